This is an optimization exercise on Yosys and OpenROAD, whose aim is small area, not a production implementation.
Where RTL was checked, it was by simulation tests only, not by an equivalence proof against the original.
Runs are listed by start time; runs that overlapped did not see each other's results, and the first one shown may already differ from the original design.
The series may have gaps, and a smaller design here may also do less where the tests do not look.
The RTL of runs 4, 7 and 8 was laid out without a check of its function.
Power figures rest on the tool's default switching activity, not on a simulated workload.

==> flow/design.v <==
module htm_core (
    input  wire        clk,
    input  wire        rst,
    input  wire        cfg_dialect,    
    input  wire        cfg_xor_reg,    
    input  wire [16:0] prog_len,       
    input  wire        cmd_valid,
    output wire        cmd_ready,
    input  wire [15:0] cmd_count,
    input  wire        cmd_inject,
    input  wire [39:0] cmd_instr,
    output wire [15:0] imem_addr,
    input  wire [39:0] imem_rdata,
    output wire [7:0]  gin_addr,
    input  wire [15:0] gin_rdata,
    output wire        gout_we,
    output wire [7:0]  gout_addr,
    output wire [15:0] gout_data,
    input  wire [5:0]  dbg_addr,
    output wire [15:0] dbg_data,
    output wire [5:0]  slen,
    output wire        runnable,
    output wire        faulted,
    output wire [2:0]  fault_code
);
    localparam DEPTH = 32;
    localparam [7:0] OP_CONST = 8'h01, OP_PUSH  = 8'h02, OP_POP    = 8'h03,
                     OP_LOAD  = 8'h04, OP_STORE = 8'h05, OP_COPY   = 8'h06,
                     OP_JUMPIF= 8'h07, OP_NOT   = 8'h08, OP_ADD    = 8'h09,
                     OP_MULT  = 8'h0A, OP_AND   = 8'h0B, OP_OR     = 8'h0C,
                     OP_XOR   = 8'h0D, OP_LSHIFT= 8'h0E, OP_RSHIFT = 8'h0F,
                     OP_EQUALS= 8'h10, OP_LESS  = 8'h11, OP_INPUT  = 8'h12,
                     OP_OUTPUT= 8'h13;
    localparam [2:0] F_NONE = 3'd0, F_HALTED = 3'd1, F_UNREC = 3'd2,
                     F_REG  = 3'd3, F_UNDER  = 3'd4, F_GRID  = 3'd5,
                     F_OVER = 3'd6;
    localparam [2:0] S_IDLE = 3'd0, S_FETCH = 3'd1, S_LOAD = 3'd2, S_EXEC = 3'd3,
                     S_GRID = 3'd4;
    reg [2:0]  state;
    reg [15:0] x [0:7];
    reg [15:0] stk [0:DEPTH-1];
    reg [5:0]  len;
    reg        flt;
    reg [2:0]  fcode;
    reg [39:0] ir;
    reg [15:0] remaining;     
    integer i;
    wire [15:0] pc = x[0];
    wire        pc_ok = {1'b0, pc} < prog_len;
    assign cmd_ready  = (state == S_IDLE);
    assign imem_addr  = pc;
    assign slen       = len;
    assign runnable   = pc_ok;
    assign faulted    = flt;
    assign fault_code = fcode;
    assign dbg_data   = dbg_addr[5] ? stk[dbg_addr[4:0]] : x[dbg_addr[2:0]];
    wire [7:0]  op = ir[39:32];
    wire [15:0] fa = ir[31:16];
    wire [15:0] fb = ir[15:0];
    wire        rd = cfg_dialect;
    wire [15:0] pc_inc = pc + 16'd1;
    wire [15:0] va = (fa[2:0] == 3'd0) ? pc_inc : x[fa[2:0]];
    wire [15:0] vb = (fb[2:0] == 3'd0) ? pc_inc : x[fb[2:0]];
    wire [15:0] s_top = stk[len[4:0] - 5'd1];
    wire [15:0] s_nxt = stk[len[4:0] - 5'd2];
    wire [16:0] ld_addr = {1'b0, x[1]} + {1'b0, vb};
    wire        ld_ok   = ld_addr < {11'd0, len};
    wire [15:0] s_idx = stk[ld_addr[4:0]];
    reg legal, use_a, use_b;
    always @* begin
        legal = 1'b1; use_a = 1'b0; use_b = 1'b0;
        case (op)
            OP_CONST:  use_a = rd;
            OP_PUSH, OP_POP: use_a = 1'b1;
            OP_LOAD, OP_STORE, OP_COPY: begin use_a = 1'b1; use_b = 1'b1; end
            OP_JUMPIF: begin use_a = 1'b1; use_b = rd; end
            OP_NOT:    use_a = rd;
            OP_ADD, OP_MULT, OP_AND, OP_OR, OP_LSHIFT, OP_RSHIFT,
            OP_EQUALS, OP_LESS, OP_INPUT, OP_OUTPUT: begin use_a = rd; use_b = rd; end
            OP_XOR: begin legal = ~rd | cfg_xor_reg; use_a = rd; use_b = rd; end
            default: legal = 1'b0;
        endcase
    end
    wire bad_reg = (use_a && fa[15:3] != 13'd0) || (use_b && fb[15:3] != 13'd0);
    wire [15:0] lhs = rd ? va : s_nxt;
    wire [15:0] rhs = rd ? vb : s_top;
    reg [15:0] alu;
    always @* begin
        case (op)
            OP_NOT:    alu = rd ? ~va : ~s_top;
            OP_ADD:    alu = lhs + rhs;
            OP_MULT:   alu = lhs * rhs;
            OP_AND:    alu = lhs & rhs;
            OP_OR:     alu = lhs | rhs;
            OP_XOR:    alu = lhs ^ rhs;
            OP_LSHIFT: alu = (rhs[15:4] != 12'd0) ? 16'd0 : (lhs << rhs[3:0]);
            OP_RSHIFT: alu = (rhs[15:4] != 12'd0) ? 16'd0 : (lhs >> rhs[3:0]);
            OP_EQUALS: alu = {15'd0, lhs == rhs};
            OP_LESS:   alu = {15'd0, lhs < rhs};
            default:   alu = 16'd0;
        endcase
    end
    wire [15:0] gx = lhs;
    wire [15:0] gy = rhs;
    wire        grid_ok = (gx[15:4] == 12'd0) && (gy[15:4] == 12'd0);
    reg        f_any;
    reg [2:0]  f_code;
    reg        reg_we;
    reg [2:0]  reg_wa;
    reg [15:0] reg_wd;
    reg        jump;
    reg [15:0] jump_to;
    reg        stk_we;
    reg [4:0]  stk_wa;
    reg [15:0] stk_wd;
    reg [5:0]  len_nx;
    reg        out_we;
    reg        is_input;
    always @* begin
        f_any = 1'b0; f_code = F_NONE;
        reg_we = 1'b0; reg_wa = fa[2:0]; reg_wd = 16'd0;
        jump = 1'b0; jump_to = va;
        stk_we = 1'b0; stk_wa = len[4:0]; stk_wd = 16'd0;
        len_nx = len;
        out_we = 1'b0; is_input = 1'b0;
        if (!legal) begin
            f_any = 1'b1; f_code = F_UNREC;
        end else if (bad_reg) begin
            f_any = 1'b1; f_code = F_REG;
        end else begin
            case (op)
                OP_CONST: begin
                    if (rd) begin
                        reg_we = 1'b1; reg_wd = fb;
                    end else if (len == DEPTH) begin
                        f_any = 1'b1; f_code = F_OVER;
                    end else begin
                        stk_we = 1'b1; stk_wd = fb; len_nx = len + 6'd1;
                    end
                end
                OP_PUSH: begin
                    if (len == DEPTH) begin
                        f_any = 1'b1; f_code = F_OVER;
                    end else begin
                        stk_we = 1'b1; stk_wd = va; len_nx = len + 6'd1;
                    end
                end
                OP_POP: begin
                    if (len == 6'd0) begin
                        f_any = 1'b1; f_code = F_UNDER;
                    end else begin
                        reg_we = 1'b1; reg_wd = s_top; len_nx = len - 6'd1;
                    end
                end
                OP_LOAD: begin
                    if (!ld_ok) begin
                        f_any = 1'b1; f_code = F_UNDER;
                    end else begin
                        reg_we = 1'b1; reg_wd = s_idx;
                    end
                end
                OP_STORE: begin
                    if (!ld_ok) begin
                        f_any = 1'b1; f_code = F_UNDER;
                    end else begin
                        stk_we = 1'b1; stk_wa = ld_addr[4:0]; stk_wd = va;
                    end
                end
                OP_COPY: begin
                    reg_we = 1'b1; reg_wd = vb;
                end
                OP_JUMPIF: begin
                    if (rd) begin
                        jump = (vb == 16'd0);
                    end else if (len == 6'd0) begin
                        f_any = 1'b1; f_code = F_UNDER;
                    end else begin
                        jump = (s_top == 16'd0); len_nx = len - 6'd1;
                    end
                end
                OP_NOT: begin
                    if (rd) begin
                        reg_we = 1'b1; reg_wd = alu;
                    end else if (len == 6'd0) begin
                        f_any = 1'b1; f_code = F_UNDER;
                    end else begin
                        stk_we = 1'b1; stk_wa = len[4:0] - 5'd1; stk_wd = alu;
                    end
                end
                OP_INPUT, OP_OUTPUT: begin
                    if (!rd && len < 6'd2) begin
                        f_any = 1'b1; f_code = F_UNDER;
                    end else if (!grid_ok) begin
                        f_any = 1'b1; f_code = F_GRID;
                    end else begin
                        if (!rd) len_nx = len - 6'd2;
                        if (op == OP_INPUT) is_input = 1'b1;
                        else out_we = 1'b1;
                    end
                end
                default: begin  
                    if (rd) begin
                        reg_we = 1'b1; reg_wd = alu;
                    end else if (len < 6'd2) begin
                        f_any = 1'b1; f_code = F_UNDER;
                    end else begin
                        stk_we = 1'b1; stk_wa = len[4:0] - 5'd2; stk_wd = alu;
                        len_nx = len - 6'd1;
                    end
                end
            endcase
        end
    end
    wire [15:0] pc_nx = jump ? jump_to : ((reg_we && reg_wa == 3'd0) ? reg_wd : pc_inc);
    assign gin_addr  = is_input ? {gy[3:0], gx[3:0]} : 8'd0;
    assign gout_we   = (state == S_EXEC) && out_we;
    assign gout_addr = {gy[3:0], gx[3:0]};
    assign gout_data = x[2];
    wire go_fetch = !flt && pc_ok;
    always @(posedge clk) begin
        if (rst) begin
            state <= S_IDLE;
            for (i = 0; i < 8; i = i + 1) x[i] <= 16'd0;
            len <= 6'd0;
            flt <= 1'b0;
            fcode <= F_NONE;
            ir <= 40'd0;
            remaining <= 16'd0;
        end else begin
            case (state)
                S_IDLE: begin
                    if (cmd_valid && !flt) begin
                        if (cmd_inject) begin
                            ir <= cmd_instr;
                            remaining <= 16'd0;
                            state <= S_EXEC;
                        end else if (cmd_count != 16'd0) begin
                            if (!pc_ok) begin
                                flt <= 1'b1;
                                fcode <= F_HALTED;
                            end else begin
                                remaining <= cmd_count - 16'd1;
                                state <= S_FETCH;
                            end
                        end
                    end
                end
                S_FETCH: begin
                    state <= S_LOAD;
                end
                S_LOAD: begin
                    ir <= imem_rdata;
                    state <= S_EXEC;
                end
                S_EXEC: begin
                    if (f_any) begin
                        flt <= 1'b1;
                        fcode <= f_code;
                        state <= S_IDLE;
                    end else begin
                        x[0] <= pc_nx;
                        if (reg_we && reg_wa != 3'd0) x[reg_wa] <= reg_wd;
                        if (stk_we) stk[stk_wa] <= stk_wd;
                        len <= len_nx;
                        if (is_input)
                            state <= S_GRID;
                        else if (remaining != 16'd0 && {1'b0, pc_nx} < prog_len)
                            state <= S_FETCH;
                        else
                            state <= S_IDLE;
                        if (!is_input && remaining != 16'd0) remaining <= remaining - 16'd1;
                    end
                end
                S_GRID: begin
                    x[2] <= gin_rdata;
                    if (remaining != 16'd0 && go_fetch) begin
                        remaining <= remaining - 16'd1;
                        state <= S_FETCH;
                    end else begin
                        state <= S_IDLE;
                    end
                end
                default: state <= S_IDLE;
            endcase
        end
    end
endmodule
==> flow/run.sh <==
#!/bin/bash
# synth_recipe.tcl (not shown) runs the flow's synth.tcl, then flattens the netlist and writes it again
# the make line also repeats each setting of config.mk as NAME=value (left out here)
make -C /OpenROAD-flow-scripts/flow DESIGN_CONFIG=/design/flow/config.mk WORK_HOME=/design/flow/orfs CLKGATE_MAP_FILE= SYNTH_SCRIPT=/design/flow/synth_recipe.tcl finish
==> flow/config.mk <==
export PLATFORM = sky130hd
export DESIGN_NAME = htm_core
export DESIGN_NICKNAME = htm_core
export VERILOG_FILES = /design/flow/design.v
export SDC_FILE = /design/flow/constraint.sdc
export NUM_CORES = 4
export LEC_CHECK = 0
export CAP_MARGIN = 20
export CELL_PAD_IN_SITES_DETAIL_PLACEMENT = 1
export CELL_PAD_IN_SITES_GLOBAL_PLACEMENT = 2
export CORE_MARGIN = 2
export CORE_UTILIZATION = 30
export SLEW_MARGIN = 20
==> flow/constraint.sdc <==
create_clock -name core_clock -period 14.0 [get_ports {clk}]
set_input_delay 2.8000 -clock core_clock [delete_from_list [all_inputs] [get_ports {clk}]]
set_output_delay 2.8000 -clock core_clock [all_outputs]
set_load 0.01 [all_outputs]
==> results of run 1 <==
==> worst min path at each step <==
stage | start | end | depth (start not counted)
floorplan | remaining[11] | remaining[11] | 2
global placement | remaining[11] | remaining[11] | 2
detailed placement | remaining[12] | remaining[12] | 2
CTS | remaining[12] | remaining[12] | 2
global route | remaining[12] | remaining[12] | 2
finish | remaining[12] | remaining[12] | 2
==> synthesized netlist by cell type (all sizes together), types with 13 or more instances <==
master and count:
or3 23, edfxtp 640, ha 159, a32oi 18, and3 21, clkbuf 190, o22ai 22, fa 83
o21bai 14, nand3 53, dfxtp 75, mux4 667, nor3 85, a221oi 26, o31ai 20, a21oi 201
a31oi 23, o21a 13, nand4 21, nor2b 56, nand2b 30, inv 218, xor2 19, nor4 39
o21ai 132, o221ai 17, nand2 313, buf 145, or2 14, mux2 26, a21o 39, mux2i 240
o211ai 20, a211oi 86, a22oi 33, and2 27, xnor2 62, nor2 453
==> power groups by stage <==
stage	clock network, W	registers, W	logic [W]
final	0.00232	0.00244	0.00346
after global routing	0.00244	0.00244	0.00371
after CTS	0.00237	0.00244	0.00346
after detailed placement	0	0.00248	0.00345
after global placement	0	0.00248	0.00344
after floorplan	0	0.00243	0.00212
==> through the flow <==
step	utilization [%]	instances	hold WS (ps)	power, W
after global placement	33.3	7064	457	0.00592
after detailed placement	33.3	7065	474	0.00593
after global routing	34.9	7234	511	0.00859
after CTS	34.8	7230	482	0.00826
after floorplan	-	4488	444	0.00455
final	34.9	7238	480	0.00822
==> flip-flops by register name, indices dropped and copies added, names as in the netlist, named ones only <==
signal / cells
stk: 512
x: 128
ir: 40
remaining: 16
len: 6
fcode: 3
state: 3
flt: 1
==> kinds of logic (layout without fill, tap and decap cells) <==
group / count (synthesis) / count (layout) / synth area share (%)
compound gates: 782 / 782 / 9.48
xor+xnor: 84 / 84 / 1.40
fa+ha+maj: 242 / 242 / 6.51
buf+inv: 560 / 826 / 4.39
flops: 715 / 715 / 37.0
mux: 933 / 933 / 31.6
other cells: 0 / 4 / 0
simple gates: 1172 / 1172 / 9.65
==> final cells by class <==
class | count | area [sq um] | area share, %
Multi-Input combinational cell | 3213 | 33200 | 51.4
Sequential cell | 715 | 20700 | 32.0
Timing Repair Buffer | 436 | 3920 | 6.05
Tap cell | 2480 | 3100 | 4.80
Clock buffer | 114 | 2380 | 3.67
Inverter | 225 | 845 | 1.31
Clock inverter | 51 | 503 | 0.777
Antenna cell | 4 | 10.0 | 0.0155
==> metal layers <==
metal  vias up  routed length [microns]
li1      18200                        -
met1     23800                   107000
met2      2246                   124000
met3       471                    20100
met4         6                    12800
met5         -                       41
==> critical path: cells and delay by family (launching register included) <==
| kind | cells | cell delay, ps |
|---|---|---|
| xor gates and xnor gates | 2 | 810 |
| and+or+nand+nor | 9 | 1740 |
| muxes | 2 | 1620 |
| buffers and inverters | 8 | 1390 |
| DFF | 1 | 590 |
| adders and majority gates | 10 | 4280 |
| AOI/OAI and AO/OA | 8 | 2000 |
==> results.ini, run 1 <==
[status]
run_status = no timing/DRC/antenna violations

[yosys]
syn_avg_cell_area_sq_um = 12.5
synthArstFlopShare_pct = 0
synth_top_area_share_pct = 34.3
ys_ff_latch = 715
synth_cell_types = 103
synthesis.instances = 4488
netlist_area_sq_mm = 0.0561
synthTopCellsByArea = edfxtp_1 (34%), mux4_2 (27%), mux2i_1 (4.3%)
ys.warnings.count = 1
synth_edf_count = 640
yosys.area.top_type = edfxtp_1
synth_flop_cell = edfxtp_1
seq_area_frac_synth_pct = 37.0

[finish]
fin_area_sq_mm = 0.0647
final_nets = 5062
final_common_cell = mux4_2
fill_cells = 19800
drive_gt1_share_pct = 24.6
area_delta_synth_final_pct = 15.4
final_cell_mix = mux4_2 (667), edfxtp_1 (640), nor2_1 (408)

[floorplan]
initial_utilization_pct = 30.2
fp.dieArea_sq_mm = 0.190
die_h_microns = 436
rows = 158
ios = 218
core-area_sq_mm = 0.186
die_w_microns = 436

[sta]
setup_viol = 0
hold_viol = 0
rsz0062_at_grt = false
max_slew_margin_pct = 10.4
worstMarginPinSlew_ps = 1340
period_needed_ps = 12560
fmax_mhz = 79.6
clock_skew_ps = 34.8
finalWorstSetupSlack_ps = 1440
setup_tns_ps = 0
fin_crit_sh_pct = 89.7
drv_slew = 0

[clock_network]
cts_made_buffers = 88
cts_root_buf = clkbuf_16
clock_latency_ps = 720
post_cts_resized = 0
holdBufCountCts = 0
cts_max_level = 3
path_clk_slew_ps = 60
cts.sinks = 715
cts_setup_buffers = 0
cts_tree = done
cts_buffer_depth = 3

[worst_setup_path]
cp_max_fo = 23
r2r-start = len[1]
setup.worst_path.end = state[0]
critPathSlowestCell = mux2i_1
rr_worst_depth = 39
timing.rr.end = state[0]
criticalPathCategory = reg -> reg
cp-start-kind = flip-flop
cp-end-kind = flip-flop
arrival_ps = 13200
slowest_delay_ps = 850
cp.required_ps = 14640
crit_start = len[1]
reg2reg_slack_ps = 1440

[global_routing]
grt_usage_pct = 27.2
grt_start_max_net_pins = 90
globalRoute.totalOverflow = 0
grt_pass1_vias = 45100
busiest_layer = met2
grtUsageMet1_pct = 36.1
antenna_found_initial = 11
use_met2_pct = 43.7
grt_pass1_wl_microns = 368000
met3_usage_pct = 4.53

[power]
switchingPower_w = 0.00327
swShare_pct = 39.8
p_clk_share_pct = 28.2
p_int_w = 0.00495
ir_drop_v = 0.000228
power_density_mw_per_mm2 = 127
p_comb_share_pct = 42.1
p_leak_nw = 22.9
p_seq_share_pct = 29.7

[routing]
first_iter_violations = 5091
post-route-drc-count = 0
drt-vias-per-instance = 6.18
drt_pass1_iterations = 8
ant_nets = 0
wl_per_cell_microns = 36.4
vias = 44700
drt_wl_total_microns = 264000

[flow_run]
maxCapViolations = 0

[placed_design]
dp_slack_ps = 1260
io_buffers = 217
hpwl_microns = 190000
dpl-instance-area_sq_mm = 0.0618
place_congestion = 0.953

[worst_hold_path]
hold_class = reg -> reg

==> run 2: changes to the inputs <==
==> flow/design.v (replaced) <==
module htm_core (
    input  wire        clk,
    input  wire        rst,
    input  wire        cfg_dialect,
    input  wire        cfg_xor_reg,
    input  wire [16:0] prog_len,
    input  wire        cmd_valid,
    output wire        cmd_ready,
    input  wire [15:0] cmd_count,
    input  wire        cmd_inject,
    input  wire [39:0] cmd_instr,
    output wire [15:0] imem_addr,
    input  wire [39:0] imem_rdata,
    output wire [7:0]  gin_addr,
    input  wire [15:0] gin_rdata,
    output wire        gout_we,
    output wire [7:0]  gout_addr,
    output wire [15:0] gout_data,
    input  wire [5:0]  dbg_addr,
    output wire [15:0] dbg_data,
    output wire [5:0]  slen,
    output wire        runnable,
    output wire        faulted,
    output wire [2:0]  fault_code
);
    localparam [4:0] OP_CONST = 5'h01, OP_PUSH  = 5'h02, OP_POP    = 5'h03,
                     OP_LOAD  = 5'h04, OP_STORE = 5'h05, OP_COPY   = 5'h06,
                     OP_JUMPIF= 5'h07, OP_NOT   = 5'h08, OP_ADD    = 5'h09,
                     OP_MULT  = 5'h0A, OP_AND   = 5'h0B, OP_OR     = 5'h0C,
                     OP_XOR   = 5'h0D, OP_LSHIFT= 5'h0E, OP_RSHIFT = 5'h0F,
                     OP_EQUALS= 5'h10, OP_LESS  = 5'h11, OP_INPUT  = 5'h12,
                     OP_OUTPUT= 5'h13;
    localparam [2:0] F_HALTED = 3'd1, F_UNREC = 3'd2, F_REG = 3'd3,
                     F_UNDER = 3'd4, F_GRID = 3'd5, F_OVER = 3'd6;
    localparam [4:0] S_IDLE  = 5'd0,  S_LATCH = 5'd1,  S_DEC   = 5'd2,
                     S_INC   = 5'd3,  S_DONE  = 5'd4,  S_LDT   = 5'd5,
                     S_WRA   = 5'd6,  S_WRLEN = 5'd7,  S_WRC   = 5'd8,
                     S_ADR   = 5'd9,  S_JZ    = 5'd10, S_JLD   = 5'd11,
                     S_WRPC  = 5'd12, S_B2    = 5'd13, S_FLAG  = 5'd14,
                     S_SH    = 5'd15, S_MA    = 5'd16, S_MB    = 5'd17,
                     S_WB    = 5'd18, S_G1    = 5'd19, S_GSH   = 5'd20,
                     S_G2    = 5'd21, S_G3    = 5'd22, S_IN1   = 5'd23,
                     S_IN2   = 5'd24, S_OUT   = 5'd25, S_RB1   = 5'd26,
                     S_RB2   = 5'd27, S_LD2   = 5'd28, S_ST2   = 5'd29,
                     S_FETCH = 5'd30;
    localparam [3:0] A_DBG = 4'd0, A_X0 = 4'd1, A_XA = 4'd2, A_XB = 4'd3,
                     A_X1 = 4'd4, A_X2 = 4'd5, A_TOP = 4'd6, A_NXT = 4'd7,
                     A_LEN = 4'd8, A_C = 4'd9;
    reg [4:0]  st;
    reg [4:0]  ir_op;       
    reg [2:0]  ir_a, ir_b;
    reg        ir_bad;      
    reg        inj;
    reg [15:0] rem;         
    reg [15:0] t;
    reg [4:0]  cnt;
    reg        flag, big;
    reg [5:0]  len;
    reg        flt;
    reg [2:0]  fcode;
    reg        runf;
    wire rd = cfg_dialect;
    reg [3:0]  asel;
    reg        we, te;
    reg [1:0]  xsel;        
    reg [1:0]  ysel;        
    reg        yen, yinv, cin;
    reg [1:0]  mode;        
    reg  [5:0]  raddr;
    wire [4:0]  len_m1 = len[4:0] - 5'd1;
    wire [4:0]  len_m2 = len[4:0] - 5'd2;
    always @* begin
        case (asel)
            A_DBG: raddr = dbg_addr;
            A_X0:  raddr = 6'd0;
            A_XA:  raddr = {3'd0, ir_a};
            A_XB:  raddr = {3'd0, ir_b};
            A_X1:  raddr = 6'd1;
            A_X2:  raddr = 6'd2;
            A_TOP: raddr = {1'b1, len_m1};
            A_NXT: raddr = {1'b1, len_m2};
            A_LEN: raddr = {1'b1, len[4:0]};
            default: raddr = {1'b1, cnt};
        endcase
    end
    wire [15:0] wd;                  
    wire [15:0] r;                   
    wire [39:0] sel;
    wire [15:0] q [0:39];
    genvar g, b;
    generate
        for (g = 0; g < 40; g = g + 1) begin : word
            if (g < 8)
                assign sel[g] = !raddr[5] && raddr[2:0] == g;
            else
                assign sel[g] = raddr[5] && raddr[4:0] == g - 8;
            wire s = we && !rst && sel[g];
            wire k = !(s || rst);
            reg  [15:0] m;
            wire [15:0] nx;
            for (b = 0; b < 16; b = b + 1) begin : wbit
                htm_hold u (.q(m[b]), .k(k), .d(wd[b]), .s(s), .y(nx[b]));
            end
            always @(posedge clk) m <= nx;
            assign q[g] = m;
        end
        for (b = 0; b < 16; b = b + 1) begin : rbit
            wire [13:0] n;
            for (g = 0; g < 13; g = g + 1) begin : grp
                htm_ao3 u (.a(q[3*g][b]), .sa(sel[3*g]), .b(q[3*g+1][b]), .sb(sel[3*g+1]),
                           .c(q[3*g+2][b]), .sc(sel[3*g+2]), .y(n[g]));
            end
            assign n[13] = !(q[39][b] && sel[39]);
            assign r[b] = !(&n);
        end
    endgenerate
    reg [15:0] xv, yv0;
    always @* begin
        case (xsel)
            2'd0: xv = 16'd0;
            2'd1: xv = t;
            2'd2: xv = {t[14:0], 1'b0};
            default: xv = {1'b0, t[15:1]};
        endcase
        case (ysel)
            2'd0: yv0 = r;
            2'd1: yv0 = gin_rdata;
            2'd2: yv0 = imem_rdata[15:0];
            default: yv0 = rem;
        endcase
    end
    wire [15:0] yv = (yv0 & {16{yen}}) ^ {16{yinv}};
    wire [16:0] sum = {1'b0, xv} + {1'b0, yv} + {16'd0, cin};
    reg  [15:0] alu;
    always @* begin
        case (mode)
            2'd0: alu = sum[15:0];
            2'd1: alu = xv & yv;
            2'd2: alu = xv | yv;
            default: alu = xv ^ yv;
        endcase
    end
    assign wd = alu;
    wire cout  = sum[16];
    wire z_hi  = alu[15:4] == 12'd0;
    wire z_all = z_hi && alu[3:0] == 4'd0;
    wire [39:0] iw = (st == S_IDLE) ? cmd_instr : imem_rdata;
    wire [7:0]  iop = iw[39:32];
    wire        a_hi = iw[31:19] != 13'd0;
    wire        b_hi = iw[15:3] != 13'd0;
    reg         i_legal, i_ua, i_ub;
    always @* begin
        i_legal = 1'b1; i_ua = 1'b0; i_ub = 1'b0;
        case (iop)
            8'h01: i_ua = rd;
            8'h02, 8'h03: i_ua = 1'b1;
            8'h04, 8'h05, 8'h06: begin i_ua = 1'b1; i_ub = 1'b1; end
            8'h07: begin i_ua = 1'b1; i_ub = rd; end
            8'h08: i_ua = rd;
            8'h09, 8'h0A, 8'h0B, 8'h0C, 8'h0E, 8'h0F, 8'h10, 8'h11, 8'h12, 8'h13:
                begin i_ua = rd; i_ub = rd; end
            8'h0D: begin i_legal = !rd || cfg_xor_reg; i_ua = rd; i_ub = rd; end
            default: i_legal = 1'b0;
        endcase
    end
    wire [4:0] i_op  = i_legal ? iop[4:0] : 5'd0;
    wire       i_bad = (i_ua && a_hi) || (i_ub && b_hi);
    wire op_bin  = ir_op >= OP_ADD && ir_op <= OP_LESS;
    wire op_io   = ir_op == OP_INPUT || ir_op == OP_OUTPUT;
    wire len0    = len == 6'd0;
    wire len_lt2 = len[5:1] == 5'd0;
    wire len_ful = len[5];
    reg        sf;           
    reg [2:0]  sf_code;
    always @* begin
        sf = 1'b1; sf_code = F_UNDER;
        if (ir_op == 5'd0)       sf_code = F_UNREC;
        else if (ir_bad)         sf_code = F_REG;
        else begin
            sf = 1'b0;
            if (!rd) begin
                case (ir_op)
                    OP_CONST, OP_PUSH: if (len_ful) begin sf = 1'b1; sf_code = F_OVER; end
                    OP_POP, OP_JUMPIF, OP_NOT: if (len0) sf = 1'b1;
                    OP_LOAD, OP_STORE, OP_COPY: ;
                    default: if (len_lt2) sf = 1'b1;
                endcase
            end else if (ir_op == OP_POP && len0) sf = 1'b1;
            else if ((ir_op == OP_CONST || ir_op == OP_PUSH) && len_ful) begin
                sf = (ir_op == OP_PUSH); sf_code = F_OVER;
            end
        end
    end
    wire ld_ok = !cout && wd[15:5] == 11'd0 && {1'b0, wd[4:0]} < len;
    assign cmd_ready  = (st == S_IDLE);
    assign imem_addr  = r;
    assign dbg_data   = r;
    assign slen       = len;
    assign runnable   = runf;
    assign faulted    = flt;
    assign fault_code = fcode;
    assign gin_addr   = {t[3:0], t[7:4]};
    assign gout_addr  = {t[3:0], t[7:4]};
    assign gout_data  = r;
    assign gout_we    = (st == S_OUT);
    wire last = inj || rem == 16'd1 || !runf;
    wire mbit = r[cnt[3:0]];
    reg [4:0] nst;
    reg       set_flt;
    reg [2:0] set_code;
    reg [1:0] len_op;       
    reg       cnt_ld, cnt_dec, cnt_15, cnt_4;
    reg       flag_ld, big_ld;
    reg       flag_v;
    always @* begin
        nst = st; asel = A_X0; we = 1'b0; te = 1'b0;
        xsel = 2'd0; ysel = 2'd0; yen = 1'b1; yinv = 1'b0; cin = 1'b0; mode = 2'd0;
        set_flt = 1'b0; set_code = F_UNDER; len_op = 2'd0;
        cnt_ld = 1'b0; cnt_dec = 1'b0; cnt_15 = 1'b0; cnt_4 = 1'b0;
        flag_ld = 1'b0; flag_v = 1'b0; big_ld = 1'b0;
        case (st)
            S_IDLE: begin
                asel = A_DBG;
            end
            S_FETCH: begin
                asel = A_X0; nst = S_LATCH;
            end
            S_LATCH: begin
                asel = A_X0;
                nst = S_DEC;
            end
            S_DEC: begin
                if (sf) begin
                    set_flt = 1'b1; set_code = sf_code; nst = S_IDLE;
                end else if (ir_op == OP_CONST) begin
                    asel = rd ? A_XA : A_LEN;
                    ysel = inj ? 2'd3 : 2'd2;
                    we = 1'b1;
                    if (!rd) len_op = 2'd1;
                    nst = (rd && ir_a == 3'd0) ? S_DONE : S_INC;
                end else begin
                    nst = S_INC;
                end
            end
            S_INC: begin
                asel = A_X0; cin = 1'b1; we = 1'b1;
                case (ir_op)
                    OP_CONST: nst = S_DONE;
                    OP_PUSH: nst = S_LDT;
                    OP_POP, OP_COPY, OP_LOAD, OP_STORE: nst = S_LDT;
                    OP_JUMPIF: nst = S_JZ;
                    OP_NOT: nst = S_WB;
                    OP_INPUT, OP_OUTPUT: nst = S_G1;
                    default: nst = S_LDT;    
                endcase
            end
            S_LDT: begin
                te = 1'b1;
                case (ir_op)
                    OP_PUSH: begin asel = A_XA; nst = S_WRLEN; end
                    OP_POP:  begin asel = A_TOP; len_op = 2'd2; nst = S_WRA; end
                    OP_COPY, OP_LOAD, OP_STORE: begin asel = A_XB;
                        nst = (ir_op == OP_COPY) ? S_WRA : S_ADR; end
                    OP_MULT: begin asel = rd ? A_XA : A_NXT; yen = 1'b0;
                        cnt_15 = 1'b1; nst = S_MA; end
                    default: begin asel = rd ? A_XA : A_NXT; nst = S_B2; end
                endcase
            end
            S_WRA: begin
                asel = A_XA; xsel = 2'd1; yen = 1'b0; we = 1'b1; nst = S_DONE;
            end
            S_WRLEN: begin
                asel = A_LEN; xsel = 2'd1; yen = 1'b0; we = 1'b1; len_op = 2'd1;
                nst = S_DONE;
            end
            S_ADR: begin
                asel = A_X1; xsel = 2'd1; te = 1'b1; cnt_ld = 1'b1;
                if (!ld_ok) begin
                    set_flt = 1'b1; set_code = F_UNDER; nst = S_RB1;
                end else
                    nst = (ir_op == OP_LOAD) ? S_LD2 : S_ST2;
            end
            S_LD2: begin
                asel = A_C; te = 1'b1; nst = S_WRA;
            end
            S_ST2: begin
                asel = A_XA; te = 1'b1; nst = S_WRC;
            end
            S_WRC: begin
                asel = A_C; xsel = 2'd1; yen = 1'b0; we = 1'b1; nst = S_DONE;
            end
            S_JZ: begin
                asel = rd ? A_XB : A_TOP; flag_ld = 1'b1; flag_v = z_all;
                if (!rd) len_op = 2'd2;
                nst = S_JLD;
            end
            S_JLD: begin
                asel = A_XA; te = 1'b1;
                nst = flag ? S_WRPC : S_DONE;
            end
            S_WRPC: begin
                asel = A_X0; xsel = 2'd1; yen = 1'b0; we = 1'b1; nst = S_DONE;
            end
            S_B2: begin
                asel = rd ? A_XB : A_TOP; xsel = 2'd1;
                case (ir_op)
                    OP_ADD: begin te = 1'b1; nst = S_WB; end
                    OP_AND: begin te = 1'b1; mode = 2'd1; nst = S_WB; end
                    OP_OR:  begin te = 1'b1; mode = 2'd2; nst = S_WB; end
                    OP_XOR: begin te = 1'b1; mode = 2'd3; nst = S_WB; end
                    OP_EQUALS: begin mode = 2'd3; flag_ld = 1'b1; flag_v = z_all;
                        nst = S_FLAG; end
                    OP_LESS: begin yinv = 1'b1; cin = 1'b1; flag_ld = 1'b1;
                        flag_v = !cout; nst = S_FLAG; end
                    default: begin  
                        xsel = 2'd0; cnt_ld = 1'b1; big_ld = 1'b1; nst = S_SH; end
                endcase
            end
            S_FLAG: begin
                yen = 1'b0; cin = flag; te = 1'b1; nst = S_WB;
            end
            S_SH: begin
                te = 1'b1; yen = 1'b0;
                if (big) begin
                    xsel = 2'd0; nst = S_WB;
                end else if (cnt[3:0] == 4'd0) begin
                    xsel = 2'd1; nst = S_WB;
                end else begin
                    xsel = (ir_op == OP_LSHIFT) ? 2'd2 : 2'd3; cnt_dec = 1'b1;
                end
            end
            S_MA: begin
                asel = rd ? A_XB : A_TOP; flag_ld = 1'b1; flag_v = mbit;
                nst = S_MB;
            end
            S_MB: begin
                asel = rd ? A_XA : A_NXT; xsel = 2'd2; yen = flag; te = 1'b1;
                cnt_dec = 1'b1;
                nst = (cnt[3:0] == 4'd0) ? S_WB : S_MA;
            end
            S_WB: begin
                if (ir_op == OP_NOT) begin
                    asel = rd ? A_XA : A_TOP; yinv = 1'b1;
                end else begin
                    asel = rd ? A_XA : A_NXT; xsel = 2'd1; yen = 1'b0;
                    if (!rd) len_op = 2'd2;
                end
                we = 1'b1; nst = S_DONE;
            end
            S_G1: begin
                asel = rd ? A_XA : A_NXT; te = 1'b1; big_ld = 1'b1; cnt_4 = 1'b1;
                nst = S_GSH;
            end
            S_GSH: begin
                xsel = 2'd2; yen = 1'b0; te = 1'b1; cnt_dec = 1'b1;
                if (cnt[1:0] == 2'd1) nst = S_G2;
            end
            S_G2: begin
                asel = rd ? A_XB : A_TOP;
                if (big || !z_hi) begin
                    set_flt = 1'b1; set_code = F_GRID; nst = S_RB1;
                end else
                    nst = S_G3;
            end
            S_G3: begin
                asel = rd ? A_XB : A_TOP; xsel = 2'd1; te = 1'b1;
                nst = (ir_op == OP_INPUT) ? S_IN1 : S_OUT;
            end
            S_IN1: begin
                nst = S_IN2;
            end
            S_IN2: begin
                asel = A_X2; ysel = 2'd1; we = 1'b1;
                if (!rd) len_op = 2'd3;
                nst = S_DONE;
            end
            S_OUT: begin
                asel = A_X2;
                if (!rd) len_op = 2'd3;
                nst = S_DONE;
            end
            S_RB1: begin
                asel = A_X0; yinv = 1'b1; cin = 1'b1; we = 1'b1; nst = S_RB2;
            end
            S_RB2: begin
                asel = A_X0; yinv = 1'b1; we = 1'b1; nst = S_IDLE;
            end
            S_DONE: begin
                asel = A_X0;
                nst = last ? S_IDLE : S_LATCH;
            end
            default: nst = S_IDLE;
        endcase
    end
    always @(posedge clk) begin
        if (rst) begin
            st <= S_IDLE;
            len <= 6'd0;
            flt <= 1'b0;
            fcode <= 3'd0;
            runf <= prog_len != 17'd0;
        end else begin
            st <= nst;
            if (we && raddr == 6'd0) runf <= {1'b0, wd} < prog_len;
            if (set_flt) begin flt <= 1'b1; fcode <= set_code; end
            case (len_op)
                2'd1: len <= len + 6'd1;
                2'd2: len <= len - 6'd1;
                2'd3: len <= len - 6'd2;
                default: ;
            endcase
            if (st == S_IDLE && cmd_valid && !flt) begin
                if (cmd_inject) begin
                    inj <= 1'b1;
                    rem <= cmd_instr[15:0];
                    st <= S_DEC;
                end else if (cmd_count != 16'd0) begin
                    inj <= 1'b0;
                    rem <= cmd_count;
                    if (!runf) begin
                        flt <= 1'b1; fcode <= F_HALTED;
                    end else
                        st <= S_FETCH;
                end
            end
            if (st == S_DONE) rem <= rem - 16'd1;
        end
        if ((st == S_IDLE) || (st == S_LATCH)) begin
            ir_op <= i_op; ir_a <= iw[18:16]; ir_b <= iw[2:0]; ir_bad <= i_bad;
        end
        if (te) t <= wd;
        if (cnt_ld) cnt <= wd[4:0];
        else if (cnt_15) cnt <= 5'd15;
        else if (cnt_4) cnt <= 5'd4;
        else if (cnt_dec) cnt <= cnt - 5'd1;
        if (flag_ld) flag <= flag_v;
        if (big_ld) big <= !z_hi;
    end
endmodule
module htm_hold (input wire q, input wire k, input wire d, input wire s, output wire y);
    assign y = (q & k) | (d & s);
endmodule
module htm_ao3 (input wire a, input wire sa, input wire b, input wire sb,
                input wire c, input wire sc, output wire y);
    assign y = !((a & sa) | (b & sb) | (c & sc));
endmodule
--- a/flow/config.mk
+++ b/flow/config.mk
@@ -11,3 +11,5 @@
 export CORE_MARGIN = 2
 export CORE_UTILIZATION = 30
 export SLEW_MARGIN = 20
+export SYNTH_HIERARCHICAL = 1
+export SYNTH_MINIMUM_KEEP_SIZE = 0
==> run 2 against run 1 <==
Register-to-register slack improved by 1100 ps. Sequential power shrank 7%. Maximum frequency down 3.2%. Largest cell class unchanged. Largest power group unchanged.
==> results.ini, run 2 <==
[finish]
top_register = word.m
final_nets = 3681
final_common_cell = dfxtp_1
area_delta_synth_final_pct = 23.6
final_cell_mix = dfxtp_1 (660), a22o_1 (642), clkdlybuf4s50_1 (216)
fill_cells = 11700
largest_reg_flops = 640
drive_gt1_share_pct = 11.7
reg_top3 = word.m (640), rem (16), t (16)

[sta]
setup_viol = 0
drv_slew = 0
fin_crit_sh_pct = 92.7
hold_viol = 0
period_needed_ps = 12980
max_slew_margin_pct = 28.7
worstMarginPinSlew_ps = 1070
rsz0062_at_grt = false
fmax_mhz = 77.1
clock_skew_ps = 34.0
setup_tns_ps = 0

[yosys]
synthesis.instances = 3142
synthTopCellsByArea = dfxtp_1 (41%), a22o_1 (18%), a222oi_1 (6.5%)
synth_flop_cell = dfxtp_1
muxShareOfSynthArea_pct = 1.09
syn_avg_cell_area_sq_um = 10.2
ys_ff_latch = 713
netlist_area_sq_mm = 0.0319
synth-compound-area-share_pct = 33.0
synth_comb_area_leader = compound AO/OA/AOI/OAI gates
synth_xor_area_share_pct = 1.84
synthArstFlopShare_pct = 0
yosysMostFrequentCell = dfxtp_1
synthSimpleGateAreaFrac_pct = 11.4
yosys.area_share.adder_pct = 2.77
ys.warnings.count = 7
seq_area_frac_synth_pct = 46.4
yosys.area.top_type = dfxtp_1
ys_top_cells_by_count = dfxtp_1 (660), a22o_1 (642), nor2_1 (222)
synth_edf_count = 53
synth_cell_types = 105
synth_top_area_share_pct = 41.4

[floorplan]
ios = 218
fp.dieArea_sq_mm = 0.109
die_h_microns = 330
die_w_microns = 330
rows = 119
initial_utilization_pct = 30.3
core-area_sq_mm = 0.105

[worst_hold_path]
hold_class = reg -> reg

[placed_design]
hpwl_microns = 106000
place_congestion = 0.898
io_buffers = 217

[clock_network]
cts_setup_buffers = 0
cts_made_buffers = 85
cts_buffer_depth = 3
cts_root_buf = clkbuf_16
holdBufCountCts = 0
path_clk_slew_ps = 50
post_cts_resized = 0
clock_latency_ps = 670
cts_max_level = 3
cts_tree = done
cts.sinks = 713

[global_routing]
grt_usage_pct = 26.6
grt_pass1_vias = 30600
grt_pass1_wl_microns = 217000
grt_start_max_net_pins = 50
globalRoute.totalOverflow = 0
antenna_found_initial = 2

[worst_setup_path]
arrival_ps = 10180
cp-end-kind = output port
critPathSlowestCell = a21boi_0
slowest_delay_ps = 850
crit_chain = clkdlybuf4s50_1 > buf_4 > nor4_1 > a22oi_2 > o2111a_1 > a2111o_1 > nand3_1 > o21ai_0 > nand2_1 > nor2_1 > buf_4 > a222oi_1 > nand4_1 > nor4_1 > a21boi_0 > inv_1 > clkdlybuf4s50_1
criticalPathCategory = in -> out
cp_max_fo = 14
cp.required_ps = 11200
cp-start-kind = input pin

[status]
run_status = no timing/DRC/antenna violations

[routing]
drt_pass1_iterations = 19
vias = 30300
drt_wl_total_microns = 149000
first_iter_violations = 3318
ant_nets = 0
wl_per_cell_microns = 30.2
post-route-drc-count = 0
drt-vias-per-instance = 6.14

[flow_run]
maxCapViolations = 0

[power]
switchingPower_w = 0.00288
ir_drop_v = 0.000102
power_w = 0.00705
p_comb_share_pct = 35.1
p_clk_share_pct = 32.8
p_leak_nw = 15.1
swShare_pct = 40.9
p_seq_share_pct = 32.2
p_int_w = 0.00416
power_density_mw_per_mm2 = 179

run 2: cell types whose count changed in the layout (fill, tap and decap cells not counted), moves of 90 or more:
cell / previous run / this run
a21oi_1: 198 / 108
a222oi_1: 12 / 208
a22o_1: 6 / 642
dfxtp_1: 71 / 660
edfxtp_1: 640 / 53
ha_1: 157 / 66
inv_1: 215 / 86
mux2i_1: 237 / 27
mux4_2: 667 / 0
nand2_1: 312 / 213
nor2_1: 408 / 192
run 2: per-module statistics from Yosys, one instance, submodules excluded:
module	flip-flops and latches	area, sq um
htm_ao3	0	10.0
htm_core	713	24300
htm_hold	0	8.76
run 2: worst max-delay path: cells and delay by family:
family / cells / cell delay [ps]
buffers and inverters: 5 / 1840
and+or+nand+nor: 6 / 2820
AOI/OAI and AO/OA: 6 / 2690
run 2: power by group through the flow:
| stage | Clock, W | Combinational (W) | Sequential [W] |
|---|---|---|---|
| CTS | 0.00236 | 0.00245 | 0.00227 |
| global route | 0.00243 | 0.00263 | 0.00227 |
| global placement | 0 | 0.00239 | 0.00231 |
| floorplan | 0 | 0.00137 | 0.00223 |
| finish | 0.00231 | 0.00247 | 0.00227 |
| detailed placement | 0 | 0.00244 | 0.00231 |
run 2: final cells by class:
type	count	area [sq um]	area share [%]
Multi-Input combinational cell	2196	16300	41.2
Clock buffer	120	2470	6.25
Inverter	90	338	0.856
Tap cell	1391	1740	4.41
Timing Repair Buffer	385	3430	8.70
Antenna cell	1	2.50	0.00634
Sequential cell	713	14800	37.5
Clock inverter	33	433	1.10
run 2: worst paths after layout:
check | depth (start not counted) | to | slack, ps | start
min | 1 | word[28].m[7] | 480 | word[28].m[7]
min reg2reg | 1 | word[28].m[7] | 480 | word[28].m[7]
max reg2reg | 33 | flag | 2510 | st[0]
max | 17 | imem_addr[11] | 1020 | cfg_dialect
run 2: per-stage QoR:
step	area (sq um)	hold WS (ps)	utilization, %	worst slack [ps]	std cells
final	39500	485	37.4	1020	4929
after global routing	39500	497	37.4	700	4928
after CTS	39400	487	37.4	1050	4926
after detailed placement	36500	471	34.7	402	4773
after global placement	36500	465	34.7	521	4773
after floorplan	31900	455	-	1290	3142
run 2: kinds of logic after synthesis:
group | count (synthesis)
AO/OA/AOI/OAI | 1274
XOR/XNOR | 67
AND/OR/NAND/NOR | 752
buffers and inverters | 233
adder cells (fa/ha/maj) | 69
flip-flops | 713
multiplexers | 34
run 2: layer usage:
metal / up-vias / track usage, % / part of all wire, %
met5: - / 0 / 0
met4: 0 / 7.15 / 2.5
met3: 188 / 3.83 / 5.7
met2: 1057 / 40.6 / 44
met1: 15700 / 38.8 / 48
li1: 13300 / - / -
==> run 3: changes to the inputs <==
==> flow/config.mk (replaced) <==
export PLATFORM = sky130hd
export DESIGN_NAME = htm_core
export DESIGN_NICKNAME = htm_core
export VERILOG_FILES = /design/flow/design.v
export SDC_FILE = /design/flow/constraint.sdc
export NUM_CORES = 4
export LEC_CHECK = 0
export CAP_MARGIN = 20
export CORE_MARGIN = 2
export CORE_UTILIZATION = 60
export SLEW_MARGIN = 20
export SYNTH_HIERARCHICAL = 1
export SYNTH_MINIMUM_KEEP_SIZE = 0
==> run 3 against run 2 <==
Still clean. Non-clock buffer count is 34 lower. Count of clock-buffer cells in the layout down 20. Critical path type is now in -> reg. Sequential share of layout area is 1.7 points higher. Setup slack gained 370 ps. Combinational power fell by 6%. Maximum frequency is 3.0% higher. Largest power group unchanged.
==> results.ini, run 3 <==
[routing]
drt_pass1_iterations = 13
first_iter_violations = 5703
ant_nets = 0
drt-vias-per-instance = 7.42
post-route-drc-count = 0
vias = 30900
drt_wl_total_microns = 121000
wl_per_cell_microns = 29.1

[yosys]
synth_comb_area_leader = compound AO/OA/AOI/OAI gates
synth_top_area_share_pct = 41.4
synth_cell_types = 105
yosys.area_share.adder_pct = 2.77
synthArstFlopShare_pct = 0
synthesis.instances = 3142
synth_xor_area_share_pct = 1.84
synthTopCellsByArea = dfxtp_1 (41%), a22o_1 (18%), a222oi_1 (6.5%)
yosysMostFrequentCell = dfxtp_1
ys_ff_latch = 713
syn_avg_cell_area_sq_um = 10.2
synth-compound-area-share_pct = 33.0
synth_flop_cell = dfxtp_1
netlist_area_sq_mm = 0.0319
ys.warnings.count = 7
yosys.area.top_type = dfxtp_1
synth_edf_count = 53
synthSimpleGateAreaFrac_pct = 11.4
muxShareOfSynthArea_pct = 1.09
ys_top_cells_by_count = dfxtp_1 (660), a22o_1 (642), nor2_1 (222)
seq_area_frac_synth_pct = 46.4

[finish]
fill_cells = 3926
multi_input_area_sq_mm = 0.0162
final_nets = 3633
reg_top3 = word.m (640), rem (16), t (16)
largest_reg_flops = 640
final_common_cell = dfxtp_1
top_register = word.m
drive_gt1_share_pct = 10.4
register_area_sq_mm = 0.0148
final_cell_mix = dfxtp_1 (660), a22o_1 (642), clkdlybuf4s50_1 (215)
area_delta_synth_final_pct = 18.3

[sta]
clock_skew_ps = 25.7
setup_viol = 0
drv_slew = 0
hold_viol = 0
setup_tns_ps = 0
worstMarginPinSlew_ps = 1160
max_slew_margin_pct = 22.7
rsz0062_at_grt = false
period_needed_ps = 12600
fin_crit_sh_pct = 90.0
fmax_mhz = 79.3

[worst_setup_path]
critPathSlowestCell = a2111oi_0
path_buf_inv = 3
slowest_delay_ps = 730
crit_top_cell = a21oi_1
crit_family = compound AO/OA/AOI/OAI gates
timing.rr.end = fcode[0]
r2r-start = st[4]
cp.required_ps = 14510
arrival_ps = 13120
criticalPathCategory = in -> reg
reg2reg_slack_ps = 2780
cp-end-kind = flip-flop
rr_worst_depth = 35
cp_max_fo = 16
cp-start-kind = input pin

[floorplan]
ios = 218
initial_utilization_pct = 60.8
fp.dieArea_sq_mm = 0.0551
core-area_sq_mm = 0.0526
rows = 84
die_w_microns = 235
die_h_microns = 235

[placed_design]
hpwl_microns = 81000
io_buffers = 217
place_congestion = 1.03

[clock_network]
cts_made_buffers = 71
path_clk_slew_ps = 60
post_cts_resized = 0
holdBufCountCts = 0
cts.sinks = 713
clock_latency_ps = 630
cts_setup_buffers = 0
cts_root_buf = clkbuf_16
cts_max_level = 3
cts_buffer_depth = 3
cts_tree = done

[worst_hold_path]
holdCritStartpoint = word[1].m[0]
hold_depth = 1
hold_class = reg -> reg
hold_end = word[1].m[0]

[global_routing]
grt_start_max_net_pins = 55
globalRoute.totalOverflow = 0
grt_usage_pct = 41.7
grt_pass1_wl_microns = 180000
grt_pass1_vias = 28700
antenna_found_initial = 6

[power]
power_w = 0.00653
p_leak_nw = 14.6
power_density_mw_per_mm2 = 173
ir_drop_v = 0.000123

[flow_run]
maxCapViolations = 0

[status]
run_status = no timing/DRC/antenna violations

-- run 3: cell counts after synthesis --
No cell type changed its count.
-- run 3: layout make-up --
cell class              instances  area share [%]
repair buffers                351            8.40
diodes                          2          0.0132
inverters                      90           0.894
well taps                     688            2.28
clock buffers                 100            5.58
flip-flops and latches        713            39.2
clock inverters                28           0.725
multi-input cells            2196            42.9
-- run 3: metal layers --
| layer | vias up | global-route usage, % | routed length (microns) |
|---|---|---|---|
| met5 | - | 0 | 48 |
| met4 | 6 | 16.8 | 5490 |
| met3 | 354 | 10.4 | 16300 |
| met2 | 2320 | 60.5 | 50800 |
| met1 | 15100 | 59.5 | 48400 |
| li1 | 13200 | - | - |
-- run 3: worst register-to-register path, delay by kind of cell, from the launching register on --
family | cells | cell delay, ps
simple gates | 13 | 4600
xor+xnor | 1 | 190
compound gates | 15 | 3620
buf+inv | 4 | 1500
flops | 1 | 310
fa+ha+maj | 2 | 880
-- run 3: worst max-delay path by stage --
| stage | start | end | slack (ps) | cells after the start |
|---|---|---|---|---|
| after floorplan | cfg_dialect | runf | 1290 | 38 |
| after global placement | cfg_dialect | flag | 1270 | 35 |
| after detailed placement | cfg_dialect | flag | 1010 | 34 |
| final | cfg_dialect | fcode[0] | 1400 | 34 |
| after CTS | cfg_dialect | flag | 1610 | 34 |
| after global routing | cfg_dialect | flag | 980 | 35 |
-- run 3: per-module statistics from Yosys, one instance, submodules excluded --
module | flip-flops and latches | area, sq um | copies in the design
htm_core | 713 | 24300 | 1
htm_ao3 | 0 | 10.0 | 208
htm_hold | 0 | 8.76 | 640
-- run 3: through the flow --
stage	area [sq um]	cells	util, %	setup WS [ps]	hold WS (ps)
6_report	37800	4168	71.9	1400	487
5_1_grt	37800	4167	71.9	980	494
4_1_cts	37700	4162	71.7	1610	487
3_5_place_dp	35300	4034	67.2	1010	470
3_3_place_gp	35200	4029	67.1	1270	465
2_1_floorplan	31900	3142	-	1290	455
-- run 3: kinds of logic (layout without fill, tap and decap cells) --
| group | Yosys count | in the layout |
|---|---|---|
| buffers and inverters | 233 | 569 |
| muxes | 34 | 34 |
| AOI/OAI and AO/OA | 1274 | 1274 |
| DFF | 713 | 713 |
| xor gates and xnor gates | 67 | 67 |
| adders and majority gates | 69 | 69 |
| other | 0 | 2 |
| and+or+nand+nor | 752 | 752 |
-- run 3: report_power, final --
| group | leakage, nW | switching, W | internal, W |
|---|---|---|---|
| clock | 1.17 | 0.000839 | 0.00110 |
| sequential | 5.81 | 0.000102 | 0.00215 |
| combinational | 7.65 | 0.00170 | 0.000634 |
| total | 14.6 | 0.00264 | 0.00389 |
==> run 4: changes to the inputs <==
==> flow/design.v (replaced) <==
module htm_core (
    input  wire        clk,
    input  wire        rst,
    input  wire        cfg_dialect,
    input  wire        cfg_xor_reg,
    input  wire [16:0] prog_len,
    input  wire        cmd_valid,
    output wire        cmd_ready,
    input  wire [15:0] cmd_count,
    input  wire        cmd_inject,
    input  wire [39:0] cmd_instr,
    output wire [15:0] imem_addr,
    input  wire [39:0] imem_rdata,
    output wire [7:0]  gin_addr,
    input  wire [15:0] gin_rdata,
    output wire        gout_we,
    output wire [7:0]  gout_addr,
    output wire [15:0] gout_data,
    input  wire [5:0]  dbg_addr,
    output wire [15:0] dbg_data,
    output wire [5:0]  slen,
    output wire        runnable,
    output wire        faulted,
    output wire [2:0]  fault_code
);
    localparam [4:0] OP_CONST = 5'h01, OP_PUSH  = 5'h02, OP_POP    = 5'h03,
                     OP_LOAD  = 5'h04, OP_STORE = 5'h05, OP_COPY   = 5'h06,
                     OP_JUMPIF= 5'h07, OP_NOT   = 5'h08, OP_ADD    = 5'h09,
                     OP_MULT  = 5'h0A, OP_AND   = 5'h0B, OP_OR     = 5'h0C,
                     OP_XOR   = 5'h0D, OP_LSHIFT= 5'h0E, OP_RSHIFT = 5'h0F,
                     OP_EQUALS= 5'h10, OP_LESS  = 5'h11, OP_INPUT  = 5'h12,
                     OP_OUTPUT= 5'h13;
    localparam [2:0] F_HALTED = 3'd1, F_UNREC = 3'd2, F_REG = 3'd3,
                     F_UNDER = 3'd4, F_GRID = 3'd5, F_OVER = 3'd6;
    localparam [5:0] S_IDLE  = 6'd0,  S_LDREM = 6'd1,  S_FETCH = 6'd2,
                     S_LATCH = 6'd3,  S_DEC   = 6'd4,  S_INC   = 6'd5,
                     S_DONE  = 6'd6,  S_LDT   = 6'd7,  S_WRA   = 6'd8,
                     S_WRLEN = 6'd9,  S_ADR   = 6'd10, S_LD2   = 6'd11,
                     S_ST2   = 6'd12, S_WRC   = 6'd13, S_JZ    = 6'd14,
                     S_JLD   = 6'd15, S_WRPC  = 6'd16, S_B1    = 6'd17,
                     S_B2    = 6'd18, S_FLAG  = 6'd19, S_SH    = 6'd20,
                     S_MA    = 6'd21, S_MB    = 6'd22, S_WB    = 6'd23,
                     S_NOT   = 6'd24, S_G1    = 6'd25, S_GSH   = 6'd26,
                     S_G2    = 6'd27, S_G3    = 6'd28, S_IN1   = 6'd29,
                     S_IN2   = 6'd30, S_OUT   = 6'd31, S_CHK   = 6'd32,
                     S_CHKA  = 6'd33, S_RB1   = 6'd34, S_RB2   = 6'd35;
    localparam [3:0] A_DBG = 4'd0, A_X0 = 4'd1, A_XA = 4'd2, A_XB = 4'd3,
                     A_X1 = 4'd4, A_X2 = 4'd5, A_TOP = 4'd6, A_LEN = 4'd7,
                     A_C = 4'd8, A_REM = 4'd9;
    reg [5:0]  st;
    reg        rd;          
    reg [4:0]  ir_op;       
    reg [2:0]  ir_a, ir_b;
    reg        ir_bad;      
    reg        inj;
    reg [15:0] t;
    reg [4:0]  cnt;
    reg        flag;
    reg [5:0]  len;
    reg [2:0]  fcode;
    reg        runf;
    reg [3:0]  asel;
    reg        we, te;
    reg        xt, xl, xr;    
    reg        yr;            
    reg [1:0]  es;            
    reg        yinv, cin;
    reg  [6:0]  raddr;        
    wire [4:0]  len_m1;
    always @* begin
        case (asel)
            A_DBG: raddr = {1'b0, dbg_addr};
            A_X0:  raddr = 7'd0;
            A_XA:  raddr = {4'd0, ir_a};
            A_XB:  raddr = {4'd0, ir_b};
            A_X1:  raddr = 7'd1;
            A_X2:  raddr = 7'd2;
            A_TOP: raddr = {2'b01, len_m1};
            A_LEN: raddr = {2'b01, len[4:0]};
            A_C:   raddr = {2'b01, cnt};
            default: raddr = 7'b1000000;
        endcase
    end
    wire [15:0] wd;                  
    wire [15:0] r;                   
    localparam NW = 41;
    wire [NW-1:0] sel;
    wire [15:0] q [0:NW-1];
    genvar g, b;
    generate
        for (g = 0; g < NW; g = g + 1) begin : word
            if (g < 8)
                assign sel[g] = raddr[6:5] == 2'b00 && raddr[2:0] == g;
            else if (g < 40)
                assign sel[g] = raddr[6:5] == 2'b01 && raddr[4:0] == g - 8;
            else
                assign sel[g] = raddr[6];
            wire s = we && !rst && sel[g];
            wire k = !(s || rst);
            reg  [15:0] m;
            wire [15:0] nx;
            for (b = 0; b < 16; b = b + 1) begin : wbit
                htm_hold u (.q(m[b]), .k(k), .d(wd[b]), .s(s), .y(nx[b]));
            end
            always @(posedge clk) m <= nx;
            assign q[g] = m;
        end
        for (b = 0; b < 16; b = b + 1) begin : rbit
            wire [13:0] n;
            for (g = 0; g < 13; g = g + 1) begin : grp
                htm_ao3 u (.a(q[3*g][b]), .sa(sel[3*g]), .b(q[3*g+1][b]), .sb(sel[3*g+1]),
                           .c(q[3*g+2][b]), .sc(sel[3*g+2]), .y(n[g]));
            end
            htm_ao2 u (.a(q[39][b]), .sa(sel[39]), .b(q[40][b]), .sb(sel[40]), .y(n[13]));
            assign r[b] = !(&n);
        end
    endgenerate
    wire [15:0] xv = (t & {16{xt}}) | ({t[14:0], 1'b0} & {16{xl}}) | ({1'b0, t[15:1]} & {16{xr}});
    wire [15:0] ev = (es == 2'd1) ? (cmd_inject ? cmd_instr[15:0] : cmd_count) :
                     (es == 2'd2) ? imem_rdata[15:0] :
                     (es == 2'd3) ? gin_rdata : 16'd0;
    wire [15:0] yv = ((r & {16{yr}}) | ev) ^ {16{yinv}};
    wire [16:0] cc;
    assign cc[0] = cin;
    generate
        for (b = 0; b < 16; b = b + 1) begin : add
            htm_fa u (.a(xv[b]), .b(yv[b]), .c(cc[b]), .s(wd[b]), .co(cc[b+1]));
        end
    endgenerate
    wire cout  = cc[16];
    wire r_hi  = r[15:4] != 12'd0;        
    wire r_z   = !r_hi && r[3:0] == 4'd0;
    wire r_ones = &r;
    wire t_z   = t == 16'd0;
    function [5:0] incdec6(input [5:0] v, input dec);
        integer j; reg c;
        begin
            c = 1'b1;
            for (j = 0; j < 6; j = j + 1) begin
                incdec6[j] = v[j] ^ c;
                c = c & (v[j] ^ dec);
            end
        end
    endfunction
    function [4:0] dec5(input [4:0] v);
        integer j; reg c;
        begin
            c = 1'b1;
            for (j = 0; j < 5; j = j + 1) begin
                dec5[j] = v[j] ^ c;
                c = c & !v[j];
            end
        end
    endfunction
    function lt17(input [16:0] x, input [16:0] y);    
        integer j; reg l;
        begin
            l = 1'b0;
            for (j = 0; j < 17; j = j + 1)
                l = (!x[j] && y[j]) || (!(x[j] ^ y[j]) && l);
            lt17 = l;
        end
    endfunction
    wire [39:0] iw = (st == S_IDLE) ? cmd_instr : imem_rdata;
    wire [7:0]  iop = iw[39:32];
    wire        a_hi = iw[31:19] != 13'd0;
    wire        b_hi = iw[15:3] != 13'd0;
    reg         i_legal, i_ua, i_ub;
    always @* begin
        i_legal = 1'b1; i_ua = 1'b0; i_ub = 1'b0;
        case (iop)
            8'h01: i_ua = rd;
            8'h02, 8'h03: i_ua = 1'b1;
            8'h04, 8'h05, 8'h06: begin i_ua = 1'b1; i_ub = 1'b1; end
            8'h07: begin i_ua = 1'b1; i_ub = rd; end
            8'h08: i_ua = rd;
            8'h09, 8'h0A, 8'h0B, 8'h0C, 8'h0E, 8'h0F, 8'h10, 8'h11, 8'h12, 8'h13:
                begin i_ua = rd; i_ub = rd; end
            8'h0D: begin i_legal = !rd || cfg_xor_reg; i_ua = rd; i_ub = rd; end
            default: i_legal = 1'b0;
        endcase
    end
    wire [4:0] i_op  = i_legal ? iop[4:0] : 5'd0;
    wire       i_bad = (i_ua && a_hi) || (i_ub && b_hi);
    wire len0    = len == 6'd0;
    wire len_lt2 = len[5:1] == 5'd0;
    wire len_ful = len[5];
    reg        sf;
    reg [2:0]  sf_code;
    always @* begin
        sf = 1'b1; sf_code = F_UNDER;
        if (ir_op == 5'd0)       sf_code = F_UNREC;
        else if (ir_bad)         sf_code = F_REG;
        else begin
            sf = 1'b0;
            case (ir_op)
                OP_CONST: if (!rd && len_ful) begin sf = 1'b1; sf_code = F_OVER; end
                OP_PUSH:  if (len_ful) begin sf = 1'b1; sf_code = F_OVER; end
                OP_POP:   sf = len0;
                OP_JUMPIF, OP_NOT: sf = !rd && len0;
                OP_LOAD, OP_STORE, OP_COPY: ;
                default:  sf = !rd && len_lt2;
            endcase
        end
    end
    assign len_m1 = dec5(len[4:0]);
    wire ld_ok = !flag && t[15:5] == 11'd0 && lt17({12'd0, t[4:0]}, {11'd0, len});
    assign cmd_ready  = (st == S_IDLE);
    assign imem_addr  = r;
    assign dbg_data   = r;
    assign slen       = len;
    assign runnable   = runf;
    assign faulted    = fcode != 3'd0;
    assign fault_code = fcode;
    assign gin_addr   = t[7:0];
    assign gout_addr  = t[7:0];
    assign gout_data  = r;
    assign gout_we    = (st == S_OUT);
    wire mbit = r[cnt[3:0]];
    wire [3:0]  A_LA  = rd ? A_XA : A_TOP;    
    wire [3:0]  A_RA1 = rd ? A_XB : A_TOP;    
    wire [3:0]  A_RA2 = rd ? A_XB : A_LEN;    
    reg [5:0] nst;
    reg       set_flt;
    reg [2:0] set_code;
    reg [1:0] len_op;       
    reg       cnt_ld, cnt_dec, cnt_15, cnt_4;
    reg       flag_ld;
    reg       flag_v;
    always @* begin
        nst = st; asel = A_X0; we = 1'b0; te = 1'b0;
        xt = 1'b0; xl = 1'b0; xr = 1'b0; yr = 1'b1; es = 2'd0;
        yinv = 1'b0; cin = 1'b0;
        set_flt = 1'b0; set_code = F_UNDER; len_op = 2'd0;
        cnt_ld = 1'b0; cnt_dec = 1'b0; cnt_15 = 1'b0; cnt_4 = 1'b0;
        flag_ld = 1'b0; flag_v = 1'b0;
        case (st)
            S_RB1: begin
                asel = A_X0; yinv = 1'b1; cin = 1'b1; we = 1'b1; nst = S_RB2;
                if (ir_op[4] && !rd) len_op = 2'd1;
            end
            S_RB2: begin
                asel = A_X0; yinv = 1'b1; we = 1'b1; nst = S_IDLE;
            end
            S_IDLE: begin
                asel = A_DBG; yr = 1'b0; es = 2'd1; te = 1'b1;
                yinv = !cmd_inject; cin = !cmd_inject;
            end
            S_LDREM: begin
                asel = A_REM; xt = 1'b1; yr = 1'b0; we = 1'b1; nst = S_FETCH;
            end
            S_FETCH: begin
                asel = A_X0; nst = S_LATCH;
            end
            S_LATCH: begin
                asel = A_X0; yr = 1'b0; es = 2'd2; te = 1'b1; nst = S_DEC;
            end
            S_DEC: begin
                if (sf) begin
                    set_flt = 1'b1; set_code = sf_code; nst = S_IDLE;
                end else if (ir_op == OP_CONST) begin
                    asel = rd ? A_XA : A_LEN; xt = 1'b1; yr = 1'b0; we = 1'b1;
                    if (!rd) len_op = 2'd1;
                    nst = (rd && ir_a == 3'd0) ? S_CHK : S_INC;
                end else
                    nst = S_INC;
            end
            S_INC: begin
                asel = A_X0; cin = 1'b1; we = 1'b1;
                case (ir_op)
                    OP_CONST: nst = S_CHK;
                    OP_JUMPIF: nst = S_JZ;
                    OP_NOT: nst = S_NOT;
                    OP_PUSH, OP_POP, OP_COPY, OP_LOAD, OP_STORE: nst = S_LDT;
                    OP_INPUT, OP_OUTPUT: nst = S_G1;
                    default: nst = S_B1;
                endcase
            end
            S_LDT: begin
                te = 1'b1;
                case (ir_op)
                    OP_PUSH: begin asel = A_XA; nst = S_WRLEN; end
                    OP_POP:  begin asel = A_TOP; len_op = 2'd2; nst = S_WRA; end
                    OP_COPY: begin asel = A_XB; nst = S_WRA; end
                    default: begin asel = A_XB; nst = S_ADR; end
                endcase
            end
            S_WRA: begin
                asel = A_XA; xt = 1'b1; yr = 1'b0; we = 1'b1; nst = S_CHK;
            end
            S_WRLEN: begin
                asel = A_LEN; xt = 1'b1; yr = 1'b0; we = 1'b1; len_op = 2'd1;
                nst = S_CHK;
            end
            S_ADR: begin
                asel = A_X1; xt = 1'b1; te = 1'b1; cnt_ld = 1'b1;
                flag_ld = 1'b1; flag_v = cout; nst = S_CHKA;
            end
            S_CHKA: begin
                if (!ld_ok) begin
                    set_flt = 1'b1; nst = S_RB1;
                end else
                    nst = (ir_op == OP_LOAD) ? S_LD2 : S_ST2;
            end
            S_LD2: begin
                asel = A_C; te = 1'b1; nst = S_WRA;
            end
            S_ST2: begin
                asel = A_XA; te = 1'b1; nst = S_WRC;
            end
            S_WRC: begin
                asel = A_C; xt = 1'b1; yr = 1'b0; we = 1'b1; nst = S_CHK;
            end
            S_JZ: begin
                asel = A_RA1; flag_ld = 1'b1; flag_v = r_z;
                if (!rd) len_op = 2'd2;
                nst = S_JLD;
            end
            S_JLD: begin
                asel = A_XA; te = 1'b1;
                nst = flag ? S_WRPC : S_CHK;
            end
            S_WRPC: begin
                asel = A_X0; xt = 1'b1; yr = 1'b0; we = 1'b1; nst = S_CHK;
            end
            S_NOT: begin
                asel = rd ? A_XA : A_TOP; yinv = 1'b1; we = 1'b1; nst = S_CHK;
            end
            S_B1: begin
                asel = A_RA1;
                if (!rd) len_op = 2'd2;
                case (ir_op)
                    OP_ADD, OP_EQUALS, OP_LESS: begin te = 1'b1; nst = S_B2; end
                    OP_LSHIFT, OP_RSHIFT: begin cnt_ld = 1'b1; flag_ld = 1'b1; flag_v = r_hi; nst = S_B2; end
                    default: begin yr = 1'b0; te = 1'b1; cnt_15 = 1'b1; nst = S_MA; end
                endcase
            end
            S_B2: begin
                asel = A_LA; xt = 1'b1;
                case (ir_op)
                    OP_ADD: begin te = 1'b1; nst = S_WB; end
                    OP_EQUALS: begin
                        yinv = 1'b1; cin = 1'b1; te = 1'b1; nst = S_FLAG; end
                    OP_LESS: begin
                        yinv = 1'b1; flag_ld = 1'b1; flag_v = cout; nst = S_FLAG; end
                    default: begin xt = 1'b0; te = 1'b1; nst = S_SH; end
                endcase
            end
            S_FLAG: begin
                yr = 1'b0; cin = (ir_op == OP_EQUALS) ? t_z : flag; te = 1'b1; nst = S_WB;
            end
            S_SH: begin
                te = 1'b1; yr = 1'b0;
                if (flag) begin
                    nst = S_WB;
                end else if (cnt[3:0] == 4'd0) begin
                    xt = 1'b1; nst = S_WB;
                end else begin
                    xl = (ir_op == OP_LSHIFT); xr = (ir_op != OP_LSHIFT); cnt_dec = 1'b1;
                end
            end
            S_MA: begin
                asel = A_RA2; flag_ld = 1'b1; flag_v = mbit; nst = S_MB;
            end
            S_MB: begin
                asel = A_LA; xl = 1'b1; te = 1'b1; cnt_dec = 1'b1;
                if (ir_op == OP_MULT) yr = flag;
                else begin
                    yr = 1'b0;
                    cin = (ir_op == OP_AND) ? (mbit & flag) :
                          (ir_op == OP_OR)  ? (mbit | flag) : (mbit ^ flag);
                end
                nst = (cnt[3:0] == 4'd0) ? S_WB : S_MA;
            end
            S_WB: begin
                asel = A_LA; xt = 1'b1; yr = 1'b0; we = 1'b1; nst = S_CHK;
            end
            S_G1: begin
                asel = A_RA1; te = 1'b1; flag_ld = 1'b1; flag_v = r_hi; cnt_4 = 1'b1;
                if (!rd) len_op = 2'd2;
                nst = S_GSH;
            end
            S_GSH: begin
                xl = 1'b1; yr = 1'b0; te = 1'b1; cnt_dec = 1'b1;
                if (cnt[1:0] == 2'd1) nst = S_G2;
            end
            S_G2: begin
                asel = A_LA;
                if (flag || r_hi) begin
                    set_flt = 1'b1; set_code = F_GRID; nst = S_RB1;
                end else
                    nst = S_G3;
            end
            S_G3: begin
                asel = A_LA; xt = 1'b1; te = 1'b1;
                if (!rd) len_op = 2'd2;
                nst = (ir_op == OP_INPUT) ? S_IN1 : S_OUT;
            end
            S_IN1: begin
                nst = S_IN2;
            end
            S_IN2: begin
                asel = A_X2; yr = 1'b0; es = 2'd3; we = 1'b1; nst = S_CHK;
            end
            S_OUT: begin
                asel = A_X2; nst = S_CHK;
            end
            S_CHK: begin
                asel = A_X0; nst = S_DONE;
            end
            S_DONE: begin
                asel = A_REM; cin = 1'b1; we = !inj;
                nst = (inj || r_ones || !runf) ? S_IDLE : S_FETCH;
            end
            default: nst = S_IDLE;
        endcase
    end
    always @(posedge clk) begin
        if (rst) begin
            st <= S_IDLE;
            len <= 6'd0;
            fcode <= 3'd0;
            runf <= prog_len != 17'd0;
        end else begin
            st <= nst;
            if (st == S_CHK) runf <= lt17({1'b0, r}, prog_len);
            if (set_flt) fcode <= set_code;
            if (len_op != 2'd0) len <= incdec6(len, len_op[1]);
            if (st == S_IDLE && cmd_valid && !faulted) begin
                inj <= cmd_inject;
                if (cmd_inject)
                    st <= S_DEC;
                else if (cmd_count != 16'd0) begin
                    if (!runf) begin
                        fcode <= F_HALTED;
                    end else
                        st <= S_LDREM;
                end
            end
        end
        if ((st == S_IDLE) || (st == S_LATCH)) begin
            ir_op <= i_op; ir_a <= iw[18:16]; ir_b <= iw[2:0]; ir_bad <= i_bad;
        end
        if (te) t <= wd;
        if (cnt_ld) cnt <= wd[4:0];
        else if (cnt_15) cnt <= 5'd15;
        else if (cnt_4) cnt <= 5'd4;
        else if (cnt_dec) cnt <= dec5(cnt);
        if (flag_ld) flag <= flag_v;
        rd <= cfg_dialect;
    end
endmodule
module htm_hold (input wire q, input wire k, input wire d, input wire s, output wire y);
    assign y = (q & k) | (d & s);
endmodule
module htm_ao3 (input wire a, input wire sa, input wire b, input wire sb,
                input wire c, input wire sc, output wire y);
    assign y = !((a & sa) | (b & sb) | (c & sc));
endmodule
module htm_ao2 (input wire a, input wire sa, input wire b, input wire sb, output wire y);
    assign y = !((a & sa) | (b & sb));
endmodule
module htm_fa (input wire a, input wire b, input wire c, output wire s, output wire co);
    assign s  = a ^ b ^ c;
    assign co = (a & b) | (c & (a ^ b));
endmodule
==> flow/flow/run.sh (new file) <==
#!/bin/bash
# Standard ORFS layout with smaller port buffers, ABC's buffers removed before
# placement, and no CTS dummy loads. Each tool's output goes to the ORFS logs
# under orfs/logs; make's own output goes to flow_make.log here.
set -euo pipefail
bash standard.sh \
  REMOVE_ABC_BUFFERS=1 \
  "BUFFER_PORTS_ARGS=-buffer_cell sky130_fd_sc_hd__buf_1" \
  "CTS_ARGS=-sink_clustering_enable -repair_clock_nets -dont_use_dummy_load -buf_list {sky130_fd_sc_hd__clkbuf_4 sky130_fd_sc_hd__clkbuf_8}" \
  finish > flow_make.log 2>&1
==> flow/standard.sh (new file) <==
#!/bin/bash
# synth_recipe.tcl (not shown) runs the flow's synth.tcl, then flattens the netlist and writes it again
# the make line also repeats each setting of config.mk as NAME=value (left out here)
make -C /OpenROAD-flow-scripts/flow DESIGN_CONFIG=/design/flow/config.mk WORK_HOME=/design/flow/orfs CLKGATE_MAP_FILE= SYNTH_SCRIPT=/design/flow/synth_recipe.tcl "${@:-finish}"
--- a/flow/config.mk
+++ b/flow/config.mk
@@ -7,7 +7,10 @@
 export LEC_CHECK = 0
 export CAP_MARGIN = 20
 export CORE_MARGIN = 2
-export CORE_UTILIZATION = 60
+export CORE_UTILIZATION = 50
+export CTS_BUF_LIST = sky130_fd_sc_hd__clkbuf_4 sky130_fd_sc_hd__clkbuf_8
+export GPL_TIMING_DRIVEN = 0
+export PLACE_DENSITY = 0.65
 export SLEW_MARGIN = 20
 export SYNTH_HIERARCHICAL = 1
 export SYNTH_MINIMUM_KEEP_SIZE = 0
removed: flow/run.sh
==> run 4 against run 3 <==
Now fails the layout checks on setup timing. Final cell count decreased by 4.8%. Die area increased by 13%. Synthesized area down 6.0%. Sequential power up 4%. Sequential share of layout area up 0.88 points. Critical endpoint is now word[16].m[15]. Largest cell class unchanged. Largest power group unchanged.
==> results.ini, run 4 <==
[status]
run_status = failed layout checks
so_faults = setup timing

[finish]
register_area_sq_mm = 0.0147
reg_top3 = word.m (656), t (16)
final_nets = 3382
top_register = word.m
area_delta_synth_final_pct = 21.9
multi_input_area_sq_mm = 0.0157
final_common_cell = dfxtp_1
final_core_util_pct = 61.8
fill_cells = 4800
n_antenna_cell = 0
largest_reg_flops = 656
final_cell_mix = dfxtp_1 (670), a22o_1 (661), a222oi_1 (223)
drive_gt1_share_pct = 19.2

[clock_network]
path_clk_slew_ps = 70
cts_buffer_depth = 3
cts_tree = done
clock_latency_ps = 730
cts.sinks = 713
cts_max_level = 3
cts_root_buf = clkbuf_8
cts_made_buffers = 113

[yosys]
ys_ff_latch = 713
yosys.area.top_type = dfxtp_1
synthesis.instances = 2731
synth_cell_types = 81
synthTopCellsByArea = dfxtp_1 (45%), a22o_1 (19%), a222oi_1 (7.4%)
synth_edf_count = 36
synthArstFlopShare_pct = 0
syn_avg_cell_area_sq_um = 11.0
seq_area_frac_synth_pct = 48.7
netlist_area_sq_mm = 0.0300
yosysMostFrequentCell = dfxtp_1
synth_flop_cell = dfxtp_1
synth_top_area_share_pct = 45.1
ys.warnings.count = 7
ys_top_cells_by_count = dfxtp_1 (677), a22o_1 (661), a222oi_1 (223)

[sta]
drv_slew = 0
finalWorstSetupSlack_ps = -35.6
fmax_mhz = 71.2
fin_crit_sh_pct = 100
worstMarginPinSlew_ps = 1230
setup_viol = 21
clock_skew_ps = 96.0
period_needed_ps = 14040
max_slew_margin_pct = 17.5
hold_viol = 0

[worst_setup_path]
setup.worst_path.end = word[16].m[15]
critPathSlowestCell = nand4_1
cp-start-kind = input pin
crit_start = dbg_addr[1]
reg2reg_slack_ps = 30
arrival_ps = 14620
criticalPathCategory = in -> reg
cp-end-kind = flip-flop
slowest_delay_ps = 570
r2r-start = st[0]
rr_worst_depth = 42
timing.rr.end = word[16].m[15]
crit_top_cell = fa_4
cp.required_ps = 14590
cp_max_fo = 7

[routing]
drt_wl_total_microns = 122000
first_iter_violations = 4448
drt_pass1_iterations = 11
post-route-drc-count = 0
drt-vias-per-instance = 7.28
ant_nets = 0
wl_per_cell_microns = 30.6
vias = 28900

[floorplan]
fp.dieArea_sq_mm = 0.0620
rows = 89
die_h_microns = 249
ios = 218
initial_utilization_pct = 50.7
die_w_microns = 249
core-area_sq_mm = 0.0592

[placed_design]
io_buffers = 217
hpwl_microns = 78400
place_congestion = 0.986

[worst_hold_path]
holdCritStartpoint = fcode[2]
hold_class = reg -> reg

[power]
power_density_mw_per_mm2 = 220
power_w = 0.00803
p_leak_nw = 13.8
ir_drop_v = 0.000341

[global_routing]
grt_start_max_net_pins = 44
grt_usage_pct = 36.8
grt_pass1_vias = 27000
antenna_found_initial = 0
grt_pass1_wl_microns = 175000
globalRoute.totalOverflow = 0

[flow_run]
maxCapViolations = 0

[run 4: cell types whose count changed after synthesis, moves of 27 or more]
| cell | delta |
|---|---|
| a21oi_1 | -59 |
| xor2_1 | -29 |
| nand2_1 | -115 |
| nor2_1 | -104 |
| ha_1 | -38 |
| inv_1 | -27 |
| o21ai_0 | -44 |
[run 4: worst min-delay path by stage]
| stage | cells after the start | slack [ps] | to |
|---|---|---|---|
| 2_1_floorplan | 1 | 460 | word[0].m[0] |
| 3_3_place_gp | 2 | 450 | fcode[2] |
| 3_5_place_dp | 2 | 470 | fcode[2] |
| 4_1_cts | 2 | 480 | fcode[2] |
| 5_1_grt | 1 | 490 | word[18].m[8] |
| 6_report | 2 | 480 | fcode[2] |
[run 4: Yosys stat by module, one instance, submodules excluded]
module	copies in the design	cell area (sq um)	cells	flops+latches
htm_ao2	16	12.5	1	0
htm_core	1	21700	1835	713
htm_ao3	208	10.0	1	0
htm_hold	656	8.76	1	0
htm_fa	16	20.0	1	0
[run 4: power breakdown]
part           internal (W)  leakage (nW)  total, W  switching, W
combinational       0.00114          7.21   0.00424       0.00311
sequential          0.00220          5.82   0.00233      0.000128
clock              0.000706         0.812   0.00146      0.000750
[run 4: final cells by class]
class / count / area share, %
Sequential cell: 713 / 40.1
Timing Repair inverter: 1 / 0.0137
Tap cell: 773 / 2.64
Inverter: 64 / 0.681
Timing Repair Buffer: 477 / 9.46
Clock buffer: 113 / 4.25
Multi-Input combinational cell: 1827 / 42.9
[run 4: cell families (layout without fill, tap and decap cells)]
| family | count (synthesis) | count (layout) | share of synthesized area, % |
|---|---|---|---|
| AO/OA/AOI/OAI | 1169 | 1169 | 33.5 |
| XOR/XNOR | 28 | 28 | 0.817 |
| adder cells (fa/ha/maj) | 44 | 44 | 2.23 |
| buffers and inverters | 194 | 655 | 3.43 |
| flip-flops | 713 | 713 | 48.7 |
| multiplexers | 37 | 37 | 1.51 |
| AND/OR/NAND/NOR | 546 | 549 | 9.75 |
[run 4: routing by layer]
| metal | GRT usage [%] | wire [microns] |
|---|---|---|
| met1 | 48.4 | 48100 |
| met2 | 55.7 | 53500 |
| met3 | 8.94 | 13000 |
| met4 | 19.9 | 7020 |
| met5 | 0 | 0 |
[run 4: critical path: cells and delay by family]
family | cells | cell delay (ps)
buffers and inverters | 7 | 1090
muxes | 2 | 570
AOI/OAI and AO/OA | 8 | 1670
adders and majority gates | 17 | 7130
and+or+nand+nor | 5 | 1360
[run 4: stage by stage]
step	setup WS (ps)	hold WS (ps)	TNS, ps	cells	instance area, sq um
final	-35.6	477	-283	3968	36600
after global routing	-10.7	493	-18.6	3968	36600
after CTS	4.91	476	0	3878	35600
after detailed placement	-3140	469	-664960	3666	32400
after global placement	-5190	452	-1565380	3591	31000
after floorplan	-240	455	-7690	2601	29200
[run 4: repair_timing]
action / in CTS / in global routing
gates resized for setup: 114 / 42
hold buffers: 0 / 0
setup endpoints to repair: 381 / 127
pin swaps: 54 / 38
setup buffers: 95 / 90
cloned: 4 / 2
==> run 5: changes to the inputs <==
==> flow/design.v (replaced) <==
module htm_core (
    input  wire        clk,
    input  wire        rst,
    input  wire        cfg_dialect,
    input  wire        cfg_xor_reg,
    input  wire [16:0] prog_len,
    input  wire        cmd_valid,
    output wire        cmd_ready,
    input  wire [15:0] cmd_count,
    input  wire        cmd_inject,
    input  wire [39:0] cmd_instr,
    output wire [15:0] imem_addr,
    input  wire [39:0] imem_rdata,
    output wire [7:0]  gin_addr,
    input  wire [15:0] gin_rdata,
    output wire        gout_we,
    output wire [7:0]  gout_addr,
    output wire [15:0] gout_data,
    input  wire [5:0]  dbg_addr,
    output wire [15:0] dbg_data,
    output wire [5:0]  slen,
    output wire        runnable,
    output wire        faulted,
    output wire [2:0]  fault_code
);
    localparam [4:0] OP_CONST = 5'h01, OP_PUSH  = 5'h02, OP_POP    = 5'h03,
                     OP_LOAD  = 5'h04, OP_STORE = 5'h05, OP_COPY   = 5'h06,
                     OP_JUMPIF= 5'h07, OP_NOT   = 5'h08, OP_ADD    = 5'h09,
                     OP_MULT  = 5'h0A, OP_AND   = 5'h0B, OP_OR     = 5'h0C,
                     OP_XOR   = 5'h0D, OP_LSHIFT= 5'h0E, OP_RSHIFT = 5'h0F,
                     OP_EQUALS= 5'h10, OP_LESS  = 5'h11, OP_INPUT  = 5'h12,
                     OP_OUTPUT= 5'h13;
    localparam [2:0] F_HALTED = 3'd1, F_UNREC = 3'd2, F_REG = 3'd3,
                     F_UNDER = 3'd4, F_GRID = 3'd5, F_OVER = 3'd6;
    localparam [5:0] S_IDLE  = 6'd0,  S_LDREM = 6'd1,  S_FETCH = 6'd2,
                     S_FWAIT = 6'd3,  S_LATCH = 6'd4,  S_DEC   = 6'd5,
                     S_INC1  = 6'd6,  S_INC2  = 6'd7,  S_OPS   = 6'd8,
                     S_TLD   = 6'd9,  S_WRA   = 6'd10, S_WRLEN = 6'd11,
                     S_ADR1  = 6'd12, S_ADR2  = 6'd13, S_CHKA  = 6'd14,
                     S_LS1   = 6'd15, S_WRC   = 6'd16, S_JZ    = 6'd17,
                     S_JT    = 6'd18, S_WRPC  = 6'd19, S_NOT   = 6'd20,
                     S_B2    = 6'd21, S_B3    = 6'd22, S_FLAG  = 6'd23,
                     S_SH    = 6'd24, S_MA    = 6'd25, S_MB    = 6'd26,
                     S_WB    = 6'd27, S_G2    = 6'd28, S_GSH   = 6'd29,
                     S_G3    = 6'd30, S_IN1   = 6'd31, S_IN2   = 6'd32,
                     S_OUT1  = 6'd33, S_OUT2  = 6'd34, S_CHK1  = 6'd35,
                     S_CHK2  = 6'd36, S_DONE  = 6'd37, S_RB1   = 6'd38,
                     S_RB2   = 6'd39, S_RB3   = 6'd40, S_RB4   = 6'd41,
                     S_CLR   = 6'd42, S_MA0   = 6'd43;
    localparam [3:0] A_DBG = 4'd0, A_X0 = 4'd1, A_XA = 4'd2, A_XB = 4'd3,
                     A_X1 = 4'd4, A_X2 = 4'd5, A_TOP = 4'd6, A_LEN = 4'd7,
                     A_C = 4'd8, A_REM = 4'd9;
    reg [5:0]  st;
    reg        rd;          
    reg [4:0]  ir_op;       
    reg [2:0]  ir_a, ir_b;
    reg        ir_bad;      
    reg        inj;
    reg [15:0] t;
    reg [15:0] rq;          
    reg [4:0]  cnt;
    reg        flag;
    reg [5:0]  len;
    reg [2:0]  fcode;
    reg        runf;
    reg [4:0]  rot;         
    reg [3:0]  asel;
    reg        we, te;
    reg        xt, xl, xr;    
    reg        yr;            
    reg [1:0]  es;            
    reg        yinv, cin;
    reg        xclr;          
    function [5:0] incdec6(input [5:0] v, input dec);
        integer j; reg c;
        begin
            c = 1'b1;
            for (j = 0; j < 6; j = j + 1) begin
                incdec6[j] = v[j] ^ c;
                c = c & (v[j] ^ dec);
            end
        end
    endfunction
    function [4:0] dec5(input [4:0] v);
        integer j; reg c;
        begin
            c = 1'b1;
            for (j = 0; j < 5; j = j + 1) begin
                dec5[j] = v[j] ^ c;
                c = c & !v[j];
            end
        end
    endfunction
    function [4:0] inc5(input [4:0] v);
        integer j; reg c;
        begin
            c = 1'b1;
            for (j = 0; j < 5; j = j + 1) begin
                inc5[j] = v[j] ^ c;
                c = c & v[j];
            end
        end
    endfunction
    function [4:0] add5(input [4:0] x, input [4:0] y);
        integer j; reg c;
        begin
            c = 1'b0;
            for (j = 0; j < 5; j = j + 1) begin
                add5[j] = x[j] ^ y[j] ^ c;
                c = (x[j] & y[j]) | (c & (x[j] ^ y[j]));
            end
        end
    endfunction
    function lt17(input [16:0] x, input [16:0] y);    
        integer j; reg l;
        begin
            l = 1'b0;
            for (j = 0; j < 17; j = j + 1)
                l = (!x[j] && y[j]) || (!(x[j] ^ y[j]) && l);
            lt17 = l;
        end
    endfunction
    reg  [6:0]  raddr;        
    wire [4:0]  len_m1 = dec5(len[4:0]);
    always @* begin
        case (asel)
            A_DBG: raddr = {1'b0, dbg_addr};
            A_X0:  raddr = 7'd0;
            A_XA:  raddr = {4'd0, ir_a};
            A_XB:  raddr = {4'd0, ir_b};
            A_X1:  raddr = 7'd1;
            A_X2:  raddr = 7'd2;
            A_TOP: raddr = {2'b01, len_m1};
            A_LEN: raddr = {2'b01, len[4:0]};
            A_C:   raddr = {2'b01, cnt};
            default: raddr = 7'b1000000;
        endcase
    end
    wire [15:0] wd;                  
    wire [15:0] r;                   
    localparam NW = 41;
    wire [NW-1:0] sel;
    wire [15:0] q [0:NW-1];
    wire [4:0] ps = add5(raddr[4:0], rot);
    wire is_x = raddr[6:5] == 2'b00;
    wire is_s = raddr[6:5] == 2'b01;
    wire wok  = is_x ? (ps[2:0] == 3'd7) : is_s ? (ps == 5'd31) : 1'b1;
    wire wx = (we && is_x && ps[2:0] == 3'd7) || xclr;
    wire ws = we && is_s && ps == 5'd31;
    wire wr = we && raddr[6];
    genvar g, b;
    generate
        for (g = 0; g < NW; g = g + 1) begin : word
            reg  [15:0] m;
            if (g < 8)
                assign sel[g] = is_x && ps[2:0] == g;
            else if (g < 40)
                assign sel[g] = is_s && ps == g - 8;
            else
                assign sel[g] = raddr[6];
            if (g == 0 || g == 8) begin : head
                wire [15:0] nx;
                wire s = (g == 0) ? wx : ws;
                for (b = 0; b < 16; b = b + 1) begin : wbit
                    htm_hold u (.q(q[g + (g == 0 ? 7 : 31)][b]), .k(!s), .d(wd[b]), .s(s), .y(nx[b]));
                end
                always @(posedge clk) m <= nx;
            end else if (g < 40) begin : body
                always @(posedge clk) m <= q[g - 1];
            end else begin : cntw
                wire [15:0] nx;
                for (b = 0; b < 16; b = b + 1) begin : wbit
                    htm_hold u (.q(m[b]), .k(!wr), .d(wd[b]), .s(wr), .y(nx[b]));
                end
                always @(posedge clk) m <= nx;
            end
            assign q[g] = m;
        end
        for (b = 0; b < 16; b = b + 1) begin : rbit
            wire [13:0] n;
            for (g = 0; g < 13; g = g + 1) begin : grp
                htm_ao3 u (.a(q[3*g][b]), .sa(sel[3*g]), .b(q[3*g+1][b]), .sb(sel[3*g+1]),
                           .c(q[3*g+2][b]), .sc(sel[3*g+2]), .y(n[g]));
            end
            htm_ao2 u (.a(q[39][b]), .sa(sel[39]), .b(q[40][b]), .sb(sel[40]), .y(n[13]));
            assign r[b] = !(&n);
        end
    endgenerate
    wire [15:0] xv = (t & {16{xt}}) | ({t[14:0], 1'b0} & {16{xl}}) | ({1'b0, t[15:1]} & {16{xr}});
    wire [15:0] ev = (es == 2'd1) ? (cmd_inject ? cmd_instr[15:0] : cmd_count) :
                     (es == 2'd2) ? imem_rdata[15:0] :
                     (es == 2'd3) ? gin_rdata : 16'd0;
    wire [15:0] yv = ((rq & {16{yr}}) | ev) ^ {16{yinv}};
    wire [16:0] cc;
    assign cc[0] = cin;
    generate
        for (b = 0; b < 16; b = b + 1) begin : add
            htm_fa u (.a(xv[b]), .b(yv[b]), .c(cc[b]), .s(wd[b]), .co(cc[b+1]));
        end
    endgenerate
    wire cout   = cc[16];
    wire q_hi   = rq[15:4] != 12'd0;        
    wire q_z    = !q_hi && rq[3:0] == 4'd0;
    wire q_ones = &rq;
    wire t_z    = t == 16'd0;
    wire mbit   = rq[cnt[3:0]];
    wire [39:0] iw = (st == S_IDLE) ? cmd_instr : imem_rdata;
    wire [7:0]  iop = iw[39:32];
    wire        a_hi = iw[31:19] != 13'd0;
    wire        b_hi = iw[15:3] != 13'd0;
    reg         i_legal, i_ua, i_ub;
    always @* begin
        i_legal = 1'b1; i_ua = 1'b0; i_ub = 1'b0;
        case (iop)
            8'h01: i_ua = rd;
            8'h02, 8'h03: i_ua = 1'b1;
            8'h04, 8'h05, 8'h06: begin i_ua = 1'b1; i_ub = 1'b1; end
            8'h07: begin i_ua = 1'b1; i_ub = rd; end
            8'h08: i_ua = rd;
            8'h09, 8'h0A, 8'h0B, 8'h0C, 8'h0E, 8'h0F, 8'h10, 8'h11, 8'h12, 8'h13:
                begin i_ua = rd; i_ub = rd; end
            8'h0D: begin i_legal = !rd || cfg_xor_reg; i_ua = rd; i_ub = rd; end
            default: i_legal = 1'b0;
        endcase
    end
    wire [4:0] i_op  = i_legal ? iop[4:0] : 5'd0;
    wire       i_bad = (i_ua && a_hi) || (i_ub && b_hi);
    wire len0    = len == 6'd0;
    wire len_lt2 = len[5:1] == 5'd0;
    wire len_ful = len[5];
    reg        sf;
    reg [2:0]  sf_code;
    always @* begin
        sf = 1'b1; sf_code = F_UNDER;
        if (ir_op == 5'd0)       sf_code = F_UNREC;
        else if (ir_bad)         sf_code = F_REG;
        else begin
            sf = 1'b0;
            case (ir_op)
                OP_CONST: if (!rd && len_ful) begin sf = 1'b1; sf_code = F_OVER; end
                OP_PUSH:  if (len_ful) begin sf = 1'b1; sf_code = F_OVER; end
                OP_POP:   sf = len0;
                OP_JUMPIF, OP_NOT: sf = !rd && len0;
                OP_LOAD, OP_STORE, OP_COPY: ;
                default:  sf = !rd && len_lt2;
            endcase
        end
    end
    wire ld_ok = !flag && t[15:5] == 11'd0 && lt17({12'd0, t[4:0]}, {11'd0, len});
    assign cmd_ready  = (st == S_IDLE);
    assign imem_addr  = rq;
    assign dbg_data   = r;
    assign slen       = len;
    assign runnable   = runf;
    assign faulted    = fcode != 3'd0;
    assign fault_code = fcode;
    assign gin_addr   = t[7:0];
    assign gout_addr  = t[7:0];
    assign gout_data  = rq;
    assign gout_we    = (st == S_OUT2);
    wire [3:0]  A_LA  = rd ? A_XA : A_TOP;    
    wire [3:0]  A_RA1 = rd ? A_XB : A_TOP;    
    wire [3:0]  A_RA2 = rd ? A_XB : A_LEN;    
    wire        op_ser = ir_op == OP_MULT || ir_op == OP_AND || ir_op == OP_OR ||
                         ir_op == OP_XOR;
    reg [5:0] nst;
    reg       set_flt;
    reg [2:0] set_code;
    reg [1:0] len_op;       
    reg       cnt_ld, cnt_dec, cnt_15, cnt_4;
    reg       flag_ld;
    reg       flag_v;
    always @* begin
        nst = st; asel = A_X0; we = 1'b0; te = 1'b0;
        xt = 1'b0; xl = 1'b0; xr = 1'b0; yr = 1'b1; es = 2'd0;
        yinv = 1'b0; cin = 1'b0; xclr = 1'b0;
        set_flt = 1'b0; set_code = F_UNDER; len_op = 2'd0;
        cnt_ld = 1'b0; cnt_dec = 1'b0; cnt_15 = 1'b0; cnt_4 = 1'b0;
        flag_ld = 1'b0; flag_v = 1'b0;
        case (st)
            S_IDLE: begin
                asel = A_DBG; yr = 1'b0; es = 2'd1; te = 1'b1;
                yinv = !cmd_inject; cin = !cmd_inject;
            end
            S_LDREM: begin
                asel = A_REM; xt = 1'b1; yr = 1'b0; we = 1'b1; nst = S_FETCH;
            end
            S_FETCH: begin
                asel = A_X0; nst = S_FWAIT;
            end
            S_FWAIT: begin
                asel = A_X0; nst = S_LATCH;
            end
            S_LATCH: begin
                yr = 1'b0; es = 2'd2; te = 1'b1; nst = S_DEC;
            end
            S_DEC: begin
                if (sf) begin
                    set_flt = 1'b1; set_code = sf_code; nst = S_IDLE;
                end else if (ir_op == OP_CONST) begin
                    asel = rd ? A_XA : A_LEN; xt = 1'b1; yr = 1'b0; we = 1'b1;
                    if (!rd) len_op = 2'd1;
                    nst = (rd && ir_a == 3'd0) ? S_CHK1 : S_INC1;
                end else
                    nst = S_INC1;
            end
            S_INC1: begin
                asel = A_X0; nst = S_INC2;
            end
            S_INC2: begin
                asel = A_X0; cin = 1'b1; we = 1'b1; nst = S_OPS;
            end
            S_OPS: begin
                case (ir_op)
                    OP_CONST: nst = S_CHK1;
                    OP_PUSH:  begin asel = A_XA; nst = S_TLD; end
                    OP_POP:   begin asel = A_TOP; len_op = 2'd2; nst = S_TLD; end
                    OP_COPY:  begin asel = A_XB; nst = S_TLD; end
                    OP_LOAD, OP_STORE: begin asel = A_XB; nst = S_ADR1; end
                    OP_JUMPIF: begin asel = A_RA1; if (!rd) len_op = 2'd2; nst = S_JZ; end
                    OP_NOT:   begin asel = rd ? A_XA : A_TOP; nst = S_NOT; end
                    OP_INPUT, OP_OUTPUT: begin
                        asel = A_RA1; if (!rd) len_op = 2'd2; nst = S_G2; end
                    default: begin
                        asel = A_RA1; if (!rd) len_op = 2'd2;
                        if (op_ser) begin
                            yr = 1'b0; te = 1'b1; cnt_15 = 1'b1; nst = S_MA0;
                        end else
                            nst = S_B2;
                    end
                endcase
            end
            S_TLD: begin
                te = 1'b1;
                nst = (ir_op == OP_PUSH) ? S_WRLEN : S_WRA;
            end
            S_WRA: begin
                asel = A_XA; xt = 1'b1; yr = 1'b0; we = 1'b1; nst = S_CHK1;
            end
            S_WRLEN: begin
                asel = A_LEN; xt = 1'b1; yr = 1'b0; we = 1'b1; len_op = 2'd1;
                nst = S_CHK1;
            end
            S_ADR1: begin
                asel = A_X1; te = 1'b1; nst = S_ADR2;
            end
            S_ADR2: begin
                xt = 1'b1; te = 1'b1; cnt_ld = 1'b1;
                flag_ld = 1'b1; flag_v = cout; nst = S_CHKA;
            end
            S_CHKA: begin
                if (!ld_ok) begin
                    set_flt = 1'b1; nst = S_RB1;
                end else begin
                    asel = (ir_op == OP_LOAD) ? A_C : A_XA; nst = S_LS1;
                end
            end
            S_LS1: begin
                te = 1'b1; nst = (ir_op == OP_LOAD) ? S_WRA : S_WRC;
            end
            S_WRC: begin
                asel = A_C; xt = 1'b1; yr = 1'b0; we = 1'b1; nst = S_CHK1;
            end
            S_JZ: begin
                asel = A_XA; flag_ld = 1'b1; flag_v = q_z; nst = S_JT;
            end
            S_JT: begin
                te = 1'b1; nst = flag ? S_WRPC : S_CHK1;
            end
            S_WRPC: begin
                asel = A_X0; xt = 1'b1; yr = 1'b0; we = 1'b1; nst = S_CHK1;
            end
            S_NOT: begin
                asel = rd ? A_XA : A_TOP; yinv = 1'b1; we = 1'b1; nst = S_CHK1;
            end
            S_B2: begin
                asel = A_LA;
                if (ir_op == OP_LSHIFT || ir_op == OP_RSHIFT) begin
                    cnt_ld = 1'b1; flag_ld = 1'b1; flag_v = q_hi;
                end else
                    te = 1'b1;
                nst = S_B3;
            end
            S_B3: begin
                xt = 1'b1;
                case (ir_op)
                    OP_ADD: begin te = 1'b1; nst = S_WB; end
                    OP_EQUALS: begin
                        yinv = 1'b1; cin = 1'b1; te = 1'b1; nst = S_FLAG; end
                    OP_LESS: begin
                        yinv = 1'b1; flag_ld = 1'b1; flag_v = cout; nst = S_FLAG; end
                    default: begin xt = 1'b0; te = 1'b1; nst = S_SH; end
                endcase
            end
            S_FLAG: begin
                yr = 1'b0; cin = (ir_op == OP_EQUALS) ? t_z : flag; te = 1'b1; nst = S_WB;
            end
            S_SH: begin
                te = 1'b1; yr = 1'b0;
                if (flag) begin
                    nst = S_WB;
                end else if (cnt[3:0] == 4'd0) begin
                    xt = 1'b1; nst = S_WB;
                end else begin
                    xl = (ir_op == OP_LSHIFT); xr = (ir_op != OP_LSHIFT); cnt_dec = 1'b1;
                end
            end
            S_MA0: begin
                asel = A_RA2; nst = S_MA;
            end
            S_MA: begin
                asel = A_LA; flag_ld = 1'b1; flag_v = mbit; nst = S_MB;
            end
            S_MB: begin
                asel = A_RA2; xl = 1'b1; te = 1'b1; cnt_dec = 1'b1;
                if (ir_op == OP_MULT) yr = flag;
                else begin
                    yr = 1'b0;
                    cin = (ir_op == OP_AND) ? (mbit & flag) :
                          (ir_op == OP_OR)  ? (mbit | flag) : (mbit ^ flag);
                end
                nst = (cnt[3:0] == 4'd0) ? S_WB : S_MA;
            end
            S_WB: begin
                asel = A_LA; xt = 1'b1; yr = 1'b0; we = 1'b1; nst = S_CHK1;
            end
            S_G2: begin
                asel = A_LA; te = 1'b1; flag_ld = 1'b1; flag_v = q_hi; cnt_4 = 1'b1;
                nst = S_GSH;
            end
            S_GSH: begin
                asel = A_LA; xl = 1'b1; yr = 1'b0; te = 1'b1; cnt_dec = 1'b1;
                if (cnt[1:0] == 2'd1) nst = S_G3;
            end
            S_G3: begin
                if (flag || q_hi) begin
                    set_flt = 1'b1; set_code = F_GRID; nst = S_RB1;
                end else begin
                    xt = 1'b1; te = 1'b1;
                    if (!rd) len_op = 2'd2;
                    nst = (ir_op == OP_INPUT) ? S_IN1 : S_OUT1;
                end
            end
            S_IN1: begin
                nst = S_IN2;
            end
            S_IN2: begin
                asel = A_X2; yr = 1'b0; es = 2'd3; we = 1'b1; nst = S_CHK1;
            end
            S_OUT1: begin
                asel = A_X2; nst = S_OUT2;
            end
            S_OUT2: begin
                nst = S_CHK1;
            end
            S_CHK1: begin
                asel = A_X0; nst = S_CHK2;
            end
            S_CHK2: begin
                asel = A_REM; nst = inj ? S_IDLE : S_DONE;
            end
            S_DONE: begin
                asel = A_REM; cin = 1'b1; we = 1'b1;
                nst = (q_ones || !runf) ? S_IDLE : S_FETCH;
            end
            S_RB1: begin
                asel = A_X0; nst = S_RB2;
            end
            S_RB2: begin
                asel = A_X0; yinv = 1'b1; cin = 1'b1; we = 1'b1; nst = S_RB3;
                if (ir_op[4] && !rd) len_op = 2'd1;
            end
            S_RB3: begin
                asel = A_X0; nst = S_RB4;
            end
            S_RB4: begin
                asel = A_X0; yinv = 1'b1; we = 1'b1; nst = S_IDLE;
            end
            S_CLR: begin
                xclr = 1'b1; yr = 1'b0; cnt_dec = 1'b1;
                if (cnt[3:0] == 4'd0) nst = S_IDLE;
            end
            default: nst = S_IDLE;
        endcase
        if (we && !wok) begin
            nst = st; te = 1'b0; set_flt = 1'b0; len_op = 2'd0;
            cnt_ld = 1'b0; cnt_dec = 1'b0; cnt_15 = 1'b0; cnt_4 = 1'b0; flag_ld = 1'b0;
        end
    end
    always @(posedge clk) begin
        if (rst) begin
            st <= S_CLR;
            len <= 6'd0;
            fcode <= 3'd0;
            runf <= prog_len != 17'd0;
        end else begin
            st <= nst;
            if (st == S_CHK2) runf <= lt17({1'b0, rq}, prog_len);
            if (set_flt) fcode <= set_code;
            if (len_op != 2'd0) len <= incdec6(len, len_op[1]);
            if (st == S_IDLE && cmd_valid && !faulted) begin
                inj <= cmd_inject;
                if (cmd_inject)
                    st <= S_DEC;
                else if (cmd_count != 16'd0) begin
                    if (!runf)
                        fcode <= F_HALTED;
                    else
                        st <= S_LDREM;
                end
            end
        end
        if ((st == S_IDLE) || (st == S_LATCH)) begin
            ir_op <= i_op; ir_a <= iw[18:16]; ir_b <= iw[2:0]; ir_bad <= i_bad;
        end
        rq <= r;
        if (te) t <= wd;
        if (cnt_ld) cnt <= wd[4:0];
        else if (cnt_15) cnt <= 5'd15;
        else if (cnt_4) cnt <= 5'd4;
        else if (cnt_dec) cnt <= dec5(cnt);
        if (rst) cnt <= 5'd15;
        if (flag_ld) flag <= flag_v;
        rd <= cfg_dialect;
        rot <= rst ? 5'd0 : inc5(rot);
    end
endmodule
module htm_hold (input wire q, input wire k, input wire d, input wire s, output wire y);
    assign y = (q & k) | (d & s);
endmodule
module htm_ao3 (input wire a, input wire sa, input wire b, input wire sb,
                input wire c, input wire sc, output wire y);
    assign y = !((a & sa) | (b & sb) | (c & sc));
endmodule
module htm_ao2 (input wire a, input wire sa, input wire b, input wire sb, output wire y);
    assign y = !((a & sa) | (b & sb));
endmodule
module htm_fa (input wire a, input wire b, input wire c, output wire s, output wire co);
    assign s  = a ^ b ^ c;
    assign co = (a & b) | (c & (a ^ b));
endmodule
==> run 5 against run 4 <==
Now clean on timing, DRC and antenna. Critical endpoint is now dbg_data[6]. Clock power decreased by 5%. Largest cell class is now flip-flops and latches. Largest power group is now sequential cells. Maximum frequency rose by 23%. Critical path depth down 18. Sequential cell count grew 16. Power down 37%.
==> results.ini, run 5 <==
[power]
p_leak_nw = 10.3
ir_drop_v = 0.000110
power_density_mw_per_mm2 = 181

[global_routing]
grt_usage_pct = 33.1
grt_start_max_net_pins = 39
grt_pass1_wl_microns = 123000
grt_pass1_vias = 18900
globalRoute.totalOverflow = 0
antenna_found_initial = 5

[worst_setup_path]
r2r-start = st[3]
arrival_ps = 8610
crit_family = simple AND/OR/NAND/NOR gates
path_buf_inv = 3
crit_start = ir_op[0]
cp-end-kind = output port
reg2reg_slack_ps = 3810
crit_chain = or3b_1 > or4_1 > o21ai_1 > nand3_1 > o21ai_0 > a221oi_1 > o21ai_0 > fa_1 > inv_1 > fa_1 > fa_1 > xnor2_1 > nor2b_1 > a211o_1 > nand2_1 > nor2_2 > buf_6 > a222oi_1 > nand4_1 > or4_1 > buf_1
criticalPathCategory = reg -> out
timing.rr.end = word[8].m[15]
setup.worst_path.end = dbg_data[6]
cp_max_fo = 28
cp.required_ps = 11200
crit_top_cell = fa_1
cp-start-kind = flip-flop
critPathSlowestCell = edfxtp_1
cp.depth = 21
slowest_delay_ps = 970
rr_worst_depth = 25

[sta]
clock_skew_ps = 103
setup_viol = 0
hold_viol = 0
max_slew_margin_pct = 23.6
setup_tns_ps = 0
fmax_mhz = 87.6
period_needed_ps = 11410
drv_slew = 0
rsz0062_at_grt = false
worstMarginPinSlew_ps = 1150
fin_crit_sh_pct = 81.5

[placed_design]
dp.cells = 2863
place_congestion = 0.952
hpwl_microns = 60300
io_buffers = 217

[floorplan]
rows = 81
core-area_sq_mm = 0.0486
ios = 218
fp.dieArea_sq_mm = 0.0507
initial_utilization_pct = 50.3
die_w_microns = 225
die_h_microns = 225

[yosys]
syn_avg_cell_area_sq_um = 11.8
ys_ff_latch = 729
yosys.area.top_type = dfxtp_1
seq_area_frac_synth_pct = 60.9
synthesis.instances = 2075
ys_top_cells_by_count = dfxtp_1 (698), a222oi_1 (223), nand2_1 (107)
synthArstFlopShare_pct = 0
synth_edf_count = 31
synthTopCellsByArea = dfxtp_1 (57%), a222oi_1 (9.1%), edfxtp_1 (3.8%)
ys.warnings.count = 7
yosysMostFrequentCell = dfxtp_1
synth_flop_cell = dfxtp_1
synth_cell_types = 86
netlist_area_sq_mm = 0.0245
synth_top_area_share_pct = 57.1

[clock_network]
holdBufCountCts = 0
post_cts_resized = 0
cts_made_buffers = 107
cts_setup_buffers = 0
cts.sinks = 729
cts_buffer_depth = 3
path_clk_slew_ps = 60
cts_root_buf = clkbuf_8
cts_tree = done
clock_latency_ps = 720
cts_max_level = 3

[finish]
final_cell_mix = dfxtp_1 (692), a222oi_1 (223), buf_1 (215)
top_register = word.m
reg_top3 = word.m (656), rq (16), t (16)
fill_cells = 4108
drive_gt1_share_pct = 11.1
final_nets = 2542
final_common_cell = dfxtp_1
area_delta_synth_final_pct = 13.7
largest_reg_flops = 656
finalNonFillerCells = 2973

[routing]
drt_wl_total_microns = 85700
drt-vias-per-instance = 6.74
wl_per_cell_microns = 28.8
first_iter_violations = 3457
ant_nets = 0
drt_pass1_iterations = 10
post-route-drc-count = 0
vias = 20000

[worst_hold_path]
hold_class = reg -> reg

[status]
run_status = no timing/DRC/antenna violations

[flow_run]
maxCapViolations = 0

-- run 5: cell types whose count changed in the layout (fill, tap and decap cells not counted), moves of 18 or more --
cell / before / now
a21oi_1: 33 / 69
a21oi_2: 19 / 0
a22o_1: 661 / 50
buf_12: 30 / 3
buf_4: 161 / 15
buf_6: 50 / 11
dfxtp_1: 670 / 692
fa_1: 0 / 19
nor3_4: 36 / 0
or4_1: 9 / 27
xnor2_1: 27 / 7
-- run 5: modules after synthesis (local to each module, per instance) --
| module | cell area, sq um | copies in the design | flip-flops and latches | cells |
|---|---|---|---|---|
| htm_hold | 8.76 | 48 | 0 | 1 |
| htm_ao2 | 12.5 | 16 | 0 | 1 |
| htm_fa | 20.0 | 16 | 0 | 1 |
| htm_ao3 | 10.0 | 208 | 0 | 1 |
| htm_core | 21500 | 1 | 729 | 1787 |
-- run 5: per-stage QoR --
stage               hold WS [ps]  power [W]  cell area (sq um)  util (%)  worst slack, ps
global placement             333    0.00355              25500      52.5            -1620
finish                       280    0.00503              27800      57.2             2590
global route                 298    0.00521              27800      57.2             2330
detailed placement           334    0.00365              26400      54.2             2600
CTS                          281    0.00501              27800      57.2             2630
floorplan                    330    0.00303              24000         -             2940
-- run 5: final cells by class --
| type | count | area, sq um | area share [%] |
|---|---|---|---|
| sequential | 729 | 14900 | 53.6 |
| multi-input combinational | 1183 | 9100 | 32.7 |
| clock buffer | 107 | 1470 | 5.29 |
| timing repair buffer | 267 | 1340 | 4.83 |
| tap | 622 | 778 | 2.80 |
| inverter | 62 | 233 | 0.836 |
| antenna | 3 | 7.51 | 0.0270 |
-- run 5: worst min path at each step --
stage	from	end	slack (ps)	cells past startpoint
after global placement	word[17].m[7]	word[18].m[7]	330	0
final	word[6].m[6]	word[7].m[6]	280	0
after global routing	word[6].m[6]	word[7].m[6]	300	0
after floorplan	word[9].m[0]	word[10].m[0]	330	0
after CTS	word[6].m[6]	word[7].m[6]	280	0
after detailed placement	word[30].m[9]	word[31].m[9]	330	0
-- run 5: kinds of logic (layout without fill, tap and decap cells) --
| kind of cell | count (synthesis) | in the layout | synth area share [%] |
|---|---|---|---|
| flops | 729 | 729 | 60.9 |
| compound gates | 570 | 570 | 19.4 |
| simple gates | 505 | 505 | 10.9 |
| buf+inv | 163 | 436 | 3.09 |
| fa+ha+maj | 51 | 51 | 3.19 |
| mux | 32 | 32 | 1.58 |
| xor+xnor | 25 | 25 | 0.894 |
| other cells | 0 | 3 | 0 |
-- run 5: power breakdown --
group	switching, W	leakage (nW)	internal, W	total [W]
clock	0.000709	0.769	0.000670	0.00138
combinational	0.000861	3.62	0.000411	0.00127
sequential	0.000158	5.94	0.00222	0.00238
total	0.00173	10.3	0.00331	0.00503
-- run 5: layer usage --
layer | part of all wire, % | track usage (%) | vias to the layer above
li1 | - | - | 8647
met5 | 0.014 | 0 | -
met3 | 12 | 8.58 | 183
met2 | 44 | 49.2 | 1239
met4 | 3.7 | 14.2 | 2
met1 | 41 | 45.6 | 9957
==> run 6: changes to the inputs <==
==> flow/flow/run.sh (replaced) <==
#!/bin/bash
# The standard ORFS layout (standard.sh), with three changes that only
# make it smaller: port buffers are buf_1, the buffers ABC inserted are
# removed before placement, and CTS uses clkbuf_4 sink clusters of up to 10
# flip-flops and no dummy loads. ORFS writes each tool's log under
# orfs/logs; make's own output goes to flow_make.log here.
set -euo pipefail
bash standard.sh \
  REMOVE_ABC_BUFFERS=1 \
  "BUFFER_PORTS_ARGS=-buffer_cell sky130_fd_sc_hd__buf_1" \
  "CTS_ARGS=-sink_clustering_enable -repair_clock_nets -dont_use_dummy_load -buf_list {sky130_fd_sc_hd__clkbuf_4} -sink_clustering_size 10 -sink_clustering_max_diameter 40" \
  finish > flow_make.log 2>&1
==> flow/config.mk (replaced) <==
export PLATFORM = sky130hd
export DESIGN_NAME = htm_core
export DESIGN_NICKNAME = htm_core
export VERILOG_FILES = /design/flow/design.v
export SDC_FILE = /design/flow/constraint.sdc
export NUM_CORES = 4
export LEC_CHECK = 0
export CAP_MARGIN = 0
export CORE_MARGIN = 2
export CORE_UTILIZATION = 60
export GPL_TIMING_DRIVEN = 0
export PLACE_DENSITY = 0.7
export SLEW_MARGIN = 0
export SYNTH_HIERARCHICAL = 1
export SYNTH_MINIMUM_KEEP_SIZE = 0
==> run 6 against run 5 <==
Utilization increased by 11 points. Still clean on timing, DRC and antenna. Synthesized cell count unchanged. Highest routed layer is now met4. Maximum frequency decreased by 0.93%. Hold slack got worse by 1.5 ps. Critical endpoint is now dbg_data[8]. Largest cell class unchanged.
==> results.ini, run 6 <==
[worst_hold_path]
hold_end = word[27].m[11]
holdCritStartpoint = word[26].m[11]
hold_class = reg -> reg
hold_depth = 0

[sta]
clock_skew_ps = 128
setup_tns_ps = 0
setup_viol = 0
drv_slew = 0
period_needed_ps = 11520
worstMarginPinSlew_ps = 1370
fin_crit_sh_pct = 82.3
fmax_mhz = 86.8
max_slew_margin_pct = 8.58
hold_viol = 0
rsz0062_at_grt = false

[worst_setup_path]
reg2reg_slack_ps = 3190
cp-end-kind = output port
timing.rr.end = flag
cp.required_ps = 11200
r2r-start = st[5]
cp_max_fo = 36
rr_worst_depth = 23
arrival_ps = 8720
cp-start-kind = flip-flop
criticalPathCategory = reg -> out

[yosys]
ys.warnings.count = 7
netlist_area_sq_mm = 0.0245
synthSimpleGateAreaFrac_pct = 10.9
yosys.area.top_type = dfxtp_1
ys_top_cells_by_count = dfxtp_1 (698), a222oi_1 (223), nand2_1 (107)
synth_edf_count = 31
muxShareOfSynthArea_pct = 1.58
synth_flop_cell = dfxtp_1
synth_xor_area_share_pct = 0.894
ys_ff_latch = 729
synth_top_area_share_pct = 57.1
seq_area_frac_synth_pct = 60.9
synth_cell_types = 86
synth-compound-area-share_pct = 19.4
yosysMostFrequentCell = dfxtp_1
synth_comb_area_leader = compound AO/OA/AOI/OAI gates
synthArstFlopShare_pct = 0
yosys.area_share.adder_pct = 3.19
synthTopCellsByArea = dfxtp_1 (57%), a222oi_1 (9.1%), edfxtp_1 (3.8%)
syn_avg_cell_area_sq_um = 11.8
synthesis.instances = 2075

[clock_network]
clock_latency_ps = 880
cts_max_level = 3
cts_root_buf = clkbuf_4
cts.sinks = 729
post_cts_resized = 0
holdBufCountCts = 0
path_clk_slew_ps = 110
cts_made_buffers = 91
cts_buffer_depth = 3
cts_setup_buffers = 0
cts_tree = done

[finish]
finalNonFillerCells = 2866
drive_gt1_share_pct = 10.5
register_area_sq_mm = 0.0149
final_cell_mix = dfxtp_1 (695), a222oi_1 (223), buf_1 (215)
largest_reg_flops = 656
final_core_util_pct = 67.8
multi_input_area_sq_mm = 0.00899
final_common_cell = dfxtp_1
fill_cells = 3094
final_nets = 2530
top_register = word.m
reg_top3 = word.m (656), rq (16), t (16)
area_delta_synth_final_pct = 10.8

[routing]
drt_wl_total_microns = 82800
first_iter_violations = 3458
drt-vias-per-instance = 7.01
drt_pass1_iterations = 14
ant_nets = 0
wl_per_cell_microns = 28.9
post-route-drc-count = 0
vias = 20100

[global_routing]
grt_pass1_wl_microns = 120000
use_met2_pct = 58.8
antenna_found_initial = 3
globalRoute.totalOverflow = 0
grt_usage_pct = 38.3
grtUsageMet1_pct = 50.4
busiest_layer = met2
met3_usage_pct = 9.65
grt_start_max_net_pins = 50
grt_pass1_vias = 18900

[floorplan]
fp.dieArea_sq_mm = 0.0424
ios = 218
die_w_microns = 206
initial_utilization_pct = 61.2
core-area_sq_mm = 0.0400
die_h_microns = 206
rows = 73

[power]
power_density_mw_per_mm2 = 167
p_comb_share_pct = 26.5
p_leak_nw = 10.1
power_w = 0.00453
p_int_w = 0.00291
p_clk_share_pct = 20.5
switchingPower_w = 0.00162
ir_drop_v = 0.000114
swShare_pct = 35.7
p_seq_share_pct = 53.0

[status]
run_status = no timing/DRC/antenna violations

[placed_design]
dp.cells = 2769
hpwl_microns = 59400
place_congestion = 0.983
io_buffers = 217

[flow_run]
maxCapViolations = 0

==> run 6: cell count changes in the layout (fill, tap and decap cells not counted), moves of 9 or more <==
cell      previous run  this run
clkbuf_4             0        91
buf_8                8        18
clkbuf_8           107         0
buf_2               13         2
nor2_4              19         0
buf_16               2        11
nor2_2              13        32
==> run 6: cell families (layout without fill, tap and decap cells) <==
kind of cell / after synthesis / in the layout
xor gates and xnor gates: 25 / 25
other: 0 / 5
AOI/OAI and AO/OA: 570 / 570
muxes: 32 / 32
DFF: 729 / 729
adders and majority gates: 51 / 51
buffers and inverters: 163 / 424
and+or+nand+nor: 505 / 505
==> run 6: power by group through the flow <==
stage / Combinational, W / Clock, W / Sequential (W)
2_1_floorplan: 0.000654 / 0 / 0.00238
3_3_place_gp: 0.00107 / 0 / 0.00244
3_5_place_dp: 0.00114 / 0 / 0.00245
4_1_cts: 0.00115 / 0.000942 / 0.00240
5_1_grt: 0.00125 / 0.00103 / 0.00242
6_report: 0.00120 / 0.000929 / 0.00241
==> run 6: final cells by class <==
cell class / count / area share, %
sequential: 729 / 55.0
multi-input combinational: 1183 / 33.2
timing repair buffer: 271 / 6.00
clock buffer: 91 / 2.52
tap: 525 / 2.42
inverter: 62 / 0.858
antenna: 5 / 0.0461
==> run 6: routing by layer <==
layer  vias up  wire, microns
met5         -              0
met4         0           4280
met3       255           9100
met2      1320          37300
met1      9832          32100
li1       8693              -
==> run 6: critical path: stages, from the launching register on <==
cell      delay, ps
dfxtp_1         760
nor2_1          590
nand3_2         770
inv_1           800
nand2_1         200
o21ai_0         200
a221oi_1        100
o21ai_0         180
fa_1            260
inv_1            50
fa_1            370
fa_1            390
xnor2_1         340
nor2b_1         160
a211o_1         460
nand2_1         250
nor2_2          180
buf_8           220
a222oi_1        330
nand4_1         360
or4_1           680
buf_1           160
==> run 6: modules after synthesis (local to each module, per instance) <==
module | cells inside | flops+latches
htm_ao3 | 1 | 0
htm_fa | 1 | 0
htm_hold | 1 | 0
htm_core | 1787 | 729
htm_ao2 | 1 | 0
==> run 6: worst max-delay path by stage <==
stage	start	to	slack, ps	depth (start not counted)
finish	st[5]	dbg_data[8]	2480	21
global route	st[5]	dbg_data[15]	2150	21
CTS	st[0]	dbg_data[8]	2250	23
detailed placement	cmd_inject	word[8].m[15]	1670	21
global placement	st[2]	dbg_data[8]	-1450	8
floorplan	cmd_inject	flag	2940	21
==> run 6: per-stage QoR <==
| stage | setup WS, ps | area, sq um | hold WS, ps |
|---|---|---|---|
| after floorplan | 2940 | 24000 | 330 |
| after global placement | -1450 | 25400 | 332 |
| after detailed placement | 1670 | 26400 | 336 |
| after CTS | 2250 | 27100 | 266 |
| after global routing | 2150 | 27100 | 291 |
| final | 2480 | 27100 | 279 |
==> run 7: changes to the inputs <==
--- a/flow/design.v
+++ b/flow/design.v
@@ -324,22 +324,14 @@
                     default: begin
                         asel = A_RA1; if (!rd) len_op = 2'd2;
                         if (op_ser) begin
-                            yr = 1'b0; te = 1'b1; cnt_15 = 1'b1; nst = S_MA0;
+                            yr = 1'b0; te = 1'b1; cnt_15 = 1'b1; nst = S_MA;
                         end else
                             nst = S_B2;
                     end
                 endcase
             end
             S_TLD: begin
-                te = 1'b1;
-                nst = (ir_op == OP_PUSH) ? S_WRLEN : S_WRA;
-            end
-            S_WRA: begin
-                asel = A_XA; xt = 1'b1; yr = 1'b0; we = 1'b1; nst = S_CHK1;
-            end
-            S_WRLEN: begin
-                asel = A_LEN; xt = 1'b1; yr = 1'b0; we = 1'b1; len_op = 2'd1;
-                nst = S_CHK1;
+                te = 1'b1; nst = S_WB;
             end
             S_ADR1: begin
                 asel = A_X1; te = 1'b1; nst = S_ADR2;
@@ -352,23 +344,14 @@
                 if (!ld_ok) begin
                     set_flt = 1'b1; nst = S_RB1;
                 end else begin
-                    asel = (ir_op == OP_LOAD) ? A_C : A_XA; nst = S_LS1;
+                    asel = (ir_op == OP_LOAD) ? A_C : A_XA; nst = S_TLD;
                 end
             end
-            S_LS1: begin
-                te = 1'b1; nst = (ir_op == OP_LOAD) ? S_WRA : S_WRC;
-            end
-            S_WRC: begin
-                asel = A_C; xt = 1'b1; yr = 1'b0; we = 1'b1; nst = S_CHK1;
-            end
             S_JZ: begin
                 asel = A_XA; flag_ld = 1'b1; flag_v = q_z; nst = S_JT;
             end
             S_JT: begin
-                te = 1'b1; nst = flag ? S_WRPC : S_CHK1;
-            end
-            S_WRPC: begin
-                asel = A_X0; xt = 1'b1; yr = 1'b0; we = 1'b1; nst = S_CHK1;
+                te = 1'b1; nst = flag ? S_WB : S_CHK1;
             end
             S_NOT: begin
                 asel = rd ? A_XA : A_TOP; yinv = 1'b1; we = 1'b1; nst = S_CHK1;
@@ -405,9 +388,6 @@
                     xl = (ir_op == OP_LSHIFT); xr = (ir_op != OP_LSHIFT); cnt_dec = 1'b1;
                 end
             end
-            S_MA0: begin
-                asel = A_RA2; nst = S_MA;
-            end
             S_MA: begin
                 asel = A_LA; flag_ld = 1'b1; flag_v = mbit; nst = S_MB;
             end
@@ -422,7 +402,14 @@
                 nst = (cnt[3:0] == 4'd0) ? S_WB : S_MA;
             end
             S_WB: begin
-                asel = A_LA; xt = 1'b1; yr = 1'b0; we = 1'b1; nst = S_CHK1;
+                xt = 1'b1; yr = 1'b0; we = 1'b1; nst = S_CHK1;
+                case (ir_op)
+                    OP_PUSH: begin asel = A_LEN; len_op = 2'd1; end
+                    OP_POP, OP_COPY, OP_LOAD: asel = A_XA;
+                    OP_STORE: asel = A_C;
+                    OP_JUMPIF: asel = A_X0;
+                    default: asel = A_LA;
+                endcase
             end
             S_G2: begin
                 asel = A_LA; te = 1'b1; flag_ld = 1'b1; flag_v = q_hi; cnt_4 = 1'b1;
@@ -436,9 +423,9 @@
                 if (flag || q_hi) begin
                     set_flt = 1'b1; set_code = F_GRID; nst = S_RB1;
                 end else begin
-                    xt = 1'b1; te = 1'b1;
+                    asel = A_X2; xt = 1'b1; te = 1'b1;
                     if (!rd) len_op = 2'd2;
-                    nst = (ir_op == OP_INPUT) ? S_IN1 : S_OUT1;
+                    nst = (ir_op == OP_INPUT) ? S_IN1 : S_OUT2;
                 end
             end
             S_IN1: begin
@@ -447,9 +434,6 @@
             S_IN2: begin
                 asel = A_X2; yr = 1'b0; es = 2'd3; we = 1'b1; nst = S_CHK1;
             end
-            S_OUT1: begin
-                asel = A_X2; nst = S_OUT2;
-            end
             S_OUT2: begin
                 nst = S_CHK1;
             end
@@ -467,14 +451,11 @@
                 asel = A_X0; nst = S_RB2;
             end
             S_RB2: begin
-                asel = A_X0; yinv = 1'b1; cin = 1'b1; we = 1'b1; nst = S_RB3;
+                te = 1'b1; nst = S_RB3;
                 if (ir_op[4] && !rd) len_op = 2'd1;
             end
             S_RB3: begin
-                asel = A_X0; nst = S_RB4;
-            end
-            S_RB4: begin
-                asel = A_X0; yinv = 1'b1; we = 1'b1; nst = S_IDLE;
+                asel = A_X0; xt = 1'b1; yr = 1'b0; yinv = 1'b1; we = 1'b1; nst = S_IDLE;
             end
             S_CLR: begin
                 xclr = 1'b1; yr = 1'b0; cnt_dec = 1'b1;
@@ -482,11 +463,8 @@
             end
             default: nst = S_IDLE;
         endcase
-        if (we && !wok) begin
-            nst = st; te = 1'b0; set_flt = 1'b0; len_op = 2'd0;
-            cnt_ld = 1'b0; cnt_dec = 1'b0; cnt_15 = 1'b0; cnt_4 = 1'b0; flag_ld = 1'b0;
-        end
     end
+    wire stall = we && !wok;
     always @(posedge clk) begin
         if (rst) begin
             st <= S_CLR;
@@ -494,10 +472,10 @@
             fcode <= 3'd0;
             runf <= prog_len != 17'd0;
         end else begin
-            st <= nst;
+            if (!stall) st <= nst;
             if (st == S_CHK2) runf <= lt17({1'b0, rq}, prog_len);
             if (set_flt) fcode <= set_code;
-            if (len_op != 2'd0) len <= incdec6(len, len_op[1]);
+            if (len_op != 2'd0 && !stall) len <= incdec6(len, len_op[1]);
             if (st == S_IDLE && cmd_valid && !faulted) begin
                 inj <= cmd_inject;
                 if (cmd_inject)
--- a/flow/flow/run.sh
+++ b/flow/flow/run.sh
@@ -6,7 +6,7 @@
 # orfs/logs; make's own output goes to flow_make.log here.
 set -euo pipefail
 bash standard.sh \
-  REMOVE_ABC_BUFFERS=1 \
+  REMOVE_ABC_BUFFERS=1 RECOVER_POWER=100 \
   "BUFFER_PORTS_ARGS=-buffer_cell sky130_fd_sc_hd__buf_1" \
   "CTS_ARGS=-sink_clustering_enable -repair_clock_nets -dont_use_dummy_load -buf_list {sky130_fd_sc_hd__clkbuf_4} -sink_clustering_size 10 -sink_clustering_max_diameter 40" \
   finish > flow_make.log 2>&1
==> run 7 against run 6 <==
Now fails the layout checks on capacitance limit, slew limit. Combinational power is 4% higher. Critical path depth is the same. Count of clock-buffer cells in the layout fell by 1. Critical path type unchanged. Sequential share of layout area rose by 0.62 points. Power rose by 3.4%. Sequential cell count is the same. Synthesized cell count shrank 1.5%. Hold slack better by 7.6 ps. Register-to-register slack worse by 190 ps. Non-clock buffer count decreased by 6. Utilization down 0.60 points. Maximum frequency shrank 8.6%.
==> results.ini, run 7 <==
[finish]
drive_gt1_share_pct = 9.52
final_common_cell = dfxtp_1
final_nets = 2495
area_delta_synth_final_pct = 10.1
top_register = word.m
final_cell_mix = dfxtp_1 (695), a222oi_1 (224), buf_1 (215)
largest_reg_flops = 656
fill_cells = 3072
reg_top3 = word.m (656), rq (16), t (16)
final_core_util_pct = 67.2

[clock_network]
cts_setup_buffers = 0
clock_latency_ps = 850
cts_buffer_depth = 3
cts_root_buf = clkbuf_4
cts.sinks = 729
cts_max_level = 3
cts_tree = done
cts_made_buffers = 90
post_cts_resized = 0
path_clk_slew_ps = 100
holdBufCountCts = 0

[yosys]
synthArstFlopShare_pct = 0
syn_avg_cell_area_sq_um = 11.9
synth_top_area_share_pct = 57.4
seq_area_frac_synth_pct = 61.2
synthesis.instances = 2043
ys.warnings.count = 7
synth_flop_cell = dfxtp_1
netlist_area_sq_mm = 0.0244
ys_ff_latch = 729
synthTopCellsByArea = dfxtp_1 (57%), a222oi_1 (9.2%), edfxtp_1 (3.8%)
ys_top_cells_by_count = dfxtp_1 (698), a222oi_1 (224), nor2_1 (115)
yosysMostFrequentCell = dfxtp_1
synth_edf_count = 31
yosys.area.top_type = dfxtp_1
synth_cell_types = 96

[routing]
drt-vias-per-instance = 7.00
drt_pass1_iterations = 10
drt_wl_total_microns = 82400
first_iter_violations = 3229
ant_nets = 0
vias = 19800
wl_per_cell_microns = 29.1
post-route-drc-count = 0

[sta]
period_needed_ps = 12610
rsz0062_at_grt = false
fmax_mhz = 79.3
fin_crit_sh_pct = 90.0
hold_viol = 0
clock_skew_ps = 97.6
setup_viol = 0
worstMarginPinSlew_ps = 3360
max_slew_margin_pct = -125
setup_tns_ps = 0
drv_slew = 65

[worst_setup_path]
cp-start-kind = flip-flop
criticalPathCategory = reg -> out
critPathSlowestCell = dfxtp_1
timing.rr.end = word[8].m[15]
cp.required_ps = 11200
rr_worst_depth = 23
r2r-start = st[0]
cp-end-kind = output port
cp_max_fo = 34
crit_top_cell = fa_1
path_buf_inv = 3
slowest_delay_ps = 1200
arrival_ps = 9810
crit_family = simple AND/OR/NAND/NOR gates
crit_chain = nand2b_1 > nor4_1 > o21ai_0 > nand3b_1 > mux2i_1 > nor2_1 > o21ai_0 > nand2_1 > fa_1 > inv_1 > fa_1 > fa_1 > xnor2_1 > xor2_1 > nand4_1 > nor2_1 > clkbuf_1 > a222oi_1 > nand4_1 > or4_1 > buf_1
reg2reg_slack_ps = 3000

[flow_run]
maxCapViolations = 3

[global_routing]
antenna_found_initial = 5
grt_start_max_net_pins = 42
grt_pass1_wl_microns = 119000
grt_pass1_vias = 18800
globalRoute.totalOverflow = 0
grt_usage_pct = 38.5

[floorplan]
initial_utilization_pct = 61.0
fp.dieArea_sq_mm = 0.0422
rows = 73
die_w_microns = 205
die_h_microns = 205
ios = 218
core-area_sq_mm = 0.0399

[placed_design]
io_buffers = 217
hpwl_microns = 58900
place_congestion = 0.979

[worst_hold_path]
holdCritStartpoint = word[16].m[1]
hold_depth = 0
hold_class = reg -> reg
hold_end = word[17].m[1]

[status]
run_status = failed layout checks
so_faults = capacitance limit, slew limit

[power]
ir_drop_v = 0.000131
p_leak_nw = 9.96
power_density_mw_per_mm2 = 175

[run 7: modules after synthesis (local to each module, per instance)]
| module | area [sq um] | flops+latches | copies in the design |
|---|---|---|---|
| htm_ao3 | 10.0 | 0 | 208 |
| htm_ao2 | 12.5 | 0 | 16 |
| htm_hold | 8.76 | 0 | 48 |
| htm_core | 21300 | 729 | 1 |
| htm_fa | 20.0 | 0 | 16 |
[run 7: how the worst max path moves through the flow]
stage	startpoint	endpoint	slack, ps	depth (start not counted)
floorplan	cmd_inject	word[40].m[15]	3020	22
global placement	st[5]	dbg_data[10]	540	22
detailed placement	cmd_inject	word[8].m[15]	2000	24
CTS	st[1]	dbg_data[7]	2130	22
global route	st[0]	dbg_data[7]	1240	21
finish	st[0]	dbg_data[7]	1390	21
[run 7: final cells by class]
class,count,area (sq um),share of cell area (%)
sequential,729,14900,55.6
multi-input combinational,1151,8780,32.8
timing repair buffer,265,1530,5.72
clock buffer,90,676,2.52
tap,525,657,2.45
inverter,66,248,0.924
antenna,2,5.00,0.0187
[run 7: power breakdown]
| part | total (W) | internal [W] | switching [W] |
|---|---|---|---|
| clock | 0.000923 | 0.000295 | 0.000629 |
| sequential | 0.00251 | 0.00228 | 0.000233 |
| combinational | 0.00125 | 0.000435 | 0.000819 |
| total | 0.00469 | 0.00301 | 0.00168 |
[run 7: cell families (layout without fill, tap and decap cells)]
| kind of cell | after synthesis | in the layout | share of synthesized area, % |
|---|---|---|---|
| flops | 729 | 729 | 61.2 |
| compound gates | 538 | 538 | 18.7 |
| simple gates | 491 | 491 | 10.6 |
| buf+inv | 163 | 421 | 3.14 |
| fa+ha+maj | 51 | 51 | 3.21 |
| mux | 45 | 45 | 2.16 |
| xor+xnor | 26 | 26 | 0.966 |
| other cells | 0 | 2 | 0 |
[run 7: stage by stage]
step                      instance area, sq um  setup slack, ps  total power [W]  hold WS [ps]  cells
after floorplan                          23800             3020          0.00316           330   1946
after global placement                   25300              541          0.00369           332   2688
after detailed placement                 26200             2000          0.00377           334   2735
after CTS                                26900             2130          0.00467           287   2825
after global routing                     26800             1240          0.00487           283   2827
final                                    26800             1390          0.00469           287   2828
[run 7: routing by layer]
layer / share of wire, % / vias to the layer above / track usage [%] / wire length (microns)
met2: 43 / 1344 / 57.2 / 35600
li1: - / 8530 / - / -
met4: 4.8 / 6 / 17.6 / 3940
met3: 13 / 238 / 11.8 / 10500
met5: 0.039 / - / 0 / 32
met1: 39 / 9679 / 51.5 / 32300
==> run 8: changes to the inputs <==
==> flow/flow/run.sh (replaced) <==
#!/bin/bash
# The standard ORFS layout (standard.sh), with changes that only make it
# smaller: port buffers are buf_1, the buffers ABC inserted are removed
# before placement, CTS uses clkbuf_4 sink clusters of up to 10 flip-flops
# and no dummy loads, and cells off the critical paths are downsized after
# global routing (RECOVER_POWER). ORFS writes each tool's log under
# orfs/logs; make's own output goes to flow_make.log here.
set -euo pipefail
bash standard.sh \
  REMOVE_ABC_BUFFERS=1 RECOVER_POWER=100 \
  "BUFFER_PORTS_ARGS=-buffer_cell sky130_fd_sc_hd__buf_1" \
  "CTS_ARGS=-sink_clustering_enable -repair_clock_nets -dont_use_dummy_load -buf_list {sky130_fd_sc_hd__clkbuf_4} -sink_clustering_size 10 -sink_clustering_max_diameter 40" \
  finish > flow_make.log 2>&1
==> run 8 against run 7 <==
Still fails the layout checks on capacitance limit, slew limit. Via count unchanged. Combinational power about the same. Die area unchanged. Design area unchanged. Non-clock buffer count unchanged. Highest routed layer unchanged. Maximum frequency unchanged.
==> results.ini, run 8 <==
[floorplan]
rows = 73
die_h_microns = 205
ios = 218
fp.dieArea_sq_mm = 0.0422
die_w_microns = 205
initial_utilization_pct = 61.0
core-area_sq_mm = 0.0399

[status]
run_status = failed layout checks
so_faults = capacitance limit, slew limit

[sta]
setup_viol = 0
finalWorstSetupSlack_ps = 1390
period_needed_ps = 12610
hold_viol = 0
max_slew_margin_pct = -125
clock_skew_ps = 97.6
drv_slew = 65
setup_tns_ps = 0
rsz0062_at_grt = false
worstMarginPinSlew_ps = 3360
fin_crit_sh_pct = 90.0
fmax_mhz = 79.3

[finish]
fill_cells = 3072
top_register = word.m
reg_top3 = word.m (656), rq (16), t (16)
drive_gt1_share_pct = 9.52
area_delta_synth_final_pct = 10.1
fin_area_sq_mm = 0.0268
final_cell_mix = dfxtp_1 (695), a222oi_1 (224), buf_1 (215)
final_nets = 2495
largest_reg_flops = 656
final_common_cell = dfxtp_1

[placed_design]
io_buffers = 217
dpl-instance-area_sq_mm = 0.0262
place_congestion = 0.979
dp_slack_ps = 2000
hpwl_microns = 58900

[worst_setup_path]
cp-start-kind = flip-flop
cp.required_ps = 11200
rr_worst_depth = 23
cp-end-kind = output port
r2r-start = st[0]
arrival_ps = 9810
criticalPathCategory = reg -> out
cp_max_fo = 34
crit_start = st[0]

[yosys]
ys_ff_latch = 729
synthesis.instances = 2043
seq_area_frac_synth_pct = 61.2
synthTopCellsByArea = dfxtp_1 (57%), a222oi_1 (9.2%), edfxtp_1 (3.8%)
yosys.area.top_type = dfxtp_1
yosysMostFrequentCell = dfxtp_1
ys.warnings.count = 7
synth_top_area_share_pct = 57.4
synthArstFlopShare_pct = 0
syn_avg_cell_area_sq_um = 11.9
synth_edf_count = 31
synth_flop_cell = dfxtp_1
netlist_area_sq_mm = 0.0244
ys_top_cells_by_count = dfxtp_1 (698), a222oi_1 (224), nor2_1 (115)
synth_cell_types = 96

[global_routing]
grt_usage_pct = 38.5
grt_pass1_vias = 18800
globalRoute.totalOverflow = 0
grt_pass1_wl_microns = 119000
antenna_found_initial = 5
grt_start_max_net_pins = 42

[power]
p_seq_share_pct = 53.6
ir_drop_v = 0.000131
p_comb_share_pct = 26.7
p_leak_nw = 9.96
swShare_pct = 35.8
p_int_w = 0.00301
switchingPower_w = 0.00168
p_clk_share_pct = 19.7
power_density_mw_per_mm2 = 175
power_w = 0.00469

[clock_network]
cts_max_level = 3
cts_buffer_depth = 3
cts.sinks = 729
cts_tree = done
holdBufCountCts = 0
path_clk_slew_ps = 100
cts_setup_buffers = 0
clock_latency_ps = 850
cts_root_buf = clkbuf_4
post_cts_resized = 0
cts_made_buffers = 90

[flow_run]
maxCapViolations = 3

[worst_hold_path]
hold_class = reg -> reg
holdCritStartpoint = word[16].m[1]
hold_depth = 0

[routing]
ant_nets = 0
wl_per_cell_microns = 29.1
first_iter_violations = 3229
vias = 19800
post-route-drc-count = 0
drt_wl_total_microns = 82400
drt_pass1_iterations = 10
drt-vias-per-instance = 7.00

[run 8: area by class of cell]
type | instances | area (sq um) | share of cell area [%]
diodes | 2 | 5.00 | 0.0187
inverters | 66 | 248 | 0.924
clock buffers | 90 | 676 | 2.52
repair buffers | 265 | 1530 | 5.72
well taps | 525 | 657 | 2.45
flip-flops and latches | 729 | 14900 | 55.6
multi-input cells | 1151 | 8780 | 32.8
[run 8: logic make-up (layout without fill, tap and decap cells)]
| family | after synthesis | in the layout | share of synthesized area [%] |
|---|---|---|---|
| AO/OA/AOI/OAI | 538 | 538 | 18.7 |
| XOR/XNOR | 26 | 26 | 0.966 |
| adder cells (fa/ha/maj) | 51 | 51 | 3.21 |
| buffers and inverters | 163 | 421 | 3.14 |
| flip-flops | 729 | 729 | 61.2 |
| multiplexers | 45 | 45 | 2.16 |
| other | 0 | 2 | 0 |
| AND/OR/NAND/NOR | 491 | 491 | 10.6 |
[run 8: per-module statistics from Yosys, one instance, submodules excluded]
module	cell area, sq um	cells	flops+latches	copies in the design
htm_fa	20.0	1	0	16
htm_core	21300	1755	729	1
htm_ao3	10.0	1	0	208
htm_ao2	12.5	1	0	16
htm_hold	8.76	1	0	48
[run 8: through the flow]
step           util, %  std cells  hold slack, ps
3_5_place_dp      65.7       2735             334
5_1_grt           67.2       2827             283
6_report          67.2       2828             287
3_3_place_gp      63.4       2688             332
4_1_cts           67.3       2825             287
2_1_floorplan        -       1946             330
[run 8: worst max-delay path: stages, from the launching register on]
cell and delay, ps:
dfxtp_1 1200, nand2b_1 340, nor4_1 970, o21ai_0 510
nand3b_1 570, mux2i_1 240, nor2_1 120, o21ai_0 90
nand2_1 150, fa_1 180, inv_1 60, fa_1 370
fa_1 400, xnor2_1 540, xor2_1 460, nand4_1 320
nor2_1 700, clkbuf_1 710, a222oi_1 280, nand4_1 320
or4_1 290, buf_1 180
[run 8: final timing paths]
kind	to	slack (ps)
max	dbg_data[7]	1390
min	word[17].m[1]	290
min reg2reg	word[17].m[1]	290
max reg2reg	word[8].m[15]	3000
[run 8: power groups by stage]
stage / clock (W) / sequential, W / combinational [W]
6_report: 0.000923 / 0.00251 / 0.00125
5_1_grt: 0.00102 / 0.00253 / 0.00132
4_1_cts: 0.000936 / 0.00250 / 0.00123
3_5_place_dp: 0 / 0.00254 / 0.00122
3_3_place_gp: 0 / 0.00254 / 0.00115
2_1_floorplan: 0 / 0.00247 / 0.000695
[run 8: layer usage]
metal | routed length (microns) | share of wire (%) | track usage (%) | vias up
met4 | 3940 | 4.8 | 17.6 | 6
met2 | 35600 | 43 | 57.2 | 1344
met3 | 10500 | 13 | 11.8 | 238
met1 | 32300 | 39 | 51.5 | 9679
met5 | 32 | 0.039 | 0 | -
li1 | - | - | - | 8530
==> run 9: changes to the inputs <==
--- a/flow/design.v
+++ b/flow/design.v
@@ -139,7 +139,7 @@
     wire [15:0] wd;                  
     wire [15:0] r;                   
     localparam NW = 41;
-    wire [NW-1:0] sel;
+    wire [NW-1:0] sel, sel_hi;    
     wire [15:0] q [0:NW-1];
     wire [4:0] ps = add5(raddr[4:0], rot);
     wire is_x = raddr[6:5] == 2'b00;
@@ -148,16 +148,12 @@
     wire wx = (we && is_x && ps[2:0] == 3'd7) || xclr;
     wire ws = we && is_s && ps == 5'd31;
     wire wr = we && raddr[6];
+    htm_dec dec_lo (.ps(ps), .is_x(is_x), .is_s(is_s), .is_c(raddr[6]), .sel(sel));
+    htm_dec dec_hi (.ps(ps), .is_x(is_x), .is_s(is_s), .is_c(raddr[6]), .sel(sel_hi));
     genvar g, b;
     generate
         for (g = 0; g < NW; g = g + 1) begin : word
             reg  [15:0] m;
-            if (g < 8)
-                assign sel[g] = is_x && ps[2:0] == g;
-            else if (g < 40)
-                assign sel[g] = is_s && ps == g - 8;
-            else
-                assign sel[g] = raddr[6];
             if (g == 0 || g == 8) begin : head
                 wire [15:0] nx;
                 wire s = (g == 0) ? wx : ws;
@@ -178,11 +174,12 @@
         end
         for (b = 0; b < 16; b = b + 1) begin : rbit
             wire [13:0] n;
+            wire [NW-1:0] sl = (b < 8) ? sel : sel_hi;
             for (g = 0; g < 13; g = g + 1) begin : grp
-                htm_ao3 u (.a(q[3*g][b]), .sa(sel[3*g]), .b(q[3*g+1][b]), .sb(sel[3*g+1]),
-                           .c(q[3*g+2][b]), .sc(sel[3*g+2]), .y(n[g]));
+                htm_ao3 u (.a(q[3*g][b]), .sa(sl[3*g]), .b(q[3*g+1][b]), .sb(sl[3*g+1]),
+                           .c(q[3*g+2][b]), .sc(sl[3*g+2]), .y(n[g]));
             end
-            htm_ao2 u (.a(q[39][b]), .sa(sel[39]), .b(q[40][b]), .sb(sel[40]), .y(n[13]));
+            htm_ao2 u (.a(q[39][b]), .sa(sl[39]), .b(q[40][b]), .sb(sl[40]), .y(n[13]));
             assign r[b] = !(&n);
         end
     endgenerate
@@ -517,3 +514,17 @@
     assign s  = a ^ b ^ c;
     assign co = (a & b) | (c & (a ^ b));
 endmodule
+module htm_dec (input wire [4:0] ps, input wire is_x, input wire is_s, input wire is_c,
+                output wire [40:0] sel);
+    genvar g;
+    generate
+        for (g = 0; g < 41; g = g + 1) begin : w
+            if (g < 8)
+                assign sel[g] = is_x && ps[2:0] == g;
+            else if (g < 40)
+                assign sel[g] = is_s && ps == g - 8;
+            else
+                assign sel[g] = is_c;
+        end
+    endgenerate
+endmodule
==> run 9 against run 8 <==
The layout still fails its checks (capacitance limit, slew limit). Wire length fell by 7.5%. Synthesized cell count rose by 2.6%. Final cell count rose by 0.14%. Sequential power barely moved. Clock power fell by 0.5%. Critical path type unchanged.
==> results.ini, run 9 <==
[sta]
clock_skew_ps = 91.7
worstMarginPinSlew_ps = 1860
drv_slew = 67
setup_viol = 0
setup_tns_ps = 0
max_slew_margin_pct = -24.7
fmax_mhz = 80.0
period_needed_ps = 12500
fin_crit_sh_pct = 89.3
rsz0062_at_grt = false
hold_viol = 0

[routing]
drt-vias-per-instance = 6.84
ant_nets = 0
first_iter_violations = 3296
drt_pass1_iterations = 13
drt_wl_total_microns = 76200
wl_per_cell_microns = 26.9
vias = 19400
post-route-drc-count = 0

[clock_network]
cts_made_buffers = 89
cts_buffer_depth = 3
cts.sinks = 729
cts_setup_buffers = 0
post_cts_resized = 0
holdBufCountCts = 0
cts_max_level = 3
cts_tree = done
path_clk_slew_ps = 100
cts_root_buf = clkbuf_4
clock_latency_ps = 840

[worst_setup_path]
critPathSlowestCell = dfxtp_1
crit_start = st[2]
criticalPathCategory = reg -> out
cp-end-kind = output port
r2r-start = st[0]
crit_top_cell = fa_1
cp-start-kind = flip-flop
timing.rr.end = flag
cp_max_fo = 38
slowest_delay_ps = 1210
rr_worst_depth = 25
arrival_ps = 9700
reg2reg_slack_ps = 2600
cp.required_ps = 11200
crit_chain = nor2b_1 > and3_1 > o2111ai_1 > a31oi_1 > or2_0 > nand2_1 > o22a_1 > o21ai_0 > fa_1 > inv_1 > fa_1 > fa_1 > xor2_1 > xnor2_1 > clkbuf_1 > or4b_1 > nor2_1 > a222oi_1 > nand4_1 > or4_1 > buf_1

[finish]
reg_top3 = word.m (656), rq (16), t (16)
largest_reg_flops = 656
final_nets = 2493
finalNonFillerCells = 2832
area_delta_synth_final_pct = 6.17
final_cell_mix = dfxtp_1 (698), a222oi_1 (223), buf_1 (215)
top_register = word.m
final_common_cell = dfxtp_1
drive_gt1_share_pct = 6.26

[floorplan]
ios = 218
die_h_microns = 207
core-area_sq_mm = 0.0407
initial_utilization_pct = 60.5
fp.dieArea_sq_mm = 0.0427
rows = 74
die_w_microns = 207

[flow_run]
maxCapViolations = 3

[status]
so_faults = capacitance limit, slew limit
run_status = failed layout checks

[power]
p_leak_nw = 9.58
p_int_w = 0.00295
p_seq_share_pct = 54.3
swShare_pct = 35.6
p_clk_share_pct = 20.1
switchingPower_w = 0.00163
power_w = 0.00458
power_density_mw_per_mm2 = 175
p_comb_share_pct = 25.6
ir_drop_v = 0.000127

[yosys]
synth_cell_types = 86
yosys.area.top_type = dfxtp_1
synth_edf_count = 31
syn_avg_cell_area_sq_um = 11.8
ys_ff_latch = 729
synthTopCellsByArea = dfxtp_1 (57%), a222oi_1 (9.1%), edfxtp_1 (3.8%)
ys.warnings.count = 7
seq_area_frac_synth_pct = 60.4
yosysMostFrequentCell = dfxtp_1
netlist_area_sq_mm = 0.0247
ys_top_cells_by_count = dfxtp_1 (698), a222oi_1 (223), nor2_1 (143)
synthesis.instances = 2096
synth_flop_cell = dfxtp_1
synth_top_area_share_pct = 56.7
synthArstFlopShare_pct = 0

[placed_design]
hpwl_microns = 55400
dp.cells = 2740
place_congestion = 0.981
io_buffers = 217

[global_routing]
globalRoute.totalOverflow = 0
grt_usage_pct = 34.8
grt_pass1_wl_microns = 110000
grt_start_max_net_pins = 39
grt_pass1_vias = 18000
antenna_found_initial = 5

[worst_hold_path]
hold_depth = 0
hold_class = reg -> reg
holdCritStartpoint = word[4].m[0]
hold_end = word[5].m[0]

[run 9: kinds of logic (layout without fill, tap and decap cells)]
logic type      Yosys count  after routing  share of synthesized area, %
fa+ha+maj                51             51                          3.17
compound gates          542            542                          18.5
simple gates            543            543                          11.7
flops                   729            729                          60.4
mux                      33             33                          1.66
other cells               0              1                             0
xor+xnor                 25             25                         0.888
buf+inv                 173            376                          3.59
[run 9: critical path: cells and delay by family, from the launching register on]
family          cells  cell delay, ps
simple gates        8            3220
compound gates      5            1690
flops               1            1210
xor+xnor            2            1010
fa+ha+maj           3            1000
buf+inv             3             760
[run 9: per-module statistics from Yosys, one instance, submodules excluded]
| module | cells inside | flip-flops and latches | times used | area [sq um] |
|---|---|---|---|---|
| htm_ao2 | 1 | 0 | 16 | 12.5 |
| htm_dec | 59 | 0 | 2 | 287 |
| htm_ao3 | 1 | 0 | 208 | 10.0 |
| htm_hold | 1 | 0 | 48 | 8.76 |
| htm_core | 1690 | 729 | 1 | 21100 |
| htm_fa | 1 | 0 | 16 | 20.0 |
[run 9: stage by stage]
step / hold WS (ps) / utilization [%] / cell area, sq um / setup slack (ps)
after global routing: 314 / 64.3 / 26200 / 1150
final: 317 / 64.3 / 26200 / 1500
after CTS: 313 / 64.4 / 26200 / 2630
after detailed placement: 335 / 62.7 / 25500 / 2320
after global placement: 333 / 62.6 / 25500 / 1150
after floorplan: 330 / - / 24000 / 3040
[run 9: area by class of cell]
class	instances	area, sq um
Antenna cell	1	2.50
Clock buffer	89	668
Fill cell	3338	14600
Inverter	66	248
Multi-Input combinational cell	1194	8840
Sequential cell	729	14900
Tap cell	532	666
Timing Repair Buffer	221	856
[run 9: worst max path at each step]
stage	endpoint
after floorplan	word[8].m[15]
after global placement	flag
after detailed placement	flag
after CTS	dbg_data[8]
after global routing	dbg_data[8]
final	dbg_data[15]
[run 9: layer usage]
metal / share of wire, % / vias to the layer above / global-route usage (%)
li1: - / 8578 / -
met1: 41 / 9482 / 48.0
met2: 45 / 1133 / 53.3
met3: 9.8 / 180 / 7.86
met4: 3.8 / 6 / 13.9
met5: 0.056 / - / 0
[run 9: power groups by stage]
| stage | combinational (W) | clock (W) | sequential (W) |
|---|---|---|---|
| 2_1_floorplan | 0.000679 | 0 | 0.00245 |
| 3_3_place_gp | 0.00113 | 0 | 0.00252 |
| 3_5_place_dp | 0.00114 | 0 | 0.00252 |
| 4_1_cts | 0.00115 | 0.000935 | 0.00248 |
| 5_1_grt | 0.00124 | 0.00101 | 0.00250 |
| 6_report | 0.00117 | 0.000918 | 0.00249 |
==> run 10: changes to the inputs <==
==> flow/flow/run.sh (replaced) <==
#!/bin/bash
# The standard ORFS layout (standard.sh), with three changes that only
# make it smaller: port buffers are buf_1, the buffers ABC inserted are
# removed before placement, and CTS uses clkbuf_4 sink clusters of up to 10
# flip-flops and no dummy loads. ORFS writes each tool's log under
# orfs/logs; make's own output goes to flow_make.log here.
set -euo pipefail
bash standard.sh \
  REMOVE_ABC_BUFFERS=1 \
  "BUFFER_PORTS_ARGS=-buffer_cell sky130_fd_sc_hd__buf_1" \
  "CTS_ARGS=-sink_clustering_enable -repair_clock_nets -dont_use_dummy_load -buf_list {sky130_fd_sc_hd__clkbuf_4} -sink_clustering_size 10 -sink_clustering_max_diameter 40" \
  finish > flow_make.log 2>&1
==> run 10 against run 9 <==
Now clean on timing, DRC and antenna. Sequential power hardly changed. Non-clock buffer count stayed put. Utilization is 0.15 points higher. Combinational power hardly changed.
==> results.ini, run 10 <==
[power]
p_leak_nw = 9.62
power_density_mw_per_mm2 = 175
ir_drop_v = 0.000126

[floorplan]
core-area_sq_mm = 0.0407
fp.dieArea_sq_mm = 0.0427
die_h_microns = 207
ios = 218
die_w_microns = 207
initial_utilization_pct = 60.5
rows = 74

[global_routing]
antenna_found_initial = 5
grt_pass1_vias = 18000
grt_pass1_wl_microns = 110000
globalRoute.totalOverflow = 0
grt_usage_pct = 34.8
grt_start_max_net_pins = 39

[yosys]
ys.warnings.count = 7
synthesis.instances = 2096
synth_top_area_share_pct = 56.7
synth_flop_cell = dfxtp_1
synth-compound-area-share_pct = 18.5
synth_xor_area_share_pct = 0.888
synthArstFlopShare_pct = 0
netlist_area_sq_mm = 0.0247
yosys.area.top_type = dfxtp_1
syn_avg_cell_area_sq_um = 11.8
synth_edf_count = 31
synth_cell_types = 86
seq_area_frac_synth_pct = 60.4
synth_comb_area_leader = compound AO/OA/AOI/OAI gates
synthSimpleGateAreaFrac_pct = 11.7
ys_top_cells_by_count = dfxtp_1 (698), a222oi_1 (223), nor2_1 (143)
ys_ff_latch = 729
yosysMostFrequentCell = dfxtp_1
yosys.area_share.adder_pct = 3.17
synthTopCellsByArea = dfxtp_1 (57%), a222oi_1 (9.1%), edfxtp_1 (3.8%)
muxShareOfSynthArea_pct = 1.66

[finish]
area_delta_synth_final_pct = 6.42
fin_area_sq_mm = 0.0262
final_cell_mix = dfxtp_1 (698), a222oi_1 (223), buf_1 (216)
drive_gt1_share_pct = 6.79
final_nets = 2493
largest_reg_flops = 656
top_register = word.m
reg_top3 = word.m (656), rq (16), t (16)
final_common_cell = dfxtp_1

[worst_hold_path]
hold_class = reg -> reg
holdCritStartpoint = word[0].m[9]

[clock_network]
cts_root_buf = clkbuf_4
path_clk_slew_ps = 100
cts_tree = done
cts_max_level = 3
cts_buffer_depth = 3
cts_setup_buffers = 0
clock_latency_ps = 840
post_cts_resized = 0
holdBufCountCts = 0
cts.sinks = 729
cts_made_buffers = 89

[sta]
fin_crit_sh_pct = 82.7
rsz0062_at_grt = false
period_needed_ps = 11570
fmax_mhz = 86.4
hold_viol = 0
setup_tns_ps = 0
drv_slew = 0
setup_viol = 0
worstMarginPinSlew_ps = 1370
clock_skew_ps = 97.8
max_slew_margin_pct = 8.70

[routing]
first_iter_violations = 3389
drt-vias-per-instance = 6.87
drt_wl_total_microns = 76400
wl_per_cell_microns = 27.0
ant_nets = 0
drt_pass1_iterations = 14
post-route-drc-count = 0
vias = 19500

[placed_design]
io_buffers = 217
place_congestion = 0.981
hpwl_microns = 55400
dpl-instance-area_sq_mm = 0.0255

[worst_setup_path]
criticalPathCategory = reg -> out
cp-start-kind = flip-flop
arrival_ps = 8770
cp.required_ps = 11200
r2r-start = st[0]
cp-end-kind = output port
cp_max_fo = 37
crit_start = st[0]

[status]
run_status = no timing/DRC/antenna violations

[flow_run]
maxCapViolations = 0

-- run 10: cell count changes in the layout (fill, tap and decap cells not counted), moves of 2 or more --
cell      before  now
or2_1          2    4
or4b_1         2    0
or2_0          2    0
clkbuf_1       3    0
or4b_4         0    2
-- run 10: logic make-up after synthesis --
logic type	count (synthesis)
compound gates	542
xor+xnor	25
fa+ha+maj	51
buf+inv	173
flops	729
mux	33
simple gates	543
-- run 10: path summary, 6_finish.rpt --
| path | cells after the start | endpoint | slack [ps] |
|---|---|---|---|
| hold / removal | 0 | word[1].m[9] | 310 |
| setup / recovery | 17 | dbg_data[14] | 2430 |
| hold reg to reg | 0 | word[1].m[9] | 310 |
| setup reg to reg | 25 | flag | 2660 |
-- run 10: worst max-delay path: stages, from the launching register on --
cell and delay (ps):
dfxtp_1 1180, or2_1 370, nor3_1 150, nand2_1 690, clkinv_1 980, a221oi_1 510
o21ai_0 280, fa_1 460, inv_1 80, fa_1 180, fa_1 430, inv_1 580
nand4bb_1 290, nor2_1 220, a222oi_1 680, nand4_1 140, or4_1 590, buf_1 170
-- run 10: per-module statistics from Yosys (local to each module, per instance) --
module | cells inside | area, sq um
htm_ao2 | 1 | 12.5
htm_ao3 | 1 | 10.0
htm_core | 1690 | 21100
htm_dec | 59 | 287
htm_fa | 1 | 20.0
htm_hold | 1 | 8.76
-- run 10: report_power, final --
part	switching, W	internal (W)	leakage (nW)
Clock	0.000626	0.000292	0.409
Sequential	0.000215	0.00227	5.94
Combinational	0.000791	0.000386	3.26
-- run 10: layer usage --
| layer | track usage (%) | vias to the layer above | part of all wire (%) |
|---|---|---|---|
| li1 | - | 8579 | - |
| met2 | 53.3 | 1133 | 45 |
| met5 | 0 | - | 0.038 |
| met3 | 7.86 | 185 | 9.6 |
| met1 | 48.0 | 9565 | 42 |
| met4 | 13.9 | 4 | 3.9 |
-- run 10: through the flow --
stage	cells	power, W	hold WS (ps)	utilization [%]	worst slack (ps)
after global placement	2738	0.00365	333	62.6	1150
after CTS	2829	0.00456	313	64.4	2630
after detailed placement	2740	0.00367	335	62.7	2320
after floorplan	1989	0.00313	330	-	3040
after global routing	2832	0.00476	314	64.4	2090
final	2833	0.00458	308	64.4	2430
-- run 10: area by class of cell --
type	count	area (sq um)
fillers	3337	14500
flip-flops and latches	729	14900
clock buffers	89	668
well taps	532	666
diodes	2	5.00
multi-input cells	1194	8890
repair buffers	221	865
inverters	66	248
==> run 11: changes to the inputs <==
--- a/flow/config.mk
+++ b/flow/config.mk
@@ -7,9 +7,9 @@
 export LEC_CHECK = 0
 export CAP_MARGIN = 0
 export CORE_MARGIN = 2
-export CORE_UTILIZATION = 60
+export CORE_UTILIZATION = 70
 export GPL_TIMING_DRIVEN = 0
-export PLACE_DENSITY = 0.7
+export PLACE_DENSITY = 0.8
 export SLEW_MARGIN = 0
 export SYNTH_HIERARCHICAL = 1
 export SYNTH_MINIMUM_KEEP_SIZE = 0
==> run 11 against run 10 <==
Still clean. Final cell count fell by 2.7%. Die area is 14% lower. Maximum frequency down 3.7%. Global-route usage is 7.7 points higher. Combinational power is 4% higher. Utilization grew 11 points. Setup slack worse by 450 ps. Sequential share of layout area grew 0.16 points. Clock power decreased by 0.7%. Critical path depth increased by 2. Design area fell by 0.29%. Critical path type unchanged.
==> results.ini, run 11 <==
[floorplan]
die_w_microns = 192
fp.dieArea_sq_mm = 0.0367
ios = 218
die_h_microns = 192
rows = 68
core-area_sq_mm = 0.0346
initial_utilization_pct = 71.2

[clock_network]
cts_root_buf = clkbuf_4
cts_setup_buffers = 0
cts_buffer_depth = 3
cts.sinks = 729
cts_tree = done
holdBufCountCts = 0
post_cts_resized = 0
cts_max_level = 3
clock_latency_ps = 840
path_clk_slew_ps = 100
cts_made_buffers = 89

[worst_hold_path]
hold_depth = 0
holdCritStartpoint = word[13].m[12]
hold_class = reg -> reg

[flow_run]
maxCapViolations = 0

[finish]
largest_reg_flops = 656
final_core_util_pct = 75.6
top_register = word.m
final_nets = 2494
drive_gt1_share_pct = 6.87
final_common_cell = dfxtp_1
final_cell_mix = dfxtp_1 (698), a222oi_1 (223), buf_1 (215)
fin_area_sq_mm = 0.0262
reg_top3 = word.m (656), rq (16), t (16)
area_delta_synth_final_pct = 6.11

[global_routing]
grt_pass1_wl_microns = 116000
globalRoute.totalOverflow = 0
grt_pass1_vias = 18900
grt_usage_pct = 42.5
antenna_found_initial = 3
grt_start_max_net_pins = 39

[power]
ir_drop_v = 0.000133
p_leak_nw = 9.63
power_density_mw_per_mm2 = 177
power_w = 0.00463

[worst_setup_path]
cp_max_fo = 38
r2r-start = st[0]
cp-end-kind = output port
cp-start-kind = flip-flop
rr_worst_depth = 24
cp.required_ps = 11200
criticalPathCategory = reg -> out
crit_start = st[2]
arrival_ps = 9220

[yosys]
ys_ff_latch = 729
yosys.area.top_type = dfxtp_1
synth_top_area_share_pct = 56.7
synth_edf_count = 31
synthesis.instances = 2096
ys_top_cells_by_count = dfxtp_1 (698), a222oi_1 (223), nor2_1 (143)
synthTopCellsByArea = dfxtp_1 (57%), a222oi_1 (9.1%), edfxtp_1 (3.8%)
syn_avg_cell_area_sq_um = 11.8
netlist_area_sq_mm = 0.0247
seq_area_frac_synth_pct = 60.4
ys.warnings.count = 7
synthArstFlopShare_pct = 0
synth_flop_cell = dfxtp_1
synth_cell_types = 86
yosysMostFrequentCell = dfxtp_1

[sta]
rsz0062_at_grt = false
setup_tns_ps = 0
drv_slew = 0
worstMarginPinSlew_ps = 1430
period_needed_ps = 12020
fmax_mhz = 83.2
setup_viol = 0
fin_crit_sh_pct = 85.9
clock_skew_ps = 111
hold_viol = 0
max_slew_margin_pct = 4.92

[placed_design]
dpl-instance-area_sq_mm = 0.0255
place_congestion = 1.00
hpwl_microns = 57700
io_buffers = 217

[routing]
wl_per_cell_microns = 28.7
drt_pass1_iterations = 14
ant_nets = 0
drt-vias-per-instance = 7.33
drt_wl_total_microns = 79200
first_iter_violations = 3611
post-route-drc-count = 0
vias = 20200

[status]
run_status = no timing/DRC/antenna violations

run 11: changes by cell type in the layout (fill, tap and decap cells not counted):
cell      previous run  this run
buf_1              216       215
clkbuf_2             0         1
clkbuf_8             0         1
nor3_2               4         3
nor3_4               0         1
run 11: worst paths after layout:
path                          to  slack (ps)
setup / recovery    dbg_data[11]        1980
hold / removal    word[14].m[12]         310
setup reg to reg   word[0].m[15]        2510
hold reg to reg   word[14].m[12]         310
run 11: cell families after synthesis:
kind of cell             synth area share [%]
adder cells (fa/ha/maj)                  3.17
flip-flops                               60.4
AO/OA/AOI/OAI                            18.5
buffers and inverters                    3.59
AND/OR/NAND/NOR                          11.7
multiplexers                             1.66
XOR/XNOR                                0.888
run 11: through the flow:
stage | hold slack (ps) | cells | setup slack, ps
3_3_place_gp | 333 | 2661 | 791
2_1_floorplan | 330 | 1989 | 3040
3_5_place_dp | 337 | 2665 | 2160
4_1_cts | 294 | 2754 | 2470
6_report | 306 | 2757 | 1980
5_1_grt | 315 | 2756 | 1710
run 11: critical path, stage by stage, from the launching register on:
cell      delay, ps
dfxtp_1        1190
nor3b_1         110
o21ai_0         860
inv_1           760
a41oi_1         410
o31a_1          300
nor3_1          120
a221oi_1        300
o21ai_0         210
fa_1            450
inv_1            80
fa_1            190
fa_1            460
inv_1           680
or4b_4          290
nor2_1          140
a222oi_1        600
nand4_1         390
or4_1           730
buf_1           180
run 11: Yosys stat by module, one instance, submodules excluded:
module,area (sq um),cells
htm_fa,20.0,1
htm_core,21100,1690
htm_ao3,10.0,1
htm_hold,8.76,1
htm_ao2,12.5,1
htm_dec,287,59
run 11: area by class of cell:
class,instances,area [sq um]
fill,2282,8460
clock buffer,89,668
antenna,2,5.00
multi-input combinational,1194,8890
tap,455,569
sequential,729,14900
inverter,66,248
timing repair buffer,222,880
run 11: routing by layer:
| metal | GRT usage (%) | up-vias | part of all wire, % | wire (microns) |
|---|---|---|---|---|
| li1 | - | 8574 | - | - |
| met1 | 54.3 | 9651 | 36 | 28300 |
| met2 | 65.6 | 1635 | 45 | 35700 |
| met3 | 10.4 | 337 | 13 | 9940 |
| met4 | 25.6 | 2 | 6.6 | 5230 |
| met5 | 0 | - | 0.016 | 13 |
run 11: where the power goes:
| group | total (W) | switching (W) | internal, W |
|---|---|---|---|
| combinational | 0.00123 | 0.000844 | 0.000388 |
| clock | 0.000912 | 0.000620 | 0.000292 |
| sequential | 0.00249 | 0.000215 | 0.00227 |
| total | 0.00463 | 0.00168 | 0.00295 |

==> what the ideal ports hide <==
In the flow no input, the clock included, has a driving cell. The finished layouts below were timed again as built, in two steps.
Step 1 (the two cells are an assumption about what drives the block):
set clk [get_ports {clk}]
set_driving_cell -lib_cell sky130_fd_sc_hd__clkbuf_16 $clk
set_driving_cell -lib_cell sky130_fd_sc_hd__buf_2 [delete_from_list [all_inputs] $clk]
Step 2 times the ports against the registers' clock, not the clock port: input delays grow and output delays shrink by t, the midpoint of the rising clock arrivals with the driver on.
Slacks: ideal / step 1 / step 2; pairs: ideal / step 1.
| run | t, ns | slack for setup (ns) | slew at the worst register clock pin (ns) |
|---|---|---|---|
| run 1 | 0.780 | 1.438 / 1.438 / 1.036 | 0.07 / 0.07 |
| run 2 | 0.730 | 1.023 / 1.001 / 0.624 | 0.06 / 0.06 |
| run 3 | 0.680 | 1.396 / 1.439 / 0.758 | 0.07 / 0.07 |
| run 4 | 0.747 | -0.036 / 0.004 / -0.743 | 0.07 / 0.07 |
| run 5 | 0.727 | 2.586 / 2.529 / 2.557 | 0.06 / 0.06 |
| run 6 | 0.869 | 2.479 / 2.428 / 2.133 | 0.11 / 0.11 |
| run 7 | 0.859 | 1.395 / 1.339 / 2.198 | 0.11 / 0.11 |
| run 8 | 0.859 | 1.395 / 1.339 / 2.198 | 0.11 / 0.11 |
| run 9 | 0.849 | 1.499 / 1.445 / 2.294 | 0.11 / 0.11 |
| run 10 | 0.840 | 2.426 / 2.373 / 2.658 | 0.11 / 0.11 |
| run 11 | 0.834 | 1.978 / 1.930 / 2.109 | 0.11 / 0.11 |
For run 4, which loses most, drivers alone change the setup slack by +0.040 ns; drivers and shift together by -0.707 ns.
